Source: an optimization exercise on an open RTL-to-GDS flow (aim: small area, a short achievable clock period and few clock cycles). Production flows keep margins and buffers that such runs may drop.
RTL that was checked went through simulation tests only; none was proved equivalent to the original.
Order is by start time. A run may have started before the one above it ended, and the first run may already hold edits.
Some runs may be left out. An edit can pass the tests and still lose a function that they never use.
Only the layout flow was run in runs 4 to 7, 10 to 18 and 23; the RTL was not checked for function there.
No activity file was given, so power comes from the tool's default toggle rates.

==> flow/design.v <==
module bhx_sixbit (
    input  wire        clk,
    input  wire        rst,
    input  wire        clear,       
    input  wire        in_valid,
    input  wire [7:0]  in_data,
    input  wire        in_end,      
    output wire        in_ready,
    output wire        s_valid,
    output wire [7:0]  s_data,
    input  wire        s_ready,
    output wire        s_end,       
    output reg         err,
    output reg  [23:0] err_idx,     
    output reg  [7:0]  err_byte
);
    localparam ST_COLLECT = 2'd0;
    localparam ST_EMIT    = 2'd1;
    localparam ST_END     = 2'd2;
    reg [1:0]  state;
    reg [47:0] grp;
    reg [3:0]  k;         
    reg [2:0]  ecnt;      
    reg [23:0] idx;       
    reg       is_ws;
    reg       is_alpha;
    reg [5:0] val;
    always @(*) begin
        is_ws    = 1'b0;
        is_alpha = 1'b1;
        val      = 6'd0;
        case (in_data)
            8'h09, 8'h0A, 8'h0B, 8'h0C, 8'h0D, 8'h20: begin is_ws = 1'b1; is_alpha = 1'b0; end
            8'h21: val = 6'd0;   8'h22: val = 6'd1;   8'h23: val = 6'd2;   8'h24: val = 6'd3;
            8'h25: val = 6'd4;   8'h26: val = 6'd5;   8'h27: val = 6'd6;   8'h28: val = 6'd7;
            8'h29: val = 6'd8;   8'h2A: val = 6'd9;   8'h2B: val = 6'd10;  8'h2C: val = 6'd11;
            8'h2D: val = 6'd12;  8'h30: val = 6'd13;  8'h31: val = 6'd14;  8'h32: val = 6'd15;
            8'h33: val = 6'd16;  8'h34: val = 6'd17;  8'h35: val = 6'd18;  8'h36: val = 6'd19;
            8'h38: val = 6'd20;  8'h39: val = 6'd21;  8'h40: val = 6'd22;  8'h41: val = 6'd23;
            8'h42: val = 6'd24;  8'h43: val = 6'd25;  8'h44: val = 6'd26;  8'h45: val = 6'd27;
            8'h46: val = 6'd28;  8'h47: val = 6'd29;  8'h48: val = 6'd30;  8'h49: val = 6'd31;
            8'h4A: val = 6'd32;  8'h4B: val = 6'd33;  8'h4C: val = 6'd34;  8'h4D: val = 6'd35;
            8'h4E: val = 6'd36;  8'h50: val = 6'd37;  8'h51: val = 6'd38;  8'h52: val = 6'd39;
            8'h53: val = 6'd40;  8'h54: val = 6'd41;  8'h55: val = 6'd42;  8'h56: val = 6'd43;
            8'h58: val = 6'd44;  8'h59: val = 6'd45;  8'h5A: val = 6'd46;  8'h5B: val = 6'd47;
            8'h60: val = 6'd48;  8'h61: val = 6'd49;  8'h62: val = 6'd50;  8'h63: val = 6'd51;
            8'h64: val = 6'd52;  8'h65: val = 6'd53;  8'h66: val = 6'd54;  8'h68: val = 6'd55;
            8'h69: val = 6'd56;  8'h6A: val = 6'd57;  8'h6B: val = 6'd58;  8'h6C: val = 6'd59;
            8'h6D: val = 6'd60;  8'h70: val = 6'd61;  8'h71: val = 6'd62;  8'h72: val = 6'd63;
            default: is_alpha = 1'b0;
        endcase
    end
    assign in_ready = (state == ST_COLLECT) && !in_end;
    assign s_valid  = (state == ST_EMIT);
    assign s_data   = grp[47:40];
    assign s_end    = (state == ST_END);
    wire take = in_valid && in_ready;
    always @(posedge clk) begin
        if (rst || clear) begin
            state    <= ST_COLLECT;
            grp      <= 48'd0;
            k        <= 4'd0;
            ecnt     <= 3'd0;
            idx      <= 24'd0;
            err      <= 1'b0;
            err_idx  <= 24'd0;
            err_byte <= 8'd0;
        end else begin
            case (state)
                ST_COLLECT: begin
                    if (take) begin
                        idx <= idx + 24'd1;
                        if (!err) begin
                            if (is_alpha) begin
                                grp[47 - 6*k -: 6] <= val;
                                if (k == 4'd7) begin
                                    k     <= 4'd8;
                                    state <= ST_EMIT;
                                end else begin
                                    k <= k + 4'd1;
                                end
                            end else if (!is_ws) begin
                                err      <= 1'b1;
                                err_idx  <= idx;
                                err_byte <= in_data;
                            end
                        end
                    end else if (in_end) begin
                        if (k != 4'd0 && !err)
                            state <= ST_EMIT;        
                        else
                            state <= ST_END;
                    end
                end
                ST_EMIT: begin
                    if (s_ready) begin
                        grp  <= {grp[39:0], 8'd0};
                        ecnt <= ecnt + 3'd1;
                        if (ecnt == 3'd5) begin
                            ecnt  <= 3'd0;
                            k     <= 4'd0;
                            grp   <= 48'd0;
                            state <= ST_COLLECT;
                        end
                    end
                end
                default: ;
            endcase
        end
    end
endmodule
module bhx_rle (
    input  wire        clk,
    input  wire        rst,
    input  wire        clear,       
    input  wire [23:0] cap,         
    input  wire        r_valid,
    input  wire [7:0]  r_data,
    input  wire        r_end,       
    output wire        r_ready,
    output reg         o_valid,
    output reg  [7:0]  o_data,
    input  wire        o_ready,
    output wire        finished,
    output reg         err,
    output reg  [4:0]  err_code,
    output reg  [23:0] err_pos
);
    localparam ST_TOK = 2'd0;    
    localparam ST_CNT = 2'd1;    
    localparam ST_RUN = 2'd2;    
    localparam E_MALFORMED = 5'h04;
    localparam E_TRUNC     = 5'h05;
    localparam E_CAP       = 5'h12;
    reg [1:0]  state;
    reg [23:0] tpos;       
    reg [23:0] esc_pos;    
    reg [23:0] ocnt;       
    reg [7:0]  prev;
    reg        have_prev;
    reg [7:0]  run_rem;
    wire can_emit = !o_valid || o_ready;
    wire full     = (ocnt == cap);
    assign r_ready  = err ? 1'b1 : ((state != ST_RUN) && can_emit);
    assign finished = r_end && (err || (state == ST_TOK && !o_valid));
    wire take = r_valid && r_ready;
    always @(posedge clk) begin
        if (rst || clear) begin
            state     <= ST_TOK;
            tpos      <= 24'd0;
            esc_pos   <= 24'd0;
            ocnt      <= 24'd0;
            prev      <= 8'd0;
            have_prev <= 1'b0;
            run_rem   <= 8'd0;
            o_valid   <= 1'b0;
            o_data    <= 8'd0;
            err       <= 1'b0;
            err_code  <= 5'd0;
            err_pos   <= 24'd0;
        end else begin
            if (o_valid && o_ready)
                o_valid <= 1'b0;
            if (!err) begin
                case (state)
                    ST_TOK: begin
                        if (take) begin
                            tpos <= tpos + 24'd1;
                            if (r_data == 8'h90) begin
                                esc_pos <= tpos;
                                state   <= ST_CNT;
                            end else if (full) begin
                                err      <= 1'b1;
                                err_code <= E_CAP;
                                err_pos  <= tpos;
                            end else begin
                                o_valid   <= 1'b1;
                                o_data    <= r_data;
                                ocnt      <= ocnt + 24'd1;
                                prev      <= r_data;
                                have_prev <= 1'b1;
                            end
                        end
                    end
                    ST_CNT: begin
                        if (take) begin
                            tpos <= tpos + 24'd1;
                            if (r_data == 8'h00) begin
                                if (full) begin
                                    err      <= 1'b1;
                                    err_code <= E_CAP;
                                    err_pos  <= esc_pos;
                                end else begin
                                    o_valid   <= 1'b1;
                                    o_data    <= 8'h90;
                                    ocnt      <= ocnt + 24'd1;
                                    prev      <= 8'h90;
                                    have_prev <= 1'b1;
                                    state     <= ST_TOK;
                                end
                            end else if (!have_prev) begin
                                err      <= 1'b1;
                                err_code <= E_MALFORMED;
                                err_pos  <= esc_pos;
                            end else if (r_data == 8'h01) begin
                                state <= ST_TOK;
                            end else begin
                                run_rem <= r_data - 8'd1;
                                state   <= ST_RUN;
                            end
                        end else if (r_end) begin
                            err      <= 1'b1;
                            err_code <= E_TRUNC;
                            err_pos  <= esc_pos;
                        end
                    end
                    ST_RUN: begin
                        if (can_emit) begin
                            if (full) begin
                                err      <= 1'b1;
                                err_code <= E_CAP;
                                err_pos  <= esc_pos;
                            end else begin
                                o_valid <= 1'b1;
                                o_data  <= prev;
                                ocnt    <= ocnt + 24'd1;
                                run_rem <= run_rem - 8'd1;
                                if (run_rem == 8'd1)
                                    state <= ST_TOK;
                            end
                        end
                    end
                    default: state <= ST_TOK;
                endcase
            end
        end
    end
endmodule
module bhx_stream (
    input  wire        clk,
    input  wire        rst,
    input  wire        start,
    input  wire [2:0]  op,
    input  wire [23:0] len,
    input  wire [23:0] base,
    input  wire [23:0] cap,
    output wire        busy,
    input  wire        in_valid,
    input  wire [7:0]  in_data,
    output wire        in_ready,
    output wire        out_valid,
    output wire [7:0]  out_data,
    input  wire        out_ready,
    output reg         done,
    output reg  [4:0]  err_code,
    output reg  [2:0]  err_stage,
    output reg  [23:0] err_pos,
    output reg  [7:0]  err_detail,
    output reg  [23:0] out_len
);
    localparam OP_SIXBIT = 3'd1;
    localparam OP_RLE    = 3'd2;
    localparam OP_BINPAY = 3'd3;
    localparam E_INVCHAR = 5'h03;
    localparam E_BADCMD  = 5'h10;
    localparam E_BADLEN  = 5'h11;
    localparam [23:0] IN_MEM_SIZE = 24'h40_0000;
    reg        run;
    reg [2:0]  l_op;
    reg [23:0] l_len;
    reg [23:0] l_base;
    reg [23:0] l_cap;
    reg [23:0] icnt;      
    reg [23:0] ocnt;      
    wire accept  = start && !run;
    wire in_end  = (icnt == l_len);
    wire use_six = (l_op != OP_RLE);
    wire use_rle = (l_op != OP_SIXBIT);
    wire        sx_in_ready;
    wire        sx_valid;
    wire [7:0]  sx_data;
    wire        sx_ready;
    wire        sx_end;
    wire        sx_err;
    wire [23:0] sx_err_idx;
    wire [7:0]  sx_err_byte;
    wire        rl_valid;
    wire [7:0]  rl_data;
    wire        rl_end;
    wire        rl_ready;
    wire        rl_o_valid;
    wire [7:0]  rl_o_data;
    wire        rl_finished;
    wire        rl_err;
    wire [4:0]  rl_err_code;
    wire [23:0] rl_err_pos;
    bhx_sixbit u_six (
        .clk      (clk),
        .rst      (rst),
        .clear    (accept),
        .in_valid (run && use_six && in_valid),
        .in_data  (in_data),
        .in_end   (in_end),
        .in_ready (sx_in_ready),
        .s_valid  (sx_valid),
        .s_data   (sx_data),
        .s_ready  (sx_ready),
        .s_end    (sx_end),
        .err      (sx_err),
        .err_idx  (sx_err_idx),
        .err_byte (sx_err_byte)
    );
    assign rl_valid = (l_op == OP_RLE) ? (in_valid && !in_end) : sx_valid;
    assign rl_data  = (l_op == OP_RLE) ? in_data : sx_data;
    assign rl_end   = (l_op == OP_RLE) ? in_end : sx_end;
    bhx_rle u_rle (
        .clk      (clk),
        .rst      (rst),
        .clear    (accept),
        .cap      (l_cap),
        .r_valid  (run && use_rle && rl_valid),
        .r_data   (rl_data),
        .r_end    (rl_end),
        .r_ready  (rl_ready),
        .o_valid  (rl_o_valid),
        .o_data   (rl_o_data),
        .o_ready  (out_ready),
        .finished (rl_finished),
        .err      (rl_err),
        .err_code (rl_err_code),
        .err_pos  (rl_err_pos)
    );
    assign sx_ready  = (l_op == OP_SIXBIT) ? out_ready : rl_ready;
    assign in_ready  = run && ((l_op == OP_RLE) ? (rl_ready && !in_end) : sx_in_ready);
    assign out_valid = run && ((l_op == OP_SIXBIT) ? sx_valid : rl_o_valid);
    assign out_data  = (l_op == OP_SIXBIT) ? sx_data : rl_o_data;
    assign busy      = run;
    wire finish = run && (use_rle ? rl_finished : sx_end);
    always @(posedge clk) begin
        if (rst) begin
            run        <= 1'b0;
            l_op       <= 3'd0;
            l_len      <= 24'd0;
            l_base     <= 24'd0;
            l_cap      <= 24'd0;
            icnt       <= 24'd0;
            ocnt       <= 24'd0;
            done       <= 1'b0;
            err_code   <= 5'd0;
            err_stage  <= 3'd0;
            err_pos    <= 24'd0;
            err_detail <= 8'd0;
            out_len    <= 24'd0;
        end else if (accept) begin
            l_op       <= op;
            l_len      <= len;
            l_base     <= base;
            l_cap      <= cap;
            icnt       <= 24'd0;
            ocnt       <= 24'd0;
            err_code   <= 5'd0;
            err_stage  <= 3'd0;
            err_pos    <= 24'd0;
            err_detail <= 8'd0;
            out_len    <= 24'd0;
            if (op == 3'd0 || op > OP_BINPAY) begin
                done       <= 1'b1;
                err_code   <= E_BADCMD;
                err_detail <= {5'd0, op};
            end else if (len > IN_MEM_SIZE) begin
                done     <= 1'b1;
                err_code <= E_BADLEN;
                err_pos  <= len;
            end else begin
                done <= 1'b0;
                run  <= 1'b1;
            end
        end else if (run) begin
            if (in_valid && in_ready)
                icnt <= icnt + 24'd1;
            if (out_valid && out_ready)
                ocnt <= ocnt + 24'd1;
            if (finish) begin
                run  <= 1'b0;
                done <= 1'b1;
                if (use_six && sx_err) begin
                    err_code   <= E_INVCHAR;
                    err_stage  <= 3'd2;
                    err_pos    <= l_base + sx_err_idx;
                    err_detail <= sx_err_byte;
                end else if (use_rle && rl_err) begin
                    err_code  <= rl_err_code;
                    err_stage <= 3'd3;
                    err_pos   <= rl_err_pos;
                end else begin
                    out_len <= ocnt + ((out_valid && out_ready) ? 24'd1 : 24'd0);
                end
            end
        end
    end
endmodule
==> flow/run.sh <==
#!/bin/bash
# synth_recipe.tcl (not shown) runs the flow's synth.tcl, then flattens the netlist and writes it again
# the make line also repeats each setting of config.mk as NAME=value (left out here)
make -C /OpenROAD-flow-scripts/flow DESIGN_CONFIG=/design/flow/config.mk WORK_HOME=/design/flow/orfs CLKGATE_MAP_FILE= SYNTH_SCRIPT=/design/flow/synth_recipe.tcl finish
==> flow/config.mk <==
export PLATFORM = sky130hd
export DESIGN_NAME = bhx_stream
export DESIGN_NICKNAME = bhx_stream
export VERILOG_FILES = /design/flow/design.v
export SDC_FILE = /design/flow/constraint.sdc
export NUM_CORES = 4
export LEC_CHECK = 0
export CAP_MARGIN = 20
export CORE_MARGIN = 2
export CORE_UTILIZATION = 40
export PLACE_DENSITY = 0.6
export SLEW_MARGIN = 20
==> flow/constraint.sdc <==
create_clock -name core_clock -period 5.0 [get_ports {clk}]
set_input_delay 1.0000 -clock core_clock [delete_from_list [all_inputs] [get_ports {clk}]]
set_output_delay 1.0000 -clock core_clock [all_outputs]
set_load 0.01 [all_outputs]
==> out/metrics.yaml, run 1 <==
seq_area_frac_synth_pct: 37.42
slew_headroom_pct: 27.59
ant_nets: 0
cts_resized: 0
cts_tree: "done"
p_leak_nw: 9.868
synth.distinct_cells: 101
globalplace.congestion: 0.9476
numCtsBuffers: 49
syn_inst: 2910
viasPerCell: 5.736
synth_ff_type: "dfxtp_1"
io_pins: 164
fp.dieH_um: 244.4
cts_hold_buf: 0
fin_nets: 3161
ys_ff_latch: 432
first_pass_iters: 6
finalWirelength_mm: 74.41
setup_viol: 0
max-vdd-ir-drop_v: 0.0002446
avgSynthCellArea_um2: 7.942
ys_warn_count: 3
globalRouteOverflowTotal: 0
clock-sinks: 432
synth.area.top_cells: "dfxtp_1, nand2_1, nor2_1, xor2_1, a21oi_1"
wl_per_cell_um: 19.50
start_util_pct: 40.29
critPathKind: "flop to flop"
post_cts_buffers: 0
setup_tns_ns: 0
crit_fanout: 20
hpwl_mm: 54.01
grt_start_max_net_pins: 92
diodes: 0
drv_slew: 0
grt_usage_pct: 24.17
die_area_mm2: 0.05972
finalClockSkew_ns: 0.02869
outcome: "no timing/DRC/antenna violations"
grt_pass1_wl_mm: 116.3
layout-drive-gt1-share_pct: 6.785
insertion_delay_ns: 0.59
grt_pass1_vias: 20337
fin_crit_ns: 4.508
drc: 0
worst_pin_slew_ns: 1.086
required_ns: 5.45
hold_viol: 0
setup_ws_ns: 0.4916
via_count: 21887
whs_path_depth: 2
hold_path_class: "flop to flop"
antenna_found_initial: 0
syn_area_mm2: 0.02311
drtIter0Drc: 1698
async_flop_share_pct: 0
worstSetupStartpointType: "flop"
clockRootBuffer: "clkbuf_16"
die_w_um: 244.4
synth_top_area_share_pct: 37.42
area_delta_synth_final_pct: 17.48
p_per_area_mw_per_mm2: 286.9
port_buffers: 162
maxCapViolations: 0
total_power_mw: 7.789
core.rowCount: 88
period_share_pct: 90.17
crit_start: "u_six.k[3]$_SDFFE_PP0P_"
r2r_cells: 13
rsz0062_at_grt: "false"
max_freq_mhz: 221.8
preCtsSetupSlack_ns: 0.1295
path_clk_slew_ns: 0.06
reg2reg_slack_ns: 0.49
synth_top_area_cell: "dfxtp_1"
synth-edff-count: 0
worstSetupEndpointType: "flop"
cts_max_path_buffers: 3
core_mm2: 0.05737
r2r-start: "u_six.k[3]$_SDFFE_PP0P_"
cp-endpoint: "u_six.grp[36]$_SDFFE_PP0P_"
worstReg2RegEnd: "u_six.grp[36]$_SDFFE_PP0P_"
cp.arrival_ns: 4.96
htree_levels: 2
## registers in the layout, summed over array words and instances, names as in the netlist, 24 cells and up
register	flops
u_six.idx	24
u_rle.err_pos	24
u_rle.ocnt	24
out_len	24
u_six.err_idx	24
ocnt	24
u_rle.esc_pos	24
l_base	24
u_rle.tpos	24
l_len	24
u_six.grp	48
err_pos	24
icnt	24
l_cap	24
## synthesized netlist by cell type, types with 12 or more instances
master	count
buf_2	24
nand2b_1	20
xor2_1	139
a31oi_1	12
clkbuf_1	135
and2_1	18
nand3_1	96
nor2b_1	18
or3_1	18
a221oi_1	17
a21oi_1	233
mux2i_1	77
ha_1	58
nor2_1	355
and4_1	13
a211oi_1	41
nor4_1	31
buf_1	19
inv_1	58
o21ai_0	103
nand4_1	43
nand2_1	447
xnor2_1	66
and3_1	49
o211ai_1	28
a22oi_1	22
o21a_1	14
o2bb2ai_1	26
a22o_1	26
nor3_1	59
dfxtp_1	432
## placed cells by master, fill, tap and decap left out, drive strengths merged, types with 13 or more instances in the layout
cell type | Yosys | routed
nand2 | 447 | 447
dfxtp | 432 | 432
nor2 | 355 | 355
a21oi | 234 | 234
clkdlybuf4s50 | 0 | 161
xor2 | 139 | 139
o21ai | 110 | 110
nand3 | 96 | 96
mux2i | 78 | 78
buf | 48 | 75
xnor2 | 66 | 66
clkbuf | 135 | 65
nor3 | 61 | 61
inv | 58 | 60
ha | 58 | 58
and3 | 51 | 51
nand4 | 43 | 43
a211oi | 42 | 42
nor4 | 33 | 33
o211ai | 29 | 29
a22o | 26 | 26
o2bb2ai | 26 | 26
a22oi | 22 | 22
and2 | 21 | 21
nand2b | 20 | 20
or3 | 20 | 20
nor2b | 18 | 18
a221oi | 18 | 18
clkinv | 3 | 18
o21a | 16 | 16
and4 | 13 | 13
## critical path, cell delays in order (launching register included)
cell	delay, ns
dfxtp_1	0.49
inv_1	0.15
ha_1	0.45
and3_4	0.25
nor3_1	0.43
nor2_1	0.12
nand2_1	0.09
ha_1	0.30
or4_4	0.57
and3_4	0.28
or3_4	0.41
o41a_1	0.45
a221oi_2	0.31
a2111oi_2	0.08
## layer usage
metal	global-route usage [%]	vias up	part of all wire (%)
met5	0	-	0
met4	7.407	0	2.8
li1	-	10495	-
met3	3.347	136	6.9
met2	36.76	780	43
met1	35.25	10476	47
## cells by family after synthesis
family | Yosys count | synth area share (%)
AO/OA/AOI/OAI | 666 | 19.39
XOR/XNOR | 206 | 7.866
adder cells (fa/ha/maj) | 60 | 3.270
buffers and inverters | 244 | 4.223
flip-flops | 432 | 37.42
multiplexers | 81 | 3.627
other | 1 | 0.01623
AND/OR/NAND/NOR | 1220 | 24.19
## metrics by stage
stage / instance area [um2] / hold WS, ns / std cells / util, %
after floorplan: 23110 / 0.4292 / 2910 / -
after global routing: 27150 / 0.4782 / 3816 / 47.33
after CTS: 27150 / 0.4592 / 3816 / 47.33
final: 27150 / 0.4569 / 3816 / 47.33
after detailed placement: 25580 / 0.4513 / 3728 / 44.58
after global placement: 25580 / 0.4476 / 3728 / 44.58
## worst min path at each step
| stage | start | end | slack, ns |
|---|---|---|---|
| after CTS | u_six.grp[21]$_SDFFE_PP0P_ | u_six.grp[21]$_SDFFE_PP0P_ | 0.46 |
| after detailed placement | u_six.grp[21]$_SDFFE_PP0P_ | u_six.grp[21]$_SDFFE_PP0P_ | 0.45 |
| final | u_six.grp[21]$_SDFFE_PP0P_ | u_six.grp[21]$_SDFFE_PP0P_ | 0.46 |
| after global routing | u_six.grp[7]$_SDFFE_PP0P_ | u_six.grp[7]$_SDFFE_PP0P_ | 0.48 |
| after floorplan | u_rle.err_pos[23]$_SDFFE_PP0P_ | u_rle.err_pos[23]$_SDFFE_PP0P_ | 0.43 |
| after global placement | u_six.grp[6]$_SDFFE_PP0P_ | u_six.grp[6]$_SDFFE_PP0P_ | 0.45 |
## final cells by class
| type | count | area, um2 |
|---|---|---|
| Inverter | 61 | 229.0 |
| Tap cell | 765 | 957.2 |
| Sequential cell | 432 | 8648 |
| Multi-Input combinational cell | 2234 | 13540 |
| Fill cell | 5520 | 30210 |
| Timing Repair Buffer | 236 | 2200 |
| Clock inverter | 23 | 197.7 |
| Clock buffer | 65 | 1376 |
## power by group
part,internal (mW),switching [mW]
logic,0.263,0.429
registers,3.50,0.0475
clock network,2.04,1.51
total,5.81,1.98
Testbench counts, summed over its fixed seeds: cycles 186,557.
==> run 2: changes to the inputs <==
==> flow/design.v (replaced) <==
module bhx_sixbit (
    input  wire [7:0] c,         
    input  wire       zero,      
    input  wire [1:0] ph,        
    input  wire [5:0] lo,        
    output reg        alpha,     
    output reg        ws,        
    output wire [5:0] val,       
    output reg  [7:0] byte_o     
);
    reg [5:0] v;
    always @(*) begin
        ws    = 1'b0;
        alpha = 1'b1;
        v     = 6'd0;
        case (c)
            8'h09, 8'h0A, 8'h0B, 8'h0C, 8'h0D, 8'h20: begin ws = 1'b1; alpha = 1'b0; end
            8'h21: v = 6'd0;   8'h22: v = 6'd1;   8'h23: v = 6'd2;   8'h24: v = 6'd3;
            8'h25: v = 6'd4;   8'h26: v = 6'd5;   8'h27: v = 6'd6;   8'h28: v = 6'd7;
            8'h29: v = 6'd8;   8'h2A: v = 6'd9;   8'h2B: v = 6'd10;  8'h2C: v = 6'd11;
            8'h2D: v = 6'd12;  8'h30: v = 6'd13;  8'h31: v = 6'd14;  8'h32: v = 6'd15;
            8'h33: v = 6'd16;  8'h34: v = 6'd17;  8'h35: v = 6'd18;  8'h36: v = 6'd19;
            8'h38: v = 6'd20;  8'h39: v = 6'd21;  8'h40: v = 6'd22;  8'h41: v = 6'd23;
            8'h42: v = 6'd24;  8'h43: v = 6'd25;  8'h44: v = 6'd26;  8'h45: v = 6'd27;
            8'h46: v = 6'd28;  8'h47: v = 6'd29;  8'h48: v = 6'd30;  8'h49: v = 6'd31;
            8'h4A: v = 6'd32;  8'h4B: v = 6'd33;  8'h4C: v = 6'd34;  8'h4D: v = 6'd35;
            8'h4E: v = 6'd36;  8'h50: v = 6'd37;  8'h51: v = 6'd38;  8'h52: v = 6'd39;
            8'h53: v = 6'd40;  8'h54: v = 6'd41;  8'h55: v = 6'd42;  8'h56: v = 6'd43;
            8'h58: v = 6'd44;  8'h59: v = 6'd45;  8'h5A: v = 6'd46;  8'h5B: v = 6'd47;
            8'h60: v = 6'd48;  8'h61: v = 6'd49;  8'h62: v = 6'd50;  8'h63: v = 6'd51;
            8'h64: v = 6'd52;  8'h65: v = 6'd53;  8'h66: v = 6'd54;  8'h68: v = 6'd55;
            8'h69: v = 6'd56;  8'h6A: v = 6'd57;  8'h6B: v = 6'd58;  8'h6C: v = 6'd59;
            8'h6D: v = 6'd60;  8'h70: v = 6'd61;  8'h71: v = 6'd62;  8'h72: v = 6'd63;
            default: alpha = 1'b0;
        endcase
    end
    assign val = zero ? 6'd0 : v;
    always @(*) begin
        case (ph)
            2'd1:    byte_o = {lo, val[5:4]};
            2'd2:    byte_o = {lo[3:0], val[5:2]};
            default: byte_o = {lo[1:0], val};
        endcase
    end
endmodule
module bhx_rle (
    input  wire       clk,
    input  wire       clear,     
    input  wire       en,        
    input  wire       tv,        
    input  wire [7:0] td,        
    input  wire       full,      
    input  wire       o_free,    
    input  wire       src_done,  
    output reg        take,      
    output reg        emit,      
    output reg  [1:0] osel,      
    output reg        tinc1,     
    output reg        tinc2,     
    output reg        err,
    output reg  [4:0] ecode,
    output wire       busy       
);
    localparam ST_TOK = 2'd0;
    localparam ST_CNT = 2'd1;
    localparam ST_RUN = 2'd2;
    localparam E_MALFORMED = 5'h04;
    localparam E_TRUNC     = 5'h05;
    localparam E_CAP       = 5'h12;
    reg [1:0] st;
    reg       hp;        
    reg [7:0] cnt;       
    assign busy = (st != ST_TOK);
    reg [1:0] st_n;
    reg       hp_n;
    reg [7:0] cnt_n;
    wire is_esc = (td == 8'h90);
    wire n0     = (td == 8'h00);
    wire n1     = (td == 8'h01);
    wire n2     = (td == 8'h02);
    always @(*) begin
        take  = 1'b0;
        emit  = 1'b0;
        osel  = 2'd0;
        tinc1 = 1'b0;
        tinc2 = 1'b0;
        err   = 1'b0;
        ecode = E_CAP;
        st_n  = st;
        hp_n  = hp;
        cnt_n = cnt;
        case (st)
            ST_TOK: if (tv) begin
                if (is_esc) begin
                    take = 1'b1; st_n = ST_CNT;
                end else if (full) begin
                    take = 1'b1; err = 1'b1;
                end else if (o_free) begin
                    take = 1'b1; emit = 1'b1; osel = 2'd0; tinc1 = 1'b1; hp_n = 1'b1;
                end
            end
            ST_CNT: if (tv) begin
                if (n0) begin
                    if (full) begin
                        take = 1'b1; err = 1'b1;
                    end else if (o_free) begin
                        take = 1'b1; emit = 1'b1; osel = 2'd1; tinc2 = 1'b1;
                        hp_n = 1'b1; st_n = ST_TOK;
                    end
                end else if (!hp) begin
                    take = 1'b1; err = 1'b1; ecode = E_MALFORMED;
                end else if (n1) begin
                    take = 1'b1; tinc2 = 1'b1; st_n = ST_TOK;
                end else if (full) begin
                    take = 1'b1; err = 1'b1;
                end else if (o_free) begin
                    take = 1'b1; emit = 1'b1; osel = 2'd2;
                    cnt_n = td - 8'd2;
                    if (n2) begin
                        tinc2 = 1'b1; st_n = ST_TOK;
                    end else begin
                        st_n = ST_RUN;
                    end
                end
            end else if (src_done) begin
                err = 1'b1; ecode = E_TRUNC;
            end
            default: begin
                if (full) begin
                    err = 1'b1;
                end else if (o_free) begin
                    emit = 1'b1; osel = 2'd2; cnt_n = cnt - 8'd1;
                    if (cnt == 8'd1) begin
                        tinc2 = 1'b1; st_n = ST_TOK;
                    end
                end
            end
        endcase
        if (!en) begin
            take = 1'b0; emit = 1'b0; tinc1 = 1'b0; tinc2 = 1'b0; err = 1'b0;
        end
    end
    always @(posedge clk) begin
        if (clear) begin
            st <= ST_TOK;
            hp <= 1'b0;
        end else if (en) begin
            st  <= st_n;
            hp  <= hp_n;
            cnt <= cnt_n;
        end
    end
endmodule
module bhx_stream (
    input  wire        clk,
    input  wire        rst,
    input  wire        start,
    input  wire [2:0]  op,
    input  wire [23:0] len,
    input  wire [23:0] base,
    input  wire [23:0] cap,
    output wire        busy,
    input  wire        in_valid,
    input  wire [7:0]  in_data,
    output wire        in_ready,
    output wire        out_valid,
    output wire [7:0]  out_data,
    input  wire        out_ready,
    output reg         done,
    output reg  [4:0]  err_code,
    output wire [2:0]  err_stage,
    output reg  [23:0] err_pos,
    output reg  [7:0]  err_detail,
    output reg  [23:0] out_len
);
    localparam E_INVCHAR = 5'h03;
    localparam E_BADCMD  = 5'h10;
    localparam E_BADLEN  = 5'h11;
    reg        run;
    reg        six;       
    reg        rle;       
    reg [22:0] rem;       
    reg        in_end;    
    reg [23:0] ipos;      
    reg [23:0] l_cap;
    reg        sx_err;    
    reg        rl_err;    
    reg [2:0]  kc;        
    reg [5:0]  lo;        
    reg        tv;        
    reg [7:0]  td;
    reg        ov;        
    reg [7:0]  od;        
    wire any_err = sx_err | rl_err;
    wire accept  = start && !run;
    wire take    = in_valid && in_ready;
    wire o_free  = !ov || out_ready;
    wire ph0     = (kc[1:0] == 2'd0);
    wire       flush = six && in_end && (kc != 3'd0) && !sx_err;
    wire       is_alpha, is_ws;
    wire [5:0] sx_val;
    wire [7:0] sx_byte;
    bhx_sixbit u_six (
        .c      (in_data),
        .zero   (in_end),
        .ph     (kc[1:0]),
        .lo     (lo),
        .alpha  (is_alpha),
        .ws     (is_ws),
        .val    (sx_val),
        .byte_o (sx_byte)
    );
    wire       rl_take, rl_emit, rl_tinc1, rl_tinc2, rl_ev, rl_st;
    wire [1:0] rl_osel;
    wire [4:0] rl_code;
    wire       full     = (out_len == l_cap);
    wire       src_done = in_end && (!six || kc == 3'd0);
    wire       rl_en    = run && rle && !any_err;
    bhx_rle u_rle (
        .clk      (clk),
        .clear    (accept),
        .en       (rl_en),
        .tv       (tv),
        .td       (td),
        .full     (full),
        .o_free   (o_free),
        .src_done (src_done),
        .take     (rl_take),
        .emit     (rl_emit),
        .osel     (rl_osel),
        .tinc1    (rl_tinc1),
        .tinc2    (rl_tinc2),
        .err      (rl_ev),
        .ecode    (rl_code),
        .busy     (rl_st)
    );
    wire t_consume = rle ? (rl_take | any_err) : (o_free | sx_err);
    wire t_free    = !tv || t_consume;
    assign in_ready = run && !in_end && (sx_err || t_free || (six && ph0));
    wire ch_take  = take && six && !sx_err;
    wire ch_alpha = ch_take && is_alpha;
    wire ch_bad   = ch_take && !is_alpha && !is_ws;
    wire fl_step  = flush && (ph0 || t_free);
    wire sx_adv   = ch_alpha || fl_step;
    wire new_tok  = six ? (sx_adv && !ph0) : take;
    wire emit = rle ? rl_emit : (tv && o_free && !sx_err);
    wire finish = run && in_end &&
                  (any_err || (src_done && !tv && !(rle && rl_st) && (!ov || out_ready)));
    assign busy      = run;
    assign out_valid = ov;
    assign out_data  = od;
    assign err_stage = (err_code == E_INVCHAR) ? 3'd2 :
                       (err_code[2] || (err_code[4] && err_code[1])) ? 3'd3 : 3'd0;
    always @(posedge clk) begin
        if (rst) begin
            run <= 1'b0;
            done <= 1'b0;
            ov <= 1'b0;
        end else if (accept) begin
            six        <= op[0];
            rle        <= op[1];
            rem        <= len[22:0];
            in_end     <= (len == 24'd0);
            ipos       <= base;
            l_cap      <= cap;
            sx_err     <= 1'b0;
            rl_err     <= 1'b0;
            kc         <= 3'd0;
            tv         <= 1'b0;
            ov         <= 1'b0;
            out_len    <= 24'd0;
            err_pos    <= 24'd0;
            err_code   <= 5'd0;
            err_detail <= 8'd0;
            if (op == 3'd0 || op > 3'd3) begin
                done       <= 1'b1;
                err_code   <= E_BADCMD;
                err_detail <= {5'd0, op};
            end else if (len > 24'h40_0000) begin
                done     <= 1'b1;
                err_code <= E_BADLEN;
                err_pos  <= len;
            end else begin
                done <= 1'b0;
                run  <= 1'b1;
            end
        end else if (run) begin
            if (take) begin
                rem    <= rem - 23'd1;
                in_end <= (rem == 23'd1);
                ipos   <= ipos + 24'd1;
            end
            if (sx_adv) begin
                kc <= kc + 3'd1;
                lo <= sx_val;
            end
            tv <= new_tok | (tv & !t_consume);
            if (new_tok)
                td <= six ? sx_byte : in_data;
            if (emit) begin
                out_len <= out_len + 24'd1;
                case (rle ? rl_osel : 2'd0)
                    2'd0: od <= td;
                    2'd1: od <= 8'h90;
                    default: ;
                endcase
            end
            ov <= emit | (ov & !out_ready);
            if (ch_bad) begin
                sx_err     <= 1'b1;
                err_code   <= E_INVCHAR;
                err_pos    <= ipos;
                err_detail <= in_data;
            end else if (rl_ev) begin
                rl_err   <= 1'b1;
                err_code <= rl_code;
            end else if (rl_tinc1 | rl_tinc2) begin
                err_pos <= err_pos + {22'd0, rl_tinc2, rl_tinc1};
            end
            if (finish) begin
                run  <= 1'b0;
                done <= 1'b1;
                ov   <= 1'b0;
                if (!any_err) begin
                    err_pos <= 24'd0;
                end else begin
                    out_len <= 24'd0;
                end
            end
        end
    end
endmodule
==> out/metrics.yaml, run 2 <==
outcome: "no timing/DRC/antenna violations"
setup_tns_ns: 0
maxCapViolations: 0
hold_viol: 0
worst_pin_slew_ns: 1.007
synth_top_area_cell: "edfxtp_1"
layout-drive-gt1-share_pct: 6.556
crit_fanout: 7
port_buffers: 161
ys_warn_count: 3
cts_hold_buf: 0
setup_viol: 0
drtIter0Drc: 865
diodes: 0
max-vdd-ir-drop_v: 0.0002028
core.rowCount: 60
worstSetupStartpointType: "flop"
internal_power_mw: 2.734
io_pins: 164
final_util_pct: 50.23
htree_levels: 4
rsz0062_at_grt: "false"
globalRouteOverflowTotal: 0
finalWirelength_mm: 31.84
syn_inst: 1127
wl_per_cell_um: 19.81
synth_top_area_share_pct: 46.64
insertion_delay_ns: 0.45
preCtsSetupSlack_ns: 0.4883
wl_met3_mm: 2.182
synth_commonest_cells: "edfxtp_1, nand2_1, o21ai_0, nor2_1, xnor2_1"
fin_nets: 1363
synth-edff-count: 170
yosysMostFrequentCell: "edfxtp_1"
cts_tree: "done"
p_leak_nw: 4.392
place_inst: 1575
clkPwrFrac_pct: 38.2
total_power_mw: 3.781
via_count: 9386
avgSynthCellArea_um2: 9.711
mostFrequentLayoutCells: "edfxtp_1, clkdlybuf4s50_1, nand2_1, o21ai_0, nor2_1"
grt_pass1_vias: 9028
syn_area_mm2: 0.01094
synth.distinct_cells: 77
ant_nets: 0
antenna_found_initial: 0
worstSetupEndpointType: "primary output"
cts_resized: 0
pwr-share-comb_pct: 13.8
seqPwrFrac_pct: 48.0
die_area_mm2: 0.02870
seq_area_frac_synth_pct: 47.74
required_ns: 4.00
fp.dieH_um: 169.4
multi_input_area_mm2: 0.005280
clock-sinks: 176
numCtsBuffers: 17
core_mm2: 0.02688
p_sw_share_pct: 27.67
reg2reg_slack_ns: 1.05
grt_pass1_wl_mm: 49.80
wl_met2_mm: 14.19
routed.top_layer: "met4"
critPathKind: "flop to primary output"
final_cells: 1607
synth_ff_type: "edfxtp_1"
cp.arrival_ns: 3.45
path_clk_slew_ns: 0.07
area_delta_synth_final_pct: 23.35
hpwl_mm: 22.94
start_util_pct: 40.72
cts_max_path_buffers: 2
globalplace.congestion: 0.8709
finalClockSkew_ns: 0.02088
viasPerCell: 5.841
post_cts_buffers: 0
grt_start_max_net_pins: 108
grt_usage_pct: 22.12
wl_met1_mm: 14.82
switching_power_mw: 1.046
slew_headroom_pct: 32.86
async_flop_share_pct: 0
drv_slew: 0
first_pass_iters: 5
p_per_area_mw_per_mm2: 280.1
setup_ws_ns: 0.5526
seq_area_mm2: 0.005225
hold_path_class: "flop to flop"
ys_ff_latch: 176
period_share_pct: 88.95
fin_crit_ns: 4.447
drc: 0
mostFrequentLayoutCell: "edfxtp_1"
clockRootBuffer: "clkbuf_16"
synth.area.top_cells: "edfxtp_1, o21ai_0, xnor2_1, nand2_1, xor2_1"
fill_cells: 2471
max_freq_mhz: 224.9
die_w_um: 169.4
==> run 2: layer usage <==
| layer | GRT usage [%] | up-vias |
|---|---|---|
| li1 | - | 4473 |
| met1 | 31.67 | 4505 |
| met2 | 34.23 | 368 |
| met3 | 3.615 | 40 |
| met4 | 7.284 | 0 |
| met5 | 0 | - |
==> run 2: cell families (layout without fill, tap and decap cells) <==
family	Yosys count	after routing	share of synthesized area, %
XOR/XNOR	101	101	8.083
buffers and inverters	119	257	4.573
multiplexers	4	4	0.3887
adder cells (fa/ha/maj)	23	23	2.675
AND/OR/NAND/NOR	392	392	18.41
other	1	2	0.03426
flip-flops	176	176	47.74
AO/OA/AOI/OAI	311	311	18.10
==> run 2: power groups by stage <==
stage / combinational (mW) / clock (mW) / sequential, mW
floorplan: 0.276 / 0 / 1.83
global placement: 0.513 / 0 / 1.85
detailed placement: 0.519 / 0 / 1.85
CTS: 0.521 / 1.47 / 1.81
global route: 0.574 / 1.53 / 1.82
finish: 0.522 / 1.44 / 1.81
==> run 2: cell type report <==
type	instances	area share (%)
clock inverter	15	1.622
clock buffer	17	3.151
multi-input combinational	833	39.11
timing repair buffer	180	12.99
tap	341	3.161
inverter	45	1.251
sequential	176	38.71
==> run 2: path summary, 6_finish.rpt <==
| check | start | to | depth (start not counted) |
|---|---|---|---|
| worst max-delay path | out_len[13]$_SDFFCE_PP0P_ | in_ready | 8 |
| worst min-delay path | done$_SDFFE_PP0P_ | done$_SDFFE_PP0P_ | 2 |
| worst max register to register | out_len[13]$_SDFFCE_PP0P_ | err_pos[23]$_DFFE_PP_ | 11 |
| worst min register to register | done$_SDFFE_PP0P_ | done$_SDFFE_PP0P_ | 2 |
==> run 2: critical path, cell delays in order, from the launching register on <==
cell and delay (ns):
edfxtp_1 0.52, xor2_1 0.20, nor4_1 0.51, and2_1 0.33, nand2_1 0.19, a21oi_1 0.27, nor2_1 0.06, nor3b_1 0.32
clkdlybuf4s50_1 0.61
==> run 2: stage by stage <==
| step | instance area (um2) | hold WS [ns] |
|---|---|---|
| floorplan | 10950 | 0.4905 |
| global placement | 12840 | 0.5056 |
| detailed placement | 12840 | 0.5032 |
| CTS | 13480 | 0.5239 |
| global route | 13500 | 0.5507 |
| finish | 13500 | 0.5241 |
Testbench counts for the RTL of run 2, summed over its fixed seeds: cycles 137,469.
==> run 3: changes to the inputs <==
--- a/flow/config.mk
+++ b/flow/config.mk
@@ -5,8 +5,10 @@
 export SDC_FILE = /design/flow/constraint.sdc
 export NUM_CORES = 4
 export LEC_CHECK = 0
+export ABC_CLOCK_PERIOD_IN_PS = 2500
 export CAP_MARGIN = 20
 export CORE_MARGIN = 2
 export CORE_UTILIZATION = 40
 export PLACE_DENSITY = 0.6
+export SETUP_SLACK_MARGIN = 2.0
 export SLEW_MARGIN = 20
==> out/metrics.yaml, run 3 <==
outcome: "no timing/DRC/antenna violations"
cts_max_path_buffers: 2
synth_commonest_cells: "edfxtp_1, nand2_1, o21ai_0, nor2_1, xnor2_1"
seq_area_mm2: 0.005228
port_buffers: 161
r2r-start: "out_len[22]$_SDFFCE_PP0P_"
mostFrequentLayoutCell: "edfxtp_1"
synth.area.top_cells: "edfxtp_1, o21ai_0, xnor2_1, nand2_1, xor2_1"
max_freq_mhz: 296.9
synth_comb_area_leader: "simple AND/OR/NAND/NOR gates"
layout-drive-gt1-share_pct: 19.02
crit_start: "td[5]$_DFFE_PP_"
finalClockSkew_ns: 0.01487
grt_pass1_vias: 9295
antenna_found_initial: 0
reg2reg_slack_ns: 1.65
max-vdd-ir-drop_v: 0.0002443
mostFrequentLayoutCells: "edfxtp_1, clkdlybuf4s50_1, nand2_1, o21ai_0, buf_4"
ys_warn_count: 3
synth_top_area_share_pct: 46.64
drc: 0
globalplace.congestion: 0.9205
p_leak_nw: 4.952
clock-sinks: 176
grt_usage_pct: 23.23
wl_per_cell_um: 20.55
die_area_mm2: 0.02870
slew_headroom_pct: 31.59
period_share_pct: 67.35
dpl_cell_area_mm2: 0.01311
fin_nets: 1443
core_mm2: 0.02688
hold_path_class: "flop to flop"
synth_compound_area_share_pct: 18.10
grt_start_max_net_pins: 108
worstReg2RegEnd: "err_pos[20]$_DFFE_PP_"
grt_pass1_wl_mm: 52.23
worst_pin_slew_ns: 1.018
multi_input_area_mm2: 0.006050
htree_levels: 4
maxCapViolations: 0
synthXorXnorAreaFrac_pct: 8.083
die_w_um: 169.4
avgSynthCellArea_um2: 9.711
hpwl_mm: 23.53
yosys.area_share.adder_pct: 2.675
first_pass_iters: 6
rsz0062_at_grt: "true"
ys_ff_latch: 176
cp-endpoint: "in_ready"
cts_hold_buf: 0
fin_crit_ns: 3.368
crit_fanout: 6
synth_ff_type: "edfxtp_1"
drv_slew: 0
area_delta_synth_final_pct: 37.29
yosysMostFrequentCell: "edfxtp_1"
worstSetupEndpointType: "primary output"
numCtsBuffers: 17
hold_viol: 0
insertion_delay_ns: 0.44
async_flop_share_pct: 0
syn_area_mm2: 0.01094
final_util_pct: 55.91
clockRootBuffer: "clkbuf_16"
fill_cells: 2350
synth_top_area_cell: "edfxtp_1"
critPathKind: "flop to primary output"
final_cell_area_mm2: 0.01503
synthMuxAreaShare_pct: 0.3887
path_clk_slew_ns: 0.07
syn_inst: 1127
setup_tns_ns: 0
via_count: 9888
cts_tree: "done"
cp.arrival_ns: 2.37
final_cells: 1687
worstSetupStartpointType: "flop"
diodes: 0
setup_viol: 0
drtIter0Drc: 903
synth.distinct_cells: 77
viasPerCell: 5.861
p_per_area_mw_per_mm2: 254.7
required_ns: 4.00
synthSimpleGateAreaFrac_pct: 18.41
globalRouteOverflowTotal: 0
synth-edff-count: 170
seq_area_frac_synth_pct: 47.74
io_pins: 164
start_util_pct: 40.72
place_inst: 1578
finalWirelength_mm: 34.67
fp.dieH_um: 169.4
core.rowCount: 60
r2r_cells: 16
ant_nets: 0
run 3: power by group:
| group | leakage (nW) | switching [mW] | internal, mW |
|---|---|---|---|
| clock | 0.304 | 0.642 | 0.765 |
| combinational | 2.99 | 0.329 | 0.288 |
| sequential | 1.65 | 0.0854 | 1.72 |
| total | 4.95 | 1.06 | 2.77 |
run 3: layer usage:
layer / global-route usage (%) / vias up / wire length (um)
met2: 37.39 / 390 / 16330
met4: 5.723 / 0 / 616
met1: 32.65 / 4823 / 15610
met5: 0 / - / 0
li1: - / 4629 / -
met3: 3.988 / 46 / 2125
run 3: kinds of logic (layout without fill, tap and decap cells):
| logic type | after synthesis | in the layout |
|---|---|---|
| AND/OR/NAND/NOR | 392 | 392 |
| AO/OA/AOI/OAI | 311 | 313 |
| flip-flops | 176 | 176 |
| buffers and inverters | 119 | 335 |
| XOR/XNOR | 101 | 101 |
| adder cells (fa/ha/maj) | 23 | 23 |
| multiplexers | 4 | 4 |
| other | 1 | 2 |
run 3: area by class of cell:
cell class	instances	area share [%]
clock buffer	17	2.831
inverter	45	1.216
sequential	176	34.79
multi-input combinational	835	40.26
clock inverter	15	1.282
tap	341	2.840
timing repair buffer	258	16.78
run 3: worst max-delay path, cell delays in order, from the launching register on:
cell,delay [ns]
edfxtp_1,0.48
nor4_4,0.30
buf_4,0.19
and3_1,0.17
o32a_1,0.19
inv_2,0.07
a21oi_4,0.16
nor2_2,0.05
nor3b_2,0.18
buf_2,0.16
run 3: metrics by stage:
step | power, mW | hold WS [ns] | setup WS [ns]
final | 3.828 | 0.5347 | 1.632
after global placement | 2.376 | 0.5244 | 0.7544
after CTS | 3.812 | 0.5361 | 1.448
after detailed placement | 2.380 | 0.5151 | 0.6770
after floorplan | 2.118 | 0.4905 | 1.852
after global routing | 3.960 | 0.5765 | 1.512
run 3: worst min-delay path by stage:
| stage | start | end | slack [ns] | cells past startpoint |
|---|---|---|---|---|
| 3_3_place_gp | done$_SDFFE_PP0P_ | done$_SDFFE_PP0P_ | 0.52 | 2 |
| 2_1_floorplan | done$_SDFFE_PP0P_ | done$_SDFFE_PP0P_ | 0.49 | 2 |
| 3_5_place_dp | done$_SDFFE_PP0P_ | done$_SDFFE_PP0P_ | 0.52 | 2 |
| 4_1_cts | done$_SDFFE_PP0P_ | done$_SDFFE_PP0P_ | 0.54 | 2 |
| 6_report | done$_SDFFE_PP0P_ | done$_SDFFE_PP0P_ | 0.53 | 2 |
| 5_1_grt | done$_SDFFE_PP0P_ | done$_SDFFE_PP0P_ | 0.58 | 2 |
run 3: repair_timing:
item,in CTS,in global routing
setup endpoints to repair,145,183
setup buffers,33,37
pin swaps,33,50
gates resized for setup,83,80
hold endpoints to repair,0,0
gates cloned,5,2
==> run 4: changes to the inputs <==
--- a/flow/design.v
+++ b/flow/design.v
@@ -170,7 +170,7 @@
     output reg  [4:0]  err_code,
     output wire [2:0]  err_stage,
     output reg  [23:0] err_pos,
-    output reg  [7:0]  err_detail,
+    output wire [7:0]  err_detail,
     output reg  [23:0] out_len
 );
     localparam E_INVCHAR = 5'h03;
@@ -179,22 +179,26 @@
     reg        run;
     reg        six;       
     reg        rle;       
+    reg        ir;        
     reg [22:0] rem;       
     reg        in_end;    
     reg [23:0] ipos;      
     reg [23:0] l_cap;
-    reg        sx_err;    
-    reg        rl_err;    
+    reg        full;      
     reg [2:0]  kc;        
     reg [5:0]  lo;        
-    reg        tv;        
-    reg [7:0]  td;
-    reg        ov;        
+    reg        tv0, tv1;  
+    reg [7:0]  td0;       
+    reg [7:0]  td1;
+    reg        ov, sv;    
     reg [7:0]  od;        
-    wire any_err = sx_err | rl_err;
+    reg [7:0]  sd;
+    wire sx_err  = err_code[1] & err_code[0];
+    wire any_err = err_code[1] | err_code[2];
     wire accept  = start && !run;
-    wire take    = in_valid && in_ready;
-    wire o_free  = !ov || out_ready;
+    wire take    = in_valid && ir;
+    wire room    = !sv;                  
+    wire o_pop   = ov && out_ready;
     wire ph0     = (kc[1:0] == 2'd0);
     wire       flush = six && in_end && (kc != 3'd0) && !sx_err;
     wire       is_alpha, is_ws;
@@ -213,17 +217,16 @@
     wire       rl_take, rl_emit, rl_tinc1, rl_tinc2, rl_ev, rl_st;
     wire [1:0] rl_osel;
     wire [4:0] rl_code;
-    wire       full     = (out_len == l_cap);
     wire       src_done = in_end && (!six || kc == 3'd0);
     wire       rl_en    = run && rle && !any_err;
     bhx_rle u_rle (
         .clk      (clk),
         .clear    (accept),
         .en       (rl_en),
-        .tv       (tv),
-        .td       (td),
+        .tv       (tv0),
+        .td       (td0),
         .full     (full),
-        .o_free   (o_free),
+        .o_free   (room),
         .src_done (src_done),
         .take     (rl_take),
         .emit     (rl_emit),
@@ -234,28 +237,46 @@
         .ecode    (rl_code),
         .busy     (rl_st)
     );
-    wire t_consume = rle ? (rl_take | any_err) : (o_free | sx_err);
-    wire t_free    = !tv || t_consume;
-    assign in_ready = run && !in_end && (sx_err || t_free || (six && ph0));
+    wire emit  = rle ? rl_emit : (tv0 && room && !sx_err);
+    wire t_pop = tv0 && (rle ? (rl_take | any_err) : room);
     wire ch_take  = take && six && !sx_err;
     wire ch_alpha = ch_take && is_alpha;
     wire ch_bad   = ch_take && !is_alpha && !is_ws;
-    wire fl_step  = flush && (ph0 || t_free);
+    wire fl_step  = flush && (ph0 || !tv1 || t_pop);
     wire sx_adv   = ch_alpha || fl_step;
-    wire new_tok  = six ? (sx_adv && !ph0) : take;
-    wire emit = rle ? rl_emit : (tv && o_free && !sx_err);
+    wire push     = six ? (sx_adv && !ph0) : take;    
+    wire [7:0] nt = six ? sx_byte : in_data;
+    wire       in_end_n = take ? (rem == 23'd1) : in_end;
+    wire [2:0] kc_n     = sx_adv ? kc + 3'd1 : kc;
+    wire       push_est = take && (!six || !ph0);
+    wire       tv1_n    = t_pop ? (tv1 && push_est) : (tv1 || (tv0 && push_est));
+    wire       ir_n     = !in_end_n &&
+                          (sx_err || !tv1_n || (six && kc_n[1:0] == 2'd0));
+    reg [7:0] nb;
+    always @(*) begin
+        case (rle ? rl_osel : 2'd0)
+            2'd0:    nb = td0;
+            2'd1:    nb = 8'h90;
+            default: nb = od;
+        endcase
+    end
     wire finish = run && in_end &&
-                  (any_err || (src_done && !tv && !(rle && rl_st) && (!ov || out_ready)));
-    assign busy      = run;
-    assign out_valid = ov;
-    assign out_data  = od;
-    assign err_stage = (err_code == E_INVCHAR) ? 3'd2 :
-                       (err_code[2] || (err_code[4] && err_code[1])) ? 3'd3 : 3'd0;
+                  (any_err || (src_done && !tv0 && !(rle && rl_st) && !sv && (!ov || out_ready)));
+    wire [23:0] out_len_p1 = out_len + 24'd1;
+    assign busy       = run;
+    assign in_ready   = ir;
+    assign out_valid  = ov;
+    assign out_data   = od;
+    assign err_detail = td0;
+    assign err_stage  = (err_code == E_INVCHAR) ? 3'd2 :
+                        (err_code[2] || (err_code[4] && err_code[1])) ? 3'd3 : 3'd0;
     always @(posedge clk) begin
         if (rst) begin
-            run <= 1'b0;
+            run  <= 1'b0;
             done <= 1'b0;
-            ov <= 1'b0;
+            ir   <= 1'b0;
+            ov   <= 1'b0;
+            sv   <= 1'b0;
         end else if (accept) begin
             six        <= op[0];
             rle        <= op[1];
@@ -263,19 +284,21 @@
             in_end     <= (len == 24'd0);
             ipos       <= base;
             l_cap      <= cap;
-            sx_err     <= 1'b0;
-            rl_err     <= 1'b0;
+            full       <= (cap == 24'd0);
             kc         <= 3'd0;
-            tv         <= 1'b0;
+            tv0        <= 1'b0;
+            tv1        <= 1'b0;
             ov         <= 1'b0;
+            sv         <= 1'b0;
             out_len    <= 24'd0;
             err_pos    <= 24'd0;
             err_code   <= 5'd0;
-            err_detail <= 8'd0;
+            td0        <= 8'd0;
+            ir         <= 1'b0;
             if (op == 3'd0 || op > 3'd3) begin
-                done       <= 1'b1;
-                err_code   <= E_BADCMD;
-                err_detail <= {5'd0, op};
+                done     <= 1'b1;
+                err_code <= E_BADCMD;
+                td0      <= {5'd0, op};
             end else if (len > 24'h40_0000) begin
                 done     <= 1'b1;
                 err_code <= E_BADLEN;
@@ -283,8 +306,10 @@
             end else begin
                 done <= 1'b0;
                 run  <= 1'b1;
+                ir   <= (len != 24'd0);
             end
         end else if (run) begin
+            ir <= ir_n;
             if (take) begin
                 rem    <= rem - 23'd1;
                 in_end <= (rem == 23'd1);
@@ -294,25 +319,48 @@
                 kc <= kc + 3'd1;
                 lo <= sx_val;
             end
-            tv <= new_tok | (tv & !t_consume);
-            if (new_tok)
-                td <= six ? sx_byte : in_data;
+            if (t_pop) begin
+                if (tv1) begin
+                    td0 <= td1;
+                    tv1 <= push;
+                    if (push) td1 <= nt;
+                end else begin
+                    tv0 <= push;
+                    if (push) td0 <= nt;
+                end
+            end else if (!tv0) begin
+                tv0 <= push;
+                if (push) td0 <= nt;
+            end else if (push) begin
+                tv1 <= 1'b1;
+                td1 <= nt;
+            end
+            if (!ov) begin
+                ov <= emit;
+                if (emit) od <= nb;
+            end else if (out_ready) begin
+                if (sv) begin
+                    od <= sd;
+                    sv <= 1'b0;
+                end else begin
+                    ov <= emit;
+                    if (emit) od <= nb;
+                end
+            end else if (emit) begin
+                sv <= 1'b1;
+                sd <= nb;
+            end
             if (emit) begin
-                out_len <= out_len + 24'd1;
-                case (rle ? rl_osel : 2'd0)
-                    2'd0: od <= td;
-                    2'd1: od <= 8'h90;
-                    default: ;
-                endcase
+                out_len <= out_len_p1;
+                full    <= (out_len_p1 == l_cap);
             end
-            ov <= emit | (ov & !out_ready);
             if (ch_bad) begin
-                sx_err     <= 1'b1;
-                err_code   <= E_INVCHAR;
-                err_pos    <= ipos;
-                err_detail <= in_data;
+                err_code <= E_INVCHAR;
+                err_pos  <= ipos;
+                td0      <= in_data;
+                tv0      <= 1'b0;
+                tv1      <= 1'b0;
             end else if (rl_ev) begin
-                rl_err   <= 1'b1;
                 err_code <= rl_code;
             end else if (rl_tinc1 | rl_tinc2) begin
                 err_pos <= err_pos + {22'd0, rl_tinc2, rl_tinc1};
@@ -320,12 +368,15 @@
             if (finish) begin
                 run  <= 1'b0;
                 done <= 1'b1;
+                ir   <= 1'b0;
                 ov   <= 1'b0;
-                if (!any_err) begin
+                sv   <= 1'b0;
+                if (!any_err)
                     err_pos <= 24'd0;
-                end else begin
+                else
                     out_len <= 24'd0;
-                end
+                if (!sx_err)
+                    td0 <= 8'd0;
             end
         end
     end
==> out/metrics.yaml, run 4 <==
syn_inst: 1359
hold_viol: 0
setup_tns_ns: 0
setup_viol: 0
hold_end: "u_rle.st[0]$_SDFFE_PP0P_"
htree_levels: 4
seq_area_frac_synth_pct: 43.86
cts_max_path_buffers: 2
max_freq_mhz: 332.4
final_util_pct: 52.87
first_pass_iters: 5
die_area_mm2: 0.03281
antenna_found_initial: 0
cp.arrival_ns: 3.22
p_per_area_mw_per_mm2: 239.2
port_buffers: 161
finalClockSkew_ns: 0.01887
hold_path_class: "flop to flop"
fin_nets: 1663
p_leak_nw: 5.439
required_ns: 5.21
wl_per_cell_um: 21.02
finalWirelength_mm: 41.23
slew_headroom_pct: 28.23
max-vdd-ir-drop_v: 0.0002512
syn_area_mm2: 0.01255
mostFrequentLayoutCell: "edfxtp_1"
synth_top_area_cell: "edfxtp_1"
maxCapViolations: 0
drtIter0Drc: 1057
worst_pin_slew_ns: 1.075
core_mm2: 0.03075
path_clk_slew_ns: 0.08
start_util_pct: 40.82
fp.dieH_um: 181.1
crit_fanout: 9
globalRouteOverflowTotal: 0
mostFrequentLayoutCells: "edfxtp_1, clkdlybuf4s50_1, nand2_1, o21ai_0, buf_4"
avgSynthCellArea_um2: 9.235
grt_pass1_wl_mm: 62.60
area_delta_synth_final_pct: 29.54
via_count: 11682
worstReg2RegEnd: "err_pos[20]$_DFFE_PP_"
hpwl_mm: 28.57
io_pins: 164
synth.area.top_cells: "edfxtp_1, xnor2_1, o21ai_0, nand2_1, a21oi_1"
ys_warn_count: 3
drc: 0
insertion_delay_ns: 0.47
outcome: "no timing/DRC/antenna violations"
core.rowCount: 64
synth_top_area_share_pct: 42.59
numCtsBuffers: 17
grt_start_max_net_pins: 48
globalplace.congestion: 0.8759
clockRootBuffer: "clkbuf_16"
synth_ff_type: "edfxtp_1"
worstSetupEndpointType: "flop"
async_flop_share_pct: 0
viasPerCell: 5.954
synth_commonest_cells: "edfxtp_1, nand2_1, o21ai_0, a21oi_1, nor2_1"
fin_crit_ns: 3.008
whs_path_depth: 2
period_share_pct: 60.17
grt_usage_pct: 24.30
synth-edff-count: 178
ant_nets: 0
r2r_cells: 11
worstSetupStartpointType: "primary input"
layout-drive-gt1-share_pct: 16.28
ys_ff_latch: 186
grt_pass1_vias: 11129
rsz0062_at_grt: "true"
cts_tree: "done"
reg2reg_slack_ns: 2.00
hold_start: "u_rle.st[0]$_SDFFE_PP0P_"
synth.distinct_cells: 86
clock-sinks: 186
cts_hold_buf: 0
diodes: 0
total_power_mw: 3.889
yosysMostFrequentCell: "edfxtp_1"
die_w_um: 181.1
r2r-start: "td0[6]$_SDFFCE_PP0P_"
drv_slew: 0
critPathKind: "primary input to flop"
==> run 4: layer usage <==
layer | global-route usage (%) | part of all wire (%) | routed length, um | vias up
met1 | 33.41 | 44 | 18240 | 5609
met2 | 39.54 | 47 | 19320 | 507
met5 | 0 | 0 | 0 | -
met3 | 4.072 | 7.2 | 2960 | 64
met4 | 6.829 | 1.7 | 712 | 0
li1 | - | - | - | 5502
==> run 4: how the worst max path moves through the flow <==
stage,from,endpoint,slack (ns),cells after the start
final,in_data[1],td0[3]$_SDFFCE_PP0P_,1.99,9
after global routing,u_rle.cnt[5]$_DFFE_PP_,err_pos[9]$_DFFE_PP_,1.85,13
after CTS,td0[0]$_DFFE_PP_,err_pos[23]$_DFFE_PP_,1.97,14
after detailed placement,in_data[1],err_pos[5]$_DFFE_PP_,0.56,10
after global placement,in_data[1],err_pos[19]$_DFFE_PP_,0.68,10
after floorplan,in_data[1],td0[1]$_DFFE_PP_,1.77,9
==> run 4: repair_timing <==
item	4_1_cts	5_1_grt
gates resized for setup	87	70
setup buffers	48	19
setup endpoints to repair	90	119
pin swaps	17	26
gates cloned	2	3
==> run 4: area by class of cell <==
type                            instances  area (um2)
Tap cell                              396       495.5
Multi-Input combinational cell       1049        7124
Clock buffer                           17       425.4
Timing Repair Buffer                  256        2385
Sequential cell                       186        5513
Inverter                               43       182.7
Fill cell                            2865       14490
Clock inverter                         15       132.6
==> run 4: stage by stage <==
stage          std cells  cell area (um2)  hold WS [ns]  worst slack, ns
4_1_cts             1940            15880        0.5242            1.971
3_3_place_gp        1858            14640        0.5554           0.6827
6_report            1962            16260        0.5256            1.992
3_5_place_dp        1858            14640        0.5662           0.5583
5_1_grt             1962            16260        0.5576            1.855
2_1_floorplan       1360            12770        0.5379            1.772
==> run 4: critical path, cell delays in order <==
cell	delay (ns)
buf_12	0.11
buf_4	0.13
ha_4	0.19
maj3_1	0.39
a31oi_4	0.34
a31oi_4	0.23
a21oi_4	0.19
mux2_4	0.32
o311a_1	0.31
==> run 4: kinds of logic after synthesis <==
kind of cell	after synthesis	share of synthesized area [%]
compound gates	379	19.47
buf+inv	128	4.307
xor+xnor	102	7.118
flops	186	43.86
other cells	1	0.02988
mux	22	1.824
simple gates	518	21.05
fa+ha+maj	23	2.333
==> run 4: power breakdown <==
| part | switching [mW] | internal, mW | total [mW] |
|---|---|---|---|
| sequential | 0.0859 | 1.79 | 1.88 |
| clock | 0.687 | 0.655 | 1.34 |
| combinational | 0.365 | 0.306 | 0.672 |
| total | 1.14 | 2.75 | 3.89 |
==> run 5: changes to the inputs <==
--- a/flow/config.mk
+++ b/flow/config.mk
@@ -10,5 +10,5 @@
 export CORE_MARGIN = 2
 export CORE_UTILIZATION = 40
 export PLACE_DENSITY = 0.6
-export SETUP_SLACK_MARGIN = 2.0
+export SETUP_SLACK_MARGIN = 2.6
 export SLEW_MARGIN = 20
==> out/metrics.yaml, run 5 <==
outcome: "no timing/DRC/antenna violations"
drv_slew: 0
p_per_area_mw_per_mm2: 221.6
critPathMaxStageDelay_ns: 0.46
first_pass_iters: 5
grt_start_max_net_pins: 84
synth_ff_type: "edfxtp_1"
hold_ws_ns: 0.5965
finalWirelength_mm: 45.40
fp.dieH_um: 181.1
grt_pass1_wl_mm: 67.89
yosys.area_share.adder_pct: 2.333
diodes: 0
synthSimpleGateAreaFrac_pct: 21.05
htree_levels: 4
antenna_found_initial: 0
ys_ff_latch: 186
crit_chain: "buf_4 -> buf_6 -> nor4bb_4 -> a21o_1 -> buf_4 -> buf_4 -> buf_4 -> o31ai_2 -> a21oi_2 -> o21ai_2 -> mux2i_1 -> a21oi_1"
syn_area_mm2: 0.01255
hold_viol: 0
preCtsSetupSlack_ns: 0.8174
die_w_um: 181.1
clock-sinks: 186
synth-edff-count: 178
crit_slowest_cell: "edfxtp_1"
ys_warn_count: 3
area_delta_synth_final_pct: 47.27
yosysMostFrequentCell: "edfxtp_1"
worstSetupStartpointType: "flop"
globalplace.congestion: 0.9004
drc: 0
wl_per_cell_um: 21.60
fin_crit_ns: 3.079
fin_nets: 1803
seq_area_frac_synth_pct: 43.86
synth.area.top_cells: "edfxtp_1, xnor2_1, o21ai_0, nand2_1, a21oi_1"
period_share_pct: 61.58
port_buffers: 161
cts_max_path_buffers: 2
mostFrequentLayoutCells: "edfxtp_1, buf_4, nand2_1, nor2_1, a21oi_1"
final_cell_area_mm2: 0.01848
mostFrequentLayoutCell: "edfxtp_1"
numCtsBuffers: 17
synth_top_area_share_pct: 42.59
viasPerCell: 5.983
cts_hold_buf: 0
synth.distinct_cells: 86
synth_comb_area_leader: "simple AND/OR/NAND/NOR gates"
max-vdd-ir-drop_v: 0.0002501
cts_tree: "done"
avgSynthCellArea_um2: 9.235
maxCapViolations: 0
synth_commonest_cells: "edfxtp_1, nand2_1, o21ai_0, a21oi_1, nor2_1"
dpl_cell_area_mm2: 0.01483
io_pins: 164
drtIter0Drc: 1192
async_flop_share_pct: 0
grt_usage_pct: 26.25
worstSetupEndpointType: "flop"
critPathKind: "flop to flop"
synth_top_area_cell: "edfxtp_1"
p_leak_nw: 6.631
layout-drive-gt1-share_pct: 30.48
globalRouteOverflowTotal: 0
cpMostUsedCell: "buf_4"
synthXorXnorAreaFrac_pct: 7.118
die_area_mm2: 0.03281
core.rowCount: 64
cp.arrival_ns: 3.26
syn_inst: 1359
whs_path_depth: 2
reg2reg_slack_ns: 1.92
setup_tns_ns: 0
rsz0062_at_grt: "true"
synthMuxAreaShare_pct: 1.824
hpwl_mm: 28.47
required_ns: 5.18
via_count: 12576
path_buf_inv: 5
critical-path-top-delay-family: "compound AO/OA/AOI/OAI gates"
ant_nets: 0
setup_viol: 0
path_clk_slew_ns: 0.08
max_freq_mhz: 324.8
synth_compound_area_share_pct: 19.47
core_mm2: 0.03075
grt_pass1_vias: 11859
fill_cells: 2554
clockRootBuffer: "clkbuf_16"
slew_headroom_pct: 37.74
start_util_pct: 40.82
setup_ws_ns: 1.921
crit_fanout: 12
finalClockSkew_ns: 0.01532
critical_path_depth: 12
multi_input_area_mm2: 0.008118
insertion_delay_ns: 0.45
worst_pin_slew_ns: 0.9338
final_util_pct: 60.11
hold_path_class: "flop to flop"
r2r_cells: 12
seq_area_mm2: 0.005512
## run 5: worst min-delay path: stages, from the launching register on
cell and delay [ns]:
dfxtp_2 0.40, nand2_1 0.11, a21oi_2 0.05
## run 5: cell families after synthesis
kind of cell    Yosys count
other cells               1
simple gates            518
fa+ha+maj                23
mux                      22
buf+inv                 128
compound gates          379
flops                   186
xor+xnor                102
## run 5: repair_timing
item / in CTS / in global routing
pin swaps: 79 / 80
gates resized for setup: 322 / 128
setup endpoints to repair: 389 / 273
setup buffers: 173 / 40
gates cloned: 5 / 2
## run 5: final cells by class
class	instances	share of cell area, %
clock inverters	14	0.8055
inverters	43	0.9883
repair buffers	393	19.47
well taps	396	2.681
clock buffers	18	2.322
flip-flops and latches	186	29.82
multi-input cells	1052	43.92
## run 5: stage by stage
step	power [mW]	cells
floorplan	2.258	1360
global placement	2.515	1849
detailed placement	2.520	1850
CTS	4.033	2060
global route	4.230	2102
finish	4.096	2102
## run 5: worst paths after layout
kind | from | to
hold reg to reg | u_rle.st[1]$_SDFFE_PP0P_ | u_rle.st[1]$_SDFFE_PP0P_
setup / recovery | td0[3]$_SDFFCE_PP0P_ | od[4]$_DFFE_PP_
hold / removal | u_rle.st[1]$_SDFFE_PP0P_ | u_rle.st[1]$_SDFFE_PP0P_
setup reg to reg | td0[3]$_SDFFCE_PP0P_ | od[4]$_DFFE_PP_
## run 5: metal layers
| layer | vias up | share of wire (%) | global-route usage, % |
|---|---|---|---|
| met5 | - | 0 | 0 |
| met4 | 0 | 3.1 | 8.878 |
| li1 | 5784 | - | - |
| met2 | 575 | 48 | 43.63 |
| met3 | 91 | 7.2 | 3.790 |
| met1 | 6126 | 41 | 35.11 |
## run 5: where the power goes
| group | internal (mW) | switching [mW] |
|---|---|---|
| registers | 1.79 | 0.0693 |
| logic | 0.387 | 0.453 |
| clock network | 0.711 | 0.686 |
| total | 2.89 | 1.21 |
==> run 6: changes to the inputs <==
--- a/flow/design.v
+++ b/flow/design.v
@@ -49,6 +49,8 @@
     input  wire       en,        
     input  wire       tv,        
     input  wire [7:0] td,        
+    input  wire       t_esc,     
+    input  wire       t_small,   
     input  wire       full,      
     input  wire       o_free,    
     input  wire       src_done,  
@@ -74,10 +76,9 @@
     reg [1:0] st_n;
     reg       hp_n;
     reg [7:0] cnt_n;
-    wire is_esc = (td == 8'h90);
-    wire n0     = (td == 8'h00);
-    wire n1     = (td == 8'h01);
-    wire n2     = (td == 8'h02);
+    wire n0 = t_small && (td[1:0] == 2'd0);
+    wire n1 = t_small && (td[1:0] == 2'd1);
+    wire n2 = t_small && (td[1:0] == 2'd2);
     always @(*) begin
         take  = 1'b0;
         emit  = 1'b0;
@@ -88,10 +89,10 @@
         ecode = E_CAP;
         st_n  = st;
         hp_n  = hp;
-        cnt_n = cnt;
+        cnt_n = td - 8'd2;
         case (st)
             ST_TOK: if (tv) begin
-                if (is_esc) begin
+                if (t_esc) begin
                     take = 1'b1; st_n = ST_CNT;
                 end else if (full) begin
                     take = 1'b1; err = 1'b1;
@@ -115,7 +116,6 @@
                     take = 1'b1; err = 1'b1;
                 end else if (o_free) begin
                     take = 1'b1; emit = 1'b1; osel = 2'd2;
-                    cnt_n = td - 8'd2;
                     if (n2) begin
                         tinc2 = 1'b1; st_n = ST_TOK;
                     end else begin
@@ -126,10 +126,11 @@
                 err = 1'b1; ecode = E_TRUNC;
             end
             default: begin
+                cnt_n = cnt - 8'd1;
                 if (full) begin
                     err = 1'b1;
                 end else if (o_free) begin
-                    emit = 1'b1; osel = 2'd2; cnt_n = cnt - 8'd1;
+                    emit = 1'b1; osel = 2'd2;
                     if (cnt == 8'd1) begin
                         tinc2 = 1'b1; st_n = ST_TOK;
                     end
@@ -145,9 +146,10 @@
             st <= ST_TOK;
             hp <= 1'b0;
         end else if (en) begin
-            st  <= st_n;
-            hp  <= hp_n;
-            cnt <= cnt_n;
+            st <= st_n;
+            hp <= hp_n;
+            if (st == ST_RUN ? emit : take)
+                cnt <= cnt_n;
         end
     end
 endmodule
@@ -182,14 +184,17 @@
     reg        ir;        
     reg [22:0] rem;       
     reg        in_end;    
+    reg        iv0, iv1;  
+    reg [7:0]  id0, id1;
     reg [23:0] ipos;      
-    reg [23:0] l_cap;
+    reg [23:0] capl;      
     reg        full;      
     reg [2:0]  kc;        
     reg [5:0]  lo;        
-    reg        tv0, tv1;  
-    reg [7:0]  td0;       
-    reg [7:0]  td1;
+    reg        tv;        
+    reg [7:0]  td;        
+    reg        t_esc;     
+    reg        t_small;   
     reg        ov, sv;    
     reg [7:0]  od;        
     reg [7:0]  sd;
@@ -198,15 +203,15 @@
     wire accept  = start && !run;
     wire take    = in_valid && ir;
     wire room    = !sv;                  
-    wire o_pop   = ov && out_ready;
     wire ph0     = (kc[1:0] == 2'd0);
-    wire       flush = six && in_end && (kc != 3'd0) && !sx_err;
+    wire in_done = in_end && !iv0;       
+    wire       flush = six && in_done && (kc != 3'd0) && !sx_err;
     wire       is_alpha, is_ws;
     wire [5:0] sx_val;
     wire [7:0] sx_byte;
     bhx_sixbit u_six (
-        .c      (in_data),
-        .zero   (in_end),
+        .c      (id0),
+        .zero   (in_done),
         .ph     (kc[1:0]),
         .lo     (lo),
         .alpha  (is_alpha),
@@ -217,14 +222,16 @@
     wire       rl_take, rl_emit, rl_tinc1, rl_tinc2, rl_ev, rl_st;
     wire [1:0] rl_osel;
     wire [4:0] rl_code;
-    wire       src_done = in_end && (!six || kc == 3'd0);
+    wire       src_done = in_done && (!six || kc == 3'd0);
     wire       rl_en    = run && rle && !any_err;
     bhx_rle u_rle (
         .clk      (clk),
         .clear    (accept),
         .en       (rl_en),
-        .tv       (tv0),
-        .td       (td0),
+        .tv       (tv),
+        .td       (td),
+        .t_esc    (t_esc),
+        .t_small  (t_small),
         .full     (full),
         .o_free   (room),
         .src_done (src_done),
@@ -237,37 +244,37 @@
         .ecode    (rl_code),
         .busy     (rl_st)
     );
-    wire emit  = rle ? rl_emit : (tv0 && room && !sx_err);
-    wire t_pop = tv0 && (rle ? (rl_take | any_err) : room);
-    wire ch_take  = take && six && !sx_err;
+    wire emit   = rle ? rl_emit : (tv && room && !sx_err);
+    wire t_pop  = tv && (any_err || (rle ? rl_take : room));
+    wire t_free = !tv || t_pop;
+    wire i_pop    = iv0 && (sx_err || t_free || (six && ph0));
+    wire ch_take  = i_pop && six && !sx_err;
     wire ch_alpha = ch_take && is_alpha;
     wire ch_bad   = ch_take && !is_alpha && !is_ws;
-    wire fl_step  = flush && (ph0 || !tv1 || t_pop);
+    wire fl_step  = flush && (ph0 || t_free);
     wire sx_adv   = ch_alpha || fl_step;
-    wire push     = six ? (sx_adv && !ph0) : take;    
-    wire [7:0] nt = six ? sx_byte : in_data;
-    wire       in_end_n = take ? (rem == 23'd1) : in_end;
-    wire [2:0] kc_n     = sx_adv ? kc + 3'd1 : kc;
-    wire       push_est = take && (!six || !ph0);
-    wire       tv1_n    = t_pop ? (tv1 && push_est) : (tv1 || (tv0 && push_est));
-    wire       ir_n     = !in_end_n &&
-                          (sx_err || !tv1_n || (six && kc_n[1:0] == 2'd0));
+    wire push     = six ? (sx_adv && !ph0) : i_pop;    
+    wire [7:0] nt = six ? sx_byte : id0;
+    wire in_end_n = take ? (rem == 23'd1) : in_end;
+    wire iv1_n    = i_pop ? (iv1 && take) : (iv1 || (iv0 && take));
+    wire ir_n     = !in_end_n && !iv1_n;
     reg [7:0] nb;
     always @(*) begin
         case (rle ? rl_osel : 2'd0)
-            2'd0:    nb = td0;
+            2'd0:    nb = td;
             2'd1:    nb = 8'h90;
             default: nb = od;
         endcase
     end
-    wire finish = run && in_end &&
-                  (any_err || (src_done && !tv0 && !(rle && rl_st) && !sv && (!ov || out_ready)));
-    wire [23:0] out_len_p1 = out_len + 24'd1;
+    wire finish = run && in_done &&
+                  (any_err || (src_done && !tv && !(rle && rl_st) && !sv && (!ov || out_ready)));
+    wire [23:0] tpos_p1 = err_pos + 24'd1;
+    wire [23:0] tpos_p2 = {err_pos[23:1] + 23'd1, err_pos[0]};
     assign busy       = run;
     assign in_ready   = ir;
     assign out_valid  = ov;
     assign out_data   = od;
-    assign err_detail = td0;
+    assign err_detail = td;
     assign err_stage  = (err_code == E_INVCHAR) ? 3'd2 :
                         (err_code[2] || (err_code[4] && err_code[1])) ? 3'd3 : 3'd0;
     always @(posedge clk) begin
@@ -283,22 +290,23 @@
             rem        <= len[22:0];
             in_end     <= (len == 24'd0);
             ipos       <= base;
-            l_cap      <= cap;
+            capl       <= cap;
             full       <= (cap == 24'd0);
             kc         <= 3'd0;
-            tv0        <= 1'b0;
-            tv1        <= 1'b0;
+            iv0        <= 1'b0;
+            iv1        <= 1'b0;
+            tv         <= 1'b0;
             ov         <= 1'b0;
             sv         <= 1'b0;
             out_len    <= 24'd0;
             err_pos    <= 24'd0;
             err_code   <= 5'd0;
-            td0        <= 8'd0;
+            td         <= 8'd0;
             ir         <= 1'b0;
             if (op == 3'd0 || op > 3'd3) begin
                 done     <= 1'b1;
                 err_code <= E_BADCMD;
-                td0      <= {5'd0, op};
+                td       <= {5'd0, op};
             end else if (len > 24'h40_0000) begin
                 done     <= 1'b1;
                 err_code <= E_BADLEN;
@@ -313,27 +321,35 @@
             if (take) begin
                 rem    <= rem - 23'd1;
                 in_end <= (rem == 23'd1);
-                ipos   <= ipos + 24'd1;
+            end
+            if (i_pop) begin
+                ipos <= ipos + 24'd1;
+                if (iv1) begin
+                    id0 <= id1;
+                    iv1 <= take;
+                    if (take) id1 <= in_data;
+                end else begin
+                    iv0 <= take;
+                    if (take) id0 <= in_data;
+                end
+            end else if (!iv0) begin
+                iv0 <= take;
+                if (take) id0 <= in_data;
+            end else if (take) begin
+                iv1 <= 1'b1;
+                id1 <= in_data;
             end
             if (sx_adv) begin
                 kc <= kc + 3'd1;
                 lo <= sx_val;
             end
-            if (t_pop) begin
-                if (tv1) begin
-                    td0 <= td1;
-                    tv1 <= push;
-                    if (push) td1 <= nt;
-                end else begin
-                    tv0 <= push;
-                    if (push) td0 <= nt;
-                end
-            end else if (!tv0) begin
-                tv0 <= push;
-                if (push) td0 <= nt;
-            end else if (push) begin
-                tv1 <= 1'b1;
-                td1 <= nt;
+            if (push) begin
+                tv      <= 1'b1;
+                td      <= nt;
+                t_esc   <= (nt == 8'h90);
+                t_small <= (nt[7:2] == 6'd0);
+            end else if (t_pop) begin
+                tv <= 1'b0;
             end
             if (!ov) begin
                 ov <= emit;
@@ -351,19 +367,20 @@
                 sd <= nb;
             end
             if (emit) begin
-                out_len <= out_len_p1;
-                full    <= (out_len_p1 == l_cap);
+                out_len <= out_len + 24'd1;
+                capl    <= capl - 24'd1;
+                full    <= (capl == 24'd1);
             end
             if (ch_bad) begin
                 err_code <= E_INVCHAR;
                 err_pos  <= ipos;
-                td0      <= in_data;
-                tv0      <= 1'b0;
-                tv1      <= 1'b0;
+                td       <= id0;
             end else if (rl_ev) begin
                 err_code <= rl_code;
-            end else if (rl_tinc1 | rl_tinc2) begin
-                err_pos <= err_pos + {22'd0, rl_tinc2, rl_tinc1};
+            end else if (rl_tinc1) begin
+                err_pos <= tpos_p1;
+            end else if (rl_tinc2) begin
+                err_pos <= tpos_p2;
             end
             if (finish) begin
                 run  <= 1'b0;
@@ -376,7 +393,7 @@
                 else
                     out_len <= 24'd0;
                 if (!sx_err)
-                    td0 <= 8'd0;
+                    td <= 8'd0;
             end
         end
     end
==> flow/config.mk (replaced) <==
export PLATFORM = sky130hd
export DESIGN_NAME = bhx_stream
export DESIGN_NICKNAME = bhx_stream
export VERILOG_FILES = /design/flow/design.v
export SDC_FILE = /design/flow/constraint.sdc
export NUM_CORES = 4
export LEC_CHECK = 0
export ABC_CLOCK_PERIOD_IN_PS = 2300
export CAP_MARGIN = 20
export CORE_MARGIN = 2
export CORE_UTILIZATION = 40
export PLACE_DENSITY = 0.6
export SETUP_SLACK_MARGIN = 2.5
export SLEW_MARGIN = 20
==> out/metrics.yaml, run 6 <==
outcome: "no timing/DRC/antenna violations"
worstSetupEndpointType: "flop"
period_share_pct: 61.49
fin_nets: 1765
io_pins: 164
grt_pass1_wl_mm: 62.58
numCtsBuffers: 25
fin_crit_ns: 3.075
fill_cells: 2670
setup_tns_ns: 0
syn_inst: 1362
seqPwrFrac_pct: 42.8
clkPwrFrac_pct: 39.6
yosysMostFrequentCell: "edfxtp_1"
critPathMaxStageDelay_ns: 0.56
synth_top_area_share_pct: 44.45
cts_max_path_buffers: 3
pwr-share-comb_pct: 17.5
crit_chain: "nand2b_4 -> a2111o_1 -> a21o_4 -> a211oi_2 -> o21ai_1 -> o21a_2 -> buf_6 -> ha_1 -> a211oi_2 -> a2111oi_2 -> a211o_1"
synth.area.top_cells: "edfxtp_1, nand2_1, o21ai_0, xnor2_1, nor2_1"
globalRouteOverflowTotal: 0
internal_power_mw: 3.606
hold_path_class: "flop to flop"
setup_viol: 0
htree_levels: 1
fp.dieH_um: 182.7
p_sw_share_pct: 26.78
hpwl_mm: 27.13
first_pass_iters: 5
crit_fanout: 5
syn_area_mm2: 0.01277
hold_viol: 0
die_area_mm2: 0.03337
cp.arrival_ns: 3.49
synth.distinct_cells: 83
wl_per_cell_um: 19.81
p_leak_nw: 6.688
drv_slew: 0
ys_ff_latch: 205
avgSynthCellArea_um2: 9.375
ys_warn_count: 3
ant_nets: 0
die_w_um: 182.7
crit_slowest_cell: "a2111o_1"
seq_area_frac_synth_pct: 46.96
mostFrequentLayoutCells: "edfxtp_1, nand2_1, buf_4, nor2_1, clkdlybuf4s50_1"
async_flop_share_pct: 0
layout-drive-gt1-share_pct: 24.78
path_clk_slew_ns: 0.06
clockRootBuffer: "clkbuf_16"
p_per_area_mw_per_mm2: 270.6
final_cells: 2074
grt_start_max_net_pins: 68
insertion_delay_ns: 0.53
place_inst: 1868
worstSetupStartpointType: "flop"
viasPerCell: 5.727
grt_usage_pct: 23.63
synth_commonest_cells: "edfxtp_1, nand2_1, nor2_1, o21ai_0, a21oi_1"
core_mm2: 0.03147
core.rowCount: 65
synth_top_area_cell: "edfxtp_1"
finalClockSkew_ns: 0.01069
maxCapViolations: 0
mostFrequentLayoutCell: "edfxtp_1"
max_freq_mhz: 325.2
critPathKind: "flop to flop"
globalplace.congestion: 0.8817
drtIter0Drc: 1130
switching_power_mw: 1.319
rsz0062_at_grt: "true"
max-vdd-ir-drop_v: 0.0002264
synth-edff-count: 189
area_delta_synth_final_pct: 42.52
finalWirelength_mm: 41.08
required_ns: 5.42
start_util_pct: 40.57
slew_headroom_pct: 40.38
drc: 0
cpMostUsedCell: "a211oi_2"
worst_pin_slew_ns: 0.8911
cts_tree: "done"
clock-sinks: 205
synth_ff_type: "edfxtp_1"
antenna_found_initial: 1
via_count: 11878
grt_pass1_vias: 11239
port_buffers: 161
run 6: cell types whose count changed after synthesis, sizes merged, moves of 14 or more:
cell,change
o21ai,+17
nor2,+45
nand2,+47
nor3,-24
xor2,+14
o31ai,-18
a21oi,-28
run 6: repair_timing:
item / 4_1_cts / 5_1_grt
endpoints found under the setup margin: 334 / 209
pin swaps: 43 / 39
cloned: 11 / 0
hold buffers: 0 / 0
gates resized for setup: 204 / 133
setup buffers: 103 / 45
run 6: power groups by stage:
stage / Combinational (mW) / Clock (mW) / Sequential, mW
after floorplan: 0.405 / 0 / 2.13
after global routing: 0.933 / 2.05 / 2.12
after detailed placement: 0.676 / 0 / 2.15
after CTS: 0.799 / 1.98 / 2.10
final: 0.864 / 1.95 / 2.11
after global placement: 0.670 / 0 / 2.15
run 6: metal layers:
layer | routed length [um] | part of all wire [%] | vias up | track usage (%)
met5 | 0 | 0 | - | 0
met4 | 1074 | 2.6 | 0 | 7.323
met3 | 2823 | 6.9 | 77 | 3.452
met2 | 18970 | 46 | 469 | 37.58
met1 | 18210 | 44 | 5740 | 33.33
li1 | - | - | 5592 | -
run 6: layout make-up:
cell class | instances | area, um2 | share of cell area (%)
antenna | 1 | 2.502 | 0.01375
timing repair inverter | 2 | 12.51 | 0.06876
tap | 402 | 503.0 | 2.764
clock buffer | 33 | 705.7 | 3.878
multi-input combinational | 1050 | 7502 | 41.23
timing repair buffer | 326 | 3119 | 17.14
sequential | 205 | 6000 | 32.97
clock inverter | 13 | 176.4 | 0.9695
inverter | 42 | 176.4 | 0.9695
run 6: logic make-up (layout without fill, tap and decap cells):
kind of cell    after synthesis  in the layout  synth area share [%]
compound gates              337            340                 16.80
xor+xnor                    111            111                 7.614
fa+ha+maj                    26             26                 2.528
buf+inv                     114            416                 3.733
flops                       205            205                 46.96
mux                          32             32                 2.587
other cells                   1              3               0.02937
simple gates                536            539                 19.76
run 6: final timing paths:
check                                       start                end  cells after the start  slack (ns)
worst min register to register  done$_SDFFE_PP0P_  done$_SDFFE_PP0P_                      2        0.50
worst max-delay path              td[1]$_DFFE_PP_               flop                     11        1.93
worst min-delay path            done$_SDFFE_PP0P_  done$_SDFFE_PP0P_                      2        0.50
worst max register to register    td[1]$_DFFE_PP_               flop                     11        1.93
run 6: critical path: cells and delay by family, from the launching register on:
family	cells	cell delay (ns)
AOI/OAI and AO/OA	8	1.93
DFF	1	0.42
adders and majority gates	1	0.29
and+or+nand+nor	1	0.16
buffers and inverters	1	0.15
run 6: metrics by stage:
stage	power, mW	hold WS, ns	util (%)	area, um2	worst slack [ns]
after floorplan	2.533	0.4963	-	13090	2.064
after global placement	2.821	0.4896	47.47	14940	0.9886
after detailed placement	2.830	0.4835	47.47	14940	0.9466
after CTS	4.883	0.4967	55.09	17340	1.990
after global routing	5.105	0.5207	57.81	18200	1.793
final	4.924	0.4966	57.82	18200	1.925
==> run 7: changes to the inputs <==
--- a/flow/config.mk
+++ b/flow/config.mk
@@ -10,5 +10,5 @@
 export CORE_MARGIN = 2
 export CORE_UTILIZATION = 40
 export PLACE_DENSITY = 0.6
-export SETUP_SLACK_MARGIN = 2.5
+export SETUP_SLACK_MARGIN = 2.7
 export SLEW_MARGIN = 20
==> out/metrics.yaml, run 7 <==
syn_inst: 1362
setup_tns_ns: 0
antenna_found_initial: 0
hold_path_class: "flop to flop"
grt_start_max_net_pins: 95
ant_nets: 0
insertion_delay_ns: 0.53
p_leak_nw: 7.004
period_share_pct: 61.19
cts_hold_buf: 0
setup_viol: 0
critPathKind: "flop to flop"
cp.arrival_ns: 3.46
async_flop_share_pct: 0
io_pins: 164
grt_usage_pct: 24.27
worstSetupStartpointType: "flop"
hold_viol: 0
globalplace.congestion: 0.9117
drc: 0
final_cells: 2132
area_delta_synth_final_pct: 48.87
synth-edff-count: 189
htree_levels: 1
synth_top_area_share_pct: 44.45
slew_headroom_pct: 44.26
p_per_area_mw_per_mm2: 247.4
total_power_mw: 4.703
synth_ff_type: "edfxtp_1"
globalRouteOverflowTotal: 0
drv_slew: 0
crit_fanout: 5
via_count: 12180
cts_max_path_buffers: 3
yosysMostFrequentCell: "edfxtp_1"
grt_pass1_wl_mm: 64.58
max-vdd-ir-drop_v: 0.0002577
maxCapViolations: 0
numCtsBuffers: 25
synth.distinct_cells: 83
core.rowCount: 65
die_area_mm2: 0.03337
syn_area_mm2: 0.01277
ys_warn_count: 3
worst_pin_slew_ns: 0.8330
finalWirelength_mm: 42.75
fin_crit_ns: 3.060
hpwl_mm: 26.59
grt_pass1_vias: 11555
hold_ws_ns: 0.5207
drtIter0Drc: 1033
synth_top_area_cell: "edfxtp_1"
layout-drive-gt1-share_pct: 30.60
fill_cells: 2581
viasPerCell: 5.713
wl_per_cell_um: 20.05
clockRootBuffer: "clkbuf_16"
clock-sinks: 205
mostFrequentLayoutCells: "edfxtp_1, nand2_1, buf_4, nor2_1, dlygate4sd2_1"
first_pass_iters: 6
synth_commonest_cells: "edfxtp_1, nand2_1, nor2_1, o21ai_0, a21oi_1"
die_w_um: 182.7
seq_area_frac_synth_pct: 46.96
avgSynthCellArea_um2: 9.375
synth.area.top_cells: "edfxtp_1, nand2_1, o21ai_0, xnor2_1, nor2_1"
path_clk_slew_ns: 0.06
ys_ff_latch: 205
outcome: "no timing/DRC/antenna violations"
mostFrequentLayoutCell: "edfxtp_1"
fp.dieH_um: 182.7
fin_nets: 1824
core_mm2: 0.03147
start_util_pct: 40.57
worstSetupEndpointType: "flop"
port_buffers: 161
finalClockSkew_ns: 0.02552
required_ns: 5.40
max_freq_mhz: 326.8
rsz0062_at_grt: "true"
place_inst: 1866
cts_tree: "done"
## run 7: power by group
group	internal, mW	total (mW)	switching (mW)
clock network	0.917	1.64	0.723
logic	0.450	0.959	0.509
registers	2.01	2.10	0.0957
## run 7: kinds of logic (layout without fill, tap and decap cells)
family | after synthesis | in the layout | synth area share [%]
XOR/XNOR | 111 | 111 | 7.614
buffers and inverters | 114 | 473 | 3.733
AND/OR/NAND/NOR | 536 | 539 | 19.76
other | 1 | 3 | 0.02937
AO/OA/AOI/OAI | 337 | 341 | 16.80
flip-flops | 205 | 205 | 46.96
adder cells (fa/ha/maj) | 26 | 26 | 2.528
multiplexers | 32 | 32 | 2.587
## run 7: layer usage
metal / up-vias / track usage [%] / share of wire [%]
met5: - / 0 / 0
met4: 0 / 5.645 / 1.9
met3: 62 / 3.532 / 7.0
met2: 502 / 38.31 / 46
met1: 5904 / 35.25 / 45
li1: 5712 / - / -
## run 7: layout make-up
type,count,area [um2],area share (%)
multi-input combinational,1051,7878,41.44
sequential,205,6006,31.60
timing repair buffer,385,3711,19.52
clock buffer,33,655.6,3.449
tap,402,503.0,2.646
inverter,42,186.4,0.9808
clock inverter,12,58.81,0.3094
timing repair inverter,1,7.507,0.03949
antenna,1,2.502,0.01316
## run 7: timing repair
item,in CTS,in global routing
setup buffers,151,53
cloned,12,4
resized for setup,309,170
endpoints found under the setup margin,416,241
pin swaps,83,87
## run 7: worst paths after layout
kind,to,depth (start not counted),startpoint,slack [ns]
worst max-delay path,flop,13,t_small$_DFFE_PP_,1.94
worst min-delay path,done$_SDFFE_PP0P_,2,done$_SDFFE_PP0P_,0.52
worst max register to register,flop,13,t_small$_DFFE_PP_,1.94
worst min register to register,done$_SDFFE_PP0P_,2,done$_SDFFE_PP0P_,0.52
## run 7: critical path, stage by stage, from the launching register on
cell and delay (ns):
edfxtp_1 0.44, and3b_1 0.24, a2111o_1 0.51, a211oi_4 0.28
buf_6 0.16, nor2_4 0.05, buf_6 0.15, a21oi_4 0.25
inv_4 0.09, ha_4 0.26, inv_4 0.07, a2bb2o_4 0.21
a32oi_1 0.16, o22ai_1 0.09
## run 7: per-stage QoR
| stage | setup slack [ns] | util [%] | instance area, um2 |
|---|---|---|---|
| after floorplan | 2.064 | - | 13300 |
| after global placement | 1.023 | 47.89 | 15070 |
| after detailed placement | 0.9968 | 47.89 | 15070 |
| after CTS | 1.985 | 56.82 | 17880 |
| after global routing | 1.853 | 60.39 | 19010 |
| final | 1.940 | 60.39 | 19010 |
==> run 8: changes to the inputs <==
--- a/flow/design.v
+++ b/flow/design.v
@@ -191,10 +191,11 @@
     reg        full;      
     reg [2:0]  kc;        
     reg [5:0]  lo;        
-    reg        tv;        
+    reg        tv, tv1;   
     reg [7:0]  td;        
-    reg        t_esc;     
-    reg        t_small;   
+    reg [7:0]  td1;
+    reg        t_esc, t_esc1;       
+    reg        t_small, t_small1;   
     reg        ov, sv;    
     reg [7:0]  od;        
     reg [7:0]  sd;
@@ -246,7 +247,7 @@
     );
     wire emit   = rle ? rl_emit : (tv && room && !sx_err);
     wire t_pop  = tv && (any_err || (rle ? rl_take : room));
-    wire t_free = !tv || t_pop;
+    wire t_free = !tv1;                  
     wire i_pop    = iv0 && (sx_err || t_free || (six && ph0));
     wire ch_take  = i_pop && six && !sx_err;
     wire ch_alpha = ch_take && is_alpha;
@@ -296,6 +297,7 @@
             iv0        <= 1'b0;
             iv1        <= 1'b0;
             tv         <= 1'b0;
+            tv1        <= 1'b0;
             ov         <= 1'b0;
             sv         <= 1'b0;
             out_len    <= 24'd0;
@@ -343,13 +345,26 @@
                 kc <= kc + 3'd1;
                 lo <= sx_val;
             end
-            if (push) begin
+            if (t_pop && tv1) begin
                 tv      <= 1'b1;
-                td      <= nt;
-                t_esc   <= (nt == 8'h90);
-                t_small <= (nt[7:2] == 6'd0);
-            end else if (t_pop) begin
-                tv <= 1'b0;
+                td      <= td1;
+                t_esc   <= t_esc1;
+                t_small <= t_small1;
+            end else if (t_pop || !tv) begin
+                tv <= push;
+                if (push) begin
+                    td      <= nt;
+                    t_esc   <= (nt == 8'h90);
+                    t_small <= (nt[7:2] == 6'd0);
+                end
+            end
+            if (t_pop && tv1 || !tv1 && tv && !t_pop) begin
+                tv1 <= push;
+                if (push) begin
+                    td1      <= nt;
+                    t_esc1   <= (nt == 8'h90);
+                    t_small1 <= (nt[7:2] == 6'd0);
+                end
             end
             if (!ov) begin
                 ov <= emit;
@@ -375,6 +390,8 @@
                 err_code <= E_INVCHAR;
                 err_pos  <= ipos;
                 td       <= id0;
+                tv       <= 1'b0;
+                tv1      <= 1'b0;
             end else if (rl_ev) begin
                 err_code <= rl_code;
             end else if (rl_tinc1) begin
--- a/flow/config.mk
+++ b/flow/config.mk
@@ -10,5 +10,5 @@
 export CORE_MARGIN = 2
 export CORE_UTILIZATION = 40
 export PLACE_DENSITY = 0.6
-export SETUP_SLACK_MARGIN = 2.7
+export SETUP_SLACK_MARGIN = 2.8
 export SLEW_MARGIN = 20
==> out/metrics.yaml, run 8 <==
outcome: "no timing/DRC/antenna violations"
start_util_pct: 40.71
internal_power_mw: 3.476
mostFrequentLayoutCell: "edfxtp_1"
htree_levels: 1
cp.arrival_ns: 3.06
mostFrequentLayoutCells: "edfxtp_1, buf_4, nand2_1, nor2_1, o21ai_0"
seq_area_mm2: 0.006337
synth_ff_type: "edfxtp_1"
synth.distinct_cells: 87
dpl_cell_area_mm2: 0.01542
die_area_mm2: 0.03467
drv_slew: 0
synth_top_area_share_pct: 45.23
worstSetupStartpointType: "flop"
fin_crit_ns: 2.641
clkPwrFrac_pct: 39.1
final_cell_area_mm2: 0.01936
critPathKind: "flop to flop"
globalplace.congestion: 0.8639
max_freq_mhz: 378.7
worstSetupEndpointType: "flop"
hold_path_class: "flop to flop"
clockRootBuffer: "clkbuf_16"
die_w_um: 186.2
globalRouteOverflowTotal: 0
seq_area_frac_synth_pct: 47.64
port_buffers: 161
maxCapViolations: 0
drtIter0Drc: 939
slew_headroom_pct: 45.97
synth-edff-count: 200
numCtsBuffers: 26
final_util_pct: 59.35
multi_input_area_mm2: 0.007914
hpwl_mm: 26.43
cts_tree: "done"
path_clk_slew_ns: 0.06
p_per_area_mw_per_mm2: 242.6
max-vdd-ir-drop_v: 0.0002466
avgSynthCellArea_um2: 9.615
seqPwrFrac_pct: 45.7
grt_start_max_net_pins: 61
worst_pin_slew_ns: 0.8087
ant_nets: 0
synth.area.top_cells: "edfxtp_1, xnor2_1, nand2_1, o21ai_0, nor2_1"
grt_usage_pct: 23.23
async_flop_share_pct: 0
finalWirelength_mm: 43.44
core_mm2: 0.03262
antenna_found_initial: 1
p_leak_nw: 7.036
area_delta_synth_final_pct: 45.80
wl_per_cell_um: 19.57
setup_viol: 0
insertion_delay_ns: 0.53
via_count: 12568
syn_inst: 1381
hold_viol: 0
ys_warn_count: 3
grt_pass1_wl_mm: 63.45
pwr-share-comb_pct: 15.2
required_ns: 5.42
drc: 0
switching_power_mw: 1.220
synth_commonest_cells: "edfxtp_1, nand2_1, nor2_1, o21ai_0, xnor2_1"
period_share_pct: 52.82
synth_top_area_cell: "edfxtp_1"
rsz0062_at_grt: "true"
yosysMostFrequentCell: "edfxtp_1"
setup_tns_ns: 0
fill_cells: 2695
p_sw_share_pct: 25.98
viasPerCell: 5.664
cts_max_path_buffers: 3
crit_fanout: 10
ys_ff_latch: 216
finalClockSkew_ns: 0.008898
first_pass_iters: 7
clock-sinks: 216
syn_area_mm2: 0.01328
io_pins: 164
fp.dieH_um: 186.2
layout-drive-gt1-share_pct: 34.97
core.rowCount: 66
grt_pass1_vias: 11722
fin_nets: 1867
run 8: changes by cell type after synthesis, moves of 6 or more:
cell / change
o21ai_1: +20
o21ai_0: -17
nand2_1: -16
xnor2_1: +13
edfxtp_1: +11
nor2_1: -10
or3_1: -9
a21oi_1: +8
nand4_1: +8
nor3_2: +7
and2_1: -6
run 8: through the flow:
step	worst slack, ns	cells	total power, mW	hold slack, ns
after floorplan	1.978	1382	2.487	0.4862
after global placement	0.9235	1924	2.719	0.5040
after detailed placement	0.8584	1924	2.728	0.5131
after CTS	2.456	2156	4.654	0.5263
after global routing	2.291	2218	4.858	0.5529
final	2.359	2219	4.695	0.5312
run 8: layout make-up:
cell class              count  share of cell area, %
multi-input cells        1062                  40.88
flip-flops and latches    216                  32.74
clock inverters             8                 0.3361
clock buffers              40                  3.846
inverters                  37                 0.9049
well taps                 442                  2.857
repair buffers            413                  18.43
diodes                      1                0.01293
run 8: worst paths after layout:
check                                  from               to  slack, ns  depth (start not counted)
setup / recovery  err_code[1]$_SDFFCE_PP0P_             flop       2.36                         12
setup reg to reg  err_code[1]$_SDFFCE_PP0P_             flop       2.36                         12
hold reg to reg             sd[7]$_DFFE_PP_  od[7]$_DFFE_PP_       0.53                          2
hold / removal              sd[7]$_DFFE_PP_  od[7]$_DFFE_PP_       0.53                          2
run 8: what timing repair did:
action / CTS / global route
setup buffers: 175 / 60
gates resized for setup: 499 / 214
setup endpoints to repair: 392 / 232
pin swaps: 58 / 88
cloned: 9 / 2
hold buffers: 0 / 0
run 8: layer usage:
| metal | part of all wire, % | global-route usage, % | up-vias |
|---|---|---|---|
| met5 | 0 | 0 | - |
| met4 | 2.9 | 7.496 | 0 |
| met3 | 7.2 | 3.407 | 94 |
| met2 | 47 | 37.70 | 533 |
| met1 | 43 | 32.07 | 6081 |
| li1 | - | - | 5860 |
run 8: worst max-delay path, cell delays in order, from the launching register on:
cell      delay, ns
edfxtp_1       0.48
buf_6          0.17
nand2_4        0.08
buf_12         0.15
a21o_4         0.19
buf_8          0.15
mux2i_4        0.28
a21oi_4        0.11
buf_4          0.18
buf_4          0.15
nand3_1        0.12
o221ai_2       0.13
a221o_1        0.32
run 8: cell families after synthesis:
family	count (synthesis)	share of synthesized area [%]
AOI/OAI and AO/OA	352	16.84
xor gates and xnor gates	119	7.850
adders and majority gates	24	2.243
buffers and inverters	110	3.543
DFF	216	47.64
muxes	30	2.318
other	1	0.02824
and+or+nand+nor	529	19.53
run 8: power groups by stage:
stage	Clock, mW	Combinational, mW	Sequential, mW
2_1_floorplan	0	0.310	2.18
3_3_place_gp	0	0.525	2.19
3_5_place_dp	0	0.531	2.20
4_1_cts	1.85	0.661	2.14
5_1_grt	1.94	0.768	2.15
6_report	1.84	0.713	2.15
Testbench counts for the RTL of run 8, summed over its fixed seeds: cycles 137,032.
==> run 9: changes to the inputs <==
--- a/flow/config.mk
+++ b/flow/config.mk
@@ -10,5 +10,5 @@
 export CORE_MARGIN = 2
 export CORE_UTILIZATION = 40
 export PLACE_DENSITY = 0.6
-export SETUP_SLACK_MARGIN = 2.8
+export SETUP_SLACK_MARGIN = 2.5
 export SLEW_MARGIN = 20
==> out/metrics.yaml, run 9 <==
die_area_mm2: 0.03467
crit_slowest_cell: "edfxtp_1"
avgSynthCellArea_um2: 9.615
syn_area_mm2: 0.01328
globalRouteOverflowTotal: 0
place_inst: 1929
setup_ws_ns: 2.364
hold_ws_ns: 0.5236
hold_path_class: "flop to flop"
setup_tns_ns: 0
grt_pass1_wl_mm: 60.80
path_buf_inv: 7
critical-path-top-delay-family: "buffers and inverters"
wl_met3_mm: 2.833
fin_crit_ns: 2.636
async_flop_share_pct: 0
outcome: "no timing/DRC/antenna violations"
synth.distinct_cells: 87
ys_warn_count: 3
wl_met1_mm: 17.96
required_ns: 5.47
grt_usage_pct: 22.12
die_w_um: 186.2
synth.area.top_cells: "edfxtp_1, xnor2_1, nand2_1, o21ai_0, nor2_1"
critPathKind: "flop to flop"
mostFrequentLayoutCell: "edfxtp_1"
numCtsBuffers: 27
start_util_pct: 40.71
viasPerCell: 5.571
antenna_found_initial: 3
crit_fanout: 6
port_buffers: 161
crit_chain: "buf_6 -> buf_6 -> nand2_2 -> buf_6 -> buf_12 -> a21o_4 -> buf_12 -> mux2i_4 -> a21o_4 -> buf_6 -> buf_4 -> mux2i_1 -> a221o_1 -> nand3_1"
setup_viol: 0
fin_nets: 1788
drtIter0Drc: 783
yosysMostFrequentCell: "edfxtp_1"
grt_start_max_net_pins: 110
max_freq_mhz: 379.4
hold_viol: 0
preCtsSetupSlack_ns: 0.9815
max-vdd-ir-drop_v: 0.0002387
p_per_area_mw_per_mm2: 264.1
ys_ff_latch: 216
first_pass_iters: 7
finalClockSkew_ns: 0.008898
cpMostUsedCell: "buf_6"
critPathMaxStageDelay_ns: 0.39
globalplace.congestion: 0.9059
drv_slew: 0
maxCapViolations: 0
path_clk_slew_ns: 0.06
synth_top_area_cell: "edfxtp_1"
io_pins: 164
worstSetupStartpointType: "flop"
ant_nets: 0
p_leak_nw: 6.759
reg2reg_slack_ns: 2.36
grt_pass1_vias: 11272
synth_ff_type: "edfxtp_1"
routed.top_layer: "met5"
syn_inst: 1381
final_cell_area_mm2: 0.01849
clock-sinks: 216
hpwl_mm: 26.40
drc: 0
cts_max_path_buffers: 3
layout-drive-gt1-share_pct: 21.85
fill_cells: 2835
synth-edff-count: 200
cts_hold_buf: 0
htree_levels: 1
final_util_pct: 56.68
worstSetupEndpointType: "flop"
slew_headroom_pct: 38.52
wl_met2_mm: 18.60
insertion_delay_ns: 0.54
via_count: 11934
mostFrequentLayoutCells: "edfxtp_1, nand2_1, buf_4, nor2_1, o21ai_0"
dpl_cell_area_mm2: 0.01531
period_share_pct: 52.72
wl_per_cell_um: 18.83
total_power_mw: 4.883
core_mm2: 0.03262
seq_area_frac_synth_pct: 47.64
cts_tree: "done"
synth_commonest_cells: "edfxtp_1, nand2_1, nor2_1, o21ai_0, xnor2_1"
clockRootBuffer: "clkbuf_16"
fp.dieH_um: 186.2
core.rowCount: 66
area_delta_synth_final_pct: 39.25
final_cells: 2142
rsz0062_at_grt: "true"
finalWirelength_mm: 40.33
synth_top_area_share_pct: 45.23
worst_pin_slew_ns: 0.9187
cp.arrival_ns: 3.11
-- run 9: cell types whose count changed in the layout (fill, tap and decap cells not counted), moves of 10 or more --
cell             delta
clkdlybuf4s15_1    -10
buf_4              -62
buf_2              -48
nor2_2             -11
nor2_4             -11
nor2_1             +20
clkdlybuf4s50_1    +24
buf_6              -26
o21ai_0            +11
clkbuf_2           -22
dlymetal6s2s_1     +27
dlygate4sd2_1      +44
-- run 9: area by class of cell --
cell class | instances | area [um2] | share of cell area, %
clock inverter | 13 | 216.5 | 1.171
sequential | 216 | 6335 | 34.26
timing repair buffer | 334 | 3203 | 17.32
antenna | 2 | 5.005 | 0.02707
inverter | 37 | 161.4 | 0.8730
clock buffer | 37 | 723.2 | 3.911
multi-input combinational | 1059 | 7278 | 39.37
timing repair inverter | 2 | 13.76 | 0.07444
tap | 442 | 553.0 | 2.991
-- run 9: cell families after synthesis --
group | share of synthesized area [%]
and+or+nand+nor | 19.53
muxes | 2.318
buffers and inverters | 3.543
AOI/OAI and AO/OA | 16.84
other | 0.02824
adders and majority gates | 2.243
DFF | 47.64
xor gates and xnor gates | 7.850
-- run 9: layer usage --
| metal | up-vias | global-route usage, % |
|---|---|---|
| li1 | 5712 | - |
| met1 | 5725 | 31.17 |
| met2 | 420 | 35.72 |
| met3 | 75 | 3.641 |
| met4 | 2 | 5.260 |
| met5 | - | 0 |
-- run 9: worst min-delay path, cell delays in order, from the launching register on --
cell and delay [ns]:
edfxtp_1 0.32, nand2_1 0.04, o21ai_0 0.06
-- run 9: repair_timing --
action | 4_1_cts | 5_1_grt
setup buffers | 108 | 45
resized for setup | 174 | 110
pin swaps | 41 | 48
cloned | 4 | 4
setup endpoints to repair | 304 | 152
-- run 9: path summary, 6_finish.rpt --
| check | depth (start not counted) | endpoint | start |
|---|---|---|---|
| max | 14 | flop | err_code[1]$_SDFFCE_PP0P_ |
| min | 2 | od[7]$_DFFE_PP_ | sd[7]$_DFFE_PP_ |
| max reg2reg | 14 | flop | err_code[1]$_SDFFCE_PP0P_ |
| min reg2reg | 2 | od[7]$_DFFE_PP_ | sd[7]$_DFFE_PP_ |
-- run 9: where the power goes --
part	internal (mW)	switching, mW
Clock	1.32	0.765
Combinational	0.314	0.343
Sequential	2.07	0.0730
==> run 10: changes to the inputs <==
--- a/flow/design.v
+++ b/flow/design.v
@@ -184,8 +184,8 @@
     reg        ir;        
     reg [22:0] rem;       
     reg        in_end;    
-    reg        iv0, iv1;  
-    reg [7:0]  id0, id1;
+    reg        iv0;       
+    reg [7:0]  id0;
     reg [23:0] ipos;      
     reg [23:0] capl;      
     reg        full;      
@@ -256,9 +256,13 @@
     wire sx_adv   = ch_alpha || fl_step;
     wire push     = six ? (sx_adv && !ph0) : i_pop;    
     wire [7:0] nt = six ? sx_byte : id0;
-    wire in_end_n = take ? (rem == 23'd1) : in_end;
-    wire iv1_n    = i_pop ? (iv1 && take) : (iv1 || (iv0 && take));
-    wire ir_n     = !in_end_n && !iv1_n;
+    wire       in_end_n = take ? (rem == 23'd1) : in_end;
+    wire       iv0_n    = take || (iv0 && !i_pop);
+    wire       t_shift  = (t_pop && tv1) || (!tv1 && tv && !t_pop);
+    wire       tv1_n    = !ch_bad && (t_shift ? push : tv1);
+    wire [2:0] kc_n     = sx_adv ? kc + 3'd1 : kc;
+    wire       ir_n     = !in_end_n &&
+                          (!iv0_n || sx_err || ch_bad || !tv1_n || (six && kc_n[1:0] == 2'd0));
     reg [7:0] nb;
     always @(*) begin
         case (rle ? rl_osel : 2'd0)
@@ -269,8 +273,6 @@
     end
     wire finish = run && in_done &&
                   (any_err || (src_done && !tv && !(rle && rl_st) && !sv && (!ov || out_ready)));
-    wire [23:0] tpos_p1 = err_pos + 24'd1;
-    wire [23:0] tpos_p2 = {err_pos[23:1] + 23'd1, err_pos[0]};
     assign busy       = run;
     assign in_ready   = ir;
     assign out_valid  = ov;
@@ -295,7 +297,6 @@
             full       <= (cap == 24'd0);
             kc         <= 3'd0;
             iv0        <= 1'b0;
-            iv1        <= 1'b0;
             tv         <= 1'b0;
             tv1        <= 1'b0;
             ov         <= 1'b0;
@@ -324,23 +325,11 @@
                 rem    <= rem - 23'd1;
                 in_end <= (rem == 23'd1);
             end
-            if (i_pop) begin
+            if (i_pop)
                 ipos <= ipos + 24'd1;
-                if (iv1) begin
-                    id0 <= id1;
-                    iv1 <= take;
-                    if (take) id1 <= in_data;
-                end else begin
-                    iv0 <= take;
-                    if (take) id0 <= in_data;
-                end
-            end else if (!iv0) begin
-                iv0 <= take;
-                if (take) id0 <= in_data;
-            end else if (take) begin
-                iv1 <= 1'b1;
-                id1 <= in_data;
-            end
+            iv0 <= iv0_n;
+            if (take)
+                id0 <= in_data;
             if (sx_adv) begin
                 kc <= kc + 3'd1;
                 lo <= sx_val;
@@ -358,7 +347,7 @@
                     t_small <= (nt[7:2] == 6'd0);
                 end
             end
-            if (t_pop && tv1 || !tv1 && tv && !t_pop) begin
+            if (t_shift) begin
                 tv1 <= push;
                 if (push) begin
                     td1      <= nt;
@@ -394,10 +383,8 @@
                 tv1      <= 1'b0;
             end else if (rl_ev) begin
                 err_code <= rl_code;
-            end else if (rl_tinc1) begin
-                err_pos <= tpos_p1;
-            end else if (rl_tinc2) begin
-                err_pos <= tpos_p2;
+            end else if (rl_tinc1 | rl_tinc2) begin
+                err_pos <= {err_pos[23:1] + {22'd0, rl_tinc2 | err_pos[0]}, err_pos[0] ^ rl_tinc1};
             end
             if (finish) begin
                 run  <= 1'b0;
==> out/metrics.yaml, run 10 <==
setup_tns_ns: 0
mostFrequentLayoutCells: "edfxtp_1, nand2_1, buf_4, clkdlybuf4s50_1"
yosys.area_share.adder_pct: 2.257
maxCapViolations: 0
synth_compound_area_share_pct: 19.25
rsz0062_at_grt: "true"
synth_top_area_share_pct: 43.48
hold_path_class: "flop to flop"
async_flop_share_pct: 0
globalplace.congestion: 0.8496
cp.arrival_ns: 3.01
grt_usage_pct: 22.66
fp.dieH_um: 185.6
clockRootBuffer: "clkbuf_16"
worstSetupEndpointType: "flop"
setup_viol: 0
final_util_pct: 54.75
slew_headroom_pct: 31.82
htree_levels: 1
switching_power_mw: 1.117
ant_nets: 0
synth.area.top_cells: "edfxtp_1, o21ai_0, nand2_1, xor2_1, xnor2_1"
synth_comb_area_leader: "compound AO/OA/AOI/OAI gates"
crit_chain: "clkdlybuf4s50_1 -> nor4_1 -> nand4_1 -> nor2_4 -> nor3_2 -> buf_4 -> a222oi_1 -> nand2_1"
drv_slew: 0
worst_pin_slew_ns: 1.016
cts_hold_buf: 0
p_per_area_mw_per_mm2: 248.4
seqPwrFrac_pct: 46.5
crit_slowest_cell: "clkdlybuf4s50_1"
pwr-share-comb_pct: 13.7
clkPwrFrac_pct: 39.8
io_pins: 164
fin_crit_ns: 2.741
wl_per_cell_um: 19.54
synthMuxAreaShare_pct: 2.618
syn_area_mm2: 0.01319
via_count: 12000
max_freq_mhz: 364.9
antenna_found_initial: 1
p_leak_nw: 6.492
hpwl_mm: 27.06
area_delta_synth_final_pct: 35.04
synth_top_area_cell: "edfxtp_1"
port_buffers: 161
viasPerCell: 5.720
cts_max_path_buffers: 3
finalClockSkew_ns: 0.01256
synthXorXnorAreaFrac_pct: 7.436
avgSynthCellArea_um2: 9.629
die_w_um: 185.6
p_sw_share_pct: 25.23
synth_ff_type: "edfxtp_1"
grt_start_max_net_pins: 70
multi_input_area_mm2: 0.007238
crit_fanout: 22
final_cell_area_mm2: 0.01781
globalRouteOverflowTotal: 0
critPathMaxStageDelay_ns: 0.51
max-vdd-ir-drop_v: 0.0002183
drc: 0
outcome: "no timing/DRC/antenna violations"
drtIter0Drc: 984
die_area_mm2: 0.03445
ys_warn_count: 3
seq_area_mm2: 0.006070
ys_ff_latch: 207
synth_commonest_cells: "edfxtp_1, nand2_1, o21ai_0, nor2_1, xor2_1"
synth.distinct_cells: 95
layout-drive-gt1-share_pct: 20.60
clock-sinks: 207
dpl_cell_area_mm2: 0.01531
hold_viol: 0
period_share_pct: 54.82
cts_tree: "done"
insertion_delay_ns: 0.52
required_ns: 5.27
first_pass_iters: 5
core.rowCount: 66
core_mm2: 0.03254
grt_pass1_vias: 11232
worstSetupStartpointType: "primary input"
finalWirelength_mm: 40.99
internal_power_mw: 3.309
numCtsBuffers: 25
mostFrequentLayoutCell: "edfxtp_1"
critPathKind: "primary input to flop"
seq_area_frac_synth_pct: 45.91
fill_cells: 2950
fin_nets: 1750
path_clk_slew_ns: 0.06
yosysMostFrequentCell: "edfxtp_1"
synth-edff-count: 191
grt_pass1_wl_mm: 61.71
syn_inst: 1370
start_util_pct: 40.54
synthSimpleGateAreaFrac_pct: 18.42
run 10: changes by cell type in the layout (fill, tap and decap cells not counted), sizes merged, moves of 11 or more:
cell / change
a21oi: -19
and3: -11
clkdlybuf4s50: +31
dlygate4sd2: -21
dlymetal6s2s: -15
nand2: -17
nand3: -14
nor2: -12
o2111ai: +21
o211ai: +20
or3: +15
xnor2: -19
xor2: +12
run 10: worst paths after layout:
path	startpoint	endpoint	slack, ns	depth (start not counted)
worst min-delay path	done$_SDFFE_PP0P_	done$_SDFFE_PP0P_	0.52	1
worst max-delay path	len[19]	err_pos[17]$_DFFE_PP_	2.26	8
worst max register to register	err_code[1]$_SDFFCE_PP0P_	err_pos[17]$_DFFE_PP_	2.26	12
worst min register to register	done$_SDFFE_PP0P_	done$_SDFFE_PP0P_	0.52	1
run 10: critical path: cells and delay by family:
family	cells	cell delay, ns
AND/OR/NAND/NOR	5	0.85
buffers and inverters	2	0.74
AO/OA/AOI/OAI	1	0.40
run 10: area by class of cell:
type | count | share of cell area (%)
Multi-Input combinational cell | 1039 | 40.63
Sequential cell | 207 | 34.07
Antenna cell | 1 | 0.01405
Timing Repair inverter | 1 | 0.04214
Clock buffer | 30 | 3.730
Tap cell | 442 | 3.105
Clock inverter | 13 | 0.6322
Inverter | 43 | 0.9623
Timing Repair Buffer | 322 | 16.81
run 10: metal layers:
layer / track usage (%) / up-vias / wire length (um)
met5: 0 / - / 0
met4: 5.953 / 0 / 907
met3: 3.189 / 70 / 2772
met2: 36.63 / 448 / 18970
met1: 31.94 / 5806 / 18340
li1: - / 5676 / -
run 10: stage by stage:
stage	setup slack [ns]	hold slack [ns]	total power, mW	instances
floorplan	2.073	0.5013	2.366	1371
global placement	1.047	0.4975	2.603	1911
detailed placement	1.042	0.5072	2.609	1911
CTS	2.229	0.5174	4.417	2051
global route	2.127	0.5358	4.585	2097
finish	2.259	0.5164	4.425	2098
run 10: power groups by stage:
| stage | clock network [mW] | registers [mW] | logic [mW] |
|---|---|---|---|
| after floorplan | 0 | 2.09 | 0.278 |
| after global placement | 0 | 2.10 | 0.498 |
| after detailed placement | 0 | 2.11 | 0.503 |
| after CTS | 1.79 | 2.05 | 0.573 |
| after global routing | 1.86 | 2.06 | 0.658 |
| final | 1.76 | 2.06 | 0.606 |
run 10: cell families (layout without fill, tap and decap cells):
logic type,after synthesis,after routing
AND/OR/NAND/NOR,488,489
AO/OA/AOI/OAI,379,380
flip-flops,207,207
buffers and inverters,127,409
XOR/XNOR,112,112
multiplexers,32,32
adder cells (fa/ha/maj),24,24
other,1,3
run 10: repair_timing:
action	4_1_cts	5_1_grt
setup endpoints to repair	246	157
pin swaps	33	34
cloned	5	2
setup buffers	92	44
resized for setup	136	75
endpoints found under the hold margin	0	0
==> run 11: changes to the inputs <==
==> flow/flow/run.sh (new file) <==
#!/bin/bash
# Standard layout, with every input and output port buffered by the
# platform's smallest buffer (buf_1) instead of the default delay-cell buffer.
set -euo pipefail
export BUFFER_PORTS_ARGS="-buffer_cell sky130_fd_sc_hd__buf_1"
bash standard.sh > flow.log 2>&1
==> flow/standard.sh (new file) <==
#!/bin/bash
# synth_recipe.tcl (not shown) runs the flow's synth.tcl, then flattens the netlist and writes it again
# the make line also repeats each setting of config.mk as NAME=value (left out here)
make -C /OpenROAD-flow-scripts/flow DESIGN_CONFIG=/design/flow/config.mk WORK_HOME=/design/flow/orfs CLKGATE_MAP_FILE= SYNTH_SCRIPT=/design/flow/synth_recipe.tcl "${@:-finish}"
removed: flow/run.sh
==> out/metrics.yaml, run 11 <==
start_util_pct: 40.54
globalplace.congestion: 0.8827
seqPwrFrac_pct: 48.2
setup_viol: 0
grt_pass1_wl_mm: 60.14
clockRootBuffer: "clkbuf_16"
slew_headroom_pct: 42.30
finalWirelength_mm: 39.26
hold_ws_ns: 0.5015
synth-edff-count: 191
max-vdd-ir-drop_v: 0.0002264
drc: 0
syn_inst: 1370
synth_ff_type: "edfxtp_1"
numCtsBuffers: 24
crit_slowest_cell: "edfxtp_1"
via_count: 11755
fill_cells: 2990
mostFrequentLayoutCells: "edfxtp_1, buf_1, nand2_1, o21ai_0, nor2_1"
worst_pin_slew_ns: 0.8655
setup_tns_ns: 0
seq_area_mm2: 0.006066
io_pins: 164
path_clk_slew_ns: 0.06
first_pass_iters: 7
max_freq_mhz: 386.0
multi_input_area_mm2: 0.007249
avgSynthCellArea_um2: 9.629
fin_crit_ns: 2.591
p_per_area_mw_per_mm2: 259.2
outcome: "no timing/DRC/antenna violations"
critPathMaxStageDelay_ns: 0.50
fp.dieH_um: 185.6
ys_warn_count: 3
internal_power_mw: 3.196
period_share_pct: 51.81
syn_area_mm2: 0.01319
core.rowCount: 66
clkPwrFrac_pct: 40.3
drtIter0Drc: 1141
die_w_um: 185.6
die_area_mm2: 0.03445
seq_area_frac_synth_pct: 45.91
wl_per_cell_um: 19.13
hold_viol: 0
area_delta_synth_final_pct: 25.44
switching_power_mw: 1.094
place_inst: 1911
cts_tree: "done"
final_cells: 2052
crit_fanout: 6
worstSetupStartpointType: "flop"
grt_start_max_net_pins: 82
htree_levels: 1
fin_nets: 1704
synth.distinct_cells: 95
grt_pass1_vias: 10841
worstSetupEndpointType: "flop"
synth_top_area_share_pct: 43.48
grt_usage_pct: 21.93
required_ns: 5.28
critPathKind: "flop to flop"
synth.area.top_cells: "edfxtp_1, o21ai_0, nand2_1, xor2_1, xnor2_1"
crit_chain: "buf_6 -> nand3b_1 -> o2111ai_4 -> a2111oi_4 -> buf_4 -> or2_4 -> buf_12 -> o311a_1 -> a32o_2"
clock-sinks: 207
cts_max_path_buffers: 3
mostFrequentLayoutCell: "edfxtp_1"
cp.arrival_ns: 2.87
insertion_delay_ns: 0.53
viasPerCell: 5.729
hold_path_class: "flop to flop"
p_leak_nw: 5.663
pwr-share-comb_pct: 11.5
ys_ff_latch: 207
globalRouteOverflowTotal: 0
layout-drive-gt1-share_pct: 17.59
finalClockSkew_ns: 0.009865
synth_commonest_cells: "edfxtp_1, nand2_1, o21ai_0, nor2_1, xor2_1"
ant_nets: 0
port_buffers: 161
drv_slew: 0
antenna_found_initial: 1
p_sw_share_pct: 25.49
hpwl_mm: 26.66
maxCapViolations: 0
yosysMostFrequentCell: "edfxtp_1"
rsz0062_at_grt: "true"
synth_top_area_cell: "edfxtp_1"
async_flop_share_pct: 0
core_mm2: 0.03254
==> run 11: cell counts after synthesis <==
No cell type changed its count.
==> run 11: repair_timing <==
item,CTS,global route
setup endpoints to repair,147,77
setup buffers,69,24
gates resized for setup,62,86
cloned,3,2
pin swaps,15,34
hold buffers,0,0
==> run 11: kinds of logic (layout without fill, tap and decap cells) <==
logic type / after synthesis / in the layout / synth area share [%]
simple gates: 488 / 488 / 18.42
compound gates: 379 / 379 / 19.25
flops: 207 / 207 / 45.91
buf+inv: 127 / 365 / 4.078
xor+xnor: 112 / 112 / 7.436
mux: 32 / 32 / 2.618
fa+ha+maj: 24 / 24 / 2.257
other cells: 1 / 3 / 0.02843
==> run 11: layout make-up <==
class | count | share of cell area [%]
multi-input combinational | 1037 | 43.81
sequential | 207 | 36.66
timing repair buffer | 280 | 10.55
clock buffer | 32 | 3.940
tap | 442 | 3.342
inverter | 43 | 1.051
clock inverter | 10 | 0.6352
antenna | 1 | 0.01512
==> run 11: stage by stage <==
| stage | setup WS (ns) | power, mW | util [%] | instance area (um2) |
|---|---|---|---|---|
| 2_1_floorplan | 2.073 | 2.366 | - | 13420 |
| 6_report | 2.409 | 4.290 | 50.86 | 16550 |
| 3_3_place_gp | 1.621 | 2.522 | 43.94 | 14300 |
| 3_5_place_dp | 1.590 | 2.531 | 43.94 | 14300 |
| 4_1_cts | 2.388 | 4.290 | 48.89 | 15910 |
| 5_1_grt | 2.298 | 4.450 | 50.85 | 16540 |
==> run 11: routing by layer <==
metal / track usage (%) / wire length, um / vias to the layer above / part of all wire, %
met3: 2.954 / 2965 / 78 / 7.6
met4: 6.331 / 1004 / 0 / 2.6
met1: 31.13 / 17440 / 5619 / 44
met5: 0 / 0 / - / 0
li1: - / - / 5584 / -
met2: 34.99 / 17850 / 474 / 45
==> run 11: power groups by stage <==
stage | Clock, mW | Combinational (mW) | Sequential [mW]
finish | 1.73 | 0.493 | 2.07
global route | 1.83 | 0.548 | 2.08
CTS | 1.76 | 0.463 | 2.06
detailed placement | 0 | 0.426 | 2.10
global placement | 0 | 0.420 | 2.10
floorplan | 0 | 0.278 | 2.09
==> run 11: path summary, 6_finish.rpt <==
| kind | start | endpoint | slack, ns | cells after the start |
|---|---|---|---|---|
| worst min-delay path | done$_SDFFE_PP0P_ | done$_SDFFE_PP0P_ | 0.50 | 1 |
| worst min register to register | done$_SDFFE_PP0P_ | done$_SDFFE_PP0P_ | 0.50 | 1 |
| worst max register to register | td[1]$_DFFE_PP_ | td[0]$_DFFE_PP_ | 2.41 | 9 |
| worst max-delay path | td[1]$_DFFE_PP_ | td[0]$_DFFE_PP_ | 2.41 | 9 |
==> run 11: worst max-delay path: cells and delay by family (launching register included) <==
family	cells	cell delay [ns]
compound gates	4	0.77
simple gates	2	0.56
flops	1	0.50
buf+inv	3	0.50
==> run 12: changes to the inputs <==
--- a/flow/config.mk
+++ b/flow/config.mk
@@ -9,6 +9,7 @@
 export CAP_MARGIN = 20
 export CORE_MARGIN = 2
 export CORE_UTILIZATION = 40
+export CTS_BUF_LIST = sky130_fd_sc_hd__clkbuf_4 sky130_fd_sc_hd__clkbuf_8
 export PLACE_DENSITY = 0.6
 export SETUP_SLACK_MARGIN = 2.5
 export SLEW_MARGIN = 20
==> out/metrics.yaml, run 12 <==
ant_nets: 0
synth.area.top_cells: "edfxtp_1, o21ai_0, nand2_1, xor2_1, xnor2_1"
layout-drive-gt1-share_pct: 19.09
synth_ff_type: "edfxtp_1"
drtIter0Drc: 1039
synth_top_area_share_pct: 43.48
async_flop_share_pct: 0
io_pins: 164
r2r_cells: 11
setup_tns_ns: 0
maxCapViolations: 0
area_delta_synth_final_pct: 25.63
drv_slew: 0
hold_end: "done$_SDFFE_PP0P_"
rsz0062_at_grt: "true"
worstSetupStartpointType: "flop"
grt_usage_pct: 22.20
via_count: 11827
finalClockSkew_ns: 0.04136
core_mm2: 0.03254
clockRootBuffer: "clkbuf_8"
syn_inst: 1370
clock-sinks: 207
seq_area_frac_synth_pct: 45.91
r2r-start: "full$_DFFE_PP_"
viasPerCell: 5.651
mostFrequentLayoutCells: "edfxtp_1, buf_1, nand2_1, o21ai_0"
avgSynthCellArea_um2: 9.629
cts_tree: "done"
outcome: "no timing/DRC/antenna violations"
finalWirelength_mm: 39.47
drc: 0
globalRouteOverflowTotal: 0
crit_fanout: 7
path_clk_slew_ns: 0.06
grt_start_max_net_pins: 82
wl_per_cell_um: 18.86
yosysMostFrequentCell: "edfxtp_1"
p_per_area_mw_per_mm2: 253.0
reg2reg_slack_ns: 2.39
cts_hold_buf: 0
whs_path_depth: 1
fin_nets: 1734
globalplace.congestion: 0.8827
total_power_mw: 4.193
required_ns: 5.27
syn_area_mm2: 0.01319
numCtsBuffers: 39
worst_pin_slew_ns: 0.8559
grt_pass1_vias: 10974
hold_path_class: "flop to flop"
first_pass_iters: 5
die_area_mm2: 0.03445
cp.arrival_ns: 2.88
fp.dieH_um: 185.6
port_buffers: 161
die_w_um: 185.6
setup_viol: 0
cts_max_path_buffers: 3
period_share_pct: 52.22
hold_start: "done$_SDFFE_PP0P_"
worstReg2RegEnd: "err_pos[11]$_DFFE_PP_"
hpwl_mm: 26.66
ys_ff_latch: 207
fin_crit_ns: 2.611
htree_levels: 2
synth_commonest_cells: "edfxtp_1, nand2_1, o21ai_0, nor2_1, xor2_1"
synth.distinct_cells: 95
hold_viol: 0
grt_pass1_wl_mm: 60.67
start_util_pct: 40.54
worstSetupEndpointType: "flop"
fill_cells: 3023
synth-edff-count: 191
slew_headroom_pct: 42.94
ys_warn_count: 3
mostFrequentLayoutCell: "edfxtp_1"
max_freq_mhz: 383.0
critPathKind: "flop to flop"
synth_top_area_cell: "edfxtp_1"
p_leak_nw: 5.756
insertion_delay_ns: 0.55
max-vdd-ir-drop_v: 0.0001405
core.rowCount: 66
antenna_found_initial: 1
[run 12: report_power, final]
group,total (mW),switching (mW),internal [mW]
combinational,0.491,0.295,0.196
clock,1.64,0.740,0.895
sequential,2.07,0.0811,1.99
total,4.19,1.12,3.08
[run 12: worst max-delay path by stage]
stage	start	endpoint	slack, ns	cells past startpoint
detailed placement	start	capl[14]$_DFFE_PP_	1.59	5
CTS	u_rle.cnt[1]$_DFFE_PP_	err_pos[11]$_DFFE_PP_	2.38	11
floorplan	rst	flop	2.07	12
finish	full$_DFFE_PP_	err_pos[11]$_DFFE_PP_	2.39	11
global route	td[1]$_DFFE_PP_	td[0]$_DFFE_PP_	2.30	9
global placement	rst	flop	1.62	10
[run 12: kinds of logic (layout without fill, tap and decap cells)]
logic type	Yosys count	in the layout	synth area share [%]
compound gates	379	379	19.25
xor+xnor	112	112	7.436
fa+ha+maj	24	24	2.257
buf+inv	127	406	4.078
flops	207	207	45.91
mux	32	32	2.618
other cells	1	3	0.02843
simple gates	488	488	18.42
[run 12: worst max-delay path, cell delays in order, from the launching register on]
cell and delay [ns]:
edfxtp_1 0.53, buf_6 0.19, nor2_4 0.11, nand2_2 0.10
a21oi_2 0.20, buf_6 0.12, a211o_1 0.12, ha_4 0.15
ha_4 0.18, o211ai_1 0.18, a222oi_1 0.34, o31ai_1 0.12
[run 12: cell type report]
class                           instances  area (um2)  share of cell area [%]
Clock inverter                         17       112.6                  0.6795
Clock buffer                           51       645.6                   3.896
Antenna cell                            1       2.502                 0.01510
Inverter                               43       171.4                   1.034
Timing Repair inverter                  1       7.507                 0.04530
Tap cell                              442       553.0                   3.337
Sequential cell                       207        6063                   36.59
Timing Repair Buffer                  294        1823                   11.00
Multi-Input combinational cell       1037        7193                   43.41
[run 12: per-stage QoR]
stage          worst slack [ns]  instance area (um2)  utilization (%)  hold slack, ns  instances
2_1_floorplan             2.073                13420                -          0.5013       1371
3_3_place_gp              1.621                14300            43.94          0.4823       1911
3_5_place_dp              1.590                14300            43.94          0.4884       1911
4_1_cts                   2.384                15980            49.12          0.5016       2051
5_1_grt                   2.295                16570            50.93          0.5391       2092
6_report                  2.389                16570            50.93          0.4970       2093
[run 12: per-layer routing]
layer,global-route usage [%],vias up,routed length [um]
met5,0,-,0
met4,7.181,0,1184
met3,3.228,84,2687
met2,34.96,470,17830
met1,31.41,5616,17770
li1,-,5657,-
[run 12: repair_timing]
item,in CTS,in global routing
setup endpoints to repair,147,138
resized for setup,67,64
setup buffers,67,40
pin swaps,18,34
cloned,5,1
==> run 13: changes to the inputs <==
--- a/flow/config.mk
+++ b/flow/config.mk
@@ -9,7 +9,6 @@
 export CAP_MARGIN = 20
 export CORE_MARGIN = 2
 export CORE_UTILIZATION = 40
-export CTS_BUF_LIST = sky130_fd_sc_hd__clkbuf_4 sky130_fd_sc_hd__clkbuf_8
 export PLACE_DENSITY = 0.6
-export SETUP_SLACK_MARGIN = 2.5
+export SETUP_SLACK_MARGIN = 2.7
 export SLEW_MARGIN = 20
==> out/metrics.yaml, run 13 <==
grt_pass1_vias: 11308
cts_max_path_buffers: 3
finalClockSkew_ns: 0.02495
die_w_um: 185.6
finalWirelength_mm: 41.11
start_util_pct: 40.54
setup_viol: 0
layout-drive-gt1-share_pct: 22.30
area_delta_synth_final_pct: 31.41
p_leak_nw: 5.904
io_pins: 164
place_inst: 1905
reg2reg_slack_ns: 2.33
worstReg2RegEnd: "td[1]$_DFFE_PP_"
drtIter0Drc: 1093
multi_input_area_mm2: 0.007722
drc: 0
ys_ff_latch: 207
synth_top_area_share_pct: 43.48
max_freq_mhz: 374.4
final_util_pct: 53.28
wl_per_cell_um: 19.73
setup_ws_ns: 2.329
synth.area.top_cells: "edfxtp_1, o21ai_0, nand2_1, xor2_1, xnor2_1"
port_buffers: 161
rsz0062_at_grt: "true"
cpMostUsedCell: "buf_6"
final_cell_area_mm2: 0.01734
globalRouteOverflowTotal: 0
cp-endpoint: "td[1]$_DFFE_PP_"
fill_cells: 2924
die_area_mm2: 0.03445
setup_tns_ns: 0
synth_commonest_cells: "edfxtp_1, nand2_1, o21ai_0, nor2_1, xor2_1"
critical_path_depth: 11
via_count: 12068
async_flop_share_pct: 0
worstSetupEndpointType: "flop"
p_per_area_mw_per_mm2: 252.1
ys_warn_count: 3
mostFrequentLayoutCells: "edfxtp_1, buf_1, nand2_1, nor2_1"
total_power_mw: 4.370
required_ns: 5.28
r2r_cells: 11
core_mm2: 0.03254
seq_area_mm2: 0.006067
slew_headroom_pct: 44.18
worstSetupStartpointType: "flop"
seqPwrFrac_pct: 47.3
maxCapViolations: 0
cts_hold_buf: 0
worst_pin_slew_ns: 0.8354
fin_nets: 1737
mostFrequentLayoutCell: "edfxtp_1"
grt_pass1_wl_mm: 62.65
hold_path_class: "flop to flop"
critPathMaxStageDelay_ns: 0.42
synth_ff_type: "edfxtp_1"
path_buf_inv: 5
avgSynthCellArea_um2: 9.629
crit_start: "err_code[1]$_SDFFCE_PP0P_"
synth_top_area_cell: "edfxtp_1"
fp.dieH_um: 185.6
grt_start_max_net_pins: 125
pwr-share-comb_pct: 12.3
p_sw_share_pct: 26.34
period_share_pct: 53.42
preCtsSetupSlack_ns: 1.172
fin_crit_ns: 2.671
critPathKind: "flop to flop"
crit_chain: "buf_4 -> and4bb_4 -> buf_6 -> buf_6 -> buf_6 -> o311a_4 -> a2111oi_4 -> buf_4 -> or2_4 -> o311a_1 -> a32o_1"
viasPerCell: 5.791
hpwl_mm: 26.43
seq_area_frac_synth_pct: 45.91
hold_viol: 0
dpl_cell_area_mm2: 0.01430
synth-edff-count: 191
r2r-start: "err_code[1]$_SDFFCE_PP0P_"
first_pass_iters: 8
syn_area_mm2: 0.01319
max-vdd-ir-drop_v: 0.0002364
switching_power_mw: 1.151
drv_slew: 0
final_cells: 2084
grt_usage_pct: 22.82
syn_inst: 1370
crit_slowest_cell: "edfxtp_1"
insertion_delay_ns: 0.54
hold_ws_ns: 0.5543
path_clk_slew_ns: 0.06
core.rowCount: 66
yosysMostFrequentCell: "edfxtp_1"
antenna_found_initial: 1
numCtsBuffers: 26
clock-sinks: 207
globalplace.congestion: 0.8857
ant_nets: 0
crit_fanout: 4
internal_power_mw: 3.219
htree_levels: 1
clockRootBuffer: "clkbuf_16"
synth.distinct_cells: 95
cts_tree: "done"
outcome: "no timing/DRC/antenna violations"
cp.arrival_ns: 2.95
clkPwrFrac_pct: 40.3
critical-path-top-delay-family: "compound AO/OA/AOI/OAI gates"
[run 13: cells by family after synthesis]
logic type,synth area share [%]
fa+ha+maj,2.257
other cells,0.02843
compound gates,19.25
simple gates,18.42
mux,2.618
xor+xnor,7.436
buf+inv,4.078
flops,45.91
[run 13: how the worst min path moves through the flow]
stage,start,to,slack (ns),cells after the start
floorplan,t_esc1$_DFFE_PP_,t_esc$_DFFE_PP_,0.52,1
global placement,t_small1$_DFFE_PP_,t_small$_DFFE_PP_,0.53,1
detailed placement,t_small1$_DFFE_PP_,t_small$_DFFE_PP_,0.54,1
CTS,t_small1$_DFFE_PP_,t_small$_DFFE_PP_,0.56,1
global route,t_small1$_DFFE_PP_,t_small$_DFFE_PP_,0.56,1
finish,t_small1$_DFFE_PP_,t_small$_DFFE_PP_,0.55,1
[run 13: final cells by class]
type                            instances  area share (%)
Inverter                               43          0.9744
Clock inverter                          8          0.4475
Clock buffer                           35           4.006
Timing Repair Buffer                  305           11.82
Antenna cell                            1         0.01444
Multi-Input combinational cell       1043           44.55
Sequential cell                       207           35.00
Tap cell                              442           3.190
[run 13: repair_timing]
item | in CTS | in global routing
gates cloned | 6 | 3
setup endpoints to repair | 283 | 272
setup buffers | 91 | 35
hold endpoints to repair | 0 | 0
pin swaps | 58 | 78
gates resized for setup | 140 | 130
[run 13: metal layers]
metal	global-route usage [%]	wire length, um	part of all wire, %
met5	0	0	0
met4	5.669	820	2.0
met3	3.267	2848	6.9
met2	36.60	18950	46
met1	32.48	18500	45
[run 13: power by group through the flow]
stage          registers, mW  clock network (mW)  logic (mW)
3_3_place_gp            2.10                   0       0.421
4_1_cts                 2.06                1.78       0.494
3_5_place_dp            2.11                   0       0.429
5_1_grt                 2.08                1.85       0.590
6_report                2.07                1.76       0.540
2_1_floorplan           2.09                   0       0.287
==> run 14: changes to the inputs <==
--- a/flow/design.v
+++ b/flow/design.v
@@ -196,14 +196,13 @@
     reg [7:0]  td1;
     reg        t_esc, t_esc1;       
     reg        t_small, t_small1;   
-    reg        ov, sv;    
+    reg        ov;        
     reg [7:0]  od;        
-    reg [7:0]  sd;
     wire sx_err  = err_code[1] & err_code[0];
     wire any_err = err_code[1] | err_code[2];
     wire accept  = start && !run;
     wire take    = in_valid && ir;
-    wire room    = !sv;                  
+    wire room    = !ov || out_ready;     
     wire ph0     = (kc[1:0] == 2'd0);
     wire in_done = in_end && !iv0;       
     wire       flush = six && in_done && (kc != 3'd0) && !sx_err;
@@ -272,7 +271,7 @@
         endcase
     end
     wire finish = run && in_done &&
-                  (any_err || (src_done && !tv && !(rle && rl_st) && !sv && (!ov || out_ready)));
+                  (any_err || (src_done && !tv && !(rle && rl_st) && room));
     assign busy       = run;
     assign in_ready   = ir;
     assign out_valid  = ov;
@@ -286,7 +285,6 @@
             done <= 1'b0;
             ir   <= 1'b0;
             ov   <= 1'b0;
-            sv   <= 1'b0;
         end else if (accept) begin
             six        <= op[0];
             rle        <= op[1];
@@ -300,7 +298,6 @@
             tv         <= 1'b0;
             tv1        <= 1'b0;
             ov         <= 1'b0;
-            sv         <= 1'b0;
             out_len    <= 24'd0;
             err_pos    <= 24'd0;
             err_code   <= 5'd0;
@@ -355,21 +352,10 @@
                     t_small1 <= (nt[7:2] == 6'd0);
                 end
             end
-            if (!ov) begin
+            if (room)
                 ov <= emit;
-                if (emit) od <= nb;
-            end else if (out_ready) begin
-                if (sv) begin
-                    od <= sd;
-                    sv <= 1'b0;
-                end else begin
-                    ov <= emit;
-                    if (emit) od <= nb;
-                end
-            end else if (emit) begin
-                sv <= 1'b1;
-                sd <= nb;
-            end
+            if (emit)
+                od <= nb;
             if (emit) begin
                 out_len <= out_len + 24'd1;
                 capl    <= capl - 24'd1;
@@ -391,8 +377,7 @@
                 done <= 1'b1;
                 ir   <= 1'b0;
                 ov   <= 1'b0;
-                sv   <= 1'b0;
-                if (!any_err)
+                    if (!any_err)
                     err_pos <= 24'd0;
                 else
                     out_len <= 24'd0;
==> flow/config.mk (replaced) <==
export PLATFORM = sky130hd
export DESIGN_NAME = bhx_stream
export DESIGN_NICKNAME = bhx_stream
export VERILOG_FILES = /design/flow/design.v
export SDC_FILE = /design/flow/constraint.sdc
export NUM_CORES = 4
export LEC_CHECK = 0
export ABC_CLOCK_PERIOD_IN_PS = 2500
export CAP_MARGIN = 20
export CORE_MARGIN = 2
export CORE_UTILIZATION = 40
export PLACE_DENSITY = 0.6
export SETUP_SLACK_MARGIN = 2.3
export SLEW_MARGIN = 20
==> out/metrics.yaml, run 14 <==
outcome: "no timing/DRC/antenna violations"
port_buffers: 161
crit_fanout: 4
core_mm2: 0.03067
finalWirelength_mm: 36.17
fill_cells: 2874
grt_pass1_vias: 10362
via_count: 11000
whs_path_depth: 2
fin_crit_ns: 2.776
synth_commonest_cells: "edfxtp_1, nand2_1, nor2_1, o21ai_0, xnor2_1"
viasPerCell: 5.817
p_per_area_mw_per_mm2: 269.7
syn_area_mm2: 0.01246
drv_slew: 0
grt_usage_pct: 21.81
hold_viol: 0
routed.top_layer: "met5"
max_freq_mhz: 360.3
path_buf_inv: 2
critPathKind: "flop to flop"
area_delta_synth_final_pct: 20.56
ant_nets: 0
path_clk_slew_ns: 0.08
clockRootBuffer: "clkbuf_16"
layout-drive-gt1-share_pct: 13.31
diodes: 0
worstSetupEndpointType: "flop"
synth_ff_type: "edfxtp_1"
critical-path-top-delay-family: "compound AO/OA/AOI/OAI gates"
crit_chain: "inv_1 -> o21ai_0 -> o32ai_4 -> buf_12 -> or2_4 -> ha_4 -> ha_4 -> a31o_4 -> a41o_1 -> a22o_1"
core.rowCount: 64
reg2reg_slack_ns: 2.22
start_util_pct: 40.63
seq_area_frac_synth_pct: 46.51
globalplace.congestion: 0.8609
cts_tree: "done"
hold_start: "done$_SDFFE_PP0P_"
wl_met2_mm: 16.87
hold_path_class: "flop to flop"
mostFrequentLayoutCells: "edfxtp_1, buf_1, nand2_1, nor2_1, o21ai_0"
wl_met3_mm: 2.229
synth_top_area_share_pct: 44.10
hold_end: "done$_SDFFE_PP0P_"
clock-sinks: 198
htree_levels: 4
final_cells: 1891
globalRouteOverflowTotal: 0
numCtsBuffers: 17
synth.area.top_cells: "edfxtp_1, nand2_1, xnor2_1, xor2_1, o21ai_0"
hpwl_mm: 25.22
synth-edff-count: 183
synth_top_area_cell: "edfxtp_1"
cts_max_path_buffers: 2
wl_met1_mm: 16.23
p_leak_nw: 4.845
worst_pin_slew_ns: 0.8941
place_inst: 1811
worstSetupStartpointType: "flop"
r2r-start: "full$_DFFE_PP_"
final_util_pct: 48.99
r2r_cells: 10
first_pass_iters: 5
rsz0062_at_grt: "true"
synth.distinct_cells: 79
required_ns: 5.20
hold_ws_ns: 0.5259
setup_tns_ns: 0
max-vdd-ir-drop_v: 0.0002235
mostFrequentLayoutCell: "edfxtp_1"
slew_headroom_pct: 40.39
drc: 0
period_share_pct: 55.52
insertion_delay_ns: 0.45
drtIter0Drc: 920
wl_per_cell_um: 19.13
cts_hold_buf: 0
io_pins: 164
cp.arrival_ns: 2.98
maxCapViolations: 0
syn_inst: 1306
finalClockSkew_ns: 0.01459
setup_viol: 0
grt_start_max_net_pins: 129
async_flop_share_pct: 0
avgSynthCellArea_um2: 9.542
grt_pass1_wl_mm: 56.89
worstReg2RegEnd: "err_pos[7]$_DFFE_PP_"
cpMostUsedCell: "ha_4"
die_w_um: 180.5
critPathMaxStageDelay_ns: 0.55
ys_ff_latch: 198
fp.dieH_um: 180.5
crit_slowest_cell: "edfxtp_1"
die_area_mm2: 0.03258
fin_nets: 1593
antenna_found_initial: 1
yosysMostFrequentCell: "edfxtp_1"
ys_warn_count: 3
[run 14: changes by cell type after synthesis, moves of 9 or more]
cell / delta
inv_1: -11
or3_1: -9
o2111ai_1: -11
a21oi_1: -13
o21ai_1: +16
o21ai_0: -25
o211ai_1: -12
[run 14: cells by family (layout without fill, tap and decap cells)]
logic type / count (synthesis) / count (layout) / share of synthesized area [%]
XOR/XNOR: 117 / 117 / 8.223
AND/OR/NAND/NOR: 511 / 512 / 20.52
flip-flops: 198 / 198 / 46.51
other: 1 / 2 / 0.03009
adder cells (fa/ha/maj): 24 / 24 / 2.390
multiplexers: 26 / 26 / 2.149
buffers and inverters: 102 / 288 / 3.203
AO/OA/AOI/OAI: 327 / 328 / 16.98
[run 14: where the power goes]
group	internal, mW	switching, mW	total (mW)
Combinational	0.225	0.359	0.584
Sequential	1.94	0.106	2.04
Clock	0.750	0.677	1.43
Total	2.91	1.14	4.05
[run 14: timing repair]
item | in CTS | in global routing
gates cloned | 2 | 1
gates resized for setup | 32 | 52
setup endpoints to repair | 120 | 98
pin swaps | 9 | 31
setup buffers | 23 | 22
[run 14: metrics by stage]
stage | total power, mW | worst slack (ns) | cell area (um2)
after floorplan | 2.402 | 1.845 | 12710
after global placement | 2.594 | 1.232 | 13640
after detailed placement | 2.602 | 1.191 | 13640
after CTS | 4.035 | 2.240 | 14570
after global routing | 4.213 | 2.173 | 15020
final | 4.052 | 2.224 | 15020
[run 14: metal layers]
layer,vias up,GRT usage (%)
met5,-,0
met4,2,7.194
met3,50,3.436
met2,386,34.50
met1,5326,30.59
li1,5236,-
[run 14: final cells by class]
class	count	area, um2	share of cell area [%]
Multi-Input combinational cell	1009	6855	45.63
Sequential cell	198	5798	38.59
Timing Repair Buffer	223	1151	7.662
Tap cell	396	495.5	3.298
Clock buffer	17	425.4	2.831
Clock inverter	15	165.2	1.099
Inverter	33	133.9	0.8911
[run 14: how the worst max path moves through the flow]
stage,start,endpoint,slack (ns),depth (start not counted)
floorplan,out_ready,err_pos[7]$_DFFE_PP_,1.85,11
global placement,in_valid,flop,1.23,11
detailed placement,rst,flop,1.19,7
CTS,out_ready,err_pos[7]$_DFFE_PP_,2.24,11
global route,full$_DFFE_PP_,err_pos[7]$_DFFE_PP_,2.17,10
finish,full$_DFFE_PP_,err_pos[7]$_DFFE_PP_,2.22,10
[run 14: tightest hold or removal path, delay by kind of cell, from the launching register on]
family / cells / cell delay, ns
compound gates: 1 / 0.11
flops: 1 / 0.33
simple gates: 1 / 0.05
==> run 15: changes to the inputs <==
==> flow/config.mk (replaced) <==
export PLATFORM = sky130hd
export DESIGN_NAME = bhx_stream
export DESIGN_NICKNAME = bhx_stream
export VERILOG_FILES = /design/flow/design.v
export SDC_FILE = /design/flow/constraint.sdc
export NUM_CORES = 4
export LEC_CHECK = 0
export ABC_CLOCK_PERIOD_IN_PS = 2300
export CAP_MARGIN = 20
export CORE_MARGIN = 2
export CORE_UTILIZATION = 40
export PLACE_DENSITY = 0.6
export SETUP_SLACK_MARGIN = 2.5
export SLEW_MARGIN = 20
==> out/metrics.yaml, run 15 <==
whs_path_depth: 2
crit_fanout: 4
worstSetupStartpointType: "primary input"
globalplace.congestion: 0.8954
path_clk_slew_ns: 0.07
hold_path_class: "flop to flop"
syn_area_mm2: 0.01246
required_ns: 5.20
ant_nets: 0
clkPwrFrac_pct: 34.4
mostFrequentLayoutCells: "edfxtp_1, buf_1, nand2_1, nor2_1, o21ai_0"
synth_top_area_share_pct: 44.10
period_share_pct: 55.95
cpMostUsedCell: "ha_4"
fill_cells: 2808
critical-path-top-delay-family: "compound AO/OA/AOI/OAI gates"
first_pass_iters: 6
maxCapViolations: 0
worstSetupEndpointType: "flop"
finalClockSkew_ns: 0.01186
insertion_delay_ns: 0.45
internal_power_mw: 2.947
core_mm2: 0.03067
drv_slew: 0
crit_slowest_cell: "o211ai_1"
crit_chain: "buf_6 -> nand2b_4 -> o211ai_1 -> o32ai_4 -> buf_12 -> or2_4 -> ha_4 -> ha_4 -> a31o_4 -> a41o_1 -> a22o_1"
avgSynthCellArea_um2: 9.542
critPathKind: "primary input to flop"
seqPwrFrac_pct: 50.1
p_sw_share_pct: 27.52
p_per_area_mw_per_mm2: 260.9
grt_pass1_wl_mm: 58.01
synth.area.top_cells: "edfxtp_1, nand2_1, xnor2_1, xor2_1, o21ai_0"
layout-drive-gt1-share_pct: 16.89
critPathMaxStageDelay_ns: 0.27
p_leak_nw: 5.068
io_pins: 164
ys_warn_count: 3
synth_top_area_cell: "edfxtp_1"
slew_headroom_pct: 30.81
htree_levels: 4
path_buf_inv: 2
wl_per_cell_um: 19.36
die_area_mm2: 0.03258
total_power_mw: 4.066
r2r-start: "rle$_DFFE_PP_"
clockRootBuffer: "clkbuf_16"
synth-edff-count: 183
rsz0062_at_grt: "true"
globalRouteOverflowTotal: 0
core.rowCount: 64
grt_usage_pct: 21.95
viasPerCell: 5.847
drtIter0Drc: 1076
worstReg2RegEnd: "err_pos[7]$_DFFE_PP_"
hold_end: "done$_SDFFE_PP0P_"
reg2reg_slack_ns: 2.28
async_flop_share_pct: 0
area_delta_synth_final_pct: 25.04
clock-sinks: 198
outcome: "no timing/DRC/antenna violations"
hold_ws_ns: 0.5132
grt_pass1_vias: 10619
yosysMostFrequentCell: "edfxtp_1"
worst_pin_slew_ns: 1.028
hold_viol: 0
setup_tns_ns: 0
numCtsBuffers: 17
start_util_pct: 40.63
fp.dieH_um: 180.5
r2r_cells: 10
ys_ff_latch: 198
mostFrequentLayoutCell: "edfxtp_1"
fin_nets: 1621
port_buffers: 161
switching_power_mw: 1.119
seq_area_frac_synth_pct: 46.51
synth_ff_type: "edfxtp_1"
antenna_found_initial: 2
hpwl_mm: 25.56
setup_viol: 0
max-vdd-ir-drop_v: 0.0002566
cts_hold_buf: 0
die_w_um: 180.5
cp.arrival_ns: 3.00
synth.distinct_cells: 79
cts_max_path_buffers: 2
max_freq_mhz: 357.5
finalWirelength_mm: 37.18
syn_inst: 1306
fin_crit_ns: 2.797
synth_commonest_cells: "edfxtp_1, nand2_1, nor2_1, o21ai_0, xnor2_1"
grt_start_max_net_pins: 124
via_count: 11227
drc: 0
cts_tree: "done"
pwr-share-comb_pct: 15.4
hold_start: "done$_SDFFE_PP0P_"
-- run 15: final cells by class --
type,instances,area [um2],area share (%)
multi-input combinational,1010,7097,45.54
sequential,198,5798,37.21
timing repair buffer,249,1463,9.387
tap,396,495.5,3.180
clock buffer,20,456.7,2.931
inverter,33,136.4,0.8752
clock inverter,11,126.4,0.8110
timing repair inverter,1,5.005,0.03212
antenna,2,5.005,0.03212
-- run 15: worst register-to-register path, stage by stage, from the launching register on --
cell	delay [ns]
edfxtp_1	0.44
and4bb_2	0.30
nand3_1	0.23
o32ai_4	0.16
buf_12	0.15
or2_4	0.25
ha_4	0.17
ha_4	0.19
a31o_4	0.22
a41o_1	0.20
a22o_1	0.17
-- run 15: routing by layer --
metal / GRT usage (%) / vias up / wire (um)
met5: 0 / - / 0
met4: 6.129 / 0 / 741
met3: 3.557 / 58 / 2439
met2: 35.51 / 441 / 17330
met1: 30.50 / 5428 / 16670
li1: - / 5300 / -
-- run 15: per-stage QoR --
step	instances	utilization [%]	area (um2)	worst slack [ns]
floorplan	1307	-	12840	1.845
global placement	1813	44.83	13750	1.398
detailed placement	1813	44.83	13750	1.348
CTS	1894	49.26	15110	2.225
global route	1918	50.79	15580	2.135
finish	1920	50.81	15580	2.203
-- run 15: timing repair --
item                                    in CTS  in global routing
gates cloned                                 3                  2
pin swaps                                   27                 27
gates resized for setup                     75                 52
endpoints found under the hold margin        0                  0
endpoints found under the setup margin     223                122
setup buffers                               47                 22
-- run 15: worst max-delay path by stage --
stage,from,end,depth (start not counted)
6_report,out_ready,err_pos[7]$_DFFE_PP_,11
5_1_grt,out_ready,err_pos[7]$_DFFE_PP_,11
4_1_cts,out_ready,err_pos[7]$_DFFE_PP_,11
3_5_place_dp,out_ready,err_pos[22]$_DFFE_PP_,11
3_3_place_gp,out_ready,err_pos[22]$_DFFE_PP_,11
2_1_floorplan,out_ready,err_pos[7]$_DFFE_PP_,11
-- run 15: cells by family after synthesis --
kind of cell | after synthesis | synth area share (%)
AND/OR/NAND/NOR | 511 | 20.52
AO/OA/AOI/OAI | 327 | 16.98
flip-flops | 198 | 46.51
XOR/XNOR | 117 | 8.223
buffers and inverters | 102 | 3.203
multiplexers | 26 | 2.149
adder cells (fa/ha/maj) | 24 | 2.390
other | 1 | 0.03009
-- run 15: power by group through the flow --
stage	combinational (mW)	sequential [mW]	clock (mW)
after floorplan	0.349	2.06	0
after global placement	0.524	2.08	0
after detailed placement	0.531	2.08	0
after CTS	0.590	2.04	1.43
after global routing	0.689	2.05	1.48
final	0.628	2.04	1.40
==> run 16: changes to the inputs <==
--- a/flow/design.v
+++ b/flow/design.v
@@ -59,6 +59,8 @@
     output reg  [1:0] osel,      
     output reg        tinc1,     
     output reg        tinc2,     
+    output reg        dec1,      
+    output reg        dec2,      
     output reg        err,
     output reg  [4:0] ecode,
     output wire       busy       
@@ -71,11 +73,9 @@
     localparam E_CAP       = 5'h12;
     reg [1:0] st;
     reg       hp;        
-    reg [7:0] cnt;       
     assign busy = (st != ST_TOK);
     reg [1:0] st_n;
     reg       hp_n;
-    reg [7:0] cnt_n;
     wire n0 = t_small && (td[1:0] == 2'd0);
     wire n1 = t_small && (td[1:0] == 2'd1);
     wire n2 = t_small && (td[1:0] == 2'd2);
@@ -89,7 +89,8 @@
         ecode = E_CAP;
         st_n  = st;
         hp_n  = hp;
-        cnt_n = td - 8'd2;
+        dec1  = 1'b0;
+        dec2  = 1'b0;
         case (st)
             ST_TOK: if (tv) begin
                 if (t_esc) begin
@@ -115,30 +116,32 @@
                 end else if (full) begin
                     take = 1'b1; err = 1'b1;
                 end else if (o_free) begin
-                    take = 1'b1; emit = 1'b1; osel = 2'd2;
+                    emit = 1'b1; osel = 2'd2;
                     if (n2) begin
-                        tinc2 = 1'b1; st_n = ST_TOK;
+                        take = 1'b1; tinc2 = 1'b1; st_n = ST_TOK;
                     end else begin
-                        st_n = ST_RUN;
+                        dec2 = 1'b1; st_n = ST_RUN;
                     end
                 end
             end else if (src_done) begin
                 err = 1'b1; ecode = E_TRUNC;
             end
             default: begin
-                cnt_n = cnt - 8'd1;
                 if (full) begin
                     err = 1'b1;
                 end else if (o_free) begin
                     emit = 1'b1; osel = 2'd2;
-                    if (cnt == 8'd1) begin
-                        tinc2 = 1'b1; st_n = ST_TOK;
+                    if (td == 8'd1) begin
+                        take = 1'b1; tinc2 = 1'b1; st_n = ST_TOK;
+                    end else begin
+                        dec1 = 1'b1;
                     end
                 end
             end
         endcase
         if (!en) begin
             take = 1'b0; emit = 1'b0; tinc1 = 1'b0; tinc2 = 1'b0; err = 1'b0;
+            dec1 = 1'b0; dec2 = 1'b0;
         end
     end
     always @(posedge clk) begin
@@ -148,8 +151,6 @@
         end else if (en) begin
             st <= st_n;
             hp <= hp_n;
-            if (st == ST_RUN ? emit : take)
-                cnt <= cnt_n;
         end
     end
 endmodule
@@ -194,8 +195,8 @@
     reg        tv, tv1;   
     reg [7:0]  td;        
     reg [7:0]  td1;
-    reg        t_esc, t_esc1;       
-    reg        t_small, t_small1;   
+    reg        t_esc;     
+    reg        t_small;   
     reg        ov;        
     reg [7:0]  od;        
     wire sx_err  = err_code[1] & err_code[0];
@@ -219,7 +220,7 @@
         .val    (sx_val),
         .byte_o (sx_byte)
     );
-    wire       rl_take, rl_emit, rl_tinc1, rl_tinc2, rl_ev, rl_st;
+    wire       rl_take, rl_emit, rl_tinc1, rl_tinc2, rl_ev, rl_st, rl_dec1, rl_dec2;
     wire [1:0] rl_osel;
     wire [4:0] rl_code;
     wire       src_done = in_done && (!six || kc == 3'd0);
@@ -240,6 +241,8 @@
         .osel     (rl_osel),
         .tinc1    (rl_tinc1),
         .tinc2    (rl_tinc2),
+        .dec1     (rl_dec1),
+        .dec2     (rl_dec2),
         .err      (rl_ev),
         .ecode    (rl_code),
         .busy     (rl_st)
@@ -334,8 +337,8 @@
             if (t_pop && tv1) begin
                 tv      <= 1'b1;
                 td      <= td1;
-                t_esc   <= t_esc1;
-                t_small <= t_small1;
+                t_esc   <= (td1 == 8'h90);
+                t_small <= (td1[7:2] == 6'd0);
             end else if (t_pop || !tv) begin
                 tv <= push;
                 if (push) begin
@@ -343,13 +346,13 @@
                     t_esc   <= (nt == 8'h90);
                     t_small <= (nt[7:2] == 6'd0);
                 end
+            end else if (rl_dec1 | rl_dec2) begin
+                td <= td - {6'd0, rl_dec2, rl_dec1};
             end
             if (t_shift) begin
                 tv1 <= push;
                 if (push) begin
                     td1      <= nt;
-                    t_esc1   <= (nt == 8'h90);
-                    t_small1 <= (nt[7:2] == 6'd0);
                 end
             end
             if (room)
==> out/metrics.yaml, run 16 <==
ys_ff_latch: 188
max_freq_mhz: 314.6
period_share_pct: 63.58
drc: 0
area_delta_synth_final_pct: 32.56
start_util_pct: 40.40
fp.dieH_um: 176.5
yosysMostFrequentCell: "edfxtp_1"
ys_warn_count: 3
io_pins: 164
hpwl_mm: 24.93
synth_commonest_cells: "edfxtp_1, nand2_1, nor2_1, o21ai_0, xnor2_1"
drv_slew: 0
globalRouteOverflowTotal: 0
clock-sinks: 188
critPathMaxStageDelay_ns: 0.60
hold_viol: 0
core.rowCount: 63
synth_top_area_share_pct: 43.62
avgSynthCellArea_um2: 9.355
preCtsSetupSlack_ns: 0.9503
setup_ws_ns: 1.821
rsz0062_at_grt: "true"
numCtsBuffers: 17
viasPerCell: 5.805
internal_power_mw: 2.702
whs_path_depth: 2
via_count: 11186
layout-drive-gt1-share_pct: 21.48
grt_pass1_vias: 10439
switching_power_mw: 1.060
worstSetupStartpointType: "flop"
syn_area_mm2: 0.01191
insertion_delay_ns: 0.45
required_ns: 5.17
cpMostUsedCell: "ha_4"
setup_viol: 0
crit_fanout: 5
critPathKind: "flop to flop"
slew_headroom_pct: 31.22
mostFrequentLayoutCells: "edfxtp_1, buf_1, nand2_1, nor2_1, buf_4"
core_mm2: 0.02948
final_util_pct: 53.55
cts_hold_buf: 0
clkPwrFrac_pct: 37.0
dpl_cell_area_mm2: 0.01313
htree_levels: 4
synth.area.top_cells: "edfxtp_1, xnor2_1, o21ai_0, nand2_1, nor2_1"
grt_start_max_net_pins: 69
cts_max_path_buffers: 2
max-vdd-ir-drop_v: 0.0002452
fin_nets: 1634
port_buffers: 161
p_leak_nw: 5.203
p_per_area_mw_per_mm2: 238.3
fill_cells: 2654
first_pass_iters: 8
synth-edff-count: 173
finalWirelength_mm: 38.43
worst_pin_slew_ns: 1.003
seq_area_frac_synth_pct: 46.14
worstSetupEndpointType: "flop"
crit_slowest_cell: "or4_4"
die_area_mm2: 0.03117
path_clk_slew_ns: 0.08
fin_crit_ns: 3.179
synth.distinct_cells: 77
pwr-share-comb_pct: 13.0
die_w_um: 176.5
mostFrequentLayoutCell: "edfxtp_1"
final_cell_area_mm2: 0.01579
finalClockSkew_ns: 0.01517
synth_top_area_cell: "edfxtp_1"
drtIter0Drc: 945
crit_chain: "or4_4 -> o41a_1 -> nor2_4 -> o21ai_2 -> nand2b_1 -> ha_4 -> ha_4 -> o2111ai_4 -> buf_4 -> nor4_4 -> xnor2_1 -> o21ai_1"
r2r_cells: 12
antenna_found_initial: 2
cts_tree: "done"
grt_pass1_wl_mm: 57.24
hold_path_class: "flop to flop"
globalplace.congestion: 0.8824
maxCapViolations: 0
clockRootBuffer: "clkbuf_16"
wl_per_cell_um: 19.94
setup_tns_ns: 0
p_sw_share_pct: 28.18
synth_ff_type: "edfxtp_1"
outcome: "no timing/DRC/antenna violations"
seqPwrFrac_pct: 50.0
cp.arrival_ns: 3.35
syn_inst: 1273
grt_usage_pct: 23.32
ant_nets: 0
async_flop_share_pct: 0
run 16: layout make-up:
class,count,area (um2),share of cell area [%]
Timing Repair inverter,1,7.507,0.04755
Antenna cell,1,2.502,0.01585
Clock inverter,15,155.1,0.9828
Sequential cell,188,5502,34.85
Inverter,48,200.2,1.268
Timing Repair Buffer,291,1864,11.81
Clock buffer,17,425.4,2.695
Multi-Input combinational cell,976,7142,45.24
Tap cell,390,488.0,3.091
run 16: power groups by stage:
stage | clock (mW) | combinational [mW] | sequential (mW)
after floorplan | 0 | 0.251 | 1.91
after global placement | 0 | 0.389 | 1.92
after detailed placement | 0 | 0.395 | 1.92
after CTS | 1.41 | 0.450 | 1.88
after global routing | 1.46 | 0.537 | 1.89
final | 1.39 | 0.489 | 1.88
run 16: cell families after synthesis:
logic type	share of synthesized area (%)
simple gates	19.37
flops	46.14
xor+xnor	7.943
fa+ha+maj	2.479
other cells	0.03149
mux	1.912
buf+inv	3.856
compound gates	18.26
run 16: path summary, 6_finish.rpt:
path	startpoint	end	slack [ns]
hold / removal	done$_SDFFE_PP0P_	done$_SDFFE_PP0P_	0.56
setup / recovery	td[4]$_SDFFCE_PP0P_	err_pos[23]$_DFFE_PP_	1.82
hold reg to reg	done$_SDFFE_PP0P_	done$_SDFFE_PP0P_	0.56
setup reg to reg	td[4]$_SDFFCE_PP0P_	err_pos[23]$_DFFE_PP_	1.82
run 16: worst max-delay path, delay by kind of cell (launching register included):
kind,cells,cell delay [ns]
AO/OA/AOI/OAI,4,0.79
flip-flops,1,0.40
AND/OR/NAND/NOR,4,1.02
buffers and inverters,1,0.19
XOR/XNOR,1,0.17
adder cells (fa/ha/maj),2,0.33
run 16: metal layers:
layer	part of all wire [%]	GRT usage (%)	up-vias	wire length, um
met3	7.5	4.953	66	2888
met1	43	32.26	5419	16710
met4	2.1	7.472	2	797
met5	0.034	0	-	13
li1	-	-	5248	-
met2	47	36.47	451	18030
run 16: repair_timing:
item,in CTS,in global routing
gates cloned,5,3
setup buffers,63,46
gates resized for setup,126,110
pin swaps,38,76
endpoints found under the setup margin,185,150
run 16: stage by stage:
| stage | hold WS [ns] | std cells | total power, mW |
|---|---|---|---|
| 3_3_place_gp | 0.5336 | 1776 | 2.304 |
| 2_1_floorplan | 0.5311 | 1274 | 2.157 |
| 3_5_place_dp | 0.5443 | 1776 | 2.313 |
| 5_1_grt | 0.5987 | 1926 | 3.886 |
| 4_1_cts | 0.5662 | 1876 | 3.733 |
| 6_report | 0.5592 | 1927 | 3.762 |
==> run 17: changes to the inputs <==
--- a/flow/design.v
+++ b/flow/design.v
@@ -273,6 +273,7 @@
             default: nb = od;
         endcase
     end
+    wire [22:0] tpos_up = err_pos[23:1] + 23'd1;
     wire finish = run && in_done &&
                   (any_err || (src_done && !tv && !(rle && rl_st) && room));
     assign busy       = run;
@@ -373,7 +374,7 @@
             end else if (rl_ev) begin
                 err_code <= rl_code;
             end else if (rl_tinc1 | rl_tinc2) begin
-                err_pos <= {err_pos[23:1] + {22'd0, rl_tinc2 | err_pos[0]}, err_pos[0] ^ rl_tinc1};
+                err_pos <= {(rl_tinc2 | err_pos[0]) ? tpos_up : err_pos[23:1], err_pos[0] ^ rl_tinc1};
             end
             if (finish) begin
                 run  <= 1'b0;
==> flow/config.mk (replaced) <==
export PLATFORM = sky130hd
export DESIGN_NAME = bhx_stream
export DESIGN_NICKNAME = bhx_stream
export VERILOG_FILES = /design/flow/design.v
export SDC_FILE = /design/flow/constraint.sdc
export NUM_CORES = 4
export LEC_CHECK = 0
export ABC_CLOCK_PERIOD_IN_PS = 2500
export CAP_MARGIN = 20
export CORE_MARGIN = 2
export CORE_UTILIZATION = 40
export PLACE_DENSITY = 0.6
export SETUP_SLACK_MARGIN = 2.3
export SLEW_MARGIN = 20
==> out/metrics.yaml, run 17 <==
outcome: "no timing/DRC/antenna violations"
insertion_delay_ns: 0.45
first_pass_iters: 5
whs_path_depth: 2
multi_input_area_mm2: 0.006486
critical-path-top-delay-family: "simple AND/OR/NAND/NOR gates"
globalRouteOverflowTotal: 0
synth-edff-count: 173
drv_slew: 0
worstSetupStartpointType: "flop"
ant_nets: 0
ys_ff_latch: 188
crit_slowest_cell: "or4_4"
hpwl_mm: 24.38
synth.distinct_cells: 81
p_per_area_mw_per_mm2: 251.9
clockRootBuffer: "clkbuf_16"
globalplace.congestion: 0.9001
ys_warn_count: 3
wl_per_cell_um: 19.00
layout-drive-gt1-share_pct: 16.72
synth.area.top_cells: "edfxtp_1, nand2_1, o21ai_0, xnor2_1, xor2_1"
via_count: 10570
async_flop_share_pct: 0
mostFrequentLayoutCell: "edfxtp_1"
core.rowCount: 62
seq_area_mm2: 0.005500
synth_ff_type: "edfxtp_1"
total_power_mw: 3.684
required_ns: 5.30
max_freq_mhz: 340.0
port_buffers: 161
grt_pass1_vias: 9628
io_pins: 164
synth_top_area_share_pct: 44.72
synth_top_area_cell: "edfxtp_1"
critPathMaxStageDelay_ns: 0.52
yosysMostFrequentCell: "edfxtp_1"
viasPerCell: 5.714
slew_headroom_pct: 37.36
crit_chain: "buf_4 -> buf_4 -> or3b_4 -> a211oi_2 -> a2111o_1 -> a21oi_4 -> and3b_2 -> and3_1 -> or4_4 -> a21oi_2"
grt_pass1_wl_mm: 53.72
path_buf_inv: 2
seq_area_frac_synth_pct: 47.30
r2r_cells: 10
htree_levels: 4
grt_usage_pct: 22.31
avgSynthCellArea_um2: 9.376
numCtsBuffers: 17
area_delta_synth_final_pct: 25.89
cts_tree: "done"
die_area_mm2: 0.03042
drc: 0
drtIter0Drc: 963
hold_viol: 0
core_mm2: 0.02863
maxCapViolations: 0
hold_path_class: "flop to flop"
cts_max_path_buffers: 2
fin_crit_ns: 2.941
cp.arrival_ns: 3.24
setup_tns_ns: 0
syn_inst: 1239
setup_viol: 0
rsz0062_at_grt: "true"
p_leak_nw: 4.868
grt_start_max_net_pins: 90
antenna_found_initial: 1
critPathKind: "flop to flop"
start_util_pct: 40.58
die_w_um: 174.4
mostFrequentLayoutCells: "edfxtp_1, buf_1, nand2_1, o21ai_0, nor2_1"
dpl_cell_area_mm2: 0.01284
path_clk_slew_ns: 0.08
finalClockSkew_ns: 0.01365
finalWirelength_mm: 35.14
max-vdd-ir-drop_v: 0.0002499
final_cell_area_mm2: 0.01463
fp.dieH_um: 174.4
critical_path_depth: 10
clock-sinks: 188
syn_area_mm2: 0.01162
worstSetupEndpointType: "flop"
synth_commonest_cells: "edfxtp_1, nand2_1, o21ai_0, nor2_1, xnor2_1"
period_share_pct: 58.82
worst_pin_slew_ns: 0.9135
crit_fanout: 6
fin_nets: 1562
fill_cells: 2595
cpMostUsedCell: "buf_4"
## run 17: cell count changes after synthesis, moves of 8 or more
| cell | before | now |
|---|---|---|
| inv_1 | 47 | 35 |
| and2_1 | 5 | 14 |
| nand2_1 | 130 | 159 |
| o21ai_1 | 4 | 13 |
| xor2_1 | 37 | 45 |
| xnor2_1 | 71 | 60 |
| nor2_1 | 125 | 103 |
## run 17: where the power goes
part	internal [mW]	switching, mW	leakage [nW]
clock	0.667	0.688	0.278
sequential	1.81	0.0786	1.76
combinational	0.168	0.278	2.83
## run 17: tightest hold or removal path, cell delays in order, from the launching register on
cell and delay (ns):
dfxtp_1 0.35, nor3_1 0.06, nor3_1 0.11
## run 17: final cells by class
cell class                 instances  area share [%]
multi-input combinational        955           44.35
sequential                       188           37.61
timing repair buffer             253           9.787
tap                              384           3.285
clock buffer                      17           2.909
clock inverter                    15           1.052
inverter                          36          0.9582
timing repair inverter             1         0.03422
antenna                            1         0.01711
## run 17: cells by family after synthesis
group	synth area share, %
simple gates	20.30
compound gates	17.21
flops	47.30
xor+xnor	7.916
buf+inv	3.468
fa+ha+maj	2.434
mux	1.335
other cells	0.03228
## run 17: layer usage
| layer | vias to the layer above | part of all wire, % | global-route usage [%] |
|---|---|---|---|
| met5 | - | 0 | 0 |
| met4 | 0 | 2.1 | 7.003 |
| met3 | 47 | 7.2 | 3.959 |
| met2 | 396 | 44 | 32.29 |
| met1 | 5104 | 46 | 33.67 |
| li1 | 5023 | - | - |
## run 17: path summary, 6_finish.rpt
kind,from,endpoint,slack [ns]
max,td[1]$_DFFE_PP_,td[7]$_SDFFCE_PP0P_,2.06
max reg2reg,td[1]$_DFFE_PP_,td[7]$_SDFFCE_PP0P_,2.06
min,done$_SDFFE_PP0P_,done$_SDFFE_PP0P_,0.57
min reg2reg,done$_SDFFE_PP0P_,done$_SDFFE_PP0P_,0.57
## run 17: through the flow
| stage | std cells | hold WS [ns] | utilization (%) | setup WS (ns) |
|---|---|---|---|---|
| floorplan | 1240 | 0.5248 | - | 1.891 |
| global placement | 1733 | 0.5178 | 44.87 | 1.374 |
| detailed placement | 1733 | 0.5455 | 44.87 | 1.305 |
| CTS | 1817 | 0.5633 | 49.03 | 2.085 |
| global route | 1850 | 0.6091 | 51.09 | 1.992 |
| finish | 1850 | 0.5704 | 51.09 | 2.059 |
## run 17: what timing repair did
item	4_1_cts	5_1_grt
hold buffers	0	0
endpoints found under the setup margin	153	179
hold endpoints to repair	0	0
pin swaps	21	38
gates resized for setup	48	72
setup buffers	50	29
cloned	2	3
==> run 18: changes to the inputs <==
--- a/flow/design.v
+++ b/flow/design.v
@@ -281,8 +281,8 @@
     assign out_valid  = ov;
     assign out_data   = od;
     assign err_detail = td;
-    assign err_stage  = (err_code == E_INVCHAR) ? 3'd2 :
-                        (err_code[2] || (err_code[4] && err_code[1])) ? 3'd3 : 3'd0;
+    assign err_stage  = {1'b0, err_code[1] | err_code[2],
+                         err_code[2] | (err_code[4] & err_code[1])};
     always @(posedge clk) begin
         if (rst) begin
             run  <= 1'b0;
==> out/metrics.yaml, run 18 <==
syn_inst: 1271
cts_tree: "done"
io_pins: 164
internal_power_mw: 2.641
slew_headroom_pct: 38.26
start_util_pct: 40.73
hold_ws_ns: 0.6201
mostFrequentLayoutCell: "edfxtp_1"
crit_slowest_cell: "or4_4"
finalWirelength_mm: 36.62
switching_power_mw: 1.044
ys_warn_count: 3
rsz0062_at_grt: "true"
p_per_area_mw_per_mm2: 244.1
area_delta_synth_final_pct: 24.71
wl_per_cell_um: 19.37
ys_ff_latch: 188
worstSetupEndpointType: "flop"
drv_slew: 0
seqPwrFrac_pct: 51.2
max-vdd-ir-drop_v: 0.0002249
globalRouteOverflowTotal: 0
drtIter0Drc: 943
synth.distinct_cells: 82
grt_usage_pct: 22.59
numCtsBuffers: 17
yosysMostFrequentCell: "edfxtp_1"
cts_hold_buf: 0
syn_area_mm2: 0.01210
pwr-share-comb_pct: 12.8
synth_top_area_cell: "edfxtp_1"
max_freq_mhz: 328.4
worst_pin_slew_ns: 0.9233
final_cell_area_mm2: 0.01509
critPathMaxStageDelay_ns: 0.44
fin_nets: 1595
hold_path_class: "flop to flop"
viasPerCell: 5.917
die_area_mm2: 0.03166
insertion_delay_ns: 0.45
required_ns: 5.19
async_flop_share_pct: 0
synth.area.top_cells: "edfxtp_1, xnor2_1, o21ai_1, nand2_1, nor2_1"
ant_nets: 0
setup_tns_ns: 0
clock-sinks: 188
outcome: "no timing/DRC/antenna violations"
finalClockSkew_ns: 0.01428
via_count: 11183
fp.dieH_um: 177.9
port_buffers: 161
crit_fanout: 4
crit_chain: "buf_2 -> nand2b_4 -> and4_4 -> and2_4 -> ha_4 -> inv_4 -> fa_2 -> or4_4 -> o21ai_2 -> nor2_1 -> nor4b_2 -> o21ai_1"
grt_pass1_vias: 10213
critPathKind: "primary input to flop"
period_share_pct: 60.91
clockRootBuffer: "clkbuf_16"
worstSetupStartpointType: "primary input"
p_leak_nw: 5.060
fin_crit_ns: 3.045
synth_commonest_cells: "edfxtp_1, nand2_1, nor2_1, o21ai_1, xnor2_1"
dpl_cell_area_mm2: 0.01331
mostFrequentLayoutCells: "edfxtp_1, buf_1, nand2_1, nor2_1, o21ai_1"
synth_ff_type: "edfxtp_1"
core_mm2: 0.02972
maxCapViolations: 0
grt_start_max_net_pins: 74
path_clk_slew_ns: 0.07
seq_area_frac_synth_pct: 45.40
p_sw_share_pct: 28.32
clkPwrFrac_pct: 36.0
core.rowCount: 63
hold_viol: 0
grt_pass1_wl_mm: 56.19
cts_max_path_buffers: 2
cp.arrival_ns: 3.23
setup_viol: 0
antenna_found_initial: 1
die_w_um: 177.9
htree_levels: 4
synth-edff-count: 173
globalplace.congestion: 0.8722
hpwl_mm: 25.31
drc: 0
fill_cells: 2712
layout-drive-gt1-share_pct: 16.09
first_pass_iters: 6
avgSynthCellArea_um2: 9.522
synth_top_area_share_pct: 42.92
final_util_pct: 50.79
run 18: cell count changes in the layout (fill, tap and decap cells not counted), sizes merged, moves of 7 or more:
cell,delta
a211oi,+13
nand2,-26
nand4,+16
nor3,-10
nor4,+14
o21ai,-8
o31ai,+7
xnor2,+18
xor2,-20
run 18: cells by family (layout without fill, tap and decap cells):
group / count (synthesis) / after routing / synth area share (%)
other cells: 1 / 4 / 0.03098
simple gates: 490 / 491 / 21.38
buf+inv: 102 / 325 / 3.381
flops: 188 / 188 / 45.40
fa+ha+maj: 22 / 22 / 2.336
xor+xnor: 103 / 103 / 7.454
compound gates: 350 / 351 / 18.74
mux: 15 / 16 / 1.272
run 18: cell type report:
cell class	instances	area [um2]	share of cell area, %
diodes	2	5.005	0.03316
clock buffers	18	429.2	2.843
clock inverters	14	123.9	0.8207
inverters	34	138.9	0.9202
multi-input cells	985	6913	45.80
flip-flops and latches	188	5497	36.42
well taps	390	488.0	3.233
repair buffers	258	1491	9.881
repair inverters	1	7.507	0.04974
run 18: routing by layer:
layer / up-vias / part of all wire, % / global-route usage, %
met1: 5478 / 44 / 32.02
met4: 0 / 1.6 / 6.250
met5: - / 0 / 0
met3: 40 / 6.6 / 4.006
li1: 5258 / - / -
met2: 407 / 48 / 35.38
run 18: what timing repair did:
item | CTS | global route
resized for setup | 34 | 65
pin swaps | 15 | 48
cloned | 3 | 3
setup endpoints to repair | 161 | 143
setup buffers | 39 | 39
run 18: stage by stage:
step	power (mW)	worst slack, ns	std cells
floorplan	2.180	1.768	1272
global placement	2.336	1.272	1772
detailed placement	2.345	1.057	1772
CTS	3.680	2.036	1846
global route	3.831	1.861	1888
finish	3.684	1.955	1890
run 18: path summary, 6_finish.rpt:
check / start / end / slack (ns) / cells after the start
worst max-delay path: out_ready / td[4]$_SDFFCE_PP0P_ / 1.95 / 12
worst min-delay path: td1[1]$_DFFE_PP_ / td[1]$_DFFE_PP_ / 0.62 / 2
worst max register to register: td[3]$_SDFFCE_PP0P_ / err_pos[14]$_DFFE_PP_ / 1.99 / 9
worst min register to register: td1[1]$_DFFE_PP_ / td[1]$_DFFE_PP_ / 0.62 / 2
run 18: power groups by stage:
stage               sequential (mW)  clock (mW)  combinational, mW
finish                         1.89        1.33              0.472
global route                   1.90        1.41              0.520
CTS                            1.89        1.35              0.448
detailed placement             1.93           0              0.416
global placement               1.93           0              0.410
floorplan                      1.91           0              0.268
run 18: worst max-delay path, delay by kind of cell:
kind | cells | cell delay [ns]
compound gates | 2 | 0.25
buf+inv | 2 | 0.18
simple gates | 6 | 1.29
fa+ha+maj | 2 | 0.52
==> run 19: changes to the inputs <==
--- a/flow/design.v
+++ b/flow/design.v
@@ -59,8 +59,6 @@
     output reg  [1:0] osel,      
     output reg        tinc1,     
     output reg        tinc2,     
-    output reg        dec1,      
-    output reg        dec2,      
     output reg        err,
     output reg  [4:0] ecode,
     output wire       busy       
@@ -73,9 +71,11 @@
     localparam E_CAP       = 5'h12;
     reg [1:0] st;
     reg       hp;        
+    reg [7:0] cnt;       
     assign busy = (st != ST_TOK);
     reg [1:0] st_n;
     reg       hp_n;
+    reg [7:0] cnt_n;
     wire n0 = t_small && (td[1:0] == 2'd0);
     wire n1 = t_small && (td[1:0] == 2'd1);
     wire n2 = t_small && (td[1:0] == 2'd2);
@@ -89,8 +89,7 @@
         ecode = E_CAP;
         st_n  = st;
         hp_n  = hp;
-        dec1  = 1'b0;
-        dec2  = 1'b0;
+        cnt_n = td - 8'd2;
         case (st)
             ST_TOK: if (tv) begin
                 if (t_esc) begin
@@ -116,32 +115,30 @@
                 end else if (full) begin
                     take = 1'b1; err = 1'b1;
                 end else if (o_free) begin
-                    emit = 1'b1; osel = 2'd2;
+                    take = 1'b1; emit = 1'b1; osel = 2'd2;
                     if (n2) begin
-                        take = 1'b1; tinc2 = 1'b1; st_n = ST_TOK;
+                        tinc2 = 1'b1; st_n = ST_TOK;
                     end else begin
-                        dec2 = 1'b1; st_n = ST_RUN;
+                        st_n = ST_RUN;
                     end
                 end
             end else if (src_done) begin
                 err = 1'b1; ecode = E_TRUNC;
             end
             default: begin
+                cnt_n = cnt - 8'd1;
                 if (full) begin
                     err = 1'b1;
                 end else if (o_free) begin
                     emit = 1'b1; osel = 2'd2;
-                    if (td == 8'd1) begin
-                        take = 1'b1; tinc2 = 1'b1; st_n = ST_TOK;
-                    end else begin
-                        dec1 = 1'b1;
+                    if (cnt == 8'd1) begin
+                        tinc2 = 1'b1; st_n = ST_TOK;
                     end
                 end
             end
         endcase
         if (!en) begin
             take = 1'b0; emit = 1'b0; tinc1 = 1'b0; tinc2 = 1'b0; err = 1'b0;
-            dec1 = 1'b0; dec2 = 1'b0;
         end
     end
     always @(posedge clk) begin
@@ -151,6 +148,8 @@
         end else if (en) begin
             st <= st_n;
             hp <= hp_n;
+            if (st == ST_RUN ? emit : take)
+                cnt <= cnt_n;
         end
     end
 endmodule
@@ -195,8 +194,8 @@
     reg        tv, tv1;   
     reg [7:0]  td;        
     reg [7:0]  td1;
-    reg        t_esc;     
-    reg        t_small;   
+    reg        t_esc, t_esc1;       
+    reg        t_small, t_small1;   
     reg        ov;        
     reg [7:0]  od;        
     wire sx_err  = err_code[1] & err_code[0];
@@ -220,7 +219,7 @@
         .val    (sx_val),
         .byte_o (sx_byte)
     );
-    wire       rl_take, rl_emit, rl_tinc1, rl_tinc2, rl_ev, rl_st, rl_dec1, rl_dec2;
+    wire       rl_take, rl_emit, rl_tinc1, rl_tinc2, rl_ev, rl_st;
     wire [1:0] rl_osel;
     wire [4:0] rl_code;
     wire       src_done = in_done && (!six || kc == 3'd0);
@@ -241,8 +240,6 @@
         .osel     (rl_osel),
         .tinc1    (rl_tinc1),
         .tinc2    (rl_tinc2),
-        .dec1     (rl_dec1),
-        .dec2     (rl_dec2),
         .err      (rl_ev),
         .ecode    (rl_code),
         .busy     (rl_st)
@@ -338,8 +335,8 @@
             if (t_pop && tv1) begin
                 tv      <= 1'b1;
                 td      <= td1;
-                t_esc   <= (td1 == 8'h90);
-                t_small <= (td1[7:2] == 6'd0);
+                t_esc   <= t_esc1;
+                t_small <= t_small1;
             end else if (t_pop || !tv) begin
                 tv <= push;
                 if (push) begin
@@ -347,13 +344,13 @@
                     t_esc   <= (nt == 8'h90);
                     t_small <= (nt[7:2] == 6'd0);
                 end
-            end else if (rl_dec1 | rl_dec2) begin
-                td <= td - {6'd0, rl_dec2, rl_dec1};
             end
             if (t_shift) begin
                 tv1 <= push;
                 if (push) begin
                     td1      <= nt;
+                    t_esc1   <= (nt == 8'h90);
+                    t_small1 <= (nt[7:2] == 6'd0);
                 end
             end
             if (room)
==> out/metrics.yaml, run 19 <==
clockRootBuffer: "clkbuf_16"
max_freq_mhz: 370.7
maxCapViolations: 0
fp.dieH_um: 181.0
path_buf_inv: 4
drc: 0
worstSetupStartpointType: "primary input"
fin_nets: 1581
p_per_area_mw_per_mm2: 271.8
outcome: "no timing/DRC/antenna violations"
ant_nets: 0
grt_pass1_vias: 10205
yosysMostFrequentCell: "edfxtp_1"
setup_viol: 0
crit_fanout: 7
worstSetupEndpointType: "flop"
layout-drive-gt1-share_pct: 12.20
p_sw_share_pct: 28.32
viasPerCell: 5.836
area_delta_synth_final_pct: 18.89
avgSynthCellArea_um2: 9.659
seq_area_frac_synth_pct: 46.26
critical-path-top-delay-family: "buffers and inverters"
crit_chain: "clkbuf_2 -> and2b_4 -> nor3_4 -> buf_6 -> a32oi_4 -> buf_4 -> buf_12 -> a2111oi_4 -> xnor2_1 -> o21ai_0"
mostFrequentLayoutCell: "edfxtp_1"
die_w_um: 181.0
core_mm2: 0.03075
synth.area.top_cells: "edfxtp_1, xnor2_1, o21ai_0, nand2_1, nor2_1"
via_count: 10972
finalWirelength_mm: 36.69
p_leak_nw: 4.650
critPathKind: "primary input to flop"
hold_path_class: "flop to flop"
first_pass_iters: 5
die_area_mm2: 0.03275
numCtsBuffers: 17
io_pins: 164
grt_usage_pct: 21.80
antenna_found_initial: 0
clock-sinks: 198
required_ns: 5.18
htree_levels: 4
ys_ff_latch: 198
finalClockSkew_ns: 0.01546
pwr-share-comb_pct: 15.0
grt_pass1_wl_mm: 56.61
final_util_pct: 48.44
setup_tns_ns: 0
crit_slowest_cell: "a2111oi_4"
port_buffers: 161
switching_power_mw: 1.147
syn_inst: 1297
core.rowCount: 64
insertion_delay_ns: 0.44
cp.arrival_ns: 2.87
slew_headroom_pct: 41.92
hpwl_mm: 25.69
ys_warn_count: 3
hold_ws_ns: 0.5523
seqPwrFrac_pct: 51.3
fin_crit_ns: 2.698
hold_viol: 0
drv_slew: 0
synth_commonest_cells: "edfxtp_1, nand2_1, o21ai_0, nor2_1, xnor2_1"
grt_start_max_net_pins: 90
synth-edff-count: 183
internal_power_mw: 2.902
synth_top_area_share_pct: 43.86
max-vdd-ir-drop_v: 0.0002574
async_flop_share_pct: 0
critPathMaxStageDelay_ns: 0.35
clkPwrFrac_pct: 33.7
globalRouteOverflowTotal: 0
dpl_cell_area_mm2: 0.01365
synth_ff_type: "edfxtp_1"
period_share_pct: 53.95
synth_top_area_cell: "edfxtp_1"
worst_pin_slew_ns: 0.8687
final_cell_area_mm2: 0.01489
synth.distinct_cells: 74
syn_area_mm2: 0.01253
rsz0062_at_grt: "true"
cts_tree: "done"
start_util_pct: 40.74
mostFrequentLayoutCells: "edfxtp_1, buf_1, nand2_1, o21ai_0, nor2_1"
globalplace.congestion: 0.8840
wl_per_cell_um: 19.52
drtIter0Drc: 871
diodes: 0
path_clk_slew_ns: 0.08
cts_max_path_buffers: 2
## run 19: final timing paths
check	from	cells past startpoint	endpoint	slack, ns
worst min-delay path	done$_SDFFE_PP0P_	2	done$_SDFFE_PP0P_	0.55
worst max register to register	err_code[2]$_SDFFCE_PP0P_	9	err_pos[8]$_DFFE_PP_	2.35
worst min register to register	done$_SDFFE_PP0P_	2	done$_SDFFE_PP0P_	0.55
worst max-delay path	out_ready	10	err_pos[8]$_DFFE_PP_	2.30
## run 19: worst min-delay path, cell delays in order (launching register included)
cell	delay [ns]
dfxtp_1	0.32
nor2_1	0.12
a311oi_1	0.07
## run 19: metal layers
metal	routed length [um]	vias to the layer above	track usage, %
met2	17410	396	34.91
met1	16240	5286	29.93
li1	-	5220	-
met3	2041	70	3.104
met5	0	-	0
met4	1001	0	8.520
## run 19: repair_timing
item	in CTS	in global routing
gates resized for setup	27	34
endpoints found under the setup margin	115	106
setup buffers	13	28
pin swaps	6	6
cloned	1	2
hold buffers	0	0
## run 19: layout make-up
cell class / count / area [um2]
Tap cell: 396 / 495.5
Timing Repair inverter: 1 / 5.005
Multi-Input combinational cell: 992 / 6736
Timing Repair Buffer: 221 / 1130
Fill cell: 2945 / 15860
Sequential cell: 198 / 5804
Inverter: 40 / 161.4
Clock buffer: 18 / 429.2
Clock inverter: 14 / 132.6
## run 19: power by group through the flow
stage / sequential, mW / combinational (mW) / clock [mW]
2_1_floorplan: 2.07 / 0.377 / 0
3_3_place_gp: 2.10 / 0.548 / 0
3_5_place_dp: 2.10 / 0.557 / 0
4_1_cts: 2.07 / 0.582 / 1.39
5_1_grt: 2.09 / 0.672 / 1.46
6_report: 2.08 / 0.609 / 1.36
## run 19: per-stage QoR
| stage | instances | setup slack, ns | total power [mW] |
|---|---|---|---|
| after global routing | 1880 | 2.256 | 4.221 |
| after floorplan | 1298 | 1.884 | 2.443 |
| after CTS | 1850 | 2.300 | 4.045 |
| after detailed placement | 1804 | 1.411 | 2.660 |
| after global placement | 1803 | 1.441 | 2.648 |
| final | 1880 | 2.302 | 4.049 |
## run 19: cell families (layout without fill, tap and decap cells)
kind of cell,Yosys count,after routing,synth area share (%)
muxes,20,20,1.668
DFF,198,198,46.26
other,1,2,0.02993
buffers and inverters,110,294,3.645
adders and majority gates,23,23,2.277
AOI/OAI and AO/OA,335,337,18.32
and+or+nand+nor,493,493,19.62
xor gates and xnor gates,117,117,8.179
Testbench counts for the RTL of run 19, summed over its fixed seeds: cycles 137,032.
==> run 20: changes to the inputs <==
--- a/flow/config.mk
+++ b/flow/config.mk
@@ -8,7 +8,7 @@
 export ABC_CLOCK_PERIOD_IN_PS = 2500
 export CAP_MARGIN = 20
 export CORE_MARGIN = 2
-export CORE_UTILIZATION = 40
-export PLACE_DENSITY = 0.6
+export CORE_UTILIZATION = 70
+export PLACE_DENSITY = 0.85
 export SETUP_SLACK_MARGIN = 2.3
 export SLEW_MARGIN = 20
==> out/metrics.yaml, run 20 <==
switching_power_mw: 1.206
dpl_cell_area_mm2: 0.01340
p_leak_nw: 4.680
setup_tns_ns: 0
core.rowCount: 48
reg2reg_slack_ns: 2.30
whs_path_depth: 2
finalWirelength_mm: 37.52
finalClockSkew_ns: 0.01552
numCtsBuffers: 17
synth_comb_area_leader: "simple AND/OR/NAND/NOR gates"
antenna_found_initial: 1
insertion_delay_ns: 0.45
max-vdd-ir-drop_v: 0.0002515
worst_pin_slew_ns: 0.9650
viasPerCell: 6.873
place_inst: 1630
fin_nets: 1576
rsz0062_at_grt: "true"
synth_top_area_share_pct: 43.86
ys_warn_count: 3
critical-path-top-delay-family: "simple AND/OR/NAND/NOR gates"
seq_area_frac_synth_pct: 46.26
synth_top_area_cell: "edfxtp_1"
io_pins: 164
synthMuxAreaShare_pct: 1.668
worstReg2RegEnd: "err_pos[14]$_DFFE_PP_"
r2r-start: "u_rle.st[0]$_SDFFE_PP0P_"
syn_inst: 1297
synth.area.top_cells: "edfxtp_1, xnor2_1, o21ai_0, nand2_1, nor2_1"
yosys.area_share.adder_pct: 2.277
slew_headroom_pct: 35.48
drc: 0
worstSetupStartpointType: "primary input"
path_buf_inv: 2
globalplace.congestion: 0.9328
max_freq_mhz: 365.5
final_cells: 1705
p_sw_share_pct: 28.57
period_share_pct: 54.71
cp.arrival_ns: 2.90
die_w_um: 137.8
synth_commonest_cells: "edfxtp_1, nand2_1, o21ai_0, nor2_1, xnor2_1"
avgSynthCellArea_um2: 9.659
maxCapViolations: 0
setup_viol: 0
seqPwrFrac_pct: 49.2
clkPwrFrac_pct: 36.0
synth_compound_area_share_pct: 18.32
crit_slowest_cell: "nor4_1"
cts_max_path_buffers: 2
p_per_area_mw_per_mm2: 286.0
total_power_mw: 4.222
critPathMaxStageDelay_ns: 0.35
r2r_cells: 7
area_delta_synth_final_pct: 17.85
required_ns: 5.16
synth.distinct_cells: 74
fin_crit_ns: 2.736
preCtsSetupSlack_ns: 1.269
grt_usage_pct: 37.27
hold_ws_ns: 0.5375
die_area_mm2: 0.01898
via_count: 11719
grt_pass1_wl_mm: 54.61
synthXorXnorAreaFrac_pct: 8.179
crit_fanout: 21
clockRootBuffer: "clkbuf_16"
syn_area_mm2: 0.01253
mostFrequentLayoutCells: "edfxtp_1, buf_1, nand2_1, o21ai_0, nor2_1"
drv_slew: 0
synth_ff_type: "edfxtp_1"
internal_power_mw: 3.016
hold_viol: 0
grt_pass1_vias: 10593
port_buffers: 161
hold_end: "done$_SDFFE_PP0P_"
wl_per_cell_um: 22.01
layout-drive-gt1-share_pct: 12.17
outcome: "no timing/DRC/antenna violations"
grt_start_max_net_pins: 66
worstSetupEndpointType: "flop"
start_util_pct: 71.93
core_mm2: 0.01742
hold_path_class: "flop to flop"
final_util_pct: 84.77
async_flop_share_pct: 0
htree_levels: 4
final_cell_area_mm2: 0.01476
hold_start: "done$_SDFFE_PP0P_"
fp.dieH_um: 137.8
crit_chain: "buf_1 -> nor4_1 -> nand4_1 -> nor2_1 -> nor3_2 -> buf_4 -> a22oi_1 -> o21ai_0"
synth-edff-count: 183
drtIter0Drc: 1480
clock-sinks: 198
setup_ws_ns: 2.264
mostFrequentLayoutCell: "edfxtp_1"
hpwl_mm: 23.80
path_clk_slew_ns: 0.07
globalRouteOverflowTotal: 0
ys_ff_latch: 198
yosysMostFrequentCell: "edfxtp_1"
pwr-share-comb_pct: 14.8
ant_nets: 0
cts_hold_buf: 0
first_pass_iters: 7
synthSimpleGateAreaFrac_pct: 19.62
cts_tree: "done"
critPathKind: "primary input to flop"
run 20: cell counts after synthesis:
Identical to the previous run, type by type.
run 20: cell type report:
class,count,area (um2)
antenna,1,2.502
clock buffer,17,425.4
clock inverter,15,215.2
fill,968,2653
inverter,40,157.7
multi-input combinational,992,6785
sequential,198,5803
tap,225,281.5
timing repair buffer,216,1086
timing repair inverter,1,7.507
run 20: logic make-up (layout without fill, tap and decap cells):
kind of cell | count (synthesis) | in the layout
other cells | 1 | 3
compound gates | 335 | 336
buf+inv | 110 | 289
flops | 198 | 198
fa+ha+maj | 23 | 23
simple gates | 493 | 494
mux | 20 | 20
xor+xnor | 117 | 117
run 20: per-layer routing:
layer  wire (um)  global-route usage [%]  vias to the layer above
met2       17570                   59.43                      909
met1       13680                   48.51                     5436
met4        1568                   14.40                        0
met3        4701                   10.56                      165
met5           0                       0                        -
li1            -                       -                     5209
run 20: repair_timing:
item                                    CTS  global route
setup buffers                            13            26
endpoints found under the setup margin  142            72
pin swaps                                 7             7
cloned                                    3             0
resized for setup                        32            33
run 20: worst register-to-register path, delay by kind of cell (launching register included):
| kind | cells | cell delay, ns |
|---|---|---|
| buf+inv | 1 | 0.24 |
| flops | 1 | 0.43 |
| simple gates | 2 | 0.96 |
| xor+xnor | 1 | 0.19 |
| compound gates | 3 | 0.64 |
run 20: worst max-delay path by stage:
stage	from	endpoint	slack [ns]	cells past startpoint
after floorplan	start	ipos[0]$_DFFE_PP_	1.88	4
after global placement	out_ready	err_pos[23]$_DFFE_PP_	1.50	7
after detailed placement	out_ready	err_pos[23]$_DFFE_PP_	1.27	7
after CTS	start	kc[0]$_SDFFCE_PP0P_	2.28	4
after global routing	len[23]	err_pos[2]$_DFFE_PP_	2.13	8
final	len[1]	err_pos[2]$_DFFE_PP_	2.26	8
run 20: power groups by stage:
stage / Clock (mW) / Sequential, mW / Combinational (mW)
final: 1.52 / 2.08 / 0.626
after CTS: 1.50 / 2.07 / 0.580
after floorplan: 0 / 2.07 / 0.377
after detailed placement: 0 / 2.10 / 0.550
after global placement: 0 / 2.09 / 0.530
after global routing: 1.58 / 2.09 / 0.675
==> run 21: changes to the inputs <==
--- a/flow/config.mk
+++ b/flow/config.mk
@@ -8,7 +8,9 @@
 export ABC_CLOCK_PERIOD_IN_PS = 2500
 export CAP_MARGIN = 20
 export CORE_MARGIN = 2
-export CORE_UTILIZATION = 70
-export PLACE_DENSITY = 0.85
+export CORE_UTILIZATION = 55
+export CTS_CLUSTER_DIAMETER = 100
+export CTS_CLUSTER_SIZE = 30
+export PLACE_DENSITY = 0.75
 export SETUP_SLACK_MARGIN = 2.3
 export SLEW_MARGIN = 20
==> out/metrics.yaml, run 21 <==
diodes: 0
synth.distinct_cells: 74
clock-sinks: 198
max_freq_mhz: 379.2
fin_crit_ns: 2.637
crit_fanout: 7
slew_headroom_pct: 39.91
hold_end: "t_esc$_DFFE_PP_"
area_delta_synth_final_pct: 16.84
setup_viol: 0
io_pins: 164
dpl_cell_area_mm2: 0.01348
whs_path_depth: 1
cp.arrival_ns: 1.64
cts_max_path_buffers: 2
r2r_cells: 6
synth_top_area_cell: "edfxtp_1"
place_inst: 1691
async_flop_share_pct: 0
required_ns: 4.00
synth.area.top_cells: "edfxtp_1, xnor2_1, o21ai_0, nand2_1, nor2_1"
drtIter0Drc: 1170
core_mm2: 0.02250
finalWirelength_mm: 34.79
synth_ff_type: "edfxtp_1"
critPathKind: "flop to primary output"
cts_hold_buf: 0
mostFrequentLayoutCells: "edfxtp_1, buf_1, nand2_1, o21ai_0, nor2_1"
die_w_um: 154.9
insertion_delay_ns: 0.45
grt_pass1_vias: 10375
avgSynthCellArea_um2: 9.659
p_leak_nw: 4.612
seq_area_frac_synth_pct: 46.26
hold_start: "t_esc1$_DFFE_PP_"
reg2reg_slack_ns: 2.37
ant_nets: 0
wl_per_cell_um: 19.79
crit_chain: "nor2_1 -> inv_1 -> buf_1"
grt_start_max_net_pins: 59
ys_ff_latch: 198
start_util_pct: 55.67
antenna_found_initial: 1
syn_area_mm2: 0.01253
port_buffers: 161
finalClockSkew_ns: 0.01264
core.rowCount: 55
drc: 0
globalplace.congestion: 0.9439
layout-drive-gt1-share_pct: 11.74
rsz0062_at_grt: "true"
crit_slowest_cell: "edfxtp_1"
final_cell_area_mm2: 0.01464
setup_ws_ns: 2.363
final_cells: 1758
hold_viol: 0
crit_start: "err_code[1]$_SDFFCE_PP0P_"
viasPerCell: 6.325
ys_warn_count: 3
grt_usage_pct: 28.07
hold_path_class: "flop to flop"
setup_tns_ns: 0
preCtsSetupSlack_ns: 1.353
htree_levels: 4
fin_nets: 1570
via_count: 11119
first_pass_iters: 5
hpwl_mm: 24.08
r2r-start: "t_small$_DFFE_PP_"
worstReg2RegEnd: "out_len[16]$_SDFFCE_PP0P_"
die_area_mm2: 0.02400
synth_top_area_share_pct: 43.86
fp.dieH_um: 154.9
yosysMostFrequentCell: "edfxtp_1"
synth-edff-count: 183
mostFrequentLayoutCell: "edfxtp_1"
cts_tree: "done"
drv_slew: 0
worst_pin_slew_ns: 0.8989
synth_commonest_cells: "edfxtp_1, nand2_1, o21ai_0, nor2_1, xnor2_1"
worstSetupStartpointType: "flop"
clockRootBuffer: "clkbuf_16"
maxCapViolations: 0
max-vdd-ir-drop_v: 0.0002354
numCtsBuffers: 17
outcome: "no timing/DRC/antenna violations"
syn_inst: 1297
p_per_area_mw_per_mm2: 278.1
worstSetupEndpointType: "primary output"
grt_pass1_wl_mm: 54.01
critPathMaxStageDelay_ns: 0.53
period_share_pct: 52.74
globalRouteOverflowTotal: 0
path_clk_slew_ns: 0.07
run 21: cell counts after synthesis:
No cell type changed its count.
run 21: power by group:
group          internal [mW]  total, mW  switching, mW  leakage (nW)
logic                  0.221      0.593          0.372          2.48
clock network          0.744       1.41          0.663         0.279
registers               1.94       2.07          0.132          1.85
total                   2.90       4.07           1.17          4.61
run 21: per-stage QoR:
step	hold WS, ns	utilization [%]	power [mW]
2_1_floorplan	0.5133	-	2.443
3_3_place_gp	0.4998	59.91	2.626
3_5_place_dp	0.5213	59.91	2.644
4_1_cts	0.5670	63.55	4.044
5_1_grt	0.5790	65.05	4.206
6_report	0.5712	65.05	4.071
run 21: cells by family after synthesis:
kind of cell | Yosys count | synth area share, %
mux | 20 | 1.668
compound gates | 335 | 18.32
other cells | 1 | 0.02993
simple gates | 493 | 19.62
buf+inv | 110 | 3.645
xor+xnor | 117 | 8.179
flops | 198 | 46.26
fa+ha+maj | 23 | 2.277
run 21: how the worst max path moves through the flow:
stage | to | depth (start not counted)
CTS | err_pos[23]$_DFFE_PP_ | 7
finish | err_stage[1] | 3
global route | err_pos[4]$_DFFE_PP_ | 8
floorplan | ipos[0]$_DFFE_PP_ | 4
detailed placement | flop | 9
global placement | flop | 9
run 21: worst max-delay path, delay by kind of cell (launching register included):
family | cells | cell delay [ns]
buf+inv | 2 | 0.34
flops | 1 | 0.53
simple gates | 1 | 0.32
run 21: area by class of cell:
class | count | area [um2]
Fill cell | 1820 | 7865
Multi-Input combinational cell | 991 | 6714
Sequential cell | 198 | 5802
Timing Repair Buffer | 211 | 1025
Clock buffer | 18 | 429.2
Tap cell | 285 | 356.6
Inverter | 40 | 157.7
Clock inverter | 14 | 148.9
Timing Repair inverter | 1 | 5.005
run 21: timing repair:
action / CTS / global route
setup buffers: 13 / 20
pin swaps: 7 / 6
cloned: 2 / 0
endpoints found under the setup margin: 140 / 58
resized for setup: 22 / 31
run 21: per-layer routing:
metal	GRT usage (%)	share of wire, %	vias up
met2	45.65	47	577
met3	4.680	8.9	68
met4	9.524	2.4	2
met5	0	0.037	-
met1	38.39	42	5276
li1	-	-	5196
==> run 22: changes to the inputs <==
--- a/flow/config.mk
+++ b/flow/config.mk
@@ -9,8 +9,6 @@
 export CAP_MARGIN = 20
 export CORE_MARGIN = 2
 export CORE_UTILIZATION = 55
-export CTS_CLUSTER_DIAMETER = 100
-export CTS_CLUSTER_SIZE = 30
 export PLACE_DENSITY = 0.75
-export SETUP_SLACK_MARGIN = 2.3
+export SETUP_SLACK_MARGIN = 2.1
 export SLEW_MARGIN = 20
==> out/metrics.yaml, run 22 <==
outcome: "no timing/DRC/antenna violations"
ys_ff_latch: 198
layout-drive-gt1-share_pct: 9.222
crit_chain: "buf_1 -> and2b_2 -> nor3_4 -> o221ai_4 -> buf_4 -> or3_1 -> or4_1 -> a21oi_1"
avgSynthCellArea_um2: 9.659
numCtsBuffers: 17
core.rowCount: 55
cp.arrival_ns: 3.06
p_per_area_mw_per_mm2: 282.9
yosysMostFrequentCell: "edfxtp_1"
core_mm2: 0.02250
max-vdd-ir-drop_v: 0.0002371
fin_crit_ns: 2.779
worst_pin_slew_ns: 0.8706
die_w_um: 154.9
via_count: 10898
crit_slowest_cell: "or3_1"
hold_path_class: "flop to flop"
internal_power_mw: 2.863
hpwl_mm: 23.31
seqPwrFrac_pct: 51.3
fp.dieH_um: 154.9
critPathMaxStageDelay_ns: 0.42
slew_headroom_pct: 41.83
io_pins: 164
ys_warn_count: 3
syn_area_mm2: 0.01253
p_leak_nw: 4.514
critical-path-top-delay-family: "simple AND/OR/NAND/NOR gates"
clock-sinks: 198
synth_top_area_share_pct: 43.86
grt_usage_pct: 27.12
syn_inst: 1297
antenna_found_initial: 0
clkPwrFrac_pct: 34.5
setup_tns_ns: 0
switching_power_mw: 1.166
setup_viol: 0
dpl_cell_area_mm2: 0.01341
synth-edff-count: 183
finalWirelength_mm: 33.25
pwr-share-comb_pct: 14.3
maxCapViolations: 0
max_freq_mhz: 359.8
synth_top_area_cell: "edfxtp_1"
cts_tree: "done"
critPathKind: "primary input to flop"
cts_max_path_buffers: 2
port_buffers: 161
wl_per_cell_um: 19.13
synth.area.top_cells: "edfxtp_1, xnor2_1, o21ai_0, nand2_1, nor2_1"
ant_nets: 0
required_ns: 5.29
seq_area_frac_synth_pct: 46.26
synth.distinct_cells: 74
fin_nets: 1550
p_sw_share_pct: 28.93
path_buf_inv: 2
insertion_delay_ns: 0.44
final_cell_area_mm2: 0.01424
finalClockSkew_ns: 0.01170
synth_ff_type: "edfxtp_1"
drc: 0
mostFrequentLayoutCells: "edfxtp_1, buf_1, nand2_1, o21ai_0, nor2_1"
htree_levels: 4
die_area_mm2: 0.02400
diodes: 0
start_util_pct: 55.67
viasPerCell: 6.270
grt_pass1_vias: 10135
synth_commonest_cells: "edfxtp_1, nand2_1, o21ai_0, nor2_1, xnor2_1"
period_share_pct: 55.58
async_flop_share_pct: 0
rsz0062_at_grt: "false"
mostFrequentLayoutCell: "edfxtp_1"
clockRootBuffer: "clkbuf_16"
cts_hold_buf: 0
grt_pass1_wl_mm: 52.52
globalRouteOverflowTotal: 0
area_delta_synth_final_pct: 13.69
crit_fanout: 9
drv_slew: 0
path_clk_slew_ns: 0.07
drtIter0Drc: 1197
grt_start_max_net_pins: 136
final_util_pct: 63.30
hold_viol: 0
worstSetupEndpointType: "flop"
worstSetupStartpointType: "primary input"
first_pass_iters: 6
globalplace.congestion: 0.9440
run 22: cell counts after synthesis:
No cell type changed its count.
run 22: cell type report:
type	instances	area, um2
Clock buffer	17	425.4
Clock inverter	15	161.4
Fill cell	1836	8259
Inverter	40	153.9
Multi-Input combinational cell	990	6481
Sequential cell	198	5798
Tap cell	285	356.6
Timing Repair Buffer	192	862.1
Timing Repair inverter	1	5.005
run 22: timing repair:
item	CTS	global route
setup endpoints to repair	114	60
pin swaps	1	3
setup buffers	6	9
gates cloned	1	0
resized for setup	12	15
run 22: path summary, 6_finish.rpt:
path	end	start	slack (ns)	depth (start not counted)
setup / recovery	out_len[23]$_SDFFCE_PP0P_	out_ready	2.22	8
hold / removal	t_esc$_DFFE_PP_	t_esc1$_DFFE_PP_	0.56	1
setup reg to reg	t_esc$_DFFE_PP_	kc[0]$_SDFFCE_PP0P_	2.25	8
hold reg to reg	t_esc$_DFFE_PP_	t_esc1$_DFFE_PP_	0.56	1
run 22: logic make-up after synthesis:
kind of cell / after synthesis / synth area share [%]
xor gates and xnor gates: 117 / 8.179
AOI/OAI and AO/OA: 335 / 18.32
DFF: 198 / 46.26
muxes: 20 / 1.668
buffers and inverters: 110 / 3.645
other: 1 / 0.02993
adders and majority gates: 23 / 2.277
and+or+nand+nor: 493 / 19.62
run 22: layer usage:
layer  part of all wire, %  global-route usage [%]
met1                    43                   38.26
met3                   7.9                   4.318
met4                   2.4                   9.083
met2                    46                   43.01
met5                     0                       0
run 22: power groups by stage:
stage	registers, mW	clock network, mW	logic, mW
after global placement	2.09	0	0.531
after CTS	2.06	1.40	0.555
after floorplan	2.07	0	0.374
after global routing	2.08	1.46	0.636
final	2.07	1.39	0.575
after detailed placement	2.10	0	0.544
run 22: through the flow:
step	hold slack [ns]	setup WS, ns	instances	power (mW)
2_1_floorplan	0.4889	1.867	1298	2.441
3_3_place_gp	0.5303	1.033	1689	2.626
3_5_place_dp	0.5364	1.007	1689	2.642
4_1_cts	0.5645	2.100	1728	4.014
5_1_grt	0.5835	2.105	1738	4.173
6_report	0.5635	2.221	1738	4.029
run 22: worst register-to-register path, cell delays in order (launching register included):
cell and delay (ns):
edfxtp_1 0.48, inv_1 0.17, ha_2 0.35, inv_2 0.15, o21ai_0 0.13, a31o_2 0.29
or4_1 0.59, nor4_4 0.26, mux2_2 0.20
==> run 23: changes to the inputs <==
--- a/flow/design.v
+++ b/flow/design.v
@@ -172,7 +172,7 @@
     output reg  [4:0]  err_code,
     output wire [2:0]  err_stage,
     output reg  [23:0] err_pos,
-    output wire [7:0]  err_detail,
+    output reg  [7:0]  err_detail,
     output reg  [23:0] out_len
 );
     localparam E_INVCHAR = 5'h03;
@@ -277,7 +277,6 @@
     assign in_ready   = ir;
     assign out_valid  = ov;
     assign out_data   = od;
-    assign err_detail = td;
     assign err_stage  = {1'b0, err_code[1] | err_code[2],
                          err_code[2] | (err_code[4] & err_code[1])};
     always @(posedge clk) begin
@@ -302,12 +301,12 @@
             out_len    <= 24'd0;
             err_pos    <= 24'd0;
             err_code   <= 5'd0;
-            td         <= 8'd0;
+            err_detail <= 8'd0;
             ir         <= 1'b0;
             if (op == 3'd0 || op > 3'd3) begin
                 done     <= 1'b1;
                 err_code <= E_BADCMD;
-                td       <= {5'd0, op};
+                err_detail <= {5'd0, op};
             end else if (len > 24'h40_0000) begin
                 done     <= 1'b1;
                 err_code <= E_BADLEN;
@@ -365,7 +364,7 @@
             if (ch_bad) begin
                 err_code <= E_INVCHAR;
                 err_pos  <= ipos;
-                td       <= id0;
+                err_detail <= id0;
                 tv       <= 1'b0;
                 tv1      <= 1'b0;
             end else if (rl_ev) begin
@@ -382,8 +381,6 @@
                     err_pos <= 24'd0;
                 else
                     out_len <= 24'd0;
-                if (!sx_err)
-                    td <= 8'd0;
             end
         end
     end
--- a/flow/config.mk
+++ b/flow/config.mk
@@ -10,5 +10,5 @@
 export CORE_MARGIN = 2
 export CORE_UTILIZATION = 55
 export PLACE_DENSITY = 0.75
-export SETUP_SLACK_MARGIN = 2.1
+export SETUP_SLACK_MARGIN = 2.3
 export SLEW_MARGIN = 20
==> out/metrics.yaml, run 23 <==
globalplace.congestion: 0.9439
viasPerCell: 6.182
die_area_mm2: 0.02405
drtIter0Drc: 1007
crit_slowest_cell: "a211oi_4"
synth_top_area_cell: "edfxtp_1"
wl_per_cell_um: 18.93
via_count: 10818
crit_chain: "buf_8 -> or3b_1 -> o311a_1 -> a211oi_4 -> mux2i_2 -> nor3b_4 -> clkbuf_16"
setup_viol: 0
io_pins: 164
layout-drive-gt1-share_pct: 10.85
grt_pass1_vias: 9960
fill_cells: 1761
rsz0062_at_grt: "true"
globalRouteOverflowTotal: 0
maxCapViolations: 0
fin_crit_ns: 2.677
start_util_pct: 55.79
core_mm2: 0.02250
fin_nets: 1557
outcome: "no timing/DRC/antenna violations"
required_ns: 5.24
ys_ff_latch: 206
clockRootBuffer: "clkbuf_16"
p_leak_nw: 4.801
grt_usage_pct: 26.65
hold_viol: 0
total_power_mw: 4.532
antenna_found_initial: 0
grt_start_max_net_pins: 86
synth_top_area_share_pct: 45.69
mostFrequentLayoutCell: "edfxtp_1"
finalWirelength_mm: 33.12
htree_levels: 1
die_w_um: 155.1
syn_inst: 1291
grt_pass1_wl_mm: 52.05
worst_pin_slew_ns: 0.8064
worstSetupEndpointType: "flop"
p_per_area_mw_per_mm2: 306.9
cts_tree: "done"
seq_area_frac_synth_pct: 48.08
synth.area.top_cells: "edfxtp_1, nand2_1, xnor2_1, o21ai_0, nor2_1"
ant_nets: 0
synth_commonest_cells: "edfxtp_1, nand2_1, o21ai_0, nor2_1, xnor2_1"
cts_max_path_buffers: 3
avgSynthCellArea_um2: 9.724
ys_warn_count: 3
path_clk_slew_ns: 0.06
drc: 0
synth_ff_type: "edfxtp_1"
synth.distinct_cells: 75
crit_fanout: 5
fp.dieH_um: 155.1
hpwl_mm: 23.26
cp.arrival_ns: 2.92
critPathKind: "primary input to flop"
insertion_delay_ns: 0.53
period_share_pct: 53.55
mostFrequentLayoutCells: "edfxtp_1, nand2_1, buf_1, o21ai_0, nor2_1"
slew_headroom_pct: 44.70
async_flop_share_pct: 0
area_delta_synth_final_pct: 17.64
finalClockSkew_ns: 0.01470
worstSetupStartpointType: "primary input"
max_freq_mhz: 373.5
synth-edff-count: 191
numCtsBuffers: 24
diodes: 0
setup_tns_ns: 0
critPathMaxStageDelay_ns: 0.45
hold_path_class: "flop to flop"
first_pass_iters: 6
max-vdd-ir-drop_v: 0.0002291
yosysMostFrequentCell: "edfxtp_1"
syn_area_mm2: 0.01255
core.rowCount: 55
port_buffers: 161
drv_slew: 0
clock-sinks: 206
==> run 23: cell count changes after synthesis, moves of 11 or more <==
cell,change
a21oi_1,+13
nand2_1,+13
xnor2_1,-19
nor3_1,-11
mux2_2,+11
==> run 23: cells by family after synthesis <==
family | share of synthesized area [%]
other cells | 0.02987
fa+ha+maj | 2.272
mux | 2.890
compound gates | 16.62
simple gates | 19.86
flops | 48.08
xor+xnor | 7.047
buf+inv | 3.199
==> run 23: where the power goes <==
group | leakage, nW | switching, mW | total (mW) | internal, mW
logic | 2.45 | 0.315 | 0.492 | 0.177
clock network | 0.431 | 0.735 | 1.95 | 1.21
registers | 1.92 | 0.0930 | 2.09 | 2.00
==> run 23: worst paths after layout <==
kind | startpoint | slack (ns) | cells past startpoint | to
hold / removal | td1[2]$_DFFE_PP_ | 0.55 | 1 | td[2]$_DFFE_PP_
setup / recovery | out_ready | 2.32 | 7 | td1[2]$_DFFE_PP_
hold reg to reg | td1[2]$_DFFE_PP_ | 0.55 | 1 | td[2]$_DFFE_PP_
setup reg to reg | full$_DFFE_PP_ | 2.36 | 6 | td1[2]$_DFFE_PP_
==> run 23: final cells by class <==
type	instances	area [um2]	share of cell area (%)
Timing Repair Buffer	196	923.4	6.253
Clock inverter	19	271.5	1.839
Multi-Input combinational cell	986	6434	43.57
Inverter	33	127.6	0.8642
Tap cell	285	356.6	2.415
Clock buffer	25	614.3	4.160
Sequential cell	206	6041	40.90
==> run 23: metal layers <==
| layer | track usage [%] | part of all wire (%) | vias to the layer above |
|---|---|---|---|
| met3 | 4.206 | 9.0 | 54 |
| met1 | 38.37 | 43 | 5153 |
| li1 | - | - | 5145 |
| met5 | 0 | 0 | - |
| met4 | 7.099 | 2.1 | 0 |
| met2 | 42.26 | 46 | 466 |
==> run 23: repair_timing <==
item | 4_1_cts | 5_1_grt
cloned | 1 | 1
hold buffers | 0 | 0
pin swaps | 3 | 1
setup endpoints to repair | 102 | 67
gates resized for setup | 11 | 25
setup buffers | 4 | 12
==> run 23: critical path: cells and delay by family <==
family	cells	cell delay [ns]
AOI/OAI and AO/OA	2	0.79
and+or+nand+nor	2	0.66
buffers and inverters	2	0.30
muxes	1	0.16
==> run 23: metrics by stage <==
| stage | setup slack [ns] | hold slack [ns] | instances | utilization (%) | instance area, um2 |
|---|---|---|---|---|---|
| floorplan | 2.056 | 0.5182 | 1292 | - | 12730 |
| global placement | 1.549 | 0.5279 | 1687 | 60.08 | 13520 |
| detailed placement | 1.550 | 0.5315 | 1687 | 60.08 | 13520 |
| CTS | 2.289 | 0.5499 | 1736 | 64.43 | 14500 |
| global route | 2.162 | 0.5695 | 1750 | 65.63 | 14770 |
| finish | 2.323 | 0.5496 | 1750 | 65.63 | 14770 |
==> run 24: changes to the inputs <==
--- a/flow/design.v
+++ b/flow/design.v
@@ -172,7 +172,7 @@
     output reg  [4:0]  err_code,
     output wire [2:0]  err_stage,
     output reg  [23:0] err_pos,
-    output reg  [7:0]  err_detail,
+    output wire [7:0]  err_detail,
     output reg  [23:0] out_len
 );
     localparam E_INVCHAR = 5'h03;
@@ -277,6 +277,7 @@
     assign in_ready   = ir;
     assign out_valid  = ov;
     assign out_data   = od;
+    assign err_detail = td;
     assign err_stage  = {1'b0, err_code[1] | err_code[2],
                          err_code[2] | (err_code[4] & err_code[1])};
     always @(posedge clk) begin
@@ -301,12 +302,12 @@
             out_len    <= 24'd0;
             err_pos    <= 24'd0;
             err_code   <= 5'd0;
-            err_detail <= 8'd0;
+            td         <= 8'd0;
             ir         <= 1'b0;
             if (op == 3'd0 || op > 3'd3) begin
                 done     <= 1'b1;
                 err_code <= E_BADCMD;
-                err_detail <= {5'd0, op};
+                td       <= {5'd0, op};
             end else if (len > 24'h40_0000) begin
                 done     <= 1'b1;
                 err_code <= E_BADLEN;
@@ -364,7 +365,7 @@
             if (ch_bad) begin
                 err_code <= E_INVCHAR;
                 err_pos  <= ipos;
-                err_detail <= id0;
+                td       <= id0;
                 tv       <= 1'b0;
                 tv1      <= 1'b0;
             end else if (rl_ev) begin
@@ -381,6 +382,8 @@
                     err_pos <= 24'd0;
                 else
                     out_len <= 24'd0;
+                if (!sx_err)
+                    td <= 8'd0;
             end
         end
     end
==> out/metrics.yaml, run 24 <==
outcome: "no timing/DRC/antenna violations"
fill_cells: 1820
yosys.area_share.adder_pct: 2.277
globalplace.congestion: 0.9439
hold_viol: 0
rsz0062_at_grt: "true"
start_util_pct: 55.67
synth.area.top_cells: "edfxtp_1, xnor2_1, o21ai_0, nand2_1, nor2_1"
p_per_area_mw_per_mm2: 278.1
synth_comb_area_leader: "simple AND/OR/NAND/NOR gates"
clock-sinks: 198
worstSetupStartpointType: "flop"
cts_tree: "done"
final_cell_area_mm2: 0.01464
die_w_um: 154.9
setup_viol: 0
setup_tns_ns: 0
avgSynthCellArea_um2: 9.659
synth_compound_area_share_pct: 18.32
yosysMostFrequentCell: "edfxtp_1"
worst_pin_slew_ns: 0.8989
seq_area_frac_synth_pct: 46.26
clkPwrFrac_pct: 34.6
ys_ff_latch: 198
htree_levels: 4
grt_pass1_wl_mm: 54.01
cp.arrival_ns: 1.64
preCtsSetupSlack_ns: 1.353
worstSetupEndpointType: "primary output"
internal_power_mw: 2.903
drv_slew: 0
synth_commonest_cells: "edfxtp_1, nand2_1, o21ai_0, nor2_1, xnor2_1"
async_flop_share_pct: 0
total_power_mw: 4.071
clockRootBuffer: "clkbuf_16"
core_mm2: 0.02250
die_area_mm2: 0.02400
max_freq_mhz: 379.2
pwr-share-comb_pct: 14.6
antenna_found_initial: 1
p_leak_nw: 4.612
core.rowCount: 55
finalWirelength_mm: 34.79
syn_inst: 1297
synth.distinct_cells: 74
via_count: 11119
viasPerCell: 6.325
area_delta_synth_final_pct: 16.84
globalRouteOverflowTotal: 0
period_share_pct: 52.74
mostFrequentLayoutCells: "edfxtp_1, buf_1, nand2_1, o21ai_0, nor2_1"
synthXorXnorAreaFrac_pct: 8.179
p_sw_share_pct: 28.69
diodes: 0
final_util_pct: 65.05
cts_max_path_buffers: 2
critPathKind: "flop to primary output"
first_pass_iters: 5
dpl_cell_area_mm2: 0.01348
required_ns: 4.00
synth_ff_type: "edfxtp_1"
numCtsBuffers: 17
fin_crit_ns: 2.637
synth-edff-count: 183
wl_per_cell_um: 19.79
crit_fanout: 7
layout-drive-gt1-share_pct: 11.74
drc: 0
synthMuxAreaShare_pct: 1.668
seqPwrFrac_pct: 50.9
hpwl_mm: 24.08
grt_pass1_vias: 10375
synth_top_area_cell: "edfxtp_1"
insertion_delay_ns: 0.45
switching_power_mw: 1.168
slew_headroom_pct: 39.91
synth_top_area_share_pct: 43.86
mostFrequentLayoutCell: "edfxtp_1"
ys_warn_count: 3
max-vdd-ir-drop_v: 0.0002354
hold_path_class: "flop to flop"
grt_start_max_net_pins: 59
grt_usage_pct: 28.07
finalClockSkew_ns: 0.01264
setup_ws_ns: 2.363
port_buffers: 161
syn_area_mm2: 0.01253
ant_nets: 0
maxCapViolations: 0
path_clk_slew_ns: 0.07
synthSimpleGateAreaFrac_pct: 19.62
drtIter0Drc: 1170
io_pins: 164
fp.dieH_um: 154.9
fin_nets: 1570
==> run 24: metal layers <==
metal	wire length, um	vias to the layer above	GRT usage (%)
li1	-	5196	-
met4	820	2	9.524
met1	14470	5276	38.39
met5	13	-	0
met3	3110	68	4.680
met2	16380	577	45.65
==> run 24: stage by stage <==
step / cells / hold WS (ns)
5_1_grt: 1758 / 0.5790
6_report: 1758 / 0.5712
3_3_place_gp: 1691 / 0.4998
3_5_place_dp: 1691 / 0.5213
4_1_cts: 1738 / 0.5670
2_1_floorplan: 1298 / 0.5133
==> run 24: final cells by class <==
type	instances	area (um2)	area share, %
multi-input combinational	991	6714	45.87
sequential	198	5802	39.64
timing repair buffer	211	1025	7.001
clock buffer	18	429.2	2.932
tap	285	356.6	2.436
inverter	40	157.7	1.077
clock inverter	14	148.9	1.017
timing repair inverter	1	5.005	0.03419
==> run 24: power by group through the flow <==
stage	registers [mW]	logic (mW)	clock network [mW]
after detailed placement	2.10	0.546	0
final	2.07	0.593	1.41
after global routing	2.08	0.652	1.47
after global placement	2.09	0.532	0
after floorplan	2.07	0.377	0
after CTS	2.06	0.569	1.41
==> run 24: cells by family after synthesis <==
kind of cell / after synthesis
adder cells (fa/ha/maj): 23
multiplexers: 20
AO/OA/AOI/OAI: 335
flip-flops: 198
XOR/XNOR: 117
other: 1
buffers and inverters: 110
AND/OR/NAND/NOR: 493
==> run 24: path summary, 6_finish.rpt <==
path	start	end	slack, ns	cells after the start
worst min-delay path	t_esc1$_DFFE_PP_	t_esc$_DFFE_PP_	0.57	1
worst max register to register	t_small$_DFFE_PP_	out_len[16]$_SDFFCE_PP0P_	2.37	6
worst max-delay path	err_code[1]$_SDFFCE_PP0P_	err_stage[1]	2.36	3
worst min register to register	t_esc1$_DFFE_PP_	t_esc$_DFFE_PP_	0.57	1
==> run 24: timing repair <==
| item | 4_1_cts | 5_1_grt |
|---|---|---|
| endpoints found under the setup margin | 140 | 58 |
| hold buffers | 0 | 0 |
| setup buffers | 13 | 20 |
| gates cloned | 2 | 0 |
| gates resized for setup | 22 | 31 |
| pin swaps | 7 | 6 |
==> run 24: worst max-delay path, cell delays in order (launching register included) <==
cell      delay (ns)
edfxtp_1        0.53
nor2_1          0.32
inv_1           0.16
buf_1           0.18
Testbench counts for the RTL of run 24, summed over its fixed seeds: cycles 137,032.
==> run 25: changes to the inputs <==
--- a/flow/config.mk
+++ b/flow/config.mk
@@ -10,5 +10,5 @@
 export CORE_MARGIN = 2
 export CORE_UTILIZATION = 55
 export PLACE_DENSITY = 0.75
-export SETUP_SLACK_MARGIN = 2.3
+export SETUP_SLACK_MARGIN = 2.45
 export SLEW_MARGIN = 20
==> out/metrics.yaml, run 25 <==
outcome: "no timing/DRC/antenna violations"
viasPerCell: 6.266
worst_pin_slew_ns: 0.9093
drv_slew: 0
reg2reg_slack_ns: 2.49
globalplace.congestion: 0.9115
cts_hold_buf: 0
synth_commonest_cells: "edfxtp_1, nand2_1, o21ai_0, nor2_1, xnor2_1"
hold_viol: 0
io_pins: 164
fin_nets: 1585
worstReg2RegEnd: "td[6]$_SDFFCE_PP0P_"
crit_chain: "buf_1 -> nor4_2 -> nand4_1 -> nor2_2 -> nor3_2 -> buf_4 -> a22oi_1 -> o21ai_0"
finalClockSkew_ns: 0.01235
critPathMaxStageDelay_ns: 0.33
mostFrequentLayoutCell: "edfxtp_1"
p_per_area_mw_per_mm2: 270.8
synth_comb_area_leader: "simple AND/OR/NAND/NOR gates"
setup_viol: 0
synthSimpleGateAreaFrac_pct: 19.62
ys_warn_count: 3
area_delta_synth_final_pct: 19.47
synth.area.top_cells: "edfxtp_1, xnor2_1, o21ai_0, nand2_1, nor2_1"
grt_usage_pct: 27.68
grt_pass1_vias: 10179
setup_tns_ns: 0
diodes: 0
synth_top_area_cell: "edfxtp_1"
wl_per_cell_um: 19.37
ant_nets: 0
maxCapViolations: 0
r2r-start: "tv$_SDFFCE_PN0P_"
max-vdd-ir-drop_v: 0.0002375
antenna_found_initial: 0
cp.arrival_ns: 2.71
period_share_pct: 50.72
globalRouteOverflowTotal: 0
layout-drive-gt1-share_pct: 14.05
syn_area_mm2: 0.01253
cts_tree: "done"
yosys.area_share.adder_pct: 2.277
crit_slowest_cell: "nor4_2"
critPathKind: "primary input to flop"
synth-edff-count: 183
cp-endpoint: "err_pos[1]$_DFFE_PP_"
start_util_pct: 55.67
worstSetupEndpointType: "flop"
die_w_um: 154.9
synthXorXnorAreaFrac_pct: 8.179
syn_inst: 1297
numCtsBuffers: 17
critical_path_depth: 8
synth.distinct_cells: 74
synth_compound_area_share_pct: 18.32
insertion_delay_ns: 0.45
required_ns: 5.17
worstSetupStartpointType: "primary input"
crit_start: "len[23]"
fp.dieH_um: 154.9
grt_start_max_net_pins: 97
hpwl_mm: 23.87
path_clk_slew_ns: 0.07
p_leak_nw: 4.726
synthMuxAreaShare_pct: 1.668
synth_ff_type: "edfxtp_1"
clockRootBuffer: "clkbuf_16"
drc: 0
rsz0062_at_grt: "true"
yosysMostFrequentCell: "edfxtp_1"
slew_headroom_pct: 39.24
mostFrequentLayoutCells: "edfxtp_1, buf_1, nand2_1, o21ai_0, nor2_1"
core_mm2: 0.02250
async_flop_share_pct: 0
htree_levels: 4
r2r_cells: 8
path_buf_inv: 2
cts_max_path_buffers: 2
fin_crit_ns: 2.536
port_buffers: 161
first_pass_iters: 5
crit_fanout: 21
core.rowCount: 55
clock-sinks: 198
seq_area_frac_synth_pct: 46.26
max_freq_mhz: 394.3
hold_ws_ns: 0.5162
synth_top_area_share_pct: 43.86
critical-path-top-delay-family: "simple AND/OR/NAND/NOR gates"
ys_ff_latch: 198
avgSynthCellArea_um2: 9.659
via_count: 11109
hold_path_class: "flop to flop"
drtIter0Drc: 970
grt_pass1_wl_mm: 53.35
finalWirelength_mm: 34.35
die_area_mm2: 0.02400
==> run 25: per-stage QoR <==
stage / power (mW) / util, % / worst slack, ns / area [um2] / cells
2_1_floorplan: 2.455 / - / 2.176 / 12910 / 1298
3_3_place_gp: 2.632 / 60.61 / 1.427 / 13640 / 1688
3_5_place_dp: 2.649 / 60.61 / 1.350 / 13640 / 1688
4_1_cts: 4.008 / 64.51 / 2.432 / 14520 / 1743
5_1_grt: 4.195 / 66.52 / 2.366 / 14970 / 1773
6_report: 4.053 / 66.52 / 2.464 / 14970 / 1773
==> run 25: cells by family (layout without fill, tap and decap cells) <==
kind of cell / Yosys count / after routing
flops: 198 / 198
mux: 20 / 20
other cells: 1 / 2
simple gates: 493 / 493
buf+inv: 110 / 300
fa+ha+maj: 23 / 23
compound gates: 335 / 335
xor+xnor: 117 / 117
==> run 25: per-layer routing <==
| metal | global-route usage, % | share of wire [%] | vias to the layer above |
|---|---|---|---|
| met5 | 0 | 0 | - |
| met4 | 9.347 | 2.4 | 0 |
| met3 | 3.649 | 7.0 | 61 |
| met2 | 43.79 | 47 | 485 |
| met1 | 39.62 | 43 | 5347 |
| li1 | - | - | 5216 |
==> run 25: what timing repair did <==
action | 4_1_cts | 5_1_grt
endpoints found under the setup margin | 196 | 113
setup buffers | 23 | 28
pin swaps | 10 | 11
cloned | 0 | 2
gates resized for setup | 31 | 51
==> run 25: cell type report <==
class | instances | area (um2)
repair buffers | 227 | 1200
inverters | 40 | 160.2
flip-flops and latches | 198 | 5807
well taps | 285 | 356.6
clock inverters | 15 | 142.6
multi-input cells | 990 | 6872
repair inverters | 1 | 5.005
clock buffers | 17 | 425.4
fillers | 1759 | 7535
==> run 25: power breakdown <==
part           leakage (nW)  switching [mW]  total (mW)  internal, mW
combinational          2.60           0.380       0.611         0.231
clock                 0.271           0.680        1.38         0.699
sequential             1.86           0.124        2.06          1.94
total                  4.73            1.18        4.05          2.87
==> run 25: worst register-to-register path, delay by kind of cell, from the launching register on <==
family | cells | cell delay, ns
AND/OR/NAND/NOR | 1 | 0.13
flip-flops | 1 | 0.38
AO/OA/AOI/OAI | 5 | 1.34
buffers and inverters | 2 | 0.41
==> run 25: worst min path at each step <==
stage / start / to / slack [ns] / depth (start not counted)
floorplan: done$_SDFFE_PP0P_ / done$_SDFFE_PP0P_ / 0.51 / 2
global placement: done$_SDFFE_PP0P_ / done$_SDFFE_PP0P_ / 0.49 / 2
detailed placement: done$_SDFFE_PP0P_ / done$_SDFFE_PP0P_ / 0.50 / 2
CTS: done$_SDFFE_PP0P_ / done$_SDFFE_PP0P_ / 0.51 / 2
global route: done$_SDFFE_PP0P_ / done$_SDFFE_PP0P_ / 0.53 / 2
finish: done$_SDFFE_PP0P_ / done$_SDFFE_PP0P_ / 0.52 / 2

==> what the ideal ports hide <==
Ports are ideal in the flow. The routed layouts listed here were re-timed in OpenROAD.
Step 1 (the two cells are an assumption about what drives the block):
set clk [get_ports {clk}]
set_driving_cell -lib_cell sky130_fd_sc_hd__clkbuf_16 $clk
set_driving_cell -lib_cell sky130_fd_sc_hd__buf_2 [delete_from_list [all_inputs] $clk]
Step 2, shift: input delay + t, output delay - t, t = (earliest + latest rising clock arrival at the registers) / 2. This alone moves slack from input paths to output paths.
a / b / c = no drivers / after step 1 / after step 2; a / b = the first two.
run	shift t [ns]	setup slack, ns	hold WS [ns]	worst setup path at the end
run 1	0.639	0.492 / 0.492 / 0.024	0.457 / 0.457 / 0.457	input to register
run 2	0.484	0.553 / 0.505 / 0.435	0.524 / 0.524 / 0.524	input to register
run 3	0.478	1.632 / 1.583 / 1.545	0.535 / 0.535 / 0.535	input to register
run 4	0.510	1.992 / 1.994 / 1.485	0.526 / 0.526 / 0.526	input to register
run 5	0.492	1.921 / 1.921 / 1.494	0.597 / 0.597 / 0.597	input to register
run 6	0.573	1.925 / 1.925 / 1.398	0.497 / 0.497 / 0.497	input to register
run 7	0.568	1.940 / 1.940 / 1.543	0.521 / 0.521 / 0.521	input to register
run 8	0.579	2.359 / 2.334 / 1.810	0.531 / 0.531 / 0.531	input to register
run 9	0.589	2.364 / 2.364 / 1.792	0.524 / 0.524 / 0.524	input to register
run 10	0.568	2.259 / 2.263 / 1.717	0.516 / 0.516 / 0.516	input to register
run 11	0.573	2.409 / 2.409 / 1.875	0.501 / 0.501 / 0.501	input to register
run 12	0.574	2.389 / 2.389 / 1.915	0.497 / 0.497 / 0.497	input to register
run 13	0.586	2.329 / 2.291 / 1.849	0.554 / 0.554 / 0.554	input to register
run 14	0.492	2.224 / 2.218 / 1.726	0.526 / 0.526 / 0.526	input to register
run 15	0.490	2.203 / 2.199 / 1.708	0.513 / 0.513 / 0.513	input to register
run 16	0.492	1.821 / 1.821 / 1.402	0.559 / 0.559 / 0.559	input to register
run 17	0.494	2.059 / 2.059 / 1.581	0.570 / 0.570 / 0.570	input to register
run 18	0.493	1.955 / 1.966 / 1.473	0.620 / 0.620 / 0.620	input to register
run 19	0.482	2.302 / 2.271 / 1.788	0.552 / 0.552 / 0.552	input to register
run 20	0.487	2.264 / 2.273 / 1.786	0.538 / 0.538 / 0.538	input to register
run 21	0.493	2.363 / 2.313 / 1.875	0.571 / 0.571 / 0.571	input to register
run 22	0.479	2.221 / 2.230 / 1.750	0.564 / 0.564 / 0.564	input to register
run 23	0.567	2.323 / 2.280 / 1.744	0.550 / 0.550 / 0.550	input to register
run 24	0.493	2.363 / 2.313 / 1.875	0.571 / 0.571 / 0.571	input to register
run 25	0.491	2.464 / 2.467 / 1.976	0.516 / 0.516 / 0.516	input to register
After both steps every run listed still meets setup and hold. For run 23, which loses most, drivers alone change the setup slack by -0.043 ns; drivers and shift together by -0.579 ns.
